Source: an optimization exercise on an open RTL-to-GDS flow (aim: small area, a short achievable clock period and few clock cycles per item). Production flows keep margins and buffers that such runs may drop. Where RTL was checked, it was by simulation tests only, not by an equivalence proof against the original. Runs are listed by start time; runs that overlapped did not see each other's results, and the first one shown may already differ from the original design. The series may have gaps, and a smaller design here may also do less where the tests do not look. No functional check of the RTL was part of runs 4 to 7 and 21.

### flow/design.v
module v2c_coeff (
    input  wire [2:0]  role,
    input  wire [2:0]  range,
    output reg  [35:0] a,
    output reg  [2:0]  d,
    output wire [17:0] b,
    output reg  [17:0] b_sep
);
    localparam [2:0] FV = 3'd0, FI = 3'd1, CLLI = 3'd2, CLHI = 3'd3,
                     CLLV = 3'd4, CLHV = 3'd5;
    reg [35:0] a_fi, a_cli;
    always @(*) begin
        case (range)
            3'd0:    begin a_fi = 36'd43690000000; a_cli = 36'd17476000000; end
            3'd1:    begin a_fi = 36'd10922500000; a_cli = 36'd4369000000;  end
            3'd2:    begin a_fi = 36'd1092250000;  a_cli = 36'd436900000;   end
            3'd3:    begin a_fi = 36'd109225000;   a_cli = 36'd43690000;    end
            3'd4:    begin a_fi = 36'd10922500;    a_cli = 36'd4369000;     end
            default: begin a_fi = 36'd1092250;     a_cli = 36'd436900;      end
        endcase
    end
    always @(*) begin
        b_sep = 18'd98304;
        case (role)
            FV:          begin a = 36'd21845; d = 3'd7; end
            FI:          begin a = a_fi;      d = 3'd7; end
            CLLI, CLHI:  begin a = a_cli;     d = 3'd3; end
            CLLV:        begin a = 36'd8738;  d = 3'd3; b_sep = 18'd93935;  end
            default:     begin a = 36'd8738;  d = 3'd3; b_sep = 18'd102673; end
        endcase
    end
    assign b = (d == 3'd7) ? 18'd229376 : 18'd98304;
endmodule
module v2c_lane (
    input  wire [31:0] f,       
    input  wire [35:0] a,
    input  wire [2:0]  d,       
    input  wire [17:0] b,
    output wire        bad,     
    output reg  [15:0] code
);
    wire       sgn = f[31];
    wire [7:0] ex  = f[30:23];
    wire [22:0] fr = f[22:0];
    assign bad = (ex == 8'hFF);
    wire [23:0] m = (ex == 8'd0) ? {1'b0, fr} : {1'b1, fr};
    wire       huge    = (ex >= 8'd150);
    wire [7:0] sh_full = (ex == 8'd0) ? 8'd149 : (8'd150 - ex);
    wire [5:0] sh      = (sh_full > 8'd63) ? 6'd63 : sh_full[5:0];
    wire [59:0]        t  = a * m;
    wire signed [60:0] st = sgn ? -$signed({1'b0, t}) : $signed({1'b0, t});
    wire signed [60:0] q  = st >>> sh;
    wire signed [61:0] n  = q + $signed({44'd0, b});
    wire [18:0] lim = (d == 3'd7) ? 19'd458745 : 19'd196605;    
    always @(*) begin
        if (huge)
            code = sgn ? 16'd0 : 16'd65535;
        else if (n < 0)
            code = 16'd0;
        else if (n >= $signed({43'd0, lim}))
            code = 16'd65535;
        else
            code = (d == 3'd7) ? n[18:0] / 19'd7 : n[18:0] / 19'd3;
    end
endmodule
module smu_dac_conv (
    input  wire        clk,
    input  wire        rst,         
    input  wire        in_valid,
    output wire        in_ready,
    input  wire [3:0]  in_role,     
    input  wire [7:0]  in_range,    
    input  wire [31:0] in_x,        
    input  wire [31:0] in_cllv,     
    input  wire [31:0] in_clhv,     
    output wire        out_valid,
    input  wire        out_ready,
    output wire [15:0] out_code,
    output wire        out_err      
);
    localparam [1:0] S_IDLE = 2'd0, S_X = 2'd1, S_SEP = 2'd2, S_DONE = 2'd3;
    localparam [2:0] CLLI = 3'd2, CLHI = 3'd3, CLLV = 3'd4, CLHV = 3'd5;
    localparam [15:0] CLLI_MAX = 16'd29127;
    localparam [15:0] CLHI_MIN = 16'd36408;
    reg [1:0]  state;
    reg [2:0]  role_r;
    reg [2:0]  range_r;
    reg        args_ok_r;
    reg [31:0] x_r;
    reg [31:0] sep_r;      
    reg [15:0] code_r;
    reg        err_r;
    wire [35:0] a;
    wire [2:0]  d;
    wire [17:0] b, b_sep;
    v2c_coeff u_coeff (
        .role  (role_r),
        .range (range_r),
        .a     (a),
        .d     (d),
        .b     (b),
        .b_sep (b_sep)
    );
    wire        lane_bad;
    wire [15:0] lane_code;
    v2c_lane u_lane (
        .f    ((state == S_SEP) ? sep_r : x_r),
        .a    (a),
        .d    (d),
        .b    ((state == S_SEP) ? b_sep : b),
        .bad  (lane_bad),
        .code (lane_code)
    );
    always @(posedge clk) begin
        if (rst) begin
            state  <= S_IDLE;
            code_r <= 16'd0;
            err_r  <= 1'b0;
        end else begin
            case (state)
                S_IDLE: begin
                    if (in_valid) begin
                        role_r    <= in_role[2:0];
                        range_r   <= in_range[2:0];
                        args_ok_r <= (in_role < 4'd6) && (in_range < 8'd6);
                        x_r       <= in_x;
                        sep_r     <= (in_role[2:0] == CLLV) ? in_clhv : in_cllv;
                        state     <= S_X;
                    end
                end
                S_X: begin
                    if (!args_ok_r || lane_bad) begin
                        err_r  <= 1'b1;
                        code_r <= 16'd0;
                        state  <= S_DONE;
                    end else begin
                        err_r <= 1'b0;
                        case (role_r)
                            CLLI:    code_r <= (lane_code < CLLI_MAX) ? lane_code : CLLI_MAX;
                            CLHI:    code_r <= (lane_code > CLHI_MIN) ? lane_code : CLHI_MIN;
                            default: code_r <= lane_code;
                        endcase
                        state <= (role_r == CLLV || role_r == CLHV) ? S_SEP : S_DONE;
                    end
                end
                S_SEP: begin
                    if (lane_bad) begin
                        err_r  <= 1'b1;
                        code_r <= 16'd0;
                    end else if (role_r == CLLV) begin
                        if (lane_code < code_r) code_r <= lane_code;
                    end else begin
                        if (lane_code > code_r) code_r <= lane_code;
                    end
                    state <= S_DONE;
                end
                default: begin
                    if (out_ready) state <= S_IDLE;
                end
            endcase
        end
    end
    assign in_ready  = (state == S_IDLE);
    assign out_valid = (state == S_DONE);
    assign out_code  = code_r;
    assign out_err   = err_r;
endmodule
### flow/constraint.sdc
create_clock -name core_clock -period 40.0 [get_ports {clk}]
set_input_delay 8.0000 -clock core_clock [delete_from_list [all_inputs] [get_ports {clk}]]
set_output_delay 8.0000 -clock core_clock [all_outputs]
set_load 0.01 [all_outputs]
### flow/run.sh
#!/bin/bash
# synth_recipe.tcl (not shown) runs the flow's synth.tcl, then flattens the netlist and writes it again
# the make line also repeats each setting of config.mk as NAME=value (left out here)
make -C /OpenROAD-flow-scripts/flow DESIGN_CONFIG=/design/flow/config.mk WORK_HOME=/design/flow/orfs CLKGATE_MAP_FILE= SYNTH_SCRIPT=/design/flow/synth_recipe.tcl finish
### flow/config.mk
export PLATFORM = sky130hd
export DESIGN_NAME = smu_dac_conv
export DESIGN_NICKNAME = smu_dac_conv
export VERILOG_FILES = /design/flow/design.v
export SDC_FILE = /design/flow/constraint.sdc
export NUM_CORES = 4
export LEC_CHECK = 0
export CAP_MARGIN = 20
export CORE_MARGIN = 2
export CORE_UTILIZATION = 40
export SLEW_MARGIN = 20
==> results of run 1 <==
-- state kept, by name, summed over array words and instances (netlist names) --
signal,count
args_ok_r,1
state,2
code_r,16
sep_r,32
range_r,3
x_r,32
role_r,3
err_r,1
-- cells in the final DEF, fill, tap and decap left out, drive strengths merged, types with 40 or more instances in the layout --
cell and instances:
a21o 62, ha 248, and3 49, a31oi 68, nor4 58, nand4 92, edfxtp 71, inv 718
o21a 40, xnor2 121, clkdlybuf4s50 130, nand3 117, a211oi 55, mux2i 139, or3 50, nor3 117
o21ai 269, or2 46, fa 747, a21oi 296, mux2 78, nand2 704, xor2 60, buf 444
and2 64, nor2 913, o211ai 68
-- how the worst max path moves through the flow --
stage | start | end | slack, ns | depth (start not counted)
2_1_floorplan | state[0] | code_r[6] | 0.02 | 195
3_3_place_gp | state[0] | code_r[8] | 0.68 | 173
3_5_place_dp | state[0] | code_r[6] | 0.08 | 177
4_1_cts | state[0] | code_r[8] | 0.20 | 177
5_1_grt | state[0] | code_r[0] | -0.24 | 186
6_report | role_r[2] | code_r[7] | 2.14 | 182
-- cells by family (layout without fill, tap and decap cells) --
kind of cell             Yosys count  count (layout)
other                              0               2
XOR/XNOR                         181             181
flip-flops                        90              90
buffers and inverters           1046            1307
AND/OR/NAND/NOR                 2359            2360
adder cells (fa/ha/maj)          996             996
multiplexers                     217             217
AO/OA/AOI/OAI                   1216            1216
-- per-stage QoR --
stage / cells / hold WS, ns / util
2_1_floorplan: 6105 / 0.5089 / -
3_3_place_gp: 7800 / 0.5104 / 0.4459
3_5_place_dp: 7800 / 0.5145 / 0.4460
4_1_cts: 7816 / 0.5254 / 0.4484
5_1_grt: 7903 / 0.5544 / 0.4666
6_report: 7905 / 0.5255 / 0.4666
-- what timing repair did --
| action | CTS | global route |
|---|---|---|
| pin swaps | 0 | 81 |
| cloned | 0 | 3 |
| endpoints found under the setup margin | 7 | 16 |
| resized for setup | 1 | 360 |
| setup buffers | 0 | 84 |
| hold buffers | 0 | 0 |
-- synth_stat cells, drive strengths merged, types with 19 or more instances --
cell and count:
buf 60, mux2i 139, xnor2 121, or3 50, nand4 92, and3 49
edfxtp 71, a211oi 55, o21a 40, nand3 117, or4 26, o211ai 68
xor2 60, o21ai 269, and2 64, inv 714, nor2 913, nor3 117
or2 46, mux2 78, a21oi 296, a21o 62, dfxtp 19, fa 747
a2111oi 19, ha 248, a31oi 68, clkbuf 271, nor2b 24, nor4 58
o31ai 33, nand2b 29, nand2 704, o22ai 20
-- final cells by class --
class / instances / area share
Clock buffer: 9 / 0.004082
Antenna cell: 2 / 0.00009071
Timing Repair Buffer: 576 / 0.08903
Tap cell: 1536 / 0.03483
Inverter: 715 / 0.04871
Sequential cell: 90 / 0.04558
Clock inverter: 7 / 0.001066
Multi-Input combinational cell: 4970 / 0.7766
-- metal layers --
layer  up-vias  global-route usage  share of wire
li1      21210                   -              -
met1     23630              0.4462           0.43
met3       330             0.05842          0.098
met2      2391              0.4838           0.44
met5         -                   0        0.00010
met4         2             0.08726          0.035
-- tightest hold or removal path, stage by stage (launching register included) --
cell and delay (ns):
sky130_fd_sc_hd__dfxtp_1 0.33, sky130_fd_sc_hd__nor2_1 0.10, sky130_fd_sc_hd__a311oi_1 0.05
==> implementation parameters, run 1 <==
Parameter                              Value

Finish
  Share of cells above drive strength 1 ... 0.1525
  Final design area excluding fillers ... 55180 um^2
  Layout overhead on the synthesized area ... 15.51%
  Total area of sequential cells ... 2515 um^2
  Net count of the finished layout ... between 7000 and 8000
  Filler Cell Count ... about 12000
  Area taken by multi-input logic gates ... around 43000 um^2

Global routing
  GRT overflow ... 0
  Initial antenna violation count ... 5
  Overall routing resource usage ... 0.3131
  Pin count of the biggest net entering global routing ... 65
  Number of global-route vias before repair ... 47060
  Wire length of the first global-routing pass ... 292800 um

Critical path
  FF-to-FF setup slack ... 2.14 ns
  Beginning of the worst register-to-register path ... role_r[2]
  Worst path most repeated cell ... sky130_fd_sc_hd__ha_1
  End of the worst register-to-register path ... code_r[7]
  Slowest cell on crit path ... sky130_fd_sc_hd__fa_1
  Required time reported for the critical path endpoint ... 40.29 ns
  Crit-path max FO ... 30
  Cells on worst reg2reg path ... ~180
  Startpoint types ... flop
  Data arrival time of the worst path ... approximately 38 ns
  Critical Path Max Stage Delay ... 0.67 ns
  Type of destination of the critical path ... flop
  Kind of cell adding the most delay to the critical path ... simple AND/OR/NAND/NOR gates
  CP bufs+invs ... 19
  CP Class ... flop to flop

Floorplan
  Core area ... 118200 um^2
  Placement Rows ... between 100 and 150
  Die X ... 349.6 um
  IO Pins ... 131
  Die height ... 349.6 um
  Initial cell density of the core ... 0.4040
  Die footprint ... 122200 um^2

Timing
  Number of pins with negative max-slew slack in the final report ... 0
  Accumulated negative setup slack ... 0 ns
  Tightest slew margin relative to the limit ... 0.2440
  Number of setup violations in the final report ... 0
  Max Freq ... around 26 MHz
  Post-Route Skew ... 0.01167 ns
  Share of the clock period used by the worst path after layout ... 0.9464
  Final hold vios ... 0
  Slew @ Worst Pin ... 1.126 ns
  Worst path setup slack after routing ... 2.143 ns
  Post-layout min period ... 37.86 ns

Synth
  Top post-synthesis cells by area ... sky130_fd_sc_hd__fa_1, sky130_fd_sc_hd__nor2_1, sky130_fd_sc_hd__ha_1
  Library cells used by synthesis ... 140
  Number of enable-type register cells in the synthesized netlist ... 71
  Share of synthesized cell area in full adder, half adder and majority cells ... 0.3782
  Synthesized netlist cell count ... 6105
  Ys async rst share ... 0
  Area share of the largest cell type after synthesis ... 0.3131
  Xor and xnor area share after synthesis ... 0.03389
  Simple-Gate Fraction of Synth Area ... 0.2282
  Net count after synthesis ... approximately 7200
  Dominant combinational cell family by area after synthesis ... adder cells
  Post-synthesis sequential area ratio ... 0.05260
  Primary FF master, synth ... sky130_fd_sc_hd__edfxtp_1
  Yosys warns ... 3
  Cell type with the largest total area after synthesis ... sky130_fd_sc_hd__fa_1
  Flip-flop and latch count after synthesis ... 90
  Fraction of synthesized area in multiplexers ... 0.04820
  Area fraction in compound gates after synthesis ... 0.1756
  Summed instance area of the synthesized netlist ... about 48000 um^2
  Mean area per synthesized cell ... 7.824 um^2

Drt
  DRC violations left ... 0
  Overall via count from detail_route ... 47560
  Drt total wl ... ~190000 um
  Routed wire per std cell ... around 25 um
  Number of nets still failing antenna checks after routing ... 0
  Detail-routed via count per cell ... about 6
  Iteration count of the initial detailed-routing pass ... 6
  First-iteration detailed-routing DRC count ... 5100

Clocking
  CTS sink count ... 90
  Root Buffer ... sky130_fd_sc_hd__clkbuf_16
  Number of buffers inserted during clock tree synthesis ... 9
  Largest buffer count on any clock path ... 2
  Clock-pin slew on the worst setup and hold paths ... 0.08 ns
  Clock insertion delay at the later pin of the skew report ... ~0.41 ns
  Clock tree from TritonCTS ... built
  Level count of the clock H-tree ... 3

Min path
  Min-Delay Endpoint ... code_r[3]
  Min-delay src ... code_r[3]
  Worst hold path class ... flop to flop
  Worst hold path cell count ... 2

Placed design
  Placement-stage cell area ... 52730 um^2
  Placer congestion estimate ... 1.017
  Final HPWL DP ... roughly 160000 um
  Post-Place Worst Slack ... 0.08371 ns
  # port buffers ... 130

Outcome
  Status ... no timing/DRC/antenna violations

Run
  Max_cap viols ... 0
Testbench counts, summed over its fixed seeds: cycles 15,966, items 4,800.
Power of run 1 is left out: the tool's default activity adds up to more than one toggle a clock period on the data nets, which glitch-free logic cannot reach.
==> run 2, diff against run 1 <==
==> flow/design.v (replaced) <==
module v2c_coeff (
    input  wire [2:0] role,
    input  wire [2:0] range,
    output reg  [2:0] q,
    output reg  [7:0] k,
    output reg  [7:0] tb,
    output wire       d7
);
    reg [3:0] p;
    always @(*) begin
        case (role)
            3'd0: begin q = 3'd1; p = 4'd0; end                  
            3'd1: case (range)                                   
                3'd0:    begin q = 3'd7; p = 4'd7; end
                3'd1:    begin q = 3'd7; p = 4'd5; end
                3'd2:    begin q = 3'd6; p = 4'd4; end
                3'd3:    begin q = 3'd5; p = 4'd3; end
                3'd4:    begin q = 3'd4; p = 4'd2; end
                default: begin q = 3'd3; p = 4'd1; end
            endcase
            3'd2, 3'd3: case (range)                             
                3'd0:    begin q = 3'd6; p = 4'd8; end
                3'd1:    begin q = 3'd6; p = 4'd6; end
                3'd2:    begin q = 3'd5; p = 4'd5; end
                3'd3:    begin q = 3'd4; p = 4'd4; end
                3'd4:    begin q = 3'd3; p = 4'd3; end
                default: begin q = 3'd2; p = 4'd2; end
            endcase
            default: begin q = 3'd0; p = 4'd1; end               
        endcase
        k  = 8'd133 - {4'd0, p} - {4'd0, q, 1'b0};
        tb = 8'd150 - {4'd0, p};
    end
    assign d7 = (role == 3'd0) || (role == 3'd1);
endmodule
module v2c_prod (
    input  wire [31:0] f,
    input  wire [2:0]  q,
    input  wire [7:0]  k,       
    input  wire [7:0]  tb,      
    output wire [21:0] ph,      
    output wire        sat,     
    output wire        zero,    
    output wire [4:0]  u,
    output wire        sticky,
    output wire        bad
);
    wire [7:0]  ex  = f[30:23];
    wire        nz  = |ex;
    wire [23:0] m   = {nz, f[22:0]};
    wire [7:0]  exe = nz ? ex : 8'd1;
    assign bad = &ex;
    wire [8:0] us = {1'b0, k} - {1'b0, exe};
    assign sat  = us[8];
    assign zero = !us[8] && (us[7:0] > 8'd21);
    assign u    = us[4:0];
    wire [8:0] ts = {1'b0, tb} - {1'b0, exe};    
    reg st;
    integer i;
    always @(*) begin
        st = 1'b0;
        for (i = 0; i < 24; i = i + 1)
            if (ts[8] == 1'b0 && ts[7:0] > i[7:0]) st = st | m[i];
    end
    assign sticky = st;
    wire [26:0] y1 = {1'b0, m, 2'b0} + (q[0] ? {3'b0, m} : 27'd0);
    wire [30:0] y2 = {y1, 4'b0} + (q[1] ? ({1'b0, y1, 3'b0} + {4'b0, y1}) : 31'd0);
    wire [40:0] y3 = {2'b0, y2, 8'b0} +
                     (q[2] ? ({2'b0, y2, 8'b0} + {3'b0, y2, 7'b0} + {10'b0, y2} - {6'b0, y2, 4'b0}) : 41'd0);
    wire [52:0] pn = {12'b0, y3} + {8'b0, y3, 4'b0} + {4'b0, y3, 8'b0} + {y3, 12'b0};
    assign ph = pn[52:31];
endmodule
module v2c_sprod (
    input  wire [31:0] f,
    output wire [17:0] ph,      
    output wire        sat,
    output wire        zero,
    output wire [4:0]  u,
    output wire        sticky,
    output wire        bad
);
    wire [7:0]  ex  = f[30:23];
    wire        nz  = |ex;
    wire [23:0] m   = {nz, f[22:0]};
    wire [7:0]  exe = nz ? ex : 8'd1;
    assign bad = &ex;
    wire [8:0] us = 9'd130 - {1'b0, exe};
    assign sat  = us[8];
    assign zero = !us[8] && (us[7:0] > 8'd17);
    assign u    = us[4:0];
    wire [8:0] ts = 9'd149 - {1'b0, exe};
    reg st;
    integer i;
    always @(*) begin
        st = 1'b0;
        for (i = 0; i < 24; i = i + 1)
            if (ts[8] == 1'b0 && ts[7:0] > i[7:0]) st = st | m[i];
    end
    assign sticky = st;
    wire [36:0] ps = {13'b0, m} + {9'b0, m, 4'b0} + {5'b0, m, 8'b0} + {1'b0, m, 12'b0};
    assign ph = ps[36:19];
endmodule
module v2c_div #(parameter W = 19) (
    input  wire [W-1:0] n,
    input  wire         d7,
    output reg  [W-1:0] quo,
    output wire         inexact
);
    reg [3:0] v;
    reg [2:0] r;
    integer i;
    always @(*) begin
        r = 3'd0;
        for (i = W - 1; i >= 0; i = i - 1) begin
            v = {r, n[i]};
            if (d7) begin
                quo[i] = (v >= 4'd7);
                r = quo[i] ? (v - 4'd7) : v[2:0];
            end else begin
                quo[i] = (v >= 4'd3);
                r = quo[i] ? (v - 4'd3) : v[2:0];
            end
        end
    end
    assign inexact = (r != 3'd0);
endmodule
module smu_dac_conv (
    input  wire        clk,
    input  wire        rst,         
    input  wire        in_valid,
    output wire        in_ready,
    input  wire [3:0]  in_role,     
    input  wire [7:0]  in_range,    
    input  wire [31:0] in_x,        
    input  wire [31:0] in_cllv,     
    input  wire [31:0] in_clhv,     
    output wire        out_valid,
    input  wire        out_ready,
    output wire [15:0] out_code,
    output wire        out_err      
);
    localparam [2:0] CLLI = 3'd2, CLHI = 3'd3, CLLV = 3'd4, CLHV = 3'd5;
    localparam [15:0] CLLI_MAX = 16'd29127;
    localparam [15:0] CLHI_MIN = 16'd36408;
    localparam [2:0] CAP = 3'd4;       
    reg  [2:0] cnt;                    
    reg        rdy_r;
    wire       acc  = in_valid && rdy_r;
    wire       take;
    wire [2:0] cnt_n = cnt + {2'b0, acc} - {2'b0, take};
    always @(posedge clk) begin
        if (rst) begin
            cnt   <= 3'd0;
            rdy_r <= 1'b1;
        end else begin
            cnt   <= cnt_n;
            rdy_r <= (cnt_n < CAP);
        end
    end
    assign in_ready = rdy_r;
    reg        v0;
    reg [2:0]  role0, range0;
    reg        ok0;
    reg [31:0] x0, c0;
    always @(posedge clk) begin
        v0     <= acc && !rst;
        role0  <= in_role[2:0];
        range0 <= in_range[2:0];
        ok0    <= (in_role < 4'd6) && (in_range < 8'd6);
        x0     <= in_x;
        c0     <= (in_role[2:0] == CLLV) ? in_clhv : in_cllv;
    end
    wire [2:0] q;
    wire [7:0] k, tb;
    wire       d7;
    v2c_coeff u_coeff (.role(role0), .range(range0), .q(q), .k(k), .tb(tb), .d7(d7));
    wire [21:0] ph;
    wire [4:0]  u;
    wire        sat, zero, sticky, bad;
    v2c_prod u_prod (.f(x0), .q(q), .k(k), .tb(tb), .ph(ph), .sat(sat), .zero(zero),
                     .u(u), .sticky(sticky), .bad(bad));
    wire [17:0] phs;
    wire [4:0]  us;
    wire        sats, zeros, stickys, bads;
    v2c_sprod u_sprod (.f(c0), .ph(phs), .sat(sats), .zero(zeros), .u(us),
                       .sticky(stickys), .bad(bads));
    reg        v1;
    reg [2:0]  role1;
    reg        d71, sgn1, sat1, zero1, sticky1, err1;
    reg [4:0]  u1;
    reg [21:0] ph1;
    reg        sgns1, sats1, zeros1, stickys1;
    reg [4:0]  us1;
    reg [17:0] phs1;
    always @(posedge clk) begin
        v1       <= v0 && !rst;
        role1    <= role0;
        d71      <= d7;
        err1     <= !ok0 || bad || (role0[2] && bads);
        sgn1     <= x0[31];
        sat1     <= sat;
        zero1    <= zero;
        sticky1  <= sticky;
        u1       <= u;
        ph1      <= ph;
        sgns1    <= c0[31];
        sats1    <= sats;
        zeros1   <= zeros;
        stickys1 <= stickys;
        us1      <= us;
        phs1     <= phs;
    end
    wire [21:0] nsh  = zero1 ? 22'd0 : (ph1 >> u1);
    wire        ovf  = sat1 || (|nsh[21:19]);
    wire [18:0] quo;
    wire        inx_r;
    v2c_div #(.W(19)) u_div (.n(nsh[18:0]), .d7(d71), .quo(quo), .inexact(inx_r));
    wire        inx  = inx_r || sticky1;
    wire [15:0] cneg = {1'b0, ~quo[14:0]} + {15'd0, !inx};
    reg  [15:0] code_x;
    always @(*) begin
        if (!sgn1) begin
            if (ovf || quo >= 19'd32767) code_x = 16'hFFFF;
            else                         code_x = {1'b1, quo[14:0]};
        end else begin
            if (ovf || quo >= 19'd32768 || (quo == 19'd32767 && inx)) code_x = 16'd0;
            else                                                    code_x = cneg;
        end
    end
    wire [17:0] nss  = zeros1 ? 18'd0 : (phs1 >> us1);
    wire        ovfs = sats1 || nss[17];
    wire [19:0] bsep = (role1 == CLLV) ? 20'd93935 : 20'd102673;
    wire [19:0] ns   = bsep + (sgns1 ? ~{3'b0, nss[16:0]} : {3'b0, nss[16:0]})
                            + {19'd0, sgns1 && !stickys1};
    wire [17:0] quos;
    wire        inxs_unused;
    v2c_div #(.W(18)) u_divs (.n(ns[17:0]), .d7(1'b0), .quo(quos), .inexact(inxs_unused));
    reg  [15:0] code_s;
    always @(*) begin
        if (ovfs)                       code_s = sgns1 ? 16'd0 : 16'hFFFF;
        else if (ns[19])                code_s = 16'd0;
        else if (ns[18:0] >= 19'd196605) code_s = 16'hFFFF;
        else                            code_s = quos[15:0];
    end
    wire [15:0] bound = role1[2] ? code_s : (role1[0] ? CLHI_MIN : CLLI_MAX);
    wire        lower = (role1 == CLLI) || (role1 == CLLV);
    wire        upper = (role1 == CLHI) || (role1 == CLHV);
    wire        below = code_x < bound;
    reg  [15:0] code;
    always @(*) begin
        if (lower)      code = below ? code_x : bound;
        else if (upper) code = below ? bound : code_x;
        else            code = code_x;
    end
    wire [16:0] res = err1 ? 17'h10000 : {1'b0, code};
    reg        ov;
    reg [16:0] ob;                      
    reg [16:0] buf0, buf1, buf2;
    reg [1:0]  bwr, brd;
    reg [1:0]  bcnt;
    assign take = ov && out_ready;
    wire       ofree = !ov || out_ready;
    reg [16:0] bhead;
    always @(*) begin
        case (brd)
            2'd0:    bhead = buf0;
            2'd1:    bhead = buf1;
            default: bhead = buf2;
        endcase
    end
    wire bpush = v1 && (!ofree || bcnt != 2'd0);
    wire bpop  = ofree && bcnt != 2'd0;
    always @(posedge clk) begin
        if (rst) begin
            ov   <= 1'b0;
            bwr  <= 2'd0;
            brd  <= 2'd0;
            bcnt <= 2'd0;
        end else begin
            if (ofree) begin
                if (bcnt != 2'd0) begin
                    ov <= 1'b1;
                    ob <= bhead;
                end else begin
                    ov <= v1;
                    ob <= res;
                end
            end
            if (bpush) begin
                case (bwr)
                    2'd0:    buf0 <= res;
                    2'd1:    buf1 <= res;
                    default: buf2 <= res;
                endcase
                bwr <= (bwr == 2'd2) ? 2'd0 : bwr + 2'd1;
            end
            if (bpop) brd <= (brd == 2'd2) ? 2'd0 : brd + 2'd1;
            bcnt <= bcnt + {1'b0, bpush} - {1'b0, bpop};
        end
    end
    assign out_valid = ov;
    assign out_code  = ob[15:0];
    assign out_err   = ob[16];
endmodule
==> run 2 against run 1 <==
  * First-iteration DRC count is 62% lower
  * Highest routed layer is now met4
  * Final cell count fell by 35%
  * Clock-buffer cell count up 29
  * Non-clock buffer count decreased by 416
  * Worst hold slack got worse by 0.20 ns
  * Via count shrank 40%
  * Global-route usage is 12 points lower
==> implementation parameters, run 2 <==
Parameter                              Value

Synth
  Top post-synthesis cells by area ... sky130_fd_sc_hd__ha_1, sky130_fd_sc_hd__dfxtp_1, sky130_fd_sc_hd__edfxtp_1
  Area share of the largest cell type after synthesis ... 0.1529 (-0.1602)
  Net count after synthesis ... 4645 (-36%)
  Flip-flop and latch count after synthesis ... 215 (+140%)
  Number of enable-type register cells in the synthesized netlist ... 68 (-4.2%)
  Most common library cells after synthesis ... sky130_fd_sc_hd__inv_1, sky130_fd_sc_hd__ha_1, sky130_fd_sc_hd__nor2_1
  Cell type with the largest total area after synthesis ... sky130_fd_sc_hd__ha_1
  Post-synthesis sequential area ratio ... 0.1574 (+0.1048)
  Synthesized netlist cell count ... 4057 (-34%)
  Most repeated cell in the gate-level netlist after synthesis ... sky130_fd_sc_hd__inv_1
  Mean area per synthesized cell ... 7.806 um^2 (-0.24%)
  Summed instance area of the synthesized netlist ... 31670 um^2 (-34%)
  Ys async rst share ... 0 (unchanged)
  Yosys warns ... 6 (+3)
  Primary FF master, synth ... sky130_fd_sc_hd__dfxtp_1
  Library cells used by synthesis ... 121 (-14%)

Drt
  Routed wire per std cell ... 15.64 um (-36%)
  Number of nets still failing antenna checks after routing ... 0 (unchanged)
  Drt total wl ... 80800 um (-58%)
  Met2 wire length ... 36470 um (-57%)
  Overall via count from detail_route ... 28540 (-40%)
  Total length of routed met3 wires ... 3333 um (-82%)
  First-iteration detailed-routing DRC count ... 1939 (-62%)
  DR top layer ... met4
  DRC violations left ... 0 (unchanged)
  Iteration count of the initial detailed-routing pass ... 6 (unchanged)
  Detail-routed via count per cell ... 5.526 (-8.1%)
  Met1 Routed Length ... 39360 um (-53%)

Timing
  Tightest slew margin relative to the limit ... 0.2971 (+0.05303)
  Worst Hold Margin ... 0.3288 ns (-0.1968 ns)
  Worst path setup slack after routing ... 17.09 ns (+14.95 ns)
  Post-Route Skew ... 0.01967 ns (+0.007999 ns)
  Max Freq ... 43.66 MHz (+65%)
  Number of pins with negative max-slew slack in the final report ... 0 (unchanged)
  Number of setup violations in the final report ... 0 (unchanged)
  Post-layout min period ... 22.91 ns (-14.95 ns)
  Final hold vios ... 0 (unchanged)
  RSZ-0062 raised after global routing ... false
  Share of the clock period used by the worst path after layout ... 0.5727 (-0.3737)
  Slew @ Worst Pin ... 1.047 ns (-0.07856 ns)
  Accumulated negative setup slack ... 0 ns (unchanged)

Clocking
  Hold-fix buffers at CTS ... 0 (unchanged)
  Root Buffer ... sky130_fd_sc_hd__clkbuf_16
  Number of buffers inserted during clock tree synthesis ... 24 (+15)
  Clock-pin slew on the worst setup and hold paths ... 0.06 ns (-0.02 ns)
  Clock tree from TritonCTS ... built
  Level count of the clock H-tree ... 1 (-2)
  CTS-repair resized insts ... 0 (-1)
  CTS sink count ... 215 (+140%)
  Largest buffer count on any clock path ... 3 (+1)
  Clock insertion delay at the later pin of the skew report ... 0.55 ns (+0.14 ns)
  Number of setup buffers added after CTS ... 0 (unchanged)

Critical path
  Slowest cell on crit path ... sky130_fd_sc_hd__dfxtp_1
  CP Class ... flop to flop
  Kind of cell adding the most delay to the critical path ... compound AO/OA/AOI/OAI gates
  Startpoint types ... flop
  Worst path most repeated cell ... sky130_fd_sc_hd__ha_1
  Type of destination of the critical path ... flop
  Critical Path Max Stage Delay ... 0.95 ns (+0.28 ns)
  Required time reported for the critical path endpoint ... 40.25 ns (-0.04 ns)
  Data arrival time of the worst path ... 23.16 ns (-14.99 ns)
  CP bufs+invs ... 7 (-12)
  Crit-path max FO ... 31 (+3.3%)
  FF-to-FF setup slack ... 17.09 ns (+14.95 ns)

Floorplan
  IO Pins ... 131 (unchanged)
  Die height ... 285.4 um (-18%)
  Initial cell density of the core ... 0.4022 (-0.001826)
  Core area ... 78740 um^2 (-33%)
  Placement Rows ... 103 (-18%)
  Die X ... 285.4 um (-18%)
  Die footprint ... 81440 um^2 (-33%)

Run
  Max_cap viols ... 0 (unchanged)

Placed design
  # port buffers ... 130 (unchanged)
  Final HPWL DP ... 64660 um (-59%)
  Placer congestion estimate ... 0.8916 (-12%)
  Post-Place Worst Slack ... 17.45 ns (+17.36 ns)

Outcome
  Status ... no timing/DRC/antenna violations

Global routing
  Wire length of the first global-routing pass ... 133000 um (-55%)
  GRT overflow ... 0 (unchanged)
  Number of global-route vias before repair ... 26710 (-43%)
  Pin count of the biggest net entering global routing ... 82 (+26%)
  Initial antenna violation count ... 6 (+1)
  Overall routing resource usage ... 0.1920 (-0.1211)

Finish
  Regs by FF count ... c0: 32 flops, x0: 32 flops, ph1: 22 flops
  Antenna diode count ... 0 (-2)
  Leading cell type in the layout, fill and taps excluded ... sky130_fd_sc_hd__inv_1
  Leading cell types in the layout, fill and taps excluded ... sky130_fd_sc_hd__inv_1, sky130_fd_sc_hd__ha_1, sky130_fd_sc_hd__nor2_1
  Layout overhead on the synthesized area ... 9.645%
  Net count of the finished layout ... 4685 (-37%)
  Share of cells above drive strength 1 ... 0.05638 (-0.09613)

Min path
  Worst hold path class ... flop to flop
run 2: changes by cell type after synthesis, sizes merged, moves of 139 or more:
| cell | before | now |
|---|---|---|
| fa | 747 | 89 |
| inv | 714 | 398 |
| nor2 | 913 | 360 |
| clkbuf | 271 | 98 |
| nand2 | 704 | 263 |
| ha | 248 | 387 |
run 2: kinds of logic (layout without fill, tap and decap cells):
family / count (synthesis) / after routing / synth area share
AOI/OAI and AO/OA: 1183 / 1183 / 0.2550
xor gates and xnor gates: 237 / 237 / 0.06602
adders and majority gates: 480 / 480 / 0.2104
buffers and inverters: 545 / 603 / 0.06756
DFF: 215 / 215 / 0.1574
muxes: 137 / 137 / 0.04757
and+or+nand+nor: 1260 / 1260 / 0.1960
run 2: final cells by class:
type	count	area, um^2
Sequential cell	215	4989
Tap cell	1050	1314
Clock buffer	38	705.7
Multi-Input combinational cell	3297	24580
Fill cell	7933	44020
Inverter	399	1498
Clock inverter	6	105.1
Timing Repair Buffer	160	1526
run 2: path summary, 6_finish.rpt:
| kind | from | end | cells after the start |
|---|---|---|---|
| max | us1[1] | ob[4] | 96 |
| min | x0[31] | sgn1 | 0 |
| max reg2reg | us1[1] | ob[4] | 96 |
| min reg2reg | x0[31] | sgn1 | 0 |
run 2: layer usage:
metal  vias up  global-route usage
met5         -                   0
met4         0             0.03874
met3        90             0.01592
met2       617              0.3207
met1     13130              0.2702
li1      14710                   -
run 2: per-stage QoR:
step | cell area (um^2) | util | std cells
2_1_floorplan | 31670 | - | 4057
3_3_place_gp | 33910 | 0.4307 | 5121
3_5_place_dp | 33910 | 0.4307 | 5121
4_1_cts | 34720 | 0.4410 | 5165
5_1_grt | 34720 | 0.4410 | 5165
6_report | 34720 | 0.4410 | 5165
Testbench counts for the RTL of run 2, summed over its fixed seeds: cycles 4,824, items 4,800.
Power of run 2 is left out for the same reason.
==> run 3, diff against run 2 <==
==> flow/design.v (replaced) <==
module v2c_coeff (
    input  wire [2:0] role,
    input  wire [2:0] range,
    output reg  [2:0] q,
    output reg  [7:0] k,
    output reg  [7:0] tb,
    output wire       d7
);
    reg [3:0] p;
    always @(*) begin
        case (role)
            3'd0: begin q = 3'd1; p = 4'd0; end                  
            3'd1: case (range)                                   
                3'd0:    begin q = 3'd7; p = 4'd7; end
                3'd1:    begin q = 3'd7; p = 4'd5; end
                3'd2:    begin q = 3'd6; p = 4'd4; end
                3'd3:    begin q = 3'd5; p = 4'd3; end
                3'd4:    begin q = 3'd4; p = 4'd2; end
                default: begin q = 3'd3; p = 4'd1; end
            endcase
            3'd2, 3'd3: case (range)                             
                3'd0:    begin q = 3'd6; p = 4'd8; end
                3'd1:    begin q = 3'd6; p = 4'd6; end
                3'd2:    begin q = 3'd5; p = 4'd5; end
                3'd3:    begin q = 3'd4; p = 4'd4; end
                3'd4:    begin q = 3'd3; p = 4'd3; end
                default: begin q = 3'd2; p = 4'd2; end
            endcase
            default: begin q = 3'd0; p = 4'd1; end               
        endcase
        k  = 8'd133 - {4'd0, p} - {4'd0, q, 1'b0};
        tb = 8'd150 - {4'd0, p};
    end
    assign d7 = (role == 3'd0) || (role == 3'd1);
endmodule
module v2c_cpa #(parameter W = 8) (
    input  wire [W-1:0] a,
    input  wire [W-1:0] b,
    input  wire         ci,
    output wire [W-1:0] s
);
    localparam NG = (W + 1) / 2;
    wire [2*NG-1:0] ae = {{(2*NG-W){1'b0}}, a};
    wire [2*NG-1:0] be = {{(2*NG-W){1'b0}}, b};
    wire [2*NG-1:0] p  = ae ^ be;
    wire [2*NG-1:0] g  = ae & be;
    wire [2*NG-1:0] se;
    wire [NG:0]     c;
    assign c[0] = ci;
    genvar i;
    generate for (i = 0; i < NG; i = i + 1) begin : grp
        wire cm = g[2*i] | (p[2*i] & c[i]);
        assign c[i+1]    = g[2*i+1] | (p[2*i+1] & g[2*i]) | (p[2*i+1] & p[2*i] & c[i]);
        assign se[2*i]   = p[2*i] ^ c[i];
        assign se[2*i+1] = p[2*i+1] ^ cm;
    end endgenerate
    assign s = se[W-1:0];
endmodule
module v2c_csa #(parameter W = 8) (
    input  wire [W-1:0] a,
    input  wire [W-1:0] b,
    input  wire [W-1:0] c,
    output wire [W-1:0] s,
    output wire [W-1:0] t       
);
    wire [W-1:0] mj = (a & b) | (a & c) | (b & c);
    assign s = a ^ b ^ c;
    assign t = {mj[W-2:0], 1'b0};
endmodule
module v2c_m4369 (
    input  wire [23:0] m,
    output wire [36:0] z
);
    wire [36:0] r0 = {13'b0, m};
    wire [36:0] r1 = {9'b0, m, 4'b0};
    wire [36:0] r2 = {5'b0, m, 8'b0};
    wire [36:0] r3 = {1'b0, m, 12'b0};
    wire [36:0] sa, ta, sb, tb;
    v2c_csa #(37) ca (.a(r0), .b(r1), .c(r2), .s(sa), .t(ta));
    v2c_csa #(37) cb (.a(sa), .b(ta), .c(r3), .s(sb), .t(tb));
    v2c_cpa #(37) ap (.a(sb), .b(tb), .ci(1'b0), .s(z));
endmodule
module v2c_unpack #(parameter UMAX = 21) (
    input  wire [31:0] f,
    input  wire [7:0]  kb,
    input  wire [7:0]  tb,
    output wire [23:0] m,
    output wire        sat,
    output wire        zero,
    output wire [4:0]  u,
    output wire        sticky,
    output wire        bad
);
    wire [7:0] ex  = f[30:23];
    wire       nz  = |ex;
    wire [7:0] exe = nz ? ex : 8'd1;
    assign m   = {nz, f[22:0]};
    assign bad = &ex;
    wire [8:0] us = {1'b0, kb} - {1'b0, exe};
    assign sat  = us[8];
    assign zero = !us[8] && (us[7:0] > UMAX);
    assign u    = us[4:0];
    wire [8:0] ts = {1'b0, tb} - {1'b0, exe};
    reg st;
    integer i;
    always @(*) begin
        st = 1'b0;
        for (i = 0; i < 24; i = i + 1)
            if (ts[8] == 1'b0 && ts[7:0] > i[7:0]) st = st | m[i];
    end
    assign sticky = st;
endmodule
module v2c_div7 #(parameter W = 20) (
    input  wire [W-1:0] n,
    output wire [W-1:0] quo
);
    wire [2:0] r [0:W];
    assign r[W] = 3'd0;
    genvar i;
    generate for (i = W - 1; i >= 0; i = i - 1) begin : st
        wire r2 = r[i+1][2], r1 = r[i+1][1], r0 = r[i+1][0], b = n[i];
        assign quo[i]  = r2 | (r1 & r0 & b);
        assign r[i][2] = r2 ? (r1 | (r0 & b)) : (r1 & !(r0 & b));
        assign r[i][1] = r2 ? (r0 ^ b)       : (r0 & !(r1 & b));
        assign r[i][0] = r2 ? !b             : (b & !(r1 & r0));
    end endgenerate
endmodule
module v2c_div3 #(parameter W = 20) (
    input  wire [W-1:0] n,
    output wire [W-1:0] quo
);
    wire [1:0] r [0:W];
    assign r[W] = 2'd0;
    genvar i;
    generate for (i = W - 1; i >= 0; i = i - 1) begin : st
        wire r1 = r[i+1][1], r0 = r[i+1][0], b = n[i];
        assign quo[i]  = r1 | (r0 & b);
        assign r[i][1] = (r0 & !b) | (r1 & b);
        assign r[i][0] = (!r1 & !r0 & b) | (r1 & !b);
    end endgenerate
endmodule
module smu_dac_conv (
    input  wire        clk,
    input  wire        rst,         
    input  wire        in_valid,
    output wire        in_ready,
    input  wire [3:0]  in_role,     
    input  wire [7:0]  in_range,    
    input  wire [31:0] in_x,        
    input  wire [31:0] in_cllv,     
    input  wire [31:0] in_clhv,     
    output wire        out_valid,
    input  wire        out_ready,
    output wire [15:0] out_code,
    output wire        out_err      
);
    localparam [2:0] CLLI = 3'd2, CLHI = 3'd3, CLLV = 3'd4, CLHV = 3'd5;
    localparam [20:0] CLLI_N = 21'd87381;
    localparam [20:0] CLHI_N = 21'd109226;
    localparam [2:0] CAP = 3'd5;       
    reg  [2:0] cnt;                    
    reg        rdy_r;
    wire       acc  = in_valid && rdy_r;
    wire       take;
    wire [2:0] cnt_up = cnt + 3'd1;
    wire [2:0] cnt_dn = cnt - 3'd1;
    always @(posedge clk) begin
        if (rst) begin
            cnt   <= 3'd0;
            rdy_r <= 1'b1;
        end else if (acc && !take) begin
            cnt   <= cnt_up;
            rdy_r <= (cnt < CAP - 3'd1);
        end else if (take && !acc) begin
            cnt   <= cnt_dn;
            rdy_r <= 1'b1;
        end
    end
    assign in_ready = rdy_r;
    reg        v0;
    reg [2:0]  role0, range0;
    reg        ok0;
    reg [31:0] x0, c0;
    always @(posedge clk) begin
        v0     <= acc && !rst;
        role0  <= in_role[2:0];
        range0 <= in_range[2:0];
        ok0    <= (in_role < 4'd6) && (in_range < 8'd6);
        x0     <= in_x;
        c0     <= (in_role[2:0] == CLLV) ? in_clhv : in_cllv;
    end
    wire [2:0] q;
    wire [7:0] k, tb;
    wire       d7;
    v2c_coeff u_coeff (.role(role0), .range(range0), .q(q), .k(k), .tb(tb), .d7(d7));
    wire [23:0] mx;
    wire [4:0]  ux;
    wire        satx, zerox, stkx, badx;
    v2c_unpack #(.UMAX(21)) u_upx (.f(x0), .kb(k), .tb(tb), .m(mx), .sat(satx),
                                   .zero(zerox), .u(ux), .sticky(stkx), .bad(badx));
    wire [36:0] zx;
    v2c_m4369 u_zx (.m(mx), .z(zx));
    reg  [43:0] ra, rb, rc;
    always @(*) begin
        case (q[1:0])
            2'd0:    begin ra = {1'b0, zx, 6'b0}; rb = 44'd0;              rc = 44'd0;            end
            2'd1:    begin ra = {1'b0, zx, 6'b0}; rb = {3'b0, zx, 4'b0};   rc = 44'd0;            end
            2'd2:    begin ra = {1'b0, zx, 6'b0}; rb = {2'b0, zx, 5'b0};   rc = {5'b0, zx, 2'b0}; end
            default: begin ra = {zx, 7'b0};       rb = ~{5'b0, zx, 2'b0};  rc = {7'b0, zx};       end
        endcase
    end
    wire [43:0] sw, tw, w;
    v2c_csa #(44) u_cw (.a(ra), .b(rb), .c(rc), .s(sw), .t(tw));
    v2c_cpa #(44) u_aw (.a(sw), .b(tw), .ci(q[1:0] == 2'd3), .s(w));
    wire [23:0] mc;
    wire [4:0]  uc;
    wire        satc, zeroc, stkc, badc;
    v2c_unpack #(.UMAX(17)) u_upc (.f(c0), .kb(8'd130), .tb(8'd149), .m(mc), .sat(satc),
                                   .zero(zeroc), .u(uc), .sticky(stkc), .bad(badc));
    wire [36:0] zc;
    v2c_m4369 u_zc (.m(mc), .z(zc));
    wire [17:0] nsc  = zeroc ? 18'd0 : (zc[36:19] >> uc);
    wire        ovfc = satc || nsc[17];
    wire        sgnc = c0[31];
    wire [20:0] bc   = (role0 == CLLV) ? 21'd93935 : 21'd102673;
    wire [20:0] ac   = sgnc ? ~{4'b0, nsc[16:0]} : {4'b0, nsc[16:0]};
    wire [20:0] ncs;
    v2c_cpa #(21) u_anc (.a(bc), .b(ac), .ci(sgnc && !stkc), .s(ncs));
    wire [20:0] nc   = ovfc ? (sgnc ? 21'h1FFFFF : 21'h0FFFFF) : ncs;
    wire [20:0] nb   = role0[2] ? nc : (role0[0] ? CLHI_N : CLLI_N);
    reg        va;
    reg        d7a, q2a, sgna, sata, zeroa, stka, erra, lowa, uppa;
    reg [4:0]  ua;
    reg [43:0] wa;
    reg [20:0] nba;
    always @(posedge clk) begin
        va    <= v0 && !rst;
        d7a   <= d7;
        q2a   <= q[2];
        erra  <= !ok0 || badx || (role0[2] && badc);
        lowa  <= (role0 == CLLI) || (role0 == CLLV);
        uppa  <= (role0 == CLHI) || (role0 == CLHV);
        sgna  <= x0[31];
        sata  <= satx;
        zeroa <= zerox;
        stka  <= stkx;
        ua    <= ux;
        wa    <= w;
        nba   <= nb;
    end
    wire [52:0] p0 = {wa, 9'b0};
    wire [52:0] p1 = {2'b0, wa, 7'b0};
    wire [52:0] p2 = ~{5'b0, wa, 4'b0};
    wire [52:0] p3 = {9'b0, wa};
    wire [52:0] s5a, t5a, s5b, t5b, p625;
    v2c_csa #(53) u_c5a (.a(p0), .b(p1), .c(p2), .s(s5a), .t(t5a));
    v2c_csa #(53) u_c5b (.a(s5a), .b(t5a), .c(p3), .s(s5b), .t(t5b));
    v2c_cpa #(53) u_a5 (.a(s5b), .b(t5b), .ci(1'b1), .s(p625));
    wire [21:0] ph  = q2a ? p625[52:31] : {1'b0, wa[43:23]};
    wire [21:0] nsh = zeroa ? 22'd0 : (ph >> ua);
    wire        ovf = sata || (|nsh[21:19]);
    wire [20:0] bx  = d7a ? 21'd229376 : 21'd98304;
    wire [20:0] axn = sgna ? ~{2'b0, nsh[18:0]} : {2'b0, nsh[18:0]};
    wire [20:0] nxs;
    v2c_cpa #(21) u_anx (.a(bx), .b(axn), .ci(sgna && !stka), .s(nxs));
    wire [20:0] nx  = ovf ? (sgna ? 21'h1FFFFF : 21'h0FFFFF) : nxs;
    reg        vb;
    reg        d7b, errb, lowb, uppb;
    reg [20:0] nxb, nbb;
    always @(posedge clk) begin
        vb   <= va && !rst;
        d7b  <= d7a;
        errb <= erra;
        lowb <= lowa;
        uppb <= uppa;
        nxb  <= nx;
        nbb  <= nba;
    end
    wire        below = $signed(nxb) < $signed(nbb);
    wire        selb  = (lowb && !below) || (uppb && below);
    wire [20:0] n3    = selb ? nbb : nxb;
    wire [19:0] q7, q3;
    v2c_div7 #(.W(20)) u_d7 (.n(nxb[19:0]), .quo(q7));
    v2c_div3 #(.W(20)) u_d3 (.n(n3[19:0]), .quo(q3));
    wire [19:0] quo   = d7b ? q7 : q3;
    wire        neg   = d7b ? nxb[20] : n3[20];
    wire [15:0] code  = neg ? 16'd0 : ((|quo[19:16]) ? 16'hFFFF : quo[15:0]);
    wire [16:0] res   = errb ? 17'h10000 : {1'b0, code};
    reg        ov;
    reg [16:0] ob;                      
    reg [16:0] bm [0:3];
    reg [1:0]  bwr, brd;
    reg [2:0]  bcnt;
    assign take = ov && out_ready;
    wire       ofree = !ov || out_ready;
    wire       bpush = vb && (!ofree || bcnt != 3'd0);
    wire       bpop  = ofree && bcnt != 3'd0;
    always @(posedge clk) begin
        if (rst) begin
            ov   <= 1'b0;
            bwr  <= 2'd0;
            brd  <= 2'd0;
            bcnt <= 3'd0;
        end else begin
            if (ofree) begin
                if (bcnt != 3'd0) begin
                    ov <= 1'b1;
                    ob <= bm[brd];
                end else begin
                    ov <= vb;
                    ob <= res;
                end
            end
            if (bpush) begin
                bm[bwr] <= res;
                bwr     <= bwr + 2'd1;
            end
            if (bpop) brd <= brd + 2'd1;
            bcnt <= bcnt + {2'b0, bpush} - {2'b0, bpop};
        end
    end
    assign out_valid = ov;
    assign out_code  = ob[15:0];
    assign out_err   = ob[16];
endmodule
--- a/flow/config.mk
+++ b/flow/config.mk
@@ -6,4 +6,5 @@
 export NUM_CORES = 4
 export LEC_CHECK = 0
+export ABC_AREA = 1
 export CAP_MARGIN = 20
 export CORE_MARGIN = 2
==> run 3 against run 2 <==
  * Still clean
  * Clock skew increased by 0.0032 ns
  * Setup slack better by 13 ns
  * Worst hold slack lost 0.012 ns
  * Sequential share of layout area is 7.0 points higher
  * Clock-buffer cell count grew 11
  * Via count is 21% lower
  * Utilization increased by 1.4 points
  * Critical endpoint is now bcnt[2]
==> implementation parameters, run 3 <==
Parameter                              Value

Placed design
  Final HPWL DP ... 52840 um (-18%)
  # port buffers ... 130 (unchanged)
  Number of instances in the placed design ... 4540 (-11%)
  Post-Place Worst Slack ... 29.76 ns (+12.32 ns)
  Placer congestion estimate ... 0.8925 (+0.10%)

Clocking
  CTS sink count ... 298 (+39%)
  Number of buffers inserted during clock tree synthesis ... 37 (+54%)
  Largest buffer count on any clock path ... 3 (unchanged)
  Root Buffer ... sky130_fd_sc_hd__clkbuf_16
  Hold-fix buffers at CTS ... 0 (unchanged)
  Level count of the clock H-tree ... 2 (+1)
  Clock insertion delay at the later pin of the skew report ... 0.58 ns (+0.03 ns)
  Number of setup buffers added after CTS ... 0 (unchanged)
  CTS-repair resized insts ... 0 (unchanged)
  Clock tree from TritonCTS ... built
  Clock-pin slew on the worst setup and hold paths ... 0.06 ns (about the same)

Drt
  DRC violations left ... 0 (unchanged)
  Routed wire per std cell ... 14.11 um (-9.8%)
  Drt total wl ... 64980 um (-20%)
  Overall via count from detail_route ... 22520 (-21%)
  First-iteration detailed-routing DRC count ... 1586 (-18%)
  Number of nets still failing antenna checks after routing ... 0 (unchanged)
  Detail-routed via count per cell ... 4.888 (-12%)
  Iteration count of the initial detailed-routing pass ... 6 (unchanged)

Synth
  Most common library cells after synthesis ... sky130_fd_sc_hd__inv_1, sky130_fd_sc_hd__nand2_1, sky130_fd_sc_hd__ha_1
  Net count after synthesis ... 4187 (-9.9%)
  Area share of the largest cell type after synthesis ... 0.1684 (+0.01546)
  Cell type with the largest total area after synthesis ... sky130_fd_sc_hd__fa_1
  Most repeated cell in the gate-level netlist after synthesis ... sky130_fd_sc_hd__inv_1
  Summed instance area of the synthesized netlist ... 28300 um^2 (-11%)
  Primary FF master, synth ... sky130_fd_sc_hd__dfxtp_1
  Flip-flop and latch count after synthesis ... 298 (+39%)
  Mean area per synthesized cell ... 8.005 um^2 (+2.6%)
  Number of enable-type register cells in the synthesized netlist ... 85 (+25%)
  Top post-synthesis cells by area ... sky130_fd_sc_hd__fa_1, sky130_fd_sc_hd__dfxtp_1, sky130_fd_sc_hd__ha_1
  Library cells used by synthesis ... 64 (-47%)
  Ys async rst share ... 0 (unchanged)
  Synthesized netlist cell count ... 3535 (-13%)
  Yosys warns ... 6 (unchanged)
  Post-synthesis sequential area ratio ... 0.2409 (+0.08347)

Timing
  Tightest slew margin relative to the limit ... 0.3749 (+0.07778)
  Slew @ Worst Pin ... 0.9367 ns (-0.1106 ns)
  Worst path setup slack after routing ... 30.36 ns (+13.26 ns)
  Post-Route Skew ... 0.02288 ns (+0.003214 ns)
  Final hold vios ... 0 (unchanged)
  Max Freq ... 103.7 MHz (+140%)
  Accumulated negative setup slack ... 0 ns (unchanged)
  Number of setup violations in the final report ... 0 (unchanged)
  Post-layout min period ... 9.643 ns (-13.26 ns)
  Share of the clock period used by the worst path after layout ... 0.2411 (-0.3316)
  RSZ-0062 raised after global routing ... false
  Number of pins with negative max-slew slack in the final report ... 0 (unchanged)

Finish
  Register with the most flip-flops ... bm
  Share of the core filled with cells in the final layout ... 0.4553 (+0.01429)
  Share of cells above drive strength 1 ... 0.06572 (+0.009342)
  Net count of the finished layout ... 4291 (-8.4%)
  Non-filler instance count after layout ... 4607 (-11%)
  Regs by FF count ... bm: 68 flops, wa: 44 flops
  Leading cell types in the layout, fill and taps excluded ... sky130_fd_sc_hd__inv_1, sky130_fd_sc_hd__nand2_1, sky130_fd_sc_hd__ha_1
  Layout overhead on the synthesized area ... 12.66%
  Leading cell type in the layout, fill and taps excluded ... sky130_fd_sc_hd__inv_1
  Largest register FFs ... 68
  Antenna diode count ... 0 (unchanged)

Critical path
  Data arrival time of the worst path ... 10.15 ns (-13.01 ns)
  Crit-path max FO ... 5 (-84%)
  Startpoint types ... input pin
  Type of destination of the critical path ... flop
  CP Class ... input pin to flop
  Required time reported for the critical path endpoint ... 40.51 ns (+0.26 ns)

Floorplan
  Die height ... 270.0 um (-5.4%)
  Initial cell density of the core ... 0.4041 (+0.001925)
  IO Pins ... 131 (unchanged)
  Placement Rows ... 97 (-5.8%)
  Die footprint ... 72890 um^2 (-10%)
  Core area ... 70030 um^2 (-11%)
  Die X ... 270.0 um (-5.4%)

Global routing
  Pin count of the biggest net entering global routing ... 85 (+3.7%)
  Number of global-route vias before repair ... 22070 (-17%)
  Wire length of the first global-routing pass ... 109600 um (-18%)
  Overall routing resource usage ... 0.1803 (-0.01166)
  GRT overflow ... 0 (unchanged)
  Initial antenna violation count ... 0 (-6)

Run
  Max_cap viols ... 0 (unchanged)

Outcome
  Status ... no timing/DRC/antenna violations

Min path
  Worst hold path class ... flop to flop
## run 3: logic make-up after synthesis
family	synth area share
compound gates	0.1358
fa+ha+maj	0.3019
xor+xnor	0.03714
mux	0.01662
buf+inv	0.1030
flops	0.2409
simple gates	0.1646
## run 3: final cells by class
| cell class | instances | area [um^2] |
|---|---|---|
| Clock buffer | 49 | 1054 |
| Fill cell | 6934 | 38150 |
| Clock inverter | 18 | 254.0 |
| Tap cell | 940 | 1176 |
| Inverter | 680 | 2552 |
| Multi-Input combinational cell | 2471 | 18570 |
| Timing Repair Buffer | 151 | 1459 |
| Sequential cell | 298 | 6817 |
## run 3: worst paths after layout
| kind | from | to | slack, ns | depth (start not counted) |
|---|---|---|---|---|
| setup / recovery | out_ready | bcnt[2] | 30.36 | 11 |
| setup reg to reg | x0[1] | wa[42] | 31.28 | 44 |
| hold / removal | uppa | uppb | 0.32 | 0 |
| hold reg to reg | uppa | uppb | 0.32 | 0 |
## run 3: stage by stage
| step | area (um^2) | hold slack (ns) |
|---|---|---|
| final | 31880 | 0.3163 |
| after global routing | 31880 | 0.3227 |
| after CTS | 31880 | 0.3131 |
| after detailed placement | 30570 | 0.3121 |
| after global placement | 30570 | 0.3100 |
| after floorplan | 28300 | 0.3096 |
## run 3: worst max-delay path, stage by stage
cell	delay, ns
sky130_fd_sc_hd__clkdlybuf4s50_1	0.44
sky130_fd_sc_hd__o21ai_0	0.32
sky130_fd_sc_hd__nand2_1	0.19
sky130_fd_sc_hd__ha_1	0.33
sky130_fd_sc_hd__inv_1	0.06
sky130_fd_sc_hd__ha_1	0.13
sky130_fd_sc_hd__inv_1	0.05
sky130_fd_sc_hd__fa_1	0.36
sky130_fd_sc_hd__inv_1	0.07
sky130_fd_sc_hd__o21ai_0	0.08
sky130_fd_sc_hd__a21oi_1	0.11
## run 3: metal layers
layer	up-vias	share of wire	GRT usage
li1	11640	-	-
met3	104	0.045	0.02596
met5	-	0	0
met1	10310	0.50	0.2536
met4	0	0.024	0.04737
met2	473	0.43	0.2897
Testbench counts for the RTL of run 3, summed over its fixed seeds: cycles 4,832, items 4,800.
Power of run 3 is left out for the same reason.
==> run 4, diff against run 3 <==
--- a/flow/design.v
+++ b/flow/design.v
@@ -101,13 +101,13 @@
     assign zero = !us[8] && (us[7:0] > UMAX);
     assign u    = us[4:0];
-    wire [8:0] ts = {1'b0, tb} - {1'b0, exe};
-    reg st;
-    integer i;
-    always @(*) begin
-        st = 1'b0;
-        for (i = 0; i < 24; i = i + 1)
-            if (ts[8] == 1'b0 && ts[7:0] > i[7:0]) st = st | m[i];
-    end
-    assign sticky = st;
+    wire [8:0]  ts = {1'b0, tb} - {1'b0, exe};
+    wire [24:0] suf;
+    assign suf[0] = 1'b0;
+    genvar i;
+    generate for (i = 1; i <= 24; i = i + 1) begin : sf
+        assign suf[i] = suf[i-1] | m[i-1];
+    end endgenerate
+    wire [4:0] tc = ts[8] ? 5'd0 : ((ts[7:0] > 8'd24) ? 5'd24 : ts[4:0]);
+    assign sticky = suf[tc];
 endmodule
 module v2c_div7 #(parameter W = 20) (
@@ -156,22 +156,21 @@
 );
     localparam [2:0] CLLI = 3'd2, CLHI = 3'd3, CLLV = 3'd4, CLHV = 3'd5;
-    localparam [20:0] CLLI_N = 21'd87381;
-    localparam [20:0] CLHI_N = 21'd109226;
-    localparam [2:0] CAP = 3'd5;       
-    reg  [2:0] cnt;                    
+    localparam [20:0] CLLI_Z = -21'sd10923;
+    localparam [20:0] CLHI_Z = 21'sd10922;
+    localparam [20:0] ZNEG = -21'sd524288;
+    localparam [20:0] ZPOS = 21'sd524287;
+    reg  [4:0] ct;
     reg        rdy_r;
     wire       acc  = in_valid && rdy_r;
     wire       take;
-    wire [2:0] cnt_up = cnt + 3'd1;
-    wire [2:0] cnt_dn = cnt - 3'd1;
     always @(posedge clk) begin
         if (rst) begin
-            cnt   <= 3'd0;
+            ct    <= 5'd0;
             rdy_r <= 1'b1;
         end else if (acc && !take) begin
-            cnt   <= cnt_up;
-            rdy_r <= (cnt < CAP - 3'd1);
+            ct    <= {ct[3:0], 1'b1};
+            rdy_r <= !ct[3];
         end else if (take && !acc) begin
-            cnt   <= cnt_dn;
+            ct    <= {1'b0, ct[4:1]};
             rdy_r <= 1'b1;
         end
@@ -223,15 +222,16 @@
     wire        ovfc = satc || nsc[17];
     wire        sgnc = c0[31];
-    wire [20:0] bc   = (role0 == CLLV) ? 21'd93935 : 21'd102673;
+    wire [20:0] bc   = (role0 == CLLV) ? -21'sd4369 : 21'sd4369;
     wire [20:0] ac   = sgnc ? ~{4'b0, nsc[16:0]} : {4'b0, nsc[16:0]};
-    wire [20:0] ncs;
-    v2c_cpa #(21) u_anc (.a(bc), .b(ac), .ci(sgnc && !stkc), .s(ncs));
-    wire [20:0] nc   = ovfc ? (sgnc ? 21'h1FFFFF : 21'h0FFFFF) : ncs;
-    wire [20:0] nb   = role0[2] ? nc : (role0[0] ? CLHI_N : CLLI_N);
+    wire [20:0] tcs;
+    v2c_cpa #(21) u_anc (.a(bc), .b(ac), .ci(sgnc && !stkc), .s(tcs));
+    wire [20:0] tc   = ovfc ? (sgnc ? ZNEG : ZPOS) : tcs;
+    wire [20:0] zb   = role0[2] ? tc : (role0[0] ? CLHI_Z : CLLI_Z);
+    wire [20:0] wb   = x0[31] ? ~zb : zb;
     reg        va;
     reg        d7a, q2a, sgna, sata, zeroa, stka, erra, lowa, uppa;
     reg [4:0]  ua;
     reg [43:0] wa;
-    reg [20:0] nba;
+    reg [20:0] wba;
     always @(posedge clk) begin
         va    <= v0 && !rst;
@@ -247,5 +247,5 @@
         ua    <= ux;
         wa    <= w;
-        nba   <= nb;
+        wba   <= wb;
     end
     wire [52:0] p0 = {wa, 9'b0};
@@ -260,30 +260,28 @@
     wire [21:0] nsh = zeroa ? 22'd0 : (ph >> ua);
     wire        ovf = sata || (|nsh[21:19]);
-    wire [20:0] bx  = d7a ? 21'd229376 : 21'd98304;
-    wire [20:0] axn = sgna ? ~{2'b0, nsh[18:0]} : {2'b0, nsh[18:0]};
-    wire [20:0] nxs;
-    v2c_cpa #(21) u_anx (.a(bx), .b(axn), .ci(sgna && !stka), .s(nxs));
-    wire [20:0] nx  = ovf ? (sgna ? 21'h1FFFFF : 21'h0FFFFF) : nxs;
+    wire [18:0] nab = nsh[18:0];
+    wire [20:0] axn = sgna ? ~{2'b0, nab} : {2'b0, nab};
+    wire [20:0] txs = axn + {20'd0, sgna && !stka};
+    wire [20:0] tx  = ovf ? (sgna ? ZNEG : ZPOS) : txs;
+    wire [20:0] zbb   = sgna ? ~wba : wba;
+    wire        gt    = wba[20] || (nab > wba[18:0]);
+    wire        below = ovf ? sgna : (sgna ? gt : !gt);
+    wire        selb  = (lowa && !below) || (uppa && below);
     reg        vb;
-    reg        d7b, errb, lowb, uppb;
-    reg [20:0] nxb, nbb;
+    reg        d7b, errb;
+    reg [20:0] zsb;
     always @(posedge clk) begin
         vb   <= va && !rst;
         d7b  <= d7a;
         errb <= erra;
-        lowb <= lowa;
-        uppb <= uppa;
-        nxb  <= nx;
-        nbb  <= nba;
-    end
-    wire        below = $signed(nxb) < $signed(nbb);
-    wire        selb  = (lowb && !below) || (uppb && below);
-    wire [20:0] n3    = selb ? nbb : nxb;
+        zsb  <= selb ? zbb : tx;
+    end
+    wire [5:0]  nbh = zsb[20:15] + (d7b ? 6'd7 : 6'd3);
+    wire [20:0] nsb = {nbh, zsb[14:0]};
     wire [19:0] q7, q3;
-    v2c_div7 #(.W(20)) u_d7 (.n(nxb[19:0]), .quo(q7));
-    v2c_div3 #(.W(20)) u_d3 (.n(n3[19:0]), .quo(q3));
+    v2c_div7 #(.W(20)) u_d7 (.n(nsb[19:0]), .quo(q7));
+    v2c_div3 #(.W(20)) u_d3 (.n(nsb[19:0]), .quo(q3));
     wire [19:0] quo   = d7b ? q7 : q3;
-    wire        neg   = d7b ? nxb[20] : n3[20];
-    wire [15:0] code  = neg ? 16'd0 : ((|quo[19:16]) ? 16'hFFFF : quo[15:0]);
+    wire [15:0] code  = nsb[20] ? 16'd0 : ((|quo[19:16]) ? 16'hFFFF : quo[15:0]);
     wire [16:0] res   = errb ? 17'h10000 : {1'b0, code};
     reg        ov;
@@ -291,9 +289,15 @@
     reg [16:0] bm [0:3];
     reg [1:0]  bwr, brd;
-    reg [2:0]  bcnt;
+    reg [3:0]  bt;
     assign take = ov && out_ready;
     wire       ofree = !ov || out_ready;
-    wire       bpush = vb && (!ofree || bcnt != 3'd0);
-    wire       bpop  = ofree && bcnt != 3'd0;
+    wire       bne   = bt[0];
+    wire [3:0] bt_f  = (bne && !vb) ? {1'b0, bt[3:1]} : bt;     
+    wire [3:0] bt_h  = vb ? {bt[2:0], 1'b1} : bt;               
+    wire [1:0] brd_f  = bne ? brd + 2'd1 : brd;
+    wire [1:0] bwr_f  = (vb && bne) ? bwr + 2'd1 : bwr;
+    wire [1:0] bwr_h  = vb ? bwr + 2'd1 : bwr;
+    wire [16:0] onext = bne ? bm[brd] : res;
+    wire       bpush = vb && (!ofree || bne);
     always @(posedge clk) begin
         if (rst) begin
@@ -301,21 +305,17 @@
             bwr  <= 2'd0;
             brd  <= 2'd0;
-            bcnt <= 3'd0;
+            bt   <= 4'd0;
         end else begin
             if (ofree) begin
-                if (bcnt != 3'd0) begin
-                    ov <= 1'b1;
-                    ob <= bm[brd];
-                end else begin
-                    ov <= vb;
-                    ob <= res;
-                end
-            end
-            if (bpush) begin
-                bm[bwr] <= res;
-                bwr     <= bwr + 2'd1;
+                ov   <= bne || vb;
+                ob   <= onext;
+                bt   <= bt_f;
+                brd  <= brd_f;
+                bwr  <= bwr_f;
+            end else begin
+                bt   <= bt_h;
+                bwr  <= bwr_h;
             end
-            if (bpop) brd <= brd + 2'd1;
-            bcnt <= bcnt + {2'b0, bpush} - {2'b0, bpop};
+            if (bpush) bm[bwr] <= res;
         end
     end
==> run 4 against run 3 <==
  * Synthesized cell count increased by 4.0%
  * Final cell count increased by 2.8%
  * Non-clock buffer count increased by 1
  * Global-route usage increased by 0.58 points
  * Clock-buffer cell count decreased by 5
  * Via count increased by 3.4%
  * Sequential share of layout area decreased by 1.3 points
  * Highest routed layer is now met5
==> implementation parameters, run 4 <==
Parameter                              Value

Clocking
  CTS-repair resized insts ... 0 (unchanged)
  Number of setup buffers added after CTS ... 0 (unchanged)
  Clock insertion delay at the later pin of the skew report ... 0.56 ns (-0.02 ns)
  Largest buffer count on any clock path ... 3 (unchanged)
  Root Buffer ... sky130_fd_sc_hd__clkbuf_16
  Number of buffers inserted during clock tree synthesis ... 34 (-8.1%)
  Level count of the clock H-tree ... 2 (unchanged)
  Clock tree from TritonCTS ... built
  Hold-fix buffers at CTS ... 0 (unchanged)
  CTS sink count ... 277 (-7.0%)
  Clock-pin slew on the worst setup and hold paths ... 0.06 ns (about the same)

Global routing
  Wire length of the first global-routing pass ... 113500 um (+3.6%)
  Overall routing resource usage ... 0.1861 (+0.005781)
  Pin count of the biggest net entering global routing ... 93 (+9.4%)
  GRT overflow ... 0 (unchanged)
  Number of global-route vias before repair ... 22930 (+3.9%)
  Initial antenna violation count ... 1 (+1)

Synth
  Mean area per synthesized cell ... 7.729 um^2 (-3.5%)
  Number of enable-type register cells in the synthesized netlist ... 85 (unchanged)
  Yosys warns ... 4 (-2)
  Most repeated cell in the gate-level netlist after synthesis ... sky130_fd_sc_hd__nand2_1
  Cell type with the largest total area after synthesis ... sky130_fd_sc_hd__fa_1
  Flip-flop and latch count after synthesis ... 277 (-7.0%)
  Ys async rst share ... 0 (unchanged)
  Post-synthesis sequential area ratio ... 0.2250 (-0.01587)
  Primary FF master, synth ... sky130_fd_sc_hd__dfxtp_1
  Net count after synthesis ... 4319 (+3.2%)
  Most common library cells after synthesis ... sky130_fd_sc_hd__nand2_1, sky130_fd_sc_hd__inv_1, sky130_fd_sc_hd__o21ai_0
  Synthesized netlist cell count ... 3678 (+4.0%)
  Summed instance area of the synthesized netlist ... 28430 um^2 (+0.45%)
  Area share of the largest cell type after synthesis ... 0.1676 (-0.0007559)
  Library cells used by synthesis ... 63 (-1.6%)
  Top post-synthesis cells by area ... sky130_fd_sc_hd__fa_1, sky130_fd_sc_hd__dfxtp_1, sky130_fd_sc_hd__ha_1

Timing
  RSZ-0062 raised after global routing ... false
  Accumulated negative setup slack ... 0 ns (unchanged)
  Post-Route Skew ... 0.02702 ns (+0.004138 ns)
  Share of the clock period used by the worst path after layout ... 0.2376 (-0.003463)
  Final hold vios ... 0 (unchanged)
  Worst Hold Margin ... 0.3261 ns (+0.009745 ns)
  Slew @ Worst Pin ... 1.012 ns (+0.07519 ns)
  Post-layout min period ... 9.505 ns (-0.1385 ns)
  Number of pins with negative max-slew slack in the final report ... 0 (unchanged)
  Tightest slew margin relative to the limit ... 0.3245 (-0.05036)
  Number of setup violations in the final report ... 0 (unchanged)
  Max Freq ... 105.2 MHz (+1.5%)

Drt
  Detail-routed via count per cell ... 4.918 (+0.60%)
  First-iteration detailed-routing DRC count ... 1183 (-25%)
  Iteration count of the initial detailed-routing pass ... 5 (-1)
  Total length of routed met3 wires ... 2874 um (-2.3%)
  Number of nets still failing antenna checks after routing ... 0 (unchanged)
  Routed wire per std cell ... 14.21 um (+0.76%)
  DRC violations left ... 0 (unchanged)
  Drt total wl ... 67310 um (+3.6%)
  DR top layer ... met5
  Overall via count from detail_route ... 23290 (+3.4%)
  Met2 wire length ... 30570 um (+8.2%)
  Met1 Routed Length ... 31920 um (-0.89%)

Critical path
  Beginning of the worst register-to-register path ... wa[2]
  Required time reported for the critical path endpoint ... 40.23 ns (-0.28 ns)
  Type of destination of the critical path ... flop
  CP bufs+invs ... 3 (-1)
  Startpoint types ... input pin
  Kind of cell adding the most delay to the critical path ... buffers and inverters
  Crit-path max FO ... 17 (+12)
  Slowest cell on crit path ... sky130_fd_sc_hd__clkdlybuf4s50_1
  Cells on worst reg2reg path ... 80 (+82%)
  FF-to-FF setup slack ... 30.64 ns (-0.64 ns)
  Worst path most repeated cell ... sky130_fd_sc_hd__nor2_1
  Critical Path Max Stage Delay ... 0.42 ns (-0.02 ns)
  End of the worst register-to-register path ... zsb[18]
  Data arrival time of the worst path ... 9.73 ns (-0.42 ns)
  Critical-path cell list ... clkdlybuf4s50_1 -> nor2_1 -> inv_1 -> a21oi_1 -> nand2_1 -> nor2_1 -> buf_4
  CP Class ... input pin to flop

Finish
  Regs by FF count ... bm: 68 flops, wa: 44 flops
  Register with the most flip-flops ... bm
  Largest register FFs ... 68 (unchanged)
  Share of cells above drive strength 1 ... 0.05506 (-0.01066)
  Antenna diode count ... 0 (unchanged)
  Leading cell types in the layout, fill and taps excluded ... sky130_fd_sc_hd__nand2_1, sky130_fd_sc_hd__inv_1, sky130_fd_sc_hd__o21ai_0
  Net count of the finished layout ... 4411 (+2.8%)
  Layout overhead on the synthesized area ... 12.31%
  Leading cell type in the layout, fill and taps excluded ... sky130_fd_sc_hd__nand2_1
  Filler Cell Count ... 7159 (+3.2%)

Placed design
  Final HPWL DP ... 54940 um (+4.0%)
  Placer congestion estimate ... 0.9448 (+5.9%)
  # port buffers ... 130 (unchanged)

Floorplan
  Initial cell density of the core ... 0.4052 (+0.001120)
  Placement Rows ... 97 (unchanged)
  Die X ... 270.6 um (+0.22%)
  Die height ... 270.6 um (+0.22%)
  IO Pins ... 131 (unchanged)
  Die footprint ... 73210 um^2 (+0.44%)
  Core area ... 70150 um^2 (+0.17%)

Min path
  Worst hold path cell count ... 0 (unchanged)
  Min-Delay Endpoint ... d7b
  Min-delay src ... d7a
  Worst hold path class ... flop to flop

Outcome
  Status ... no timing/DRC/antenna violations

Run
  Max_cap viols ... 0 (unchanged)
[run 4: per-stage QoR]
step                instances  utilization  cell area, um^2  setup slack (ns)
floorplan                3678            -            28430             30.15
global placement         4674       0.4378            30710             29.97
detailed placement       4674       0.4378            30710             29.93
CTS                      4736       0.4550            31920             30.44
global route             4736       0.4551            31920             29.34
finish                   4736       0.4551            31920             30.50
[run 4: logic make-up after synthesis]
logic type	after synthesis	share of synthesized area
and+or+nand+nor	1240	0.1834
buffers and inverters	771	0.1020
AOI/OAI and AO/OA	681	0.1346
adders and majority gates	529	0.2957
DFF	277	0.2250
xor gates and xnor gates	139	0.04349
muxes	41	0.01585
[run 4: how the worst max path moves through the flow]
stage          startpoint          end  slack, ns  depth (start not counted)
5_1_grt             wa[2]      zsb[18]      29.34                         80
2_1_floorplan   out_ready     bm[0][0]      30.15                          5
6_report        out_ready     bm[3][7]      30.50                          7
4_1_cts             ob[9]  out_code[9]      30.44                          1
3_3_place_gp    out_ready    bm[2][11]      29.97                          7
3_5_place_dp    out_ready    bm[2][11]      29.93                          7
[run 4: cell type report]
class,instances,area (um^2),area share
clock inverter,18,240.2,0.007525
multi-input combinational,2630,19140,0.5995
timing repair buffer,152,1466,0.04593
clock buffer,44,972.2,0.03045
tap,940,1176,0.03684
sequential,277,6396,0.2004
inverter,675,2534,0.07936
[run 4: per-layer routing]
layer  vias up  global-route usage
met1     10580              0.2512
met4         2             0.05685
met3       112             0.02325
li1      12060                   -
met2       543              0.3106
met5         -                   0
Power of run 4 is left out for the same reason.
==> run 5, diff against run 4 <==
--- a/flow/config.mk
+++ b/flow/config.mk
@@ -10,3 +10,4 @@
 export CORE_MARGIN = 2
 export CORE_UTILIZATION = 40
+export CTS_BUF_LIST = sky130_fd_sc_hd__clkbuf_4 sky130_fd_sc_hd__clkbuf_8
 export SLEW_MARGIN = 20
==> run 5 against run 4 <==
  * Wire length barely moved
  * Sequential share of layout area rose by 0.11 points
  * Via count rose by 0.13%
  * Sequential cell count did not move
  * Design area fell by 0.56%
  * Non-clock buffer count did not move
  * Maximum frequency fell by 0.63%
  * Die area did not move
  * First-iteration DRC count rose by 10%
  * Clock skew rose by 0.035 ns
  * Global-route usage barely moved
  * Critical endpoint is now in_ready
  * Largest cell class unchanged
==> implementation parameters, run 5 <==
Parameter                              Value

Outcome
  Status ... no timing/DRC/antenna violations

Synth
  Yosys warns ... 4 (unchanged)
  Simple-Gate Fraction of Synth Area ... 0.1834 (unchanged)
  Dominant combinational cell family by area after synthesis ... adder cells
  Most repeated cell in the gate-level netlist after synthesis ... sky130_fd_sc_hd__nand2_1
  Number of enable-type register cells in the synthesized netlist ... 85 (unchanged)
  Library cells used by synthesis ... 63 (unchanged)
  Primary FF master, synth ... sky130_fd_sc_hd__dfxtp_1
  Ys async rst share ... 0 (unchanged)
  Share of synthesized cell area in full adder, half adder and majority cells ... 0.2957 (unchanged)
  Net count after synthesis ... 4319 (unchanged)
  Summed instance area of the synthesized netlist ... 28430 um^2 (unchanged)
  Mean area per synthesized cell ... 7.729 um^2 (unchanged)
  Area fraction in compound gates after synthesis ... 0.1346 (unchanged)
  Most common library cells after synthesis ... sky130_fd_sc_hd__nand2_1, sky130_fd_sc_hd__inv_1, sky130_fd_sc_hd__o21ai_0
  Fraction of synthesized area in multiplexers ... 0.01585 (unchanged)
  Post-synthesis sequential area ratio ... 0.2250 (unchanged)
  Cell type with the largest total area after synthesis ... sky130_fd_sc_hd__fa_1
  Xor and xnor area share after synthesis ... 0.04349 (unchanged)
  Synthesized netlist cell count ... 3678 (unchanged)
  Top post-synthesis cells by area ... sky130_fd_sc_hd__fa_1, sky130_fd_sc_hd__dfxtp_1, sky130_fd_sc_hd__ha_1
  Flip-flop and latch count after synthesis ... 277 (unchanged)
  Area share of the largest cell type after synthesis ... 0.1676 (unchanged)

Min path
  Worst hold path class ... flop to flop

Timing
  Post-Route Skew ... 0.06246 ns (+0.03544 ns)
  Max Freq ... 104.5 MHz (-0.63%)
  Accumulated negative setup slack ... 0 ns (unchanged)
  Post-layout min period ... 9.565 ns (+0.06060 ns)
  RSZ-0062 raised after global routing ... false
  Number of pins with negative max-slew slack in the final report ... 0 (unchanged)
  Tightest slew margin relative to the limit ... 0.3197 (-0.004794)
  Share of the clock period used by the worst path after layout ... 0.2391 (+0.001515)
  Number of setup violations in the final report ... 0 (unchanged)
  Worst Hold Margin ... 0.3280 ns (+0.001878 ns)
  Final hold vios ... 0 (unchanged)
  Slew @ Worst Pin ... 1.014 ns (+0.001775 ns)

Critical path
  Critical Path Max Stage Delay ... 0.55 ns (+0.13 ns)
  Data arrival time of the worst path ... 1.57 ns (-8.16 ns)
  Type of destination of the critical path ... output port
  Slowest cell on crit path ... sky130_fd_sc_hd__clkdlybuf4s50_1
  Required time reported for the critical path endpoint ... 32.00 ns (-8.23 ns)
  Critical-path cell list ... clkdlybuf4s50_1
  FF-to-FF setup slack ... 30.69 ns (+0.05 ns)
  CP Class ... flop to output port
  Crit-path max FO ... 3 (-14)
  Kind of cell adding the most delay to the critical path ... buffers and inverters
  CP bufs+invs ... 1 (-2)
  Startpoint types ... flop

Placed design
  Final HPWL DP ... 54940 um (unchanged)
  Placer congestion estimate ... 0.9448 (unchanged)
  Placement-stage cell area ... 30710 um^2 (unchanged)
  # port buffers ... 130 (unchanged)

Drt
  Routed wire per std cell ... 14.11 um (-0.69%)
  Drt total wl ... 67260 um (about the same)
  First-iteration detailed-routing DRC count ... 1307 (+10%)
  Detail-routed via count per cell ... 4.894 (-0.48%)
  Number of nets still failing antenna checks after routing ... 0 (unchanged)
  Overall via count from detail_route ... 23320 (+0.13%)
  Iteration count of the initial detailed-routing pass ... 6 (+1)
  DRC violations left ... 0 (unchanged)

Finish
  Largest register FFs ... 68 (unchanged)
  Share of cells above drive strength 1 ... 0.06224 (+0.007181)
  Final design area excluding fillers ... 31750 um^2 (-0.56%)
  Regs by FF count ... bm: 68 flops, wa: 44 flops
  Net count of the finished layout ... 4426 (+0.34%)
  Register with the most flip-flops ... bm
  Layout overhead on the synthesized area ... 11.68%
  Leading cell type in the layout, fill and taps excluded ... sky130_fd_sc_hd__nand2_1
  Share of the core filled with cells in the final layout ... 0.4525 (-0.002551)
  Filler Cell Count ... 7206 (+0.66%)
  Leading cell types in the layout, fill and taps excluded ... sky130_fd_sc_hd__nand2_1, sky130_fd_sc_hd__inv_1, sky130_fd_sc_hd__o21ai_0

Clocking
  Level count of the clock H-tree ... 2 (unchanged)
  Number of setup buffers added after CTS ... 0 (unchanged)
  Clock tree from TritonCTS ... built
  Clock insertion delay at the later pin of the skew report ... 0.67 ns (+0.11 ns)
  Root Buffer ... sky130_fd_sc_hd__clkbuf_8
  Largest buffer count on any clock path ... 3 (unchanged)
  Hold-fix buffers at CTS ... 0 (unchanged)
  CTS-repair resized insts ... 0 (unchanged)
  Number of buffers inserted during clock tree synthesis ... 49 (+44%)
  CTS sink count ... 277 (unchanged)
  Clock-pin slew on the worst setup and hold paths ... 0.06 ns (about the same)

Floorplan
  Placement Rows ... 97 (unchanged)
  Initial cell density of the core ... 0.4052 (unchanged)
  Die height ... 270.6 um (unchanged)
  Die footprint ... 73210 um^2 (unchanged)
  IO Pins ... 131 (unchanged)
  Core area ... 70150 um^2 (unchanged)
  Die X ... 270.6 um (unchanged)

Global routing
  Pin count of the biggest net entering global routing ... 93 (unchanged)
  Overall routing resource usage ... 0.1865 (+0.0004133)
  Initial antenna violation count ... 2 (+1)
  GRT overflow ... 0 (unchanged)
  Wire length of the first global-routing pass ... 113800 um (+0.25%)
  Number of global-route vias before repair ... 23020 (+0.41%)

Run
  Max_cap viols ... 0 (unchanged)
==> run 5: cell counts after synthesis <==
Identical to the previous run, type by type.
==> run 5: final timing paths <==
kind              start       end  cells after the start
setup / recovery  rdy_r  in_ready                      1
hold / removal      d7a       d7b                      0
setup reg to reg  wa[2]   zsb[18]                     80
hold reg to reg     d7a       d7b                      0
==> run 5: metal layers <==
metal,vias to the layer above,part of all wire,track usage
li1,12090,-,-
met1,10580,0.47,0.2508
met2,537,0.46,0.3121
met3,107,0.047,0.02663
met4,2,0.024,0.05205
met5,-,0.00016,0
==> run 5: layout make-up <==
type / instances / area (um^2) / area share
Timing Repair Buffer: 152 / 1466 / 0.04619
Antenna cell: 1 / 2.502 / 0.00007883
Multi-Input combinational cell: 2630 / 19140 / 0.6029
Tap cell: 940 / 1176 / 0.03705
Inverter: 675 / 2534 / 0.07981
Clock buffer: 61 / 783.3 / 0.02467
Sequential cell: 277 / 6396 / 0.2015
Clock inverter: 29 / 247.7 / 0.007804
==> run 5: kinds of logic after synthesis <==
logic type / Yosys count
buffers and inverters: 771
DFF: 277
AOI/OAI and AO/OA: 681
adders and majority gates: 529
xor gates and xnor gates: 139
and+or+nand+nor: 1240
muxes: 41
==> run 5: per-stage QoR <==
stage,instances,worst slack [ns]
detailed placement,4674,29.93
floorplan,3678,30.15
global route,4765,29.40
global placement,4674,29.97
CTS,4764,30.33
finish,4765,30.43
Power of run 5 is left out for the same reason.
==> run 6, diff against run 5 <==
==> flow/flow/run.sh (new file) <==
#!/bin/bash
# The standard layout, with plain buffers (sky130_fd_sc_hd__buf_1) on the ports
# instead of the delay buffers buffer_ports picks by default.
set -euo pipefail
bash standard.sh "BUFFER_PORTS_ARGS=-buffer_cell sky130_fd_sc_hd__buf_1" finish > standard.log 2>&1
==> flow/standard.sh (new file) <==
#!/bin/bash
# synth_recipe.tcl (not shown) runs the flow's synth.tcl, then flattens the netlist and writes it again
# the make line also repeats each setting of config.mk as NAME=value (left out here)
make -C /OpenROAD-flow-scripts/flow DESIGN_CONFIG=/design/flow/config.mk WORK_HOME=/design/flow/orfs CLKGATE_MAP_FILE= SYNTH_SCRIPT=/design/flow/synth_recipe.tcl "${@:-finish}"
removed: flow/run.sh
==> run 6 against run 5 <==
  * First-iteration DRC count down 1.1%
  * Die area unchanged
  * Clock skew down 0.0012 ns
  * Critical path depth up 6
  * Maximum frequency up 0.54%
  * Synthesized cell count unchanged
  * Sequential share of layout area up 0.53 points
  * Register-to-register slack better by 0.05 ns
  * Non-clock buffer count unchanged
  * Via count up 0.36%
  * Sequential cell count unchanged
==> implementation parameters, run 6 <==
Parameter                              Value

Outcome
  Status ... no timing/DRC/antenna violations

Timing
  Final hold vios ... 0 (unchanged)
  Accumulated negative setup slack ... 0 ns (unchanged)
  Number of setup violations in the final report ... 0 (unchanged)
  Slew @ Worst Pin ... 1.025 ns (+0.01125 ns)
  Share of the clock period used by the worst path after layout ... 0.2378 (-0.001278)
  RSZ-0062 raised after global routing ... false
  Post-Route Skew ... 0.06131 ns (-0.001155 ns)
  Number of pins with negative max-slew slack in the final report ... 0 (unchanged)
  Max Freq ... 105.1 MHz (+0.54%)
  Tightest slew margin relative to the limit ... 0.3121 (-0.007554)
  Post-layout min period ... 9.514 ns (-0.05110 ns)

Finish
  Total area of sequential cells ... 6396 um^2 (unchanged)
  Share of cells above drive strength 1 ... 0.06150 (-0.0007363)
  Largest register FFs ... 68 (unchanged)
  Leading cell type in the layout, fill and taps excluded ... sky130_fd_sc_hd__nand2_1
  Area taken by multi-input logic gates ... 19140 um^2 (about the same)
  Regs by FF count ... bm: 68 flops, wa: 44 flops
  Net count of the finished layout ... 4426 (unchanged)
  Leading cell types in the layout, fill and taps excluded ... sky130_fd_sc_hd__nand2_1, sky130_fd_sc_hd__inv_1, sky130_fd_sc_hd__o21ai_0
  Register with the most flip-flops ... bm
  Layout overhead on the synthesized area ... 8.799%
  Filler Cell Count ... 7205 (-0.014%)

Synth
  Top post-synthesis cells by area ... sky130_fd_sc_hd__fa_1, sky130_fd_sc_hd__dfxtp_1, sky130_fd_sc_hd__ha_1
  Summed instance area of the synthesized netlist ... 28430 um^2 (unchanged)
  Cell type with the largest total area after synthesis ... sky130_fd_sc_hd__fa_1
  Synthesized netlist cell count ... 3678 (unchanged)
  Most common library cells after synthesis ... sky130_fd_sc_hd__nand2_1, sky130_fd_sc_hd__inv_1, sky130_fd_sc_hd__o21ai_0
  Yosys warns ... 4 (unchanged)
  Library cells used by synthesis ... 63 (unchanged)
  Net count after synthesis ... 4319 (unchanged)
  Most repeated cell in the gate-level netlist after synthesis ... sky130_fd_sc_hd__nand2_1
  Number of enable-type register cells in the synthesized netlist ... 85 (unchanged)
  Mean area per synthesized cell ... 7.729 um^2 (unchanged)
  Ys async rst share ... 0 (unchanged)
  Flip-flop and latch count after synthesis ... 277 (unchanged)
  Area share of the largest cell type after synthesis ... 0.1676 (unchanged)
  Primary FF master, synth ... sky130_fd_sc_hd__dfxtp_1
  Post-synthesis sequential area ratio ... 0.2250 (unchanged)

Critical path
  Slowest cell on crit path ... sky130_fd_sc_hd__nor2_1
  CP bufs+invs ... 3 (+2)
  Critical Path Max Stage Delay ... 0.57 ns (+0.02 ns)
  Startpoint types ... input pin
  FF-to-FF setup slack ... 30.74 ns (+0.05 ns)
  End of the worst register-to-register path ... zsb[0]
  Data arrival time of the worst path ... 9.83 ns (+8.26 ns)
  Type of destination of the critical path ... flop
  Beginning of the worst register-to-register path ... wa[2]
  Cells on worst reg2reg path ... 79 (-1.3%)
  Kind of cell adding the most delay to the critical path ... simple AND/OR/NAND/NOR gates
  Crit-path max FO ... 10 (+7)
  CP Class ... input pin to flop
  Critical-path cell list ... buf_1 -> nor2_1 -> inv_1 -> a21oi_1 -> nand2_1 -> nor2_1 -> buf_4
  Required time reported for the critical path endpoint ... 40.32 ns (+8.32 ns)
  Worst path most repeated cell ... sky130_fd_sc_hd__nor2_1

Global routing
  Pin count of the biggest net entering global routing ... 93 (unchanged)
  Initial antenna violation count ... 3 (+1)
  Number of global-route vias before repair ... 23280 (+1.1%)
  Overall routing resource usage ... 0.1872 (+0.0006497)
  Wire length of the first global-routing pass ... 113900 um (+0.12%)
  GRT overflow ... 0 (unchanged)

Clocking
  Number of setup buffers added after CTS ... 0 (unchanged)
  Hold-fix buffers at CTS ... 0 (unchanged)
  CTS sink count ... 277 (unchanged)
  CTS-repair resized insts ... 0 (unchanged)
  Number of buffers inserted during clock tree synthesis ... 49 (unchanged)
  Clock-pin slew on the worst setup and hold paths ... 0.06 ns (about the same)
  Clock tree from TritonCTS ... built
  Largest buffer count on any clock path ... 3 (unchanged)
  Root Buffer ... sky130_fd_sc_hd__clkbuf_8
  Level count of the clock H-tree ... 2 (unchanged)
  Clock insertion delay at the later pin of the skew report ... 0.66 ns (about the same)

Floorplan
  Die height ... 270.6 um (unchanged)
  Die footprint ... 73210 um^2 (unchanged)
  IO Pins ... 131 (unchanged)
  Core area ... 70150 um^2 (unchanged)
  Initial cell density of the core ... 0.4052 (unchanged)
  Placement Rows ... 97 (unchanged)
  Die X ... 270.6 um (unchanged)

Drt
  Detail-routed via count per cell ... 4.912 (+0.36%)
  DRC violations left ... 0 (unchanged)
  Routed wire per std cell ... 14.16 um (+0.34%)
  Overall via count from detail_route ... 23410 (+0.36%)
  Number of nets still failing antenna checks after routing ... 0 (unchanged)
  First-iteration detailed-routing DRC count ... 1293 (-1.1%)
  Iteration count of the initial detailed-routing pass ... 7 (+1)
  Drt total wl ... 67490 um (+0.34%)

Min path
  Worst hold path cell count ... 0 (unchanged)
  Worst hold path class ... flop to flop
  Min-delay src ... d7a
  Min-Delay Endpoint ... d7b

Run
  Max_cap viols ... 0 (unchanged)

Placed design
  # port buffers ... 130 (unchanged)
  Final HPWL DP ... 54770 um (-0.31%)
  Placer congestion estimate ... 0.9054 (-4.2%)
## run 6: worst max path at each step
stage	cells after the start	start	to
after CTS	7	out_ready	bm[2][11]
after detailed placement	7	out_ready	bm[2][11]
final	7	out_ready	bm[2][11]
after floorplan	5	out_ready	bm[0][0]
after global placement	7	out_ready	bm[2][11]
after global routing	81	wa[2]	zsb[18]
## run 6: layout make-up
type,count,share of cell area
multi-input combinational,2630,0.6187
clock buffer,68,0.02743
inverter,675,0.08192
sequential,277,0.2068
antenna,4,0.0003237
tap,940,0.03803
timing repair buffer,152,0.02112
clock inverter,19,0.005623
## run 6: cells by family after synthesis
kind of cell | count (synthesis) | share of synthesized area
DFF | 277 | 0.2250
AOI/OAI and AO/OA | 681 | 0.1346
xor gates and xnor gates | 139 | 0.04349
adders and majority gates | 529 | 0.2957
buffers and inverters | 771 | 0.1020
and+or+nand+nor | 1240 | 0.1834
muxes | 41 | 0.01585
## run 6: layer usage
| metal | share of wire | track usage | vias to the layer above |
|---|---|---|---|
| met1 | 0.48 | 0.2528 | 10680 |
| met5 | 0.00039 | 0 | - |
| met4 | 0.024 | 0.05350 | 4 |
| li1 | - | - | 12090 |
| met2 | 0.45 | 0.3133 | 519 |
| met3 | 0.047 | 0.02414 | 105 |
## run 6: per-stage QoR
step / hold WS (ns) / util / instance area, um^2 / setup slack (ns) / std cells
3_5_place_dp: 0.3189 / 0.4261 / 29890 / 29.79 / 4673
6_report: 0.3298 / 0.4409 / 30930 / 30.49 / 4765
4_1_cts: 0.3324 / 0.4406 / 30910 / 30.48 / 4760
3_3_place_gp: 0.3136 / 0.4261 / 29890 / 29.84 / 4673
2_1_floorplan: 0.3096 / - / 28430 / 30.15 / 3678
5_1_grt: 0.3434 / 0.4409 / 30930 / 29.46 / 4765
Power of run 6 is left out for the same reason.
==> run 7, diff against run 6 <==
==> flow/flow/run.sh (replaced) <==
#!/bin/bash
# The standard layout, with plain buffers (sky130_fd_sc_hd__buf_2) on the ports
# instead of the delay buffers buffer_ports picks by default.
set -euo pipefail
bash standard.sh "BUFFER_PORTS_ARGS=-buffer_cell sky130_fd_sc_hd__buf_2" finish > standard.log 2>&1
==> run 7 against run 6 <==
  * Still clean
  * Register-to-register slack worse by 0.16 ns
  * Clock-buffer cell count up 9
  * Sequential cell count unchanged
  * Clock skew is 0.030 ns lower
  * Synthesized area unchanged
  * Critical path depth unchanged
  * Global-route usage is essentially flat
  * Highest routed layer unchanged
==> implementation parameters, run 7 <==
Parameter                              Value

Global routing
  Wire length of the first global-routing pass ... 114100 um (+0.19%)
  Initial antenna violation count ... 3 (unchanged)
  Number of global-route vias before repair ... 23290 (+0.064%)
  Pin count of the biggest net entering global routing ... 93 (unchanged)
  Overall routing resource usage ... 0.1872 (about the same)
  GRT overflow ... 0 (unchanged)

Finish
  Filler Cell Count ... 7251 (+0.64%)
  Total area of sequential cells ... 6396 um^2 (unchanged)
  Share of cells above drive strength 1 ... 0.09825 (+0.03675)
  Area taken by multi-input logic gates ... 19140 um^2 (about the same)
  Regs by FF count ... bm: 68 flops, wa: 44 flops
  Largest register FFs ... 68 (unchanged)
  Layout overhead on the synthesized area ... 9.631%
  Leading cell type in the layout, fill and taps excluded ... sky130_fd_sc_hd__nand2_1
  Leading cell types in the layout, fill and taps excluded ... sky130_fd_sc_hd__nand2_1, sky130_fd_sc_hd__inv_1, sky130_fd_sc_hd__o21ai_0
  Non-filler instance count after layout ... 4770 (+0.10%)
  Register with the most flip-flops ... bm
  Net count of the finished layout ... 4427 (+0.023%)

Synth
  Synthesized netlist cell count ... 3678 (unchanged)
  Dominant combinational cell family by area after synthesis ... adder cells
  Flip-flop and latch count after synthesis ... 277 (unchanged)
  Share of synthesized cell area in full adder, half adder and majority cells ... 0.2957 (unchanged)
  Yosys warns ... 4 (unchanged)
  Area share of the largest cell type after synthesis ... 0.1676 (unchanged)
  Net count after synthesis ... 4319 (unchanged)
  Summed instance area of the synthesized netlist ... 28430 um^2 (unchanged)
  Post-synthesis sequential area ratio ... 0.2250 (unchanged)
  Number of enable-type register cells in the synthesized netlist ... 85 (unchanged)
  Mean area per synthesized cell ... 7.729 um^2 (unchanged)
  Xor and xnor area share after synthesis ... 0.04349 (unchanged)
  Library cells used by synthesis ... 63 (unchanged)
  Simple-Gate Fraction of Synth Area ... 0.1834 (unchanged)
  Most repeated cell in the gate-level netlist after synthesis ... sky130_fd_sc_hd__nand2_1
  Cell type with the largest total area after synthesis ... sky130_fd_sc_hd__fa_1
  Fraction of synthesized area in multiplexers ... 0.01585 (unchanged)
  Primary FF master, synth ... sky130_fd_sc_hd__dfxtp_1
  Top post-synthesis cells by area ... sky130_fd_sc_hd__fa_1, sky130_fd_sc_hd__dfxtp_1, sky130_fd_sc_hd__ha_1
  Most common library cells after synthesis ... sky130_fd_sc_hd__nand2_1, sky130_fd_sc_hd__inv_1, sky130_fd_sc_hd__o21ai_0
  Ys async rst share ... 0 (unchanged)
  Area fraction in compound gates after synthesis ... 0.1346 (unchanged)

Clocking
  Clock-pin slew on the worst setup and hold paths ... 0.06 ns (about the same)
  CTS sink count ... 277 (unchanged)
  CTS-repair resized insts ... 0 (unchanged)
  Number of buffers inserted during clock tree synthesis ... 50 (+2.0%)
  Hold-fix buffers at CTS ... 0 (unchanged)
  Largest buffer count on any clock path ... 3 (unchanged)
  Root Buffer ... sky130_fd_sc_hd__clkbuf_8
  Clock insertion delay at the later pin of the skew report ... 0.64 ns (-0.02 ns)
  Level count of the clock H-tree ... 2 (unchanged)
  Clock tree from TritonCTS ... built
  Number of setup buffers added after CTS ... 0 (unchanged)

Floorplan
  Initial cell density of the core ... 0.4052 (unchanged)
  Core area ... 70150 um^2 (unchanged)
  Die height ... 270.6 um (unchanged)
  Die footprint ... 73210 um^2 (unchanged)
  Placement Rows ... 97 (unchanged)
  Die X ... 270.6 um (unchanged)
  IO Pins ... 131 (unchanged)

Timing
  Worst Hold Margin ... 0.3340 ns (+0.004127 ns)
  Slew @ Worst Pin ... 1.009 ns (-0.01545 ns)
  Max Freq ... 105.3 MHz (+0.20%)
  Number of pins with negative max-slew slack in the final report ... 0 (unchanged)
  Tightest slew margin relative to the limit ... 0.3225 (+0.01037)
  Final hold vios ... 0 (unchanged)
  Post-Route Skew ... 0.03132 ns (-0.02999 ns)
  Number of setup violations in the final report ... 0 (unchanged)
  Accumulated negative setup slack ... 0 ns (unchanged)
  Post-layout min period ... 9.495 ns (-0.01900 ns)
  RSZ-0062 raised after global routing ... false
  Share of the clock period used by the worst path after layout ... 0.2374 (-0.0004750)

Critical path
  Slowest cell on crit path ... sky130_fd_sc_hd__nor2_1
  Worst path most repeated cell ... sky130_fd_sc_hd__nor2_1
  CP Class ... input pin to flop
  Required time reported for the critical path endpoint ... 40.31 ns (about the same)
  CP bufs+invs ... 3 (unchanged)
  Critical Path Max Stage Delay ... 0.51 ns (-0.06 ns)
  Data arrival time of the worst path ... 9.81 ns (-0.02 ns)
  Type of destination of the critical path ... flop
  Crit-path max FO ... 11 (+1)
  Critical-path cell list ... buf_2 -> nor2_1 -> inv_1 -> a21oi_1 -> nand2_1 -> nor2_1 -> buf_4
  Kind of cell adding the most delay to the critical path ... simple AND/OR/NAND/NOR gates
  Startpoint types ... input pin

Min path
  Worst hold path class ... flop to flop

Placed design
  # port buffers ... 130 (unchanged)
  Number of instances in the placed design ... 4674 (+0.021%)
  Final HPWL DP ... 54580 um (-0.34%)
  Placer congestion estimate ... 0.8971 (-0.92%)

Drt
  First-iteration detailed-routing DRC count ... 1445 (+12%)
  Detail-routed via count per cell ... 4.913 (about the same)
  Overall via count from detail_route ... 23430 (+0.12%)
  Iteration count of the initial detailed-routing pass ... 6 (-1)
  Number of nets still failing antenna checks after routing ... 0 (unchanged)
  Drt total wl ... 67230 um (-0.38%)
  DRC violations left ... 0 (unchanged)
  Routed wire per std cell ... 14.09 um (-0.48%)

Run
  Max_cap viols ... 0 (unchanged)

Outcome
  Status ... no timing/DRC/antenna violations
## run 7: final timing paths
check | start | to | slack [ns] | depth (start not counted)
max reg2reg | wa[2] | zsb[18] | 30.58 | 80
max | out_ready | bm[2][11] | 30.51 | 7
min reg2reg | d7a | d7b | 0.33 | 0
min | d7a | d7b | 0.33 | 0
## run 7: kinds of logic (layout without fill, tap and decap cells)
group	after synthesis	count (layout)
AO/OA/AOI/OAI	681	681
XOR/XNOR	139	139
adder cells (fa/ha/maj)	529	529
buffers and inverters	771	920
flip-flops	277	277
multiplexers	41	41
other	0	3
AND/OR/NAND/NOR	1240	1240
## run 7: layout make-up
cell class	instances	share of cell area
clock buffer	77	0.02999
sequential	277	0.2052
multi-input combinational	2630	0.6142
tap	940	0.03774
inverter	675	0.08130
timing repair buffer	152	0.02618
clock inverter	16	0.005139
antenna	3	0.0002409
## run 7: stage by stage
step	util	instance area, um^2	setup slack [ns]
2_1_floorplan	-	28430	30.15
3_5_place_dp	0.4285	30060	29.86
3_3_place_gp	0.4285	30060	29.87
6_report	0.4442	31160	30.51
4_1_cts	0.4441	31150	30.56
5_1_grt	0.4442	31160	29.29
## run 7: per-layer routing
metal	global-route usage	share of wire	wire, um	vias to the layer above
met1	0.2545	0.48	32500	10720
met5	0	0.00016	11	-
met3	0.02263	0.041	2767	95
li1	-	-	-	12110
met4	0.05467	0.026	1738	2
met2	0.3121	0.45	30220	502
Power of run 7 is left out for the same reason.
==> run 8, diff against run 7 <==
--- a/flow/design.v
+++ b/flow/design.v
@@ -299,5 +299,4 @@
     wire [1:0] bwr_h  = vb ? bwr + 2'd1 : bwr;
     wire [16:0] onext = bne ? bm[brd] : res;
-    wire       bpush = vb && (!ofree || bne);
     always @(posedge clk) begin
         if (rst) begin
@@ -317,5 +316,5 @@
                 bwr  <= bwr_h;
             end
-            if (bpush) bm[bwr] <= res;
+            if (vb) bm[bwr] <= res;
         end
     end
==> flow/flow/run.sh (replaced) <==
#!/bin/bash
# The standard layout, with plain buffers (sky130_fd_sc_hd__buf_1) on the ports
# instead of the delay buffers buffer_ports picks by default.
set -euo pipefail
bash standard.sh "BUFFER_PORTS_ARGS=-buffer_cell sky130_fd_sc_hd__buf_1" finish > standard.log 2>&1
==> run 8 against run 7 <==
  * Utilization fell by 0.28 points
  * Synthesized area grew 0.36%
  * Critical path type is now flop to flop
  * Sequential share of layout area up 0.095 points
  * Setup slack lost 0.0072 ns
  * Worst hold slack worse by 0.0085 ns
  * Still clean
  * Register-to-register slack worse by 0.08 ns
==> implementation parameters, run 8 <==
Parameter                              Value

Synth
  Most common library cells after synthesis ... sky130_fd_sc_hd__nand2_1, sky130_fd_sc_hd__inv_1, sky130_fd_sc_hd__ha_1
  Cell type with the largest total area after synthesis ... sky130_fd_sc_hd__fa_1
  Post-synthesis sequential area ratio ... 0.2242 (-0.0007994)
  Library cells used by synthesis ... 60 (-4.8%)
  Number of enable-type register cells in the synthesized netlist ... 85 (unchanged)
  Summed instance area of the synthesized netlist ... 28530 um^2 (+0.36%)
  Mean area per synthesized cell ... 7.716 um^2 (-0.16%)
  Area share of the largest cell type after synthesis ... 0.1670 (-0.0005955)
  Net count after synthesis ... 4338 (+0.44%)
  Flip-flop and latch count after synthesis ... 277 (unchanged)
  Primary FF master, synth ... sky130_fd_sc_hd__dfxtp_1
  Top post-synthesis cells by area ... sky130_fd_sc_hd__fa_1, sky130_fd_sc_hd__dfxtp_1, sky130_fd_sc_hd__ha_1
  Most repeated cell in the gate-level netlist after synthesis ... sky130_fd_sc_hd__nand2_1
  Ys async rst share ... 0 (unchanged)
  Synthesized netlist cell count ... 3697 (+0.52%)
  Yosys warns ... 4 (unchanged)

Timing
  Slew @ Worst Pin ... 0.9952 ns (-0.01427 ns)
  Number of pins with negative max-slew slack in the final report ... 0 (unchanged)
  RSZ-0062 raised after global routing ... false
  Post-layout min period ... 9.502 ns (+0.007200 ns)
  Share of the clock period used by the worst path after layout ... 0.2376 (about the same)
  Number of setup violations in the final report ... 0 (unchanged)
  Post-Route Skew ... 0.03284 ns (+0.001520 ns)
  Worst Hold Margin ... 0.3255 ns (-0.008502 ns)
  Tightest slew margin relative to the limit ... 0.3321 (+0.009575)
  Accumulated negative setup slack ... 0 ns (unchanged)
  Final hold vios ... 0 (unchanged)
  Max Freq ... 105.2 MHz (about the same)

Finish
  Total area of sequential cells ... 6396 um^2 (unchanged)
  Register with the most flip-flops ... bm
  Leading cell types in the layout, fill and taps excluded ... sky130_fd_sc_hd__nand2_1, sky130_fd_sc_hd__inv_1, sky130_fd_sc_hd__ha_1
  Area taken by multi-input logic gates ... 19200 um^2 (+0.34%)
  Filler Cell Count ... 7106 (-2.0%)
  Regs by FF count ... bm: 68 flops, wa: 44 flops
  Largest register FFs ... 68 (unchanged)
  Share of cells above drive strength 1 ... 0.06177 (-0.03648)
  Layout overhead on the synthesized area ... 8.737%
  Share of the core filled with cells in the final layout ... 0.4414 (-0.002815)
  Non-filler instance count after layout ... 4782 (+0.25%)
  Leading cell type in the layout, fill and taps excluded ... sky130_fd_sc_hd__nand2_1
  Net count of the finished layout ... 4443 (+0.36%)

Floorplan
  Die height ... 271.1 um (+0.18%)
  Placement Rows ... 97 (unchanged)
  Initial cell density of the core ... 0.4060 (+0.0007424)
  Die X ... 271.1 um (+0.18%)
  Die footprint ... 73470 um^2 (+0.35%)
  Core area ... 70270 um^2 (+0.17%)
  IO Pins ... 131 (unchanged)

Clocking
  Largest buffer count on any clock path ... 3 (unchanged)
  Number of buffers inserted during clock tree synthesis ... 49 (-2.0%)
  CTS-repair resized insts ... 0 (unchanged)
  CTS sink count ... 277 (unchanged)
  Level count of the clock H-tree ... 2 (unchanged)
  Hold-fix buffers at CTS ... 0 (unchanged)
  Clock tree from TritonCTS ... built
  Root Buffer ... sky130_fd_sc_hd__clkbuf_8
  Clock insertion delay at the later pin of the skew report ... 0.64 ns (about the same)
  Clock-pin slew on the worst setup and hold paths ... 0.06 ns (about the same)
  Number of setup buffers added after CTS ... 0 (unchanged)

Critical path
  Slowest cell on crit path ... sky130_fd_sc_hd__o21ai_1
  Startpoint types ... flop
  CP Class ... flop to flop
  Beginning of the worst register-to-register path ... wa[2]
  Cells on worst reg2reg path ... 78 (-2.5%)
  Crit-path max FO ... 13 (+2)
  FF-to-FF setup slack ... 30.50 ns (-0.08 ns)
  End of the worst register-to-register path ... zsb[11]
  Critical Path Max Stage Delay ... 0.77 ns (+0.26 ns)
  Worst path most repeated cell ... sky130_fd_sc_hd__nand2_1
  Type of destination of the critical path ... flop
  Required time reported for the critical path endpoint ... 40.49 ns (+0.18 ns)
  Data arrival time of the worst path ... 9.99 ns (+0.18 ns)

Min path
  Worst hold path class ... flop to flop
  Min-delay src ... d7a
  Worst hold path cell count ... 0 (unchanged)
  Min-Delay Endpoint ... d7b

Drt
  Iteration count of the initial detailed-routing pass ... 6 (unchanged)
  Overall via count from detail_route ... 23300 (-0.55%)
  First-iteration detailed-routing DRC count ... 1622 (+12%)
  Detail-routed via count per cell ... 4.873 (-0.80%)
  Number of nets still failing antenna checks after routing ... 0 (unchanged)
  Routed wire per std cell ... 13.91 um (-1.3%)
  Drt total wl ... 66540 um (-1.0%)
  DRC violations left ... 0 (unchanged)

Placed design
  Final HPWL DP ... 53810 um (-1.4%)
  Placer congestion estimate ... 0.8899 (-0.80%)
  Number of instances in the placed design ... 4691 (+0.36%)
  # port buffers ... 130 (unchanged)

Global routing
  Initial antenna violation count ... 1 (-2)
  Number of global-route vias before repair ... 23020 (-1.2%)
  Wire length of the first global-routing pass ... 113900 um (-0.20%)
  GRT overflow ... 0 (unchanged)
  Overall routing resource usage ... 0.1856 (-0.001591)
  Pin count of the biggest net entering global routing ... 79 (-15%)

Outcome
  Status ... no timing/DRC/antenna violations

Run
  Max_cap viols ... 0 (unchanged)
run 8: changes by cell type in the layout (fill, tap and decap cells not counted), sizes merged, moves of 9 or more:
cell / change
nand4: -10
nand2: +22
clkbuf: -9
nor3: -11
o21ai: -35
nor2: +10
run 8: final cells by class:
class                      count  share of cell area
multi-input combinational   2639              0.6191
antenna                        5           0.0004034
inverter                     682             0.08253
sequential                   277              0.2062
clock inverter                18            0.004800
tap                          940             0.03792
clock buffer                  68             0.02775
timing repair buffer         153             0.02130
run 8: per-stage QoR:
stage / cell area [um^2] / setup slack, ns
floorplan: 28530 / 30.66
global placement: 29990 / 30.62
detailed placement: 29990 / 30.45
CTS: 31000 / 30.47
global route: 31020 / 29.21
finish: 31020 / 30.50
run 8: worst max path at each step:
stage                     start  depth (start not counted)  endpoint
final                     wa[2]                         78   zsb[11]
after global routing      wa[2]                         75   zsb[13]
after CTS                 wa[2]                         76   zsb[17]
after detailed placement  wa[2]                         76   zsb[11]
after global placement      rst                          5  bm[2][4]
after floorplan             rst                          2     ob[0]
run 8: logic make-up (layout without fill, tap and decap cells):
| family | Yosys count | in the layout | share of synthesized area |
|---|---|---|---|
| XOR/XNOR | 137 | 137 | 0.04272 |
| adder cells (fa/ha/maj) | 529 | 529 | 0.2946 |
| multiplexers | 43 | 43 | 0.01649 |
| AO/OA/AOI/OAI | 672 | 672 | 0.1350 |
| flip-flops | 277 | 277 | 0.2242 |
| other | 0 | 5 | 0 |
| buffers and inverters | 781 | 921 | 0.1031 |
| AND/OR/NAND/NOR | 1258 | 1258 | 0.1839 |
run 8: worst max-delay path, delay by kind of cell (launching register included):
family                     cells  cell delay [ns]
adders and majority gates      5             1.94
muxes                          2             0.38
xor gates and xnor gates       2             0.23
AOI/OAI and AO/OA             11             2.44
buffers and inverters          5             0.74
and+or+nand+nor               53             3.25
DFF                            1             0.39
run 8: metal layers:
layer | GRT usage | vias to the layer above | wire, um | part of all wire
met3 | 0.02148 | 92 | 2742 | 0.041
met4 | 0.04318 | 0 | 1375 | 0.021
met5 | 0 | - | 0 | 0
met1 | 0.2638 | 10580 | 33470 | 0.50
li1 | - | 12140 | - | -
met2 | 0.3010 | 492 | 28940 | 0.43
Testbench counts for the RTL of run 8, summed over its fixed seeds: cycles 4,832, items 4,800.
Power of run 8 is left out for the same reason.
==> run 9, diff against run 8 <==
--- a/flow/config.mk
+++ b/flow/config.mk
@@ -10,4 +10,6 @@
 export CORE_MARGIN = 2
 export CORE_UTILIZATION = 40
-export CTS_BUF_LIST = sky130_fd_sc_hd__clkbuf_4 sky130_fd_sc_hd__clkbuf_8
+export CTS_BUF_LIST = sky130_fd_sc_hd__clkbuf_8 sky130_fd_sc_hd__clkbuf_16
+export CTS_CLUSTER_DIAMETER = 60
+export CTS_CLUSTER_SIZE = 20
 export SLEW_MARGIN = 20
==> run 9 against run 8 <==
  * Maximum frequency about the same
  * Critical path depth decreased by 2
  * Non-clock buffer count unchanged
  * Via count decreased by 0.53%
  * Synthesized cell count unchanged
  * Global-route usage decreased by 0.28 points
  * Critical endpoint unchanged
==> implementation parameters, run 9 <==
Parameter                              Value

Synth
  Library cells used by synthesis ... 60 (unchanged)
  Summed instance area of the synthesized netlist ... 28530 um^2 (unchanged)
  Top post-synthesis cells by area ... sky130_fd_sc_hd__fa_1, sky130_fd_sc_hd__dfxtp_1, sky130_fd_sc_hd__ha_1
  Synthesized netlist cell count ... 3697 (unchanged)
  Ys async rst share ... 0 (unchanged)
  Most repeated cell in the gate-level netlist after synthesis ... sky130_fd_sc_hd__nand2_1
  Most common library cells after synthesis ... sky130_fd_sc_hd__nand2_1, sky130_fd_sc_hd__inv_1, sky130_fd_sc_hd__ha_1
  Flip-flop and latch count after synthesis ... 277 (unchanged)
  Cell type with the largest total area after synthesis ... sky130_fd_sc_hd__fa_1
  Mean area per synthesized cell ... 7.716 um^2 (unchanged)
  Net count after synthesis ... 4338 (unchanged)
  Primary FF master, synth ... sky130_fd_sc_hd__dfxtp_1
  Post-synthesis sequential area ratio ... 0.2242 (unchanged)
  Number of enable-type register cells in the synthesized netlist ... 85 (unchanged)
  Yosys warns ... 4 (unchanged)
  Area share of the largest cell type after synthesis ... 0.1670 (unchanged)

Drt
  DRC violations left ... 0 (unchanged)
  Detail-routed via count per cell ... 4.886 (+0.26%)
  Routed wire per std cell ... 13.89 um (-0.16%)
  Number of nets still failing antenna checks after routing ... 0 (unchanged)
  Iteration count of the initial detailed-routing pass ... 5 (-1)
  Overall via count from detail_route ... 23180 (-0.53%)
  First-iteration detailed-routing DRC count ... 1440 (-11%)
  Drt total wl ... 65900 um (-0.95%)

Timing
  Post-layout min period ... 9.494 ns (-0.007700 ns)
  Final hold vios ... 0 (unchanged)
  Share of the clock period used by the worst path after layout ... 0.2374 (about the same)
  Max Freq ... 105.3 MHz (about the same)
  Slew @ Worst Pin ... 0.9947 ns (-0.0004560 ns)
  Post-Route Skew ... 0.02163 ns (-0.01121 ns)
  Tightest slew margin relative to the limit ... 0.3359 (+0.003848)
  RSZ-0062 raised after global routing ... false
  Accumulated negative setup slack ... 0 ns (unchanged)
  Number of setup violations in the final report ... 0 (unchanged)
  Number of pins with negative max-slew slack in the final report ... 0 (unchanged)

Floorplan
  Die height ... 271.1 um (unchanged)
  Initial cell density of the core ... 0.4060 (unchanged)
  Die X ... 271.1 um (unchanged)
  IO Pins ... 131 (unchanged)
  Die footprint ... 73470 um^2 (unchanged)
  Core area ... 70270 um^2 (unchanged)
  Placement Rows ... 97 (unchanged)

Critical path
  Type of destination of the critical path ... flop
  Data arrival time of the worst path ... 9.94 ns (-0.05 ns)
  Slowest cell on crit path ... sky130_fd_sc_hd__o21ai_1
  Critical Path Max Stage Delay ... 0.76 ns (about the same)
  Crit-path max FO ... 13 (unchanged)
  Startpoint types ... flop
  Worst path most repeated cell ... sky130_fd_sc_hd__nand2_1
  CP Class ... flop to flop
  Required time reported for the critical path endpoint ... 40.45 ns (-0.04 ns)

Outcome
  Status ... no timing/DRC/antenna violations

Clocking
  Clock insertion delay at the later pin of the skew report ... 0.61 ns (-0.03 ns)
  Level count of the clock H-tree ... 1 (-1)
  Number of setup buffers added after CTS ... 0 (unchanged)
  Hold-fix buffers at CTS ... 0 (unchanged)
  Largest buffer count on any clock path ... 3 (unchanged)
  Root Buffer ... sky130_fd_sc_hd__clkbuf_16
  Clock tree from TritonCTS ... built
  Number of buffers inserted during clock tree synthesis ... 29 (-41%)
  CTS-repair resized insts ... 0 (unchanged)
  CTS sink count ... 277 (unchanged)
  Clock-pin slew on the worst setup and hold paths ... 0.07 ns (about the same)

Finish
  Leading cell type in the layout, fill and taps excluded ... sky130_fd_sc_hd__nand2_1
  Largest register FFs ... 68 (unchanged)
  Share of cells above drive strength 1 ... 0.05389 (-0.007876)
  Regs by FF count ... bm: 68 flops, wa: 44 flops
  Register with the most flip-flops ... bm
  Leading cell types in the layout, fill and taps excluded ... sky130_fd_sc_hd__nand2_1, sky130_fd_sc_hd__inv_1, sky130_fd_sc_hd__ha_1
  Net count of the finished layout ... 4423 (-0.45%)
  Antenna diode count ... 0 (-5)
  Layout overhead on the synthesized area ... 8.956%

Global routing
  Overall routing resource usage ... 0.1828 (-0.002799)
  Wire length of the first global-routing pass ... 112800 um (-0.95%)
  GRT overflow ... 0 (unchanged)
  Number of global-route vias before repair ... 22780 (-1.1%)
  Initial antenna violation count ... 0 (-1)
  Pin count of the biggest net entering global routing ... 79 (unchanged)

Placed design
  # port buffers ... 130 (unchanged)
  Final HPWL DP ... 53810 um (unchanged)
  Placer congestion estimate ... 0.8899 (unchanged)

Run
  Max_cap viols ... 0 (unchanged)

Min path
  Worst hold path class ... flop to flop
run 9: changes by cell type in the layout (fill, tap and decap cells not counted), sizes merged:
cell      previous run  this run
clkbuf              68        30
inv                678       690
diode                5         0
clkinv              18        13
bufinv               1         2
clkinvlp             3         0
run 9: path summary, 6_finish.rpt:
check	start	end	slack [ns]	cells after the start
worst max-delay path	wa[2]	zsb[11]	30.51	76
worst min-delay path	d7a	d7b	0.33	0
worst max register to register	wa[2]	zsb[11]	30.51	76
worst min register to register	d7a	d7b	0.33	0
run 9: cell families after synthesis:
family                   count (synthesis)  synth area share
AND/OR/NAND/NOR                       1258            0.1839
buffers and inverters                  781            0.1031
AO/OA/AOI/OAI                          672            0.1350
adder cells (fa/ha/maj)                529            0.2946
flip-flops                             277            0.2242
XOR/XNOR                               137           0.04272
multiplexers                            43           0.01649
run 9: critical path, delay by kind of cell, from the launching register on:
family / cells / cell delay [ns]
buf+inv: 6 / 0.84
simple gates: 49 / 2.83
fa+ha+maj: 5 / 2.06
compound gates: 14 / 2.97
xor+xnor: 1 / 0.09
mux: 1 / 0.16
flops: 1 / 0.39
run 9: per-layer routing:
metal,routed length (um),vias to the layer above,global-route usage
met1,33240,10520,0.2626
met4,1473,0,0.04085
met3,2710,85,0.01837
met2,28480,492,0.2960
li1,-,12080,-
met5,0,-,0
run 9: stage by stage:
stage / hold WS [ns] / worst slack, ns / utilization / area [um^2] / cells
2_1_floorplan: 0.3096 / 30.66 / - / 28530 / 3697
3_3_place_gp: 0.3108 / 30.62 / 0.4268 / 29990 / 4691
3_5_place_dp: 0.3121 / 30.45 / 0.4268 / 29990 / 4691
4_1_cts: 0.3294 / 30.43 / 0.4422 / 31070 / 4744
5_1_grt: 0.3608 / 29.19 / 0.4423 / 31080 / 4744
6_report: 0.3297 / 30.51 / 0.4423 / 31080 / 4744
run 9: final cells by class:
type	instances	area, um^2
Tap cell	940	1176
Fill cell	7078	39190
Multi-Input combinational cell	2639	19200
Timing Repair Buffer	153	660.6
Clock buffer	30	739.5
Clock inverter	23	345.3
Sequential cell	277	6396
Inverter	682	2560
Power of run 9 is left out for the same reason.
==> run 10, diff against run 9 <==
==> flow/config.mk (replaced) <==
export PLATFORM = sky130hd
export DESIGN_NAME = smu_dac_conv
export DESIGN_NICKNAME = smu_dac_conv
export VERILOG_FILES = /design/flow/design.v
export SDC_FILE = /design/flow/constraint.sdc
export NUM_CORES = 4
export LEC_CHECK = 0
export ABC_AREA = 1
export CAP_MARGIN = 50
export CORE_MARGIN = 2
export CORE_UTILIZATION = 40
export CTS_BUF_LIST = sky130_fd_sc_hd__clkbuf_4 sky130_fd_sc_hd__clkbuf_8
export SLEW_MARGIN = 70
==> run 10 against run 9 <==
  * Setup slack gained 0.34 ns
  * Die area is the same
  * Sequential cell count is the same
  * Global-route usage grew 0.14 points
  * Clock-buffer cell count grew 36
  * Via count grew 1.2%
  * Critical path depth shrank 75
  * Critical endpoint is now in_ready
  * Largest cell class unchanged
==> implementation parameters, run 10 <==
Parameter                              Value

Finish
  Net count of the finished layout ... 4450 (+0.61%)
  Register with the most flip-flops ... bm
  Share of the core filled with cells in the final layout ... 0.4452 (+0.002884)
  Share of cells above drive strength 1 ... 0.07572 (+0.02183)
  Total area of sequential cells ... 6412 um^2 (+0.25%)
  Regs by FF count ... bm: 68 flops, wa: 44 flops
  Filler Cell Count ... 7098 (+0.28%)
  Leading cell types in the layout, fill and taps excluded ... sky130_fd_sc_hd__nand2_1, sky130_fd_sc_hd__inv_1, sky130_fd_sc_hd__ha_1
  Leading cell type in the layout, fill and taps excluded ... sky130_fd_sc_hd__nand2_1
  Largest register FFs ... 68 (unchanged)
  Area taken by multi-input logic gates ... 19370 um^2 (+0.84%)
  Layout overhead on the synthesized area ... 9.667%

Critical path
  Kind of cell adding the most delay to the critical path ... flip-flops
  Critical Path Max Stage Delay ... 0.35 ns (-0.41 ns)
  WP depth ... 1 (-99%)
  Required time reported for the critical path endpoint ... 32.00 ns (-8.45 ns)
  CP bufs+invs ... 1 (-5)
  Crit-path max FO ... 3 (-10)
  Data arrival time of the worst path ... 1.15 ns (-8.79 ns)
  Type of destination of the critical path ... output port
  Startpoint types ... flop
  CP Class ... flop to output port
  Critical-path cell list ... buf_1
  Slowest cell on crit path ... sky130_fd_sc_hd__dfxtp_1
  Cells on worst reg2reg path ... 66 (-13%)

Synth
  Mean area per synthesized cell ... 7.716 um^2 (unchanged)
  Yosys warns ... 4 (unchanged)
  Summed instance area of the synthesized netlist ... 28530 um^2 (unchanged)
  Synthesized netlist cell count ... 3697 (unchanged)
  Top post-synthesis cells by area ... sky130_fd_sc_hd__fa_1, sky130_fd_sc_hd__dfxtp_1, sky130_fd_sc_hd__ha_1
  Primary FF master, synth ... sky130_fd_sc_hd__dfxtp_1
  Most repeated cell in the gate-level netlist after synthesis ... sky130_fd_sc_hd__nand2_1
  Post-synthesis sequential area ratio ... 0.2242 (unchanged)
  Net count after synthesis ... 4338 (unchanged)
  Area share of the largest cell type after synthesis ... 0.1670 (unchanged)
  Flip-flop and latch count after synthesis ... 277 (unchanged)
  Ys async rst share ... 0 (unchanged)
  Library cells used by synthesis ... 60 (unchanged)
  Cell type with the largest total area after synthesis ... sky130_fd_sc_hd__fa_1
  Most common library cells after synthesis ... sky130_fd_sc_hd__nand2_1, sky130_fd_sc_hd__inv_1, sky130_fd_sc_hd__ha_1
  Number of enable-type register cells in the synthesized netlist ... 85 (unchanged)

Timing
  Number of pins with negative max-slew slack in the final report ... 0 (unchanged)
  Slew @ Worst Pin ... 0.4641 ns (-0.5306 ns)
  Max Freq ... 109.3 MHz (+3.7%)
  Share of the clock period used by the worst path after layout ... 0.2288 (-0.008543)
  Post-Route Skew ... 0.07007 ns (+0.04844 ns)
  Post-layout min period ... 9.153 ns (-0.3417 ns)
  Accumulated negative setup slack ... 0 ns (unchanged)
  Final hold vios ... 0 (unchanged)
  Tightest slew margin relative to the limit ... 0.6882 (+0.3523)
  RSZ-0062 raised after global routing ... false
  Worst path setup slack after routing ... 30.85 ns (+0.3417 ns)
  Number of setup violations in the final report ... 0 (unchanged)

Floorplan
  Die X ... 271.1 um (unchanged)
  Die footprint ... 73470 um^2 (unchanged)
  Initial cell density of the core ... 0.4060 (unchanged)
  Placement Rows ... 97 (unchanged)
  Die height ... 271.1 um (unchanged)
  Core area ... 70270 um^2 (unchanged)
  IO Pins ... 131 (unchanged)

Drt
  DRC violations left ... 0 (unchanged)
  Iteration count of the initial detailed-routing pass ... 5 (unchanged)
  Drt total wl ... 66320 um (+0.64%)
  Total length of routed met3 wires ... 2810 um (+3.7%)
  Routed wire per std cell ... 13.85 um (-0.29%)
  DR top layer ... met4
  Number of nets still failing antenna checks after routing ... 0 (unchanged)
  First-iteration detailed-routing DRC count ... 1589 (+10%)
  Overall via count from detail_route ... 23460 (+1.2%)
  Met2 wire length ... 28960 um (+1.7%)
  Met1 Routed Length ... 33290 um (+0.13%)
  Detail-routed via count per cell ... 4.900 (+0.30%)

Clocking
  Clock tree from TritonCTS ... built
  Clock-pin slew on the worst setup and hold paths ... 0.06 ns (about the same)
  CTS-repair resized insts ... 0 (unchanged)
  Largest buffer count on any clock path ... 3 (unchanged)
  Level count of the clock H-tree ... 2 (+1)
  Root Buffer ... sky130_fd_sc_hd__clkbuf_8
  Hold-fix buffers at CTS ... 0 (unchanged)
  Number of buffers inserted during clock tree synthesis ... 49 (+69%)
  Number of setup buffers added after CTS ... 0 (unchanged)
  CTS sink count ... 277 (unchanged)
  Clock insertion delay at the later pin of the skew report ... 0.66 ns (+0.05 ns)

Global routing
  Wire length of the first global-routing pass ... 113100 um (+0.24%)
  Initial antenna violation count ... 2 (+2)
  Pin count of the biggest net entering global routing ... 79 (unchanged)
  Overall routing resource usage ... 0.1842 (+0.001403)
  GRT overflow ... 0 (unchanged)
  Number of global-route vias before repair ... 22950 (+0.76%)

Placed design
  Placer congestion estimate ... 0.8899 (unchanged)
  # port buffers ... 130 (unchanged)
  Final HPWL DP ... 53930 um (+0.21%)
  Post-Place Worst Slack ... 30.78 ns (+0.3306 ns)

Outcome
  Status ... no timing/DRC/antenna violations

Run
  Max_cap viols ... 0 (unchanged)

Min path
  Worst hold path cell count ... 0 (unchanged)
  Worst hold path class ... flop to flop
run 10: cell counts after synthesis:
Identical to the previous run, type by type.
run 10: routing by layer:
metal | GRT usage | up-vias
met5 | 0 | -
met4 | 0.04245 | 0
met3 | 0.02103 | 89
met2 | 0.2997 | 499
met1 | 0.2614 | 10720
li1 | - | 12160
run 10: path summary, 6_finish.rpt:
path / start / end / slack [ns]
hold reg to reg: d7a / d7b / 0.33
setup / recovery: rdy_r / in_ready / 30.85
hold / removal: d7a / d7b / 0.33
setup reg to reg: d7b / bm[1][0] / 31.07
run 10: kinds of logic (layout without fill, tap and decap cells):
| kind of cell | Yosys count | count (layout) | synth area share |
|---|---|---|---|
| AO/OA/AOI/OAI | 672 | 672 | 0.1350 |
| multiplexers | 43 | 43 | 0.01649 |
| AND/OR/NAND/NOR | 1258 | 1258 | 0.1839 |
| other | 0 | 5 | 0 |
| flip-flops | 277 | 277 | 0.2242 |
| buffers and inverters | 781 | 927 | 0.1031 |
| adder cells (fa/ha/maj) | 529 | 529 | 0.2946 |
| XOR/XNOR | 137 | 137 | 0.04272 |
run 10: area by class of cell:
class	instances	area share
Clock buffer	66	0.02664
Sequential cell	277	0.2050
Inverter	682	0.08203
Tap cell	940	0.03759
Clock inverter	19	0.005799
Multi-Input combinational cell	2639	0.6190
Antenna cell	5	0.0003999
Timing Repair Buffer	160	0.02356
run 10: per-stage QoR:
stage | hold slack [ns] | std cells | area (um^2)
floorplan | 0.3096 | 3697 | 28530
global placement | 0.3108 | 4691 | 29990
detailed placement | 0.3121 | 4694 | 30170
CTS | 0.3265 | 4779 | 31180
global route | 0.3590 | 4787 | 31280
finish | 0.3266 | 4788 | 31290
Power of run 10 is left out for the same reason.
==> run 11, diff against run 10 <==
--- a/flow/config.mk
+++ b/flow/config.mk
@@ -7,7 +7,7 @@
 export LEC_CHECK = 0
 export ABC_AREA = 1
-export CAP_MARGIN = 50
+export CAP_MARGIN = 70
 export CORE_MARGIN = 2
 export CORE_UTILIZATION = 40
 export CTS_BUF_LIST = sky130_fd_sc_hd__clkbuf_4 sky130_fd_sc_hd__clkbuf_8
-export SLEW_MARGIN = 70
+export SLEW_MARGIN = 85
==> run 11 against run 10 <==
  * Highest routed layer is now met5
  * First-iteration DRC count is 10% lower
  * Utilization is 5.5 points higher
  * Setup slack worse by 1.9 ns
  * Register-to-register slack got worse by 2.2 ns
  * Critical path depth increased by 83
  * Design area grew 12%
  * Synthesized area did not move
  * Still clean
  * Non-clock buffer count is 113 higher
  * Final cell count is 2.4% higher
  * Worst hold slack better by 0.0019 ns
  * Critical endpoint is now zsb[7]
==> implementation parameters, run 11 <==
Parameter                              Value

Outcome
  Status ... no timing/DRC/antenna violations

Critical path
  Required time reported for the critical path endpoint ... 40.54 ns (+8.54 ns)
  Type of destination of the critical path ... flop
  CP Class ... flop to flop
  End of the worst register-to-register path ... zsb[7]
  Kind of cell adding the most delay to the critical path ... simple AND/OR/NAND/NOR gates
  Startpoint types ... flop
  Crit-path max FO ... 7 (+4)
  Worst path most repeated cell ... sky130_fd_sc_hd__nand2_1
  Data arrival time of the worst path ... 11.64 ns (+10.49 ns)
  Beginning of the worst register-to-register path ... wa[2]
  CP bufs+invs ... 12 (+11)
  Slowest cell on crit path ... sky130_fd_sc_hd__fa_1
  FF-to-FF setup slack ... 28.90 ns (-2.17 ns)
  Cells on worst reg2reg path ... 84 (+27%)
  Critical Path Max Stage Delay ... 0.53 ns (+0.18 ns)

Clocking
  Number of buffers inserted during clock tree synthesis ... 47 (-4.1%)
  CTS-repair resized insts ... 0 (unchanged)
  Largest buffer count on any clock path ... 3 (unchanged)
  Level count of the clock H-tree ... 2 (unchanged)
  Clock-pin slew on the worst setup and hold paths ... 0.06 ns (about the same)
  Hold-fix buffers at CTS ... 0 (unchanged)
  Clock insertion delay at the later pin of the skew report ... 0.67 ns (about the same)
  Number of setup buffers added after CTS ... 0 (unchanged)
  Clock tree from TritonCTS ... built
  CTS sink count ... 277 (unchanged)
  Root Buffer ... sky130_fd_sc_hd__clkbuf_8

Synth
  Most repeated cell in the gate-level netlist after synthesis ... sky130_fd_sc_hd__nand2_1
  Primary FF master, synth ... sky130_fd_sc_hd__dfxtp_1
  Mean area per synthesized cell ... 7.716 um^2 (unchanged)
  Net count after synthesis ... 4338 (unchanged)
  Synthesized netlist cell count ... 3697 (unchanged)
  Number of enable-type register cells in the synthesized netlist ... 85 (unchanged)
  Flip-flop and latch count after synthesis ... 277 (unchanged)
  Most common library cells after synthesis ... sky130_fd_sc_hd__nand2_1, sky130_fd_sc_hd__inv_1, sky130_fd_sc_hd__ha_1
  Top post-synthesis cells by area ... sky130_fd_sc_hd__fa_1, sky130_fd_sc_hd__dfxtp_1, sky130_fd_sc_hd__ha_1
  Library cells used by synthesis ... 60 (unchanged)
  Post-synthesis sequential area ratio ... 0.2242 (unchanged)
  Ys async rst share ... 0 (unchanged)
  Summed instance area of the synthesized netlist ... 28530 um^2 (unchanged)
  Cell type with the largest total area after synthesis ... sky130_fd_sc_hd__fa_1
  Yosys warns ... 4 (unchanged)
  Area share of the largest cell type after synthesis ... 0.1670 (unchanged)

Finish
  Largest register FFs ... 68 (unchanged)
  Non-filler instance count after layout ... 4901 (+2.4%)
  Leading cell types in the layout, fill and taps excluded ... sky130_fd_sc_hd__nand2_1, sky130_fd_sc_hd__inv_1, sky130_fd_sc_hd__ha_1
  Register with the most flip-flops ... bm
  Final design area excluding fillers ... 35130 um^2 (+12%)
  Leading cell type in the layout, fill and taps excluded ... sky130_fd_sc_hd__nand2_1
  Regs by FF count ... bm: 68 flops, wa: 44 flops
  Layout overhead on the synthesized area ... 23.13%
  Share of cells above drive strength 1 ... 0.2085 (+0.1328)
  Net count of the finished layout ... 4561 (+2.5%)

Floorplan
  Die footprint ... 73470 um^2 (unchanged)
  Core area ... 70270 um^2 (unchanged)
  Die X ... 271.1 um (unchanged)
  Initial cell density of the core ... 0.4060 (unchanged)
  Placement Rows ... 97 (unchanged)
  Die height ... 271.1 um (unchanged)
  IO Pins ... 131 (unchanged)

Placed design
  Number of instances in the placed design ... 4787 (+2.0%)
  Placer congestion estimate ... 0.8899 (unchanged)
  Post-Place Worst Slack ... 29.81 ns (-0.9637 ns)
  Final HPWL DP ... 56770 um (+5.3%)
  Placement-stage cell area ... 33050 um^2 (+9.5%)
  # port buffers ... 130 (unchanged)

Timing
  Number of pins with negative max-slew slack in the final report ... 0 (unchanged)
  Number of setup violations in the final report ... 0 (unchanged)
  RSZ-0062 raised after global routing ... false
  Slew @ Worst Pin ... 0.2621 ns (-0.2021 ns)
  Max Freq ... 90.10 MHz (-18%)
  Worst path setup slack after routing ... 28.90 ns (-1.946 ns)
  Post-layout min period ... 11.10 ns (+1.946 ns)
  Accumulated negative setup slack ... 0 ns (unchanged)
  Tightest slew margin relative to the limit ... 0.8245 (+0.1363)
  Share of the clock period used by the worst path after layout ... 0.2775 (+0.04865)
  Post-Route Skew ... 0.07356 ns (+0.003489 ns)
  Final hold vios ... 0 (unchanged)

Drt
  First-iteration detailed-routing DRC count ... 1427 (-10%)
  DRC violations left ... 0 (unchanged)
  Detail-routed via count per cell ... 4.941 (+0.83%)
  Routed wire per std cell ... 14.28 um (+3.1%)
  Drt total wl ... 70000 um (+5.5%)
  Overall via count from detail_route ... 24220 (+3.2%)
  Number of nets still failing antenna checks after routing ... 0 (unchanged)
  Iteration count of the initial detailed-routing pass ... 8 (+3)

Global routing
  Wire length of the first global-routing pass ... 118000 um (+4.3%)
  GRT overflow ... 0 (unchanged)
  Pin count of the biggest net entering global routing ... 35 (-56%)
  Overall routing resource usage ... 0.1920 (+0.007816)
  Number of global-route vias before repair ... 23910 (+4.2%)
  Initial antenna violation count ... 2 (unchanged)

Run
  Max_cap viols ... 0 (unchanged)

Min path
  Worst hold path cell count ... 0 (unchanged)
  Worst hold path class ... flop to flop
  Min-delay src ... d7a
  Min-Delay Endpoint ... d7b
## run 11: cell counts after synthesis
Identical to the previous run, type by type.
## run 11: kinds of logic (layout without fill, tap and decap cells)
group,count (synthesis),in the layout,synth area share
flops,277,277,0.2242
buf+inv,781,1041,0.1031
mux,43,43,0.01649
simple gates,1258,1258,0.1839
fa+ha+maj,529,529,0.2946
xor+xnor,137,137,0.04272
compound gates,672,672,0.1350
other cells,0,4,0
## run 11: metrics by stage
step | utilization | hold WS, ns
global placement | 0.4268 | 0.3108
finish | 0.4999 | 0.3286
CTS | 0.4845 | 0.3282
detailed placement | 0.4703 | 0.3128
floorplan | - | 0.3096
global route | 0.4999 | 0.3303
## run 11: area by class of cell
cell class / count / area [um^2]
Fill cell: 6607 / 35150
Multi-Input combinational cell: 2639 / 21790
Sequential cell: 277 / 6613
Inverter: 682 / 2656
Timing Repair Buffer: 273 / 1877
Tap cell: 940 / 1176
Clock buffer: 65 / 794.5
Clock inverter: 21 / 206.4
Antenna cell: 4 / 10.01
## run 11: how the worst max path moves through the flow
stage	start	to	slack [ns]	depth (start not counted)
6_report	wa[2]	zsb[7]	28.90	84
5_1_grt	wa[2]	zsb[7]	27.74	85
4_1_cts	wa[2]	zsb[7]	29.81	82
3_5_place_dp	wa[2]	zsb[7]	29.81	82
3_3_place_gp	rst	bm[2][4]	30.62	5
2_1_floorplan	rst	ob[0]	30.66	2
## run 11: layer usage
layer	GRT usage	wire length [um]	share of wire	vias to the layer above
met5	0	9	0.00013	-
met4	0.05496	1802	0.026	2
met3	0.02689	2984	0.043	113
met2	0.3136	31340	0.45	480
met1	0.2643	33860	0.48	11230
li1	-	-	-	12390
Power of run 11 is left out for the same reason.
==> run 12, diff against run 11 <==
--- a/flow/config.mk
+++ b/flow/config.mk
@@ -7,7 +7,9 @@
 export LEC_CHECK = 0
 export ABC_AREA = 1
-export CAP_MARGIN = 70
+export CAP_MARGIN = 50
 export CORE_MARGIN = 2
 export CORE_UTILIZATION = 40
-export CTS_BUF_LIST = sky130_fd_sc_hd__clkbuf_4 sky130_fd_sc_hd__clkbuf_8
-export SLEW_MARGIN = 85
+export CTS_BUF_LIST = sky130_fd_sc_hd__clkbuf_16
+export CTS_CLUSTER_DIAMETER = 100
+export CTS_CLUSTER_SIZE = 20
+export SLEW_MARGIN = 70
==> run 12 against run 11 <==
  * Still clean
  * Global-route usage is 1.0 points lower
  * Design area is 12% lower
  * First-iteration DRC count is 8.7% higher
  * Non-clock buffer count is 113 lower
  * Maximum frequency is 22% higher
  * Die area stayed put
  * Wire length is 6.3% lower
  * Sequential share of layout area is 1.9 points higher
  * Critical endpoint is now out_code[0]
==> implementation parameters, run 12 <==
Parameter                              Value

Drt
  Detail-routed via count per cell ... 4.885 (-1.1%)
  Overall via count from detail_route ... 23120 (-4.5%)
  Drt total wl ... 65610 um (-6.3%)
  DRC violations left ... 0 (unchanged)
  First-iteration detailed-routing DRC count ... 1551 (+8.7%)
  Number of nets still failing antenna checks after routing ... 0 (unchanged)
  Routed wire per std cell ... 13.86 um (-3.0%)
  Iteration count of the initial detailed-routing pass ... 6 (-2)

Outcome
  Status ... no timing/DRC/antenna violations

Global routing
  Pin count of the biggest net entering global routing ... 79 (+130%)
  Initial antenna violation count ... 1 (-1)
  Overall routing resource usage ... 0.1819 (-0.01012)
  GRT overflow ... 0 (unchanged)
  Number of global-route vias before repair ... 22650 (-5.3%)
  Wire length of the first global-routing pass ... 112200 um (-4.9%)

Synth
  Number of enable-type register cells in the synthesized netlist ... 85 (unchanged)
  Flip-flop and latch count after synthesis ... 277 (unchanged)
  Dominant combinational cell family by area after synthesis ... adder cells
  Xor and xnor area share after synthesis ... 0.04272 (unchanged)
  Simple-Gate Fraction of Synth Area ... 0.1839 (unchanged)
  Post-synthesis sequential area ratio ... 0.2242 (unchanged)
  Area share of the largest cell type after synthesis ... 0.1670 (unchanged)
  Synthesized netlist cell count ... 3697 (unchanged)
  Cell type with the largest total area after synthesis ... sky130_fd_sc_hd__fa_1
  Net count after synthesis ... 4338 (unchanged)
  Ys async rst share ... 0 (unchanged)
  Yosys warns ... 4 (unchanged)
  Most repeated cell in the gate-level netlist after synthesis ... sky130_fd_sc_hd__nand2_1
  Top post-synthesis cells by area ... sky130_fd_sc_hd__fa_1, sky130_fd_sc_hd__dfxtp_1, sky130_fd_sc_hd__ha_1
  Primary FF master, synth ... sky130_fd_sc_hd__dfxtp_1
  Most common library cells after synthesis ... sky130_fd_sc_hd__nand2_1, sky130_fd_sc_hd__inv_1, sky130_fd_sc_hd__ha_1
  Summed instance area of the synthesized netlist ... 28530 um^2 (unchanged)
  Mean area per synthesized cell ... 7.716 um^2 (unchanged)
  Fraction of synthesized area in multiplexers ... 0.01649 (unchanged)
  Share of synthesized cell area in full adder, half adder and majority cells ... 0.2946 (unchanged)
  Library cells used by synthesis ... 60 (unchanged)
  Area fraction in compound gates after synthesis ... 0.1350 (unchanged)

Floorplan
  Die height ... 271.1 um (unchanged)
  Initial cell density of the core ... 0.4060 (unchanged)
  Die footprint ... 73470 um^2 (unchanged)
  Core area ... 70270 um^2 (unchanged)
  Placement Rows ... 97 (unchanged)
  Die X ... 271.1 um (unchanged)
  IO Pins ... 131 (unchanged)

Min path
  Worst hold path class ... flop to flop
  Min-delay src ... d7a

Timing
  Max Freq ... 109.9 MHz (+22%)
  Post-Route Skew ... 0.03143 ns (-0.04213 ns)
  Post-layout min period ... 9.100 ns (-1.999 ns)
  Number of setup violations in the final report ... 0 (unchanged)
  Accumulated negative setup slack ... 0 ns (unchanged)
  Slew @ Worst Pin ... 0.4734 ns (+0.2113 ns)
  RSZ-0062 raised after global routing ... false
  Worst Hold Margin ... 0.3331 ns (+0.004550 ns)
  Share of the clock period used by the worst path after layout ... 0.2275 (-0.04997)
  Tightest slew margin relative to the limit ... 0.6820 (-0.1426)
  Final hold vios ... 0 (unchanged)
  Number of pins with negative max-slew slack in the final report ... 0 (unchanged)

Critical path
  Crit-path max FO ... 1 (-6)
  Type of destination of the critical path ... output port
  Kind of cell adding the most delay to the critical path ... flip-flops
  Beginning of the worst register-to-register path ... d7b
  Critical-path cell list ... buf_1
  Slowest cell on crit path ... sky130_fd_sc_hd__edfxtp_1
  Startpoint types ... flop
  CP bufs+invs ... 1 (-11)
  Required time reported for the critical path endpoint ... 32.00 ns (-8.54 ns)
  Critical Path Max Stage Delay ... 0.39 ns (-0.14 ns)
  Data arrival time of the worst path ... 1.10 ns (-10.54 ns)
  First element of the critical path ... ob[0]
  CP Class ... flop to output port

Finish
  Largest register FFs ... 68 (unchanged)
  Register with the most flip-flops ... bm
  Filler Cell Count ... 7121 (+7.8%)
  Layout overhead on the synthesized area ... 8.316%
  Leading cell type in the layout, fill and taps excluded ... sky130_fd_sc_hd__nand2_1
  Share of the core filled with cells in the final layout ... 0.4397 (-0.06015)
  Net count of the finished layout ... 4421 (-3.1%)
  Leading cell types in the layout, fill and taps excluded ... sky130_fd_sc_hd__nand2_1, sky130_fd_sc_hd__inv_1, sky130_fd_sc_hd__ha_1
  Regs by FF count ... bm: 68 flops, wa: 44 flops
  Share of cells above drive strength 1 ... 0.06327 (-0.1452)

Clocking
  Number of buffers inserted during clock tree synthesis ... 20 (-57%)
  Clock insertion delay at the later pin of the skew report ... 0.56 ns (-0.11 ns)
  Hold-fix buffers at CTS ... 0 (unchanged)
  CTS sink count ... 277 (unchanged)
  CTS-repair resized insts ... 0 (unchanged)
  Number of setup buffers added after CTS ... 0 (unchanged)
  Level count of the clock H-tree ... 1 (-1)
  Clock-pin slew on the worst setup and hold paths ... 0.08 ns (+0.02 ns)
  Largest buffer count on any clock path ... 3 (unchanged)
  Clock tree from TritonCTS ... built
  Root Buffer ... sky130_fd_sc_hd__clkbuf_16

Placed design
  # port buffers ... 130 (unchanged)
  Placer congestion estimate ... 0.8899 (unchanged)
  Final HPWL DP ... 53930 um (-5.0%)

Run
  Max_cap viols ... 0 (unchanged)
-- run 12: layout make-up --
cell class / count / area [um^2] / share of cell area
Inverter: 682 / 2566 / 0.08305
Sequential cell: 277 / 6412 / 0.2075
Clock buffer: 21 / 525.5 / 0.01701
Timing Repair Buffer: 160 / 737.0 / 0.02385
Tap cell: 940 / 1176 / 0.03806
Clock inverter: 14 / 113.9 / 0.003685
Antenna cell: 1 / 2.502 / 0.00008098
Multi-Input combinational cell: 2639 / 19370 / 0.6267
-- run 12: metal layers --
layer  global-route usage  routed length, um  part of all wire  up-vias
met4              0.03446               1067             0.016        0
li1                     -                  -                 -    12080
met2               0.2980              28750              0.44      446
met1               0.2622              33110              0.50    10540
met3              0.01624               2685             0.041       64
met5                    0                  0                 0        -
-- run 12: per-stage QoR --
step / instance area (um^2) / setup WS [ns] / instances
2_1_floorplan: 28530 / 30.66 / 3697
3_3_place_gp: 29990 / 30.62 / 4691
3_5_place_dp: 30170 / 30.78 / 4694
4_1_cts: 30800 / 30.86 / 4729
5_1_grt: 30900 / 29.96 / 4733
6_report: 30900 / 30.90 / 4734
-- run 12: logic make-up (layout without fill, tap and decap cells) --
kind of cell	count (synthesis)	after routing
adders and majority gates	529	529
and+or+nand+nor	1258	1258
DFF	277	277
xor gates and xnor gates	137	137
buffers and inverters	781	877
AOI/OAI and AO/OA	672	672
other	0	1
muxes	43	43
-- run 12: path summary, 6_finish.rpt --
path / end / depth (start not counted) / slack [ns]
worst min register to register: d7b / 0 / 0.33
worst max register to register: bm[1][0] / 66 / 31.11
worst min-delay path: d7b / 0 / 0.33
worst max-delay path: out_code[0] / 1 / 30.90
Power of run 12 is left out for the same reason.
==> run 13, diff against run 12 <==
--- a/flow/design.v
+++ b/flow/design.v
@@ -228,10 +228,9 @@
     wire [20:0] tc   = ovfc ? (sgnc ? ZNEG : ZPOS) : tcs;
     wire [20:0] zb   = role0[2] ? tc : (role0[0] ? CLHI_Z : CLLI_Z);
-    wire [20:0] wb   = x0[31] ? ~zb : zb;
     reg        va;
     reg        d7a, q2a, sgna, sata, zeroa, stka, erra, lowa, uppa;
     reg [4:0]  ua;
     reg [43:0] wa;
-    reg [20:0] wba;
+    reg [20:0] zba;
     always @(posedge clk) begin
         va    <= v0 && !rst;
@@ -247,5 +246,5 @@
         ua    <= ux;
         wa    <= w;
-        wba   <= wb;
+        zba   <= zb;
     end
     wire [52:0] p0 = {wa, 9'b0};
@@ -264,5 +263,5 @@
     wire [20:0] txs = axn + {20'd0, sgna && !stka};
     wire [20:0] tx  = ovf ? (sgna ? ZNEG : ZPOS) : txs;
-    wire [20:0] zbb   = sgna ? ~wba : wba;
+    wire [20:0] wba   = sgna ? ~zba : zba;
     wire        gt    = wba[20] || (nab > wba[18:0]);
     wire        below = ovf ? sgna : (sgna ? gt : !gt);
@@ -275,13 +274,17 @@
         d7b  <= d7a;
         errb <= erra;
-        zsb  <= selb ? zbb : tx;
+        zsb  <= selb ? zba : tx;
     end
     wire [5:0]  nbh = zsb[20:15] + (d7b ? 6'd7 : 6'd3);
     wire [20:0] nsb = {nbh, zsb[14:0]};
-    wire [19:0] q7, q3;
-    v2c_div7 #(.W(20)) u_d7 (.n(nsb[19:0]), .quo(q7));
-    v2c_div3 #(.W(20)) u_d3 (.n(nsb[19:0]), .quo(q3));
-    wire [19:0] quo   = d7b ? q7 : q3;
-    wire [15:0] code  = nsb[20] ? 16'd0 : ((|quo[19:16]) ? 16'hFFFF : quo[15:0]);
+    wire [18:0] q7;
+    wire [17:0] q3;
+    v2c_div7 #(.W(19)) u_d7 (.n(nsb[18:0]), .quo(q7));
+    v2c_div3 #(.W(18)) u_d3 (.n(nsb[17:0]), .quo(q3));
+    wire        sat7  = nsb[19] || (|q7[18:16]);
+    wire        sat3  = (|nsb[19:18]) || (|q3[17:16]);
+    wire [15:0] quo   = d7b ? q7[15:0] : q3[15:0];
+    wire        satq  = d7b ? sat7 : sat3;
+    wire [15:0] code  = nsb[20] ? 16'd0 : (satq ? 16'hFFFF : quo);
     wire [16:0] res   = errb ? 17'h10000 : {1'b0, code};
     reg        ov;
--- a/flow/config.mk
+++ b/flow/config.mk
@@ -10,6 +10,4 @@
 export CORE_MARGIN = 2
 export CORE_UTILIZATION = 40
-export CTS_BUF_LIST = sky130_fd_sc_hd__clkbuf_16
-export CTS_CLUSTER_DIAMETER = 100
-export CTS_CLUSTER_SIZE = 20
+export CTS_BUF_LIST = sky130_fd_sc_hd__clkbuf_4 sky130_fd_sc_hd__clkbuf_8
 export SLEW_MARGIN = 70
==> run 13 against run 12 <==
  * Die area decreased by 2.1%
  * Clock skew is 0.016 ns higher
  * Design area shrank 0.54%
  * Register-to-register slack improved by 0.20 ns
==> implementation parameters, run 13 <==
Parameter                              Value

Outcome
  Status ... no timing/DRC/antenna violations

Synth
  Flip-flop and latch count after synthesis ... 277 (unchanged)
  Synthesized netlist cell count ... 3559 (-3.7%)
  Net count after synthesis ... 4199 (-3.2%)
  Post-synthesis sequential area ratio ... 0.2291 (+0.004904)
  Summed instance area of the synthesized netlist ... 27920 um^2 (-2.1%)
  Top post-synthesis cells by area ... sky130_fd_sc_hd__fa_1, sky130_fd_sc_hd__dfxtp_1, sky130_fd_sc_hd__ha_1
  Area share of the largest cell type after synthesis ... 0.1714 (+0.004370)
  Library cells used by synthesis ... 62 (+3.3%)
  Most repeated cell in the gate-level netlist after synthesis ... sky130_fd_sc_hd__nand2_1
  Yosys warns ... 4 (unchanged)
  Primary FF master, synth ... sky130_fd_sc_hd__dfxtp_1
  Number of enable-type register cells in the synthesized netlist ... 85 (unchanged)
  Mean area per synthesized cell ... 7.844 um^2 (+1.7%)
  Cell type with the largest total area after synthesis ... sky130_fd_sc_hd__fa_1
  Ys async rst share ... 0 (unchanged)
  Most common library cells after synthesis ... sky130_fd_sc_hd__nand2_1, sky130_fd_sc_hd__inv_1, sky130_fd_sc_hd__ha_1

Global routing
  Overall routing resource usage ... 0.1883 (+0.006379)
  GRT overflow ... 0 (unchanged)
  Number of global-route vias before repair ... 22620 (-0.11%)
  Wire length of the first global-routing pass ... 110900 um (-1.1%)
  Initial antenna violation count ... 1 (unchanged)
  Pin count of the biggest net entering global routing ... 52 (-34%)

Timing
  Number of pins with negative max-slew slack in the final report ... 0 (unchanged)
  RSZ-0062 raised after global routing ... false
  Accumulated negative setup slack ... 0 ns (unchanged)
  Post-Route Skew ... 0.04694 ns (+0.01551 ns)
  Final hold vios ... 0 (unchanged)
  Max Freq ... 109.1 MHz (-0.73%)
  Tightest slew margin relative to the limit ... 0.6867 (+0.004721)
  Number of setup violations in the final report ... 0 (unchanged)
  Share of the clock period used by the worst path after layout ... 0.2292 (+0.001675)
  Slew @ Worst Pin ... 0.4700 ns (-0.003439 ns)
  Post-layout min period ... 9.167 ns (+0.06700 ns)

Critical path
  Type of destination of the critical path ... output port
  Data arrival time of the worst path ... 1.17 ns (+0.07 ns)
  CP bufs+invs ... 1 (unchanged)
  Critical Path Max Stage Delay ... 0.36 ns (-0.03 ns)
  Critical-path cell list ... buf_1
  Crit-path max FO ... 3 (+2)
  Kind of cell adding the most delay to the critical path ... flip-flops
  Startpoint types ... flop
  WP depth ... 1 (unchanged)
  Cells on worst reg2reg path ... 80 (+21%)
  Required time reported for the critical path endpoint ... 32.00 ns (about the same)
  CP Class ... flop to output port
  Slowest cell on crit path ... sky130_fd_sc_hd__dfxtp_1

Placed design
  # port buffers ... 130 (unchanged)
  Number of instances in the placed design ... 4551 (-3.0%)
  Placer congestion estimate ... 0.8992 (+1.0%)
  Final HPWL DP ... 53680 um (-0.45%)

Finish
  Regs by FF count ... bm: 68 flops, wa: 44 flops
  Register with the most flip-flops ... bm
  Filler Cell Count ... 6999 (-1.7%)
  Net count of the finished layout ... 4313 (-2.4%)
  Leading cell types in the layout, fill and taps excluded ... sky130_fd_sc_hd__nand2_1, sky130_fd_sc_hd__inv_1, sky130_fd_sc_hd__ha_1
  Share of cells above drive strength 1 ... 0.07730 (+0.01402)
  Layout overhead on the synthesized area ... 10.08%
  Largest register FFs ... 68 (unchanged)
  Non-filler instance count after layout ... 4645 (-1.9%)
  Leading cell type in the layout, fill and taps excluded ... sky130_fd_sc_hd__nand2_1

Clocking
  CTS sink count ... 277 (unchanged)
  Largest buffer count on any clock path ... 3 (unchanged)
  Level count of the clock H-tree ... 2 (+1)
  Number of buffers inserted during clock tree synthesis ... 50 (+150%)
  CTS-repair resized insts ... 0 (unchanged)
  Clock tree from TritonCTS ... built
  Number of setup buffers added after CTS ... 0 (unchanged)
  Hold-fix buffers at CTS ... 0 (unchanged)
  Clock-pin slew on the worst setup and hold paths ... 0.07 ns (about the same)
  Root Buffer ... sky130_fd_sc_hd__clkbuf_8
  Clock insertion delay at the later pin of the skew report ... 0.67 ns (+0.11 ns)

Floorplan
  Die footprint ... 71920 um^2 (-2.1%)
  IO Pins ... 131 (unchanged)
  Die X ... 268.2 um (-1.1%)
  Die height ... 268.2 um (-1.1%)
  Placement Rows ... 96 (-1.0%)
  Initial cell density of the core ... 0.4056 (about the same)
  Core area ... 68830 um^2 (-2.1%)

Drt
  First-iteration detailed-routing DRC count ... 1308 (-16%)
  Overall via count from detail_route ... 23040 (-0.36%)
  DRC violations left ... 0 (unchanged)
  Number of nets still failing antenna checks after routing ... 0 (unchanged)
  Routed wire per std cell ... 14.21 um (+2.5%)
  Iteration count of the initial detailed-routing pass ... 5 (-1)
  Drt total wl ... 66010 um (+0.61%)
  Detail-routed via count per cell ... 4.960 (+1.5%)

Min path
  Worst hold path cell count ... 0 (unchanged)
  Worst hold path class ... flop to flop

Run
  Max_cap viols ... 0 (unchanged)
-- run 13: logic make-up after synthesis --
family	count (synthesis)	share of synthesized area
and+or+nand+nor	1167	0.1744
adders and majority gates	528	0.3009
xor gates and xnor gates	131	0.04110
muxes	42	0.01649
buffers and inverters	736	0.09932
AOI/OAI and AO/OA	678	0.1387
DFF	277	0.2291
-- run 13: path summary, 6_finish.rpt --
| path | startpoint | end | slack [ns] |
|---|---|---|---|
| setup / recovery | ov | out_valid | 30.83 |
| hold / removal | d7a | d7b | 0.31 |
| setup reg to reg | wa[2] | zsb[18] | 31.31 |
| hold reg to reg | d7a | d7b | 0.31 |
-- run 13: area by class of cell --
class | count | area (um^2) | area share
tap | 931 | 1165 | 0.03790
inverter | 643 | 2421 | 0.07878
antenna | 1 | 2.502 | 0.00008143
clock buffer | 64 | 824.5 | 0.02683
sequential | 277 | 6417 | 0.2088
clock inverter | 28 | 269.0 | 0.008753
timing repair buffer | 155 | 720.7 | 0.02345
multi-input combinational | 2546 | 18910 | 0.6154
-- run 13: metrics by stage --
stage / utilization / hold slack, ns / worst slack (ns) / cell area [um^2]
6_report: 0.4465 / 0.3135 / 30.83 / 30730
5_1_grt: 0.4465 / 0.3212 / 30.02 / 30730
4_1_cts: 0.4451 / 0.3152 / 30.77 / 30630
3_5_place_dp: 0.4292 / 0.3128 / 30.55 / 29540
3_3_place_gp: 0.4268 / 0.3109 / 30.24 / 29380
2_1_floorplan: - / 0.3096 / 30.66 / 27920
-- run 13: routing by layer --
metal  global-route usage  wire length (um)  up-vias
met5                    0                 0        -
li1                     -                 -    11780
met3              0.02566              2941      103
met4              0.05164              1542        0
met1               0.2529             31580    10640
met2               0.3171             29950      509
Testbench counts for the RTL of run 13, summed over its fixed seeds: cycles 4,832, items 4,800.
Power of run 13 is left out for the same reason.
==> run 14, diff against run 13 <==
--- a/flow/config.mk
+++ b/flow/config.mk
@@ -9,5 +9,7 @@
 export CAP_MARGIN = 50
 export CORE_MARGIN = 2
-export CORE_UTILIZATION = 40
-export CTS_BUF_LIST = sky130_fd_sc_hd__clkbuf_4 sky130_fd_sc_hd__clkbuf_8
+export CORE_UTILIZATION = 75
+export CTS_BUF_LIST = sky130_fd_sc_hd__clkbuf_16
+export CTS_CLUSTER_DIAMETER = 100
+export CTS_CLUSTER_SIZE = 20
 export SLEW_MARGIN = 70
==> run 14 against run 13 <==
  * Synthesized area stayed put
  * Critical path depth rose by 80
  * Highest routed layer unchanged
  * Wire length rose by 4.4%
  * Utilization increased by 36 points
  * Register-to-register slack worse by 0.42 ns
  * Via count up 6.8%
  * Clock-buffer cell count down 45
  * First-iteration DRC count increased by 79%
  * Critical endpoint is now zsb[18]
==> implementation parameters, run 14 <==
Parameter                              Value

Synth
  Area fraction in compound gates after synthesis ... 0.1387 (unchanged)
  Number of enable-type register cells in the synthesized netlist ... 85 (unchanged)
  Fraction of synthesized area in multiplexers ... 0.01649 (unchanged)
  Net count after synthesis ... 4199 (unchanged)
  Xor and xnor area share after synthesis ... 0.04110 (unchanged)
  Most common library cells after synthesis ... sky130_fd_sc_hd__nand2_1, sky130_fd_sc_hd__inv_1, sky130_fd_sc_hd__ha_1
  Share of synthesized cell area in full adder, half adder and majority cells ... 0.3009 (unchanged)
  Yosys warns ... 4 (unchanged)
  Mean area per synthesized cell ... 7.844 um^2 (unchanged)
  Most repeated cell in the gate-level netlist after synthesis ... sky130_fd_sc_hd__nand2_1
  Flip-flop and latch count after synthesis ... 277 (unchanged)
  Primary FF master, synth ... sky130_fd_sc_hd__dfxtp_1
  Ys async rst share ... 0 (unchanged)
  Top post-synthesis cells by area ... sky130_fd_sc_hd__fa_1, sky130_fd_sc_hd__dfxtp_1, sky130_fd_sc_hd__ha_1
  Post-synthesis sequential area ratio ... 0.2291 (unchanged)
  Area share of the largest cell type after synthesis ... 0.1714 (unchanged)
  Dominant combinational cell family by area after synthesis ... adder cells
  Library cells used by synthesis ... 62 (unchanged)
  Simple-Gate Fraction of Synth Area ... 0.1744 (unchanged)
  Cell type with the largest total area after synthesis ... sky130_fd_sc_hd__fa_1
  Summed instance area of the synthesized netlist ... 27920 um^2 (unchanged)
  Synthesized netlist cell count ... 3559 (unchanged)

Min path
  Min-delay src ... d7a
  Worst hold path class ... flop to flop
  Min-Delay Endpoint ... d7b
  Worst hold path cell count ... 0 (unchanged)

Drt
  DRC violations left ... 0 (unchanged)
  Detail-routed via count per cell ... 5.977 (+20%)
  Number of nets still failing antenna checks after routing ... 0 (unchanged)
  Routed wire per std cell ... 16.75 um (+18%)
  First-iteration detailed-routing DRC count ... 2339 (+79%)
  Overall via count from detail_route ... 24600 (+6.8%)
  Drt total wl ... 68930 um (+4.4%)
  Iteration count of the initial detailed-routing pass ... 6 (+1)

Global routing
  Overall routing resource usage ... 0.3567 (+0.1684)
  Pin count of the biggest net entering global routing ... 92 (+77%)
  Number of global-route vias before repair ... 24080 (+6.4%)
  Wire length of the first global-routing pass ... 113300 um (+2.1%)
  Initial antenna violation count ... 0 (-1)
  GRT overflow ... 0 (unchanged)

Clocking
  Level count of the clock H-tree ... 1 (-1)
  Largest buffer count on any clock path ... 3 (unchanged)
  Number of buffers inserted during clock tree synthesis ... 18 (-64%)
  CTS-repair resized insts ... 0 (unchanged)
  Clock tree from TritonCTS ... built
  Hold-fix buffers at CTS ... 0 (unchanged)
  Root Buffer ... sky130_fd_sc_hd__clkbuf_16
  CTS sink count ... 277 (unchanged)
  Clock-pin slew on the worst setup and hold paths ... 0.09 ns (+0.02 ns)
  Clock insertion delay at the later pin of the skew report ... 0.53 ns (-0.14 ns)
  Number of setup buffers added after CTS ... 0 (unchanged)

Placed design
  # port buffers ... 130 (unchanged)
  Placer congestion estimate ... 0.9612 (+6.9%)
  Final HPWL DP ... 55960 um (+4.2%)

Timing
  Worst Hold Margin ... 0.3588 ns (+0.04534 ns)
  Tightest slew margin relative to the limit ... 0.7136 (+0.02690)
  Post-Route Skew ... 0.02596 ns (-0.02097 ns)
  Share of the clock period used by the worst path after layout ... 0.2278 (-0.001393)
  Post-layout min period ... 9.111 ns (-0.05570 ns)
  Slew @ Worst Pin ... 0.4251 ns (-0.04484 ns)
  Final hold vios ... 0 (unchanged)
  Number of setup violations in the final report ... 0 (unchanged)
  Max Freq ... 109.8 MHz (+0.61%)
  RSZ-0062 raised after global routing ... false
  Accumulated negative setup slack ... 0 ns (unchanged)
  Number of pins with negative max-slew slack in the final report ... 0 (unchanged)

Critical path
  Beginning of the worst register-to-register path ... wa[2]
  Critical Path Max Stage Delay ... 0.52 ns (+0.16 ns)
  Worst path most repeated cell ... sky130_fd_sc_hd__nand2_1
  FF-to-FF setup slack ... 30.89 ns (-0.42 ns)
  End of the worst register-to-register path ... zsb[18]
  Crit-path max FO ... 14 (+11)
  Cells on worst reg2reg path ... 81 (+1.3%)
  Data arrival time of the worst path ... 9.55 ns (+8.38 ns)
  Type of destination of the critical path ... flop
  Startpoint types ... flop
  Slowest cell on crit path ... sky130_fd_sc_hd__fa_1
  Required time reported for the critical path endpoint ... 40.44 ns (+8.44 ns)
  CP bufs+invs ... 7 (+6)
  CP Class ... flop to flop
  Kind of cell adding the most delay to the critical path ... simple AND/OR/NAND/NOR gates

Floorplan
  Die X ... 196.9 um (-27%)
  Die height ... 196.9 um (-27%)
  Placement Rows ... 70 (-27%)
  IO Pins ... 131 (unchanged)
  Initial cell density of the core ... 0.7625 (+0.3569)
  Core area ... 36610 um^2 (-47%)
  Die footprint ... 38780 um^2 (-46%)

Finish
  Leading cell type in the layout, fill and taps excluded ... sky130_fd_sc_hd__nand2_1
  Area taken by multi-input logic gates ... 18920 um^2 (about the same)
  Net count of the finished layout ... 4279 (-0.79%)
  Share of cells above drive strength 1 ... 0.06031 (-0.01699)
  Layout overhead on the synthesized area ... 6.082%
  Antenna diode count ... 0 (-1)
  Regs by FF count ... bm: 68 flops, wa: 44 flops
  Filler Cell Count ... 2431 (-65%)
  Leading cell types in the layout, fill and taps excluded ... sky130_fd_sc_hd__nand2_1, sky130_fd_sc_hd__inv_1, sky130_fd_sc_hd__ha_1
  Largest register FFs ... 68 (unchanged)
  Total area of sequential cells ... 6419 um^2 (about the same)
  Register with the most flip-flops ... bm

Run
  Max_cap viols ... 0 (unchanged)

Outcome
  Status ... no timing/DRC/antenna violations
==> run 14: cell types whose count changed in the layout (fill, tap and decap cells not counted), moves of 5 or more <==
cell | before | now
sky130_fd_sc_hd__clkbuf_4 | 9 | 0
sky130_fd_sc_hd__clkinvlp_4 | 5 | 0
sky130_fd_sc_hd__inv_1 | 614 | 621
sky130_fd_sc_hd__clkinv_1 | 8 | 1
sky130_fd_sc_hd__clkinv_2 | 12 | 3
sky130_fd_sc_hd__clkbuf_16 | 0 | 19
sky130_fd_sc_hd__clkbuf_8 | 55 | 0
==> run 14: how the worst max path moves through the flow <==
stage | cells past startpoint | endpoint | startpoint | slack, ns
detailed placement | 4 | bm[1][7] | rst | 30.71
floorplan | 2 | ob[0] | rst | 30.66
global placement | 4 | bm[1][10] | rst | 30.11
global route | 80 | zsb[18] | wa[2] | 29.87
finish | 81 | zsb[18] | wa[2] | 30.89
CTS | 1 | out_code[2] | ob[2] | 30.91
==> run 14: per-stage QoR <==
stage	area (um^2)	utilization	std cells	setup WS [ns]
5_1_grt	29610	0.8089	4116	29.87
2_1_floorplan	27920	-	3559	30.66
3_5_place_dp	28950	0.7907	4084	30.71
6_report	29610	0.8089	4116	30.89
4_1_cts	29480	0.8052	4113	30.91
3_3_place_gp	28750	0.7854	4080	30.11
==> run 14: routing by layer <==
layer	global-route usage	wire length (um)	up-vias
li1	-	-	11710
met3	0.05561	5959	167
met4	0.07909	1648	0
met2	0.5977	31790	1168
met5	0	0	-
met1	0.4918	29530	11560
==> run 14: kinds of logic (layout without fill, tap and decap cells) <==
| logic type | Yosys count | after routing |
|---|---|---|
| simple gates | 1167 | 1167 |
| xor+xnor | 131 | 131 |
| compound gates | 678 | 678 |
| flops | 277 | 277 |
| fa+ha+maj | 528 | 528 |
| buf+inv | 736 | 825 |
| mux | 42 | 42 |
==> run 14: area by class of cell <==
type	instances	area share
inverter	643	0.08188
sequential	277	0.2167
multi-input combinational	2546	0.6388
clock inverter	10	0.001859
tap	468	0.01977
timing repair buffer	153	0.02493
clock buffer	19	0.01605
Power of run 14 is left out for the same reason.
==> run 15, diff against run 14 <==
--- a/flow/config.mk
+++ b/flow/config.mk
@@ -9,5 +9,5 @@
 export CAP_MARGIN = 50
 export CORE_MARGIN = 2
-export CORE_UTILIZATION = 75
+export CORE_UTILIZATION = 60
 export CTS_BUF_LIST = sky130_fd_sc_hd__clkbuf_16
 export CTS_CLUSTER_DIAMETER = 100
==> run 15 against run 14 <==
  * Sequential cell count unchanged
  * Synthesized cell count unchanged
  * Global-route usage decreased by 7.0 points
  * Maximum frequency rose by 0.36%
  * Setup slack improved by 0.033 ns
  * First-iteration DRC count down 23%
  * Non-clock buffer count did not move
  * Clock skew is 0.013 ns higher
  * Critical endpoint is now out_code[1]
  * Highest routed layer unchanged
==> implementation parameters, run 15 <==
Parameter                              Value

Finish
  Net count of the finished layout ... 4279 (unchanged)
  Register with the most flip-flops ... bm
  Leading cell type in the layout, fill and taps excluded ... sky130_fd_sc_hd__nand2_1
  Regs by FF count ... bm: 68 flops, wa: 44 flops
  Leading cell types in the layout, fill and taps excluded ... sky130_fd_sc_hd__nand2_1, sky130_fd_sc_hd__inv_1, sky130_fd_sc_hd__ha_1
  Largest register FFs ... 68 (unchanged)
  Layout overhead on the synthesized area ... 6.911%
  Antenna diode count ... 0 (unchanged)
  Share of cells above drive strength 1 ... 0.06466 (+0.004351)

Min path
  Worst hold path cell count ... 0 (unchanged)
  Worst hold path class ... flop to flop
  Min-delay src ... x0[31]
  Min-Delay Endpoint ... sgna

Critical path
  CP bufs+invs ... 1 (-6)
  Data arrival time of the worst path ... 1.08 ns (-8.47 ns)
  Beginning of the worst register-to-register path ... wa[2]
  Kind of cell adding the most delay to the critical path ... flip-flops
  Type of destination of the critical path ... output port
  End of the worst register-to-register path ... zsb[18]
  CP Class ... flop to output port
  Critical Path Max Stage Delay ... 0.39 ns (-0.13 ns)
  Required time reported for the critical path endpoint ... 32.00 ns (-8.44 ns)
  Crit-path max FO ... 1 (-13)
  First element of the critical path ... ob[1]
  Slowest cell on crit path ... sky130_fd_sc_hd__edfxtp_1
  FF-to-FF setup slack ... 31.31 ns (+0.42 ns)
  Critical-path cell list ... buf_1
  Startpoint types ... flop
  Cells on worst reg2reg path ... 81 (unchanged)

Drt
  Detail-routed via count per cell ... 5.515 (-7.7%)
  Routed wire per std cell ... 15.96 um (-4.7%)
  Drt total wl ... 67930 um (-1.5%)
  Overall via count from detail_route ... 23480 (-4.6%)
  Number of nets still failing antenna checks after routing ... 0 (unchanged)
  Iteration count of the initial detailed-routing pass ... 6 (unchanged)
  First-iteration detailed-routing DRC count ... 1791 (-23%)
  DRC violations left ... 0 (unchanged)

Timing
  Post-Route Skew ... 0.03887 ns (+0.01290 ns)
  Accumulated negative setup slack ... 0 ns (unchanged)
  Final hold vios ... 0 (unchanged)
  Slew @ Worst Pin ... 0.4352 ns (+0.01009 ns)
  Tightest slew margin relative to the limit ... 0.7076 (-0.005964)
  Number of setup violations in the final report ... 0 (unchanged)
  RSZ-0062 raised after global routing ... false
  Worst Hold Margin ... 0.3299 ns (-0.02889 ns)
  Post-layout min period ... 9.079 ns (-0.03280 ns)
  Max Freq ... 110.2 MHz (+0.36%)
  Share of the clock period used by the worst path after layout ... 0.2270 (-0.0008200)
  Number of pins with negative max-slew slack in the final report ... 0 (unchanged)

Clocking
  CTS sink count ... 277 (unchanged)
  Number of setup buffers added after CTS ... 0 (unchanged)
  Level count of the clock H-tree ... 1 (unchanged)
  Clock insertion delay at the later pin of the skew report ... 0.55 ns (+0.02 ns)
  CTS-repair resized insts ... 0 (unchanged)
  Largest buffer count on any clock path ... 3 (unchanged)
  Hold-fix buffers at CTS ... 0 (unchanged)
  Clock tree from TritonCTS ... built
  Clock-pin slew on the worst setup and hold paths ... 0.09 ns (about the same)
  Number of buffers inserted during clock tree synthesis ... 18 (unchanged)
  Root Buffer ... sky130_fd_sc_hd__clkbuf_16

Synth
  Flip-flop and latch count after synthesis ... 277 (unchanged)
  Mean area per synthesized cell ... 7.844 um^2 (unchanged)
  Library cells used by synthesis ... 62 (unchanged)
  Synthesized netlist cell count ... 3559 (unchanged)
  Area share of the largest cell type after synthesis ... 0.1714 (unchanged)
  Most repeated cell in the gate-level netlist after synthesis ... sky130_fd_sc_hd__nand2_1
  Top post-synthesis cells by area ... sky130_fd_sc_hd__fa_1, sky130_fd_sc_hd__dfxtp_1, sky130_fd_sc_hd__ha_1
  Ys async rst share ... 0 (unchanged)
  Post-synthesis sequential area ratio ... 0.2291 (unchanged)
  Cell type with the largest total area after synthesis ... sky130_fd_sc_hd__fa_1
  Most common library cells after synthesis ... sky130_fd_sc_hd__nand2_1, sky130_fd_sc_hd__inv_1, sky130_fd_sc_hd__ha_1
  Yosys warns ... 4 (unchanged)
  Primary FF master, synth ... sky130_fd_sc_hd__dfxtp_1
  Summed instance area of the synthesized netlist ... 27920 um^2 (unchanged)
  Number of enable-type register cells in the synthesized netlist ... 85 (unchanged)
  Net count after synthesis ... 4199 (unchanged)

Global routing
  Wire length of the first global-routing pass ... 112600 um (-0.63%)
  Number of global-route vias before repair ... 22950 (-4.7%)
  GRT overflow ... 0 (unchanged)
  Pin count of the biggest net entering global routing ... 48 (-48%)
  Overall routing resource usage ... 0.2865 (-0.07017)
  Initial antenna violation count ... 0 (unchanged)

Floorplan
  Placement Rows ... 79 (+13%)
  Die X ... 219.7 um (+12%)
  Die height ... 219.7 um (+12%)
  Die footprint ... 48270 um^2 (+24%)
  IO Pins ... 131 (unchanged)
  Core area ... 46260 um^2 (+26%)
  Initial cell density of the core ... 0.6035 (-0.1591)

Placed design
  Placer congestion estimate ... 0.9246 (-3.8%)
  # port buffers ... 130 (unchanged)
  Final HPWL DP ... 55890 um (-0.12%)

Outcome
  Status ... no timing/DRC/antenna violations

Run
  Max_cap viols ... 0 (unchanged)
-- run 15: cell counts after synthesis --
Identical to the previous run, type by type.
-- run 15: metrics by stage --
stage / util / setup WS (ns) / cell area (um^2) / instances
2_1_floorplan: - / 30.66 / 27920 / 3559
5_1_grt: 0.6452 / 30.07 / 29850 / 4257
3_5_place_dp: 0.6312 / 30.51 / 29200 / 4224
4_1_cts: 0.6430 / 30.89 / 29740 / 4255
6_report: 0.6452 / 30.92 / 29850 / 4257
3_3_place_gp: 0.6255 / 30.25 / 28940 / 4220
-- run 15: worst max-delay path by stage --
stage	to	cells past startpoint	slack, ns
global route	zsb[18]	81	30.07
floorplan	ob[0]	2	30.66
detailed placement	bm[2][11]	5	30.51
global placement	bm[3][10]	4	30.25
CTS	out_code[1]	1	30.89
finish	out_code[1]	1	30.92
-- run 15: final cells by class --
| cell class | instances | area (um^2) |
|---|---|---|
| multi-input combinational | 2546 | 18970 |
| fill | 4036 | 16410 |
| sequential | 277 | 6424 |
| inverter | 643 | 2421 |
| tap | 607 | 759.5 |
| timing repair buffer | 153 | 728.2 |
| clock buffer | 18 | 450.4 |
| clock inverter | 13 | 96.34 |
-- run 15: cells by family after synthesis --
kind of cell,Yosys count,share of synthesized area
buffers and inverters,736,0.09932
adder cells (fa/ha/maj),528,0.3009
AO/OA/AOI/OAI,678,0.1387
AND/OR/NAND/NOR,1167,0.1744
multiplexers,42,0.01649
flip-flops,277,0.2291
XOR/XNOR,131,0.04110
-- run 15: routing by layer --
layer	global-route usage	vias up	part of all wire
met4	0.05056	0	0.016
met3	0.03147	72	0.057
met5	0	-	0
met1	0.4287	11050	0.49
met2	0.4531	669	0.44
li1	-	11680	-
Power of run 15 is left out for the same reason.
==> run 16, diff against run 15 <==
--- a/flow/config.mk
+++ b/flow/config.mk
@@ -9,5 +9,5 @@
 export CAP_MARGIN = 50
 export CORE_MARGIN = 2
-export CORE_UTILIZATION = 60
+export CORE_UTILIZATION = 67
 export CTS_BUF_LIST = sky130_fd_sc_hd__clkbuf_16
 export CTS_CLUSTER_DIAMETER = 100
==> run 16 against run 15 <==
  * Worst hold slack better by 0.0048 ns
  * Critical endpoint is now out_code[15]
  * Still clean on timing, DRC and antenna
  * Die area fell by 10%
  * Sequential share of layout area is 0.057 points higher
  * Final cell count decreased by 1.7%
  * First-iteration DRC count grew 13%
  * Synthesized area is the same
  * Sequential cell count stayed put
  * Synthesized cell count unchanged
  * Via count increased by 1.9%
  * Setup slack improved by 0.0015 ns
  * Critical path type unchanged
  * Global-route usage is 3.5 points higher
==> implementation parameters, run 16 <==
Parameter                              Value

Finish
  Register with the most flip-flops ... bm
  Leading cell type in the layout, fill and taps excluded ... sky130_fd_sc_hd__nand2_1
  Leading cell types in the layout, fill and taps excluded ... sky130_fd_sc_hd__nand2_1, sky130_fd_sc_hd__inv_1, sky130_fd_sc_hd__ha_1
  Share of cells above drive strength 1 ... 0.06272 (-0.001935)
  Final design area excluding fillers ... 29740 um^2 (-0.34%)
  Regs by FF count ... bm: 68 flops, wa: 44 flops
  Net count of the finished layout ... 4281 (+0.047%)
  Layout overhead on the synthesized area ... 6.543%
  Largest register FFs ... 68 (unchanged)
  Antenna diode count ... 0 (unchanged)

Clocking
  Hold-fix buffers at CTS ... 0 (unchanged)
  Clock insertion delay at the later pin of the skew report ... 0.54 ns (about the same)
  Clock-pin slew on the worst setup and hold paths ... 0.08 ns (about the same)
  Number of setup buffers added after CTS ... 0 (unchanged)
  CTS sink count ... 277 (unchanged)
  Level count of the clock H-tree ... 1 (unchanged)
  Clock tree from TritonCTS ... built
  Largest buffer count on any clock path ... 3 (unchanged)
  Number of buffers inserted during clock tree synthesis ... 19 (+1)
  Root Buffer ... sky130_fd_sc_hd__clkbuf_16
  CTS-repair resized insts ... 0 (unchanged)

Critical path
  Kind of cell adding the most delay to the critical path ... flip-flops
  CP bufs+invs ... 1 (unchanged)
  Slowest cell on crit path ... sky130_fd_sc_hd__edfxtp_1
  Data arrival time of the worst path ... 1.08 ns (about the same)
  Critical Path Max Stage Delay ... 0.38 ns (about the same)
  Crit-path max FO ... 1 (unchanged)
  Critical-path cell list ... buf_1
  Type of destination of the critical path ... output port
  CP Class ... flop to output port
  Required time reported for the critical path endpoint ... 32.00 ns (about the same)
  First element of the critical path ... ob[15]
  Beginning of the worst register-to-register path ... wa[2]
  Startpoint types ... flop

Floorplan
  Core area ... 41020 um^2 (-11%)
  Die X ... 208.1 um (-5.3%)
  Die footprint ... 43320 um^2 (-10%)
  Die height ... 208.1 um (-5.3%)
  Placement Rows ... 74 (-6.3%)
  Initial cell density of the core ... 0.6806 (+0.07713)
  IO Pins ... 131 (unchanged)

Drt
  Drt total wl ... 69040 um (+1.6%)
  Detail-routed via count per cell ... 5.721 (+3.7%)
  First-iteration detailed-routing DRC count ... 2027 (+13%)
  Routed wire per std cell ... 16.51 um (+3.4%)
  Number of nets still failing antenna checks after routing ... 0 (unchanged)
  Iteration count of the initial detailed-routing pass ... 6 (unchanged)
  Overall via count from detail_route ... 23930 (+1.9%)
  DRC violations left ... 0 (unchanged)

Timing
  Post-Route Skew ... 0.01661 ns (-0.02225 ns)
  Post-layout min period ... 9.077 ns (-0.001500 ns)
  Share of the clock period used by the worst path after layout ... 0.2269 (about the same)
  Tightest slew margin relative to the limit ... 0.6937 (-0.01389)
  Number of setup violations in the final report ... 0 (unchanged)
  RSZ-0062 raised after global routing ... false
  Accumulated negative setup slack ... 0 ns (unchanged)
  Number of pins with negative max-slew slack in the final report ... 0 (unchanged)
  Max Freq ... 110.2 MHz (about the same)
  Slew @ Worst Pin ... 0.4580 ns (+0.02277 ns)
  Final hold vios ... 0 (unchanged)

Synth
  Library cells used by synthesis ... 62 (unchanged)
  Most repeated cell in the gate-level netlist after synthesis ... sky130_fd_sc_hd__nand2_1
  Cell type with the largest total area after synthesis ... sky130_fd_sc_hd__fa_1
  Number of enable-type register cells in the synthesized netlist ... 85 (unchanged)
  Synthesized netlist cell count ... 3559 (unchanged)
  Post-synthesis sequential area ratio ... 0.2291 (unchanged)
  Top post-synthesis cells by area ... sky130_fd_sc_hd__fa_1, sky130_fd_sc_hd__dfxtp_1, sky130_fd_sc_hd__ha_1
  Net count after synthesis ... 4199 (unchanged)
  Mean area per synthesized cell ... 7.844 um^2 (unchanged)
  Ys async rst share ... 0 (unchanged)
  Most common library cells after synthesis ... sky130_fd_sc_hd__nand2_1, sky130_fd_sc_hd__inv_1, sky130_fd_sc_hd__ha_1
  Summed instance area of the synthesized netlist ... 27920 um^2 (unchanged)
  Area share of the largest cell type after synthesis ... 0.1714 (unchanged)
  Primary FF master, synth ... sky130_fd_sc_hd__dfxtp_1
  Yosys warns ... 4 (unchanged)
  Flip-flop and latch count after synthesis ... 277 (unchanged)

Min path
  Min-delay src ... d7a
  Worst hold path class ... flop to flop

Placed design
  Placement-stage cell area ... 29080 um^2 (-0.39%)
  Final HPWL DP ... 56570 um (+1.2%)
  Placer congestion estimate ... 0.9522 (+3.0%)
  # port buffers ... 130 (unchanged)

Global routing
  GRT overflow ... 0 (unchanged)
  Initial antenna violation count ... 0 (unchanged)
  Number of global-route vias before repair ... 23980 (+4.5%)
  Overall routing resource usage ... 0.3214 (+0.03489)
  Pin count of the biggest net entering global routing ... 92 (+92%)
  Wire length of the first global-routing pass ... 115500 um (+2.6%)

Outcome
  Status ... no timing/DRC/antenna violations

Run
  Max_cap viols ... 0 (unchanged)
==> run 16: cell families (layout without fill, tap and decap cells) <==
kind of cell    Yosys count  count (layout)  share of synthesized area
buf+inv                 736             828                    0.09932
mux                      42              42                    0.01649
simple gates           1167            1167                     0.1744
xor+xnor                131             131                    0.04110
compound gates          678             678                     0.1387
flops                   277             277                     0.2291
fa+ha+maj               528             528                     0.3009
==> run 16: area by class of cell <==
cell class	count	area (um^2)
inverter	643	2421
clock inverter	12	83.83
tap	532	665.6
timing repair buffer	154	733.2
fill	3254	11270
multi-input combinational	2546	18950
clock buffer	19	475.5
sequential	277	6419
==> run 16: layer usage <==
layer / GRT usage / vias to the layer above / wire, um
li1: - / 11680 / -
met1: 0.4591 / 11320 / 31670
met2: 0.5299 / 828 / 31290
met3: 0.03774 / 105 / 4755
met4: 0.06748 / 0 / 1330
met5: 0 / - / 0
==> run 16: path summary, 6_finish.rpt <==
kind                                      to  slack [ns]  cells after the start
worst max-delay path            out_code[15]       30.92                      1
worst max register to register       zsb[18]       30.99                     81
worst min-delay path                     d7b        0.33                      0
worst min register to register           d7b        0.33                      0
==> run 16: metrics by stage <==
stage               std cells    util  worst slack [ns]  hold WS [ns]
floorplan                3559       -             30.66        0.3096
global placement         4145  0.7032             30.34        0.3131
detailed placement       4148  0.7091             30.73        0.3171
CTS                      4179  0.7227             30.90        0.3362
global route             4183  0.7252             29.90        0.3389
finish                   4183  0.7252             30.92        0.3347
Power of run 16 is left out for the same reason.
==> run 17, diff against run 16 <==
--- a/flow/config.mk
+++ b/flow/config.mk
@@ -9,7 +9,7 @@
 export CAP_MARGIN = 50
 export CORE_MARGIN = 2
-export CORE_UTILIZATION = 67
+export CORE_UTILIZATION = 60
 export CTS_BUF_LIST = sky130_fd_sc_hd__clkbuf_16
 export CTS_CLUSTER_DIAMETER = 100
 export CTS_CLUSTER_SIZE = 20
-export SLEW_MARGIN = 70
+export SLEW_MARGIN = 60
==> run 17 against run 16 <==
  * Sequential cell count unchanged
  * Register-to-register slack better by 0.06 ns
  * Worst hold slack worse by 0.0063 ns
  * Still clean on timing, DRC and antenna
  * Utilization decreased by 8.5 points
  * Critical endpoint is now in_ready
  * Largest cell class unchanged
==> implementation parameters, run 17 <==
Parameter                              Value

Outcome
  Status ... no timing/DRC/antenna violations

Clocking
  Largest buffer count on any clock path ... 3 (unchanged)
  Root Buffer ... sky130_fd_sc_hd__clkbuf_16
  Hold-fix buffers at CTS ... 0 (unchanged)
  Clock tree from TritonCTS ... built
  CTS sink count ... 277 (unchanged)
  Clock-pin slew on the worst setup and hold paths ... 0.09 ns (about the same)
  Level count of the clock H-tree ... 1 (unchanged)
  Clock insertion delay at the later pin of the skew report ... 0.55 ns (about the same)
  Number of setup buffers added after CTS ... 0 (unchanged)
  CTS-repair resized insts ... 0 (unchanged)
  Number of buffers inserted during clock tree synthesis ... 18 (-1)

Finish
  Leading cell types in the layout, fill and taps excluded ... sky130_fd_sc_hd__nand2_1, sky130_fd_sc_hd__inv_1, sky130_fd_sc_hd__ha_1
  Register with the most flip-flops ... bm
  Share of the core filled with cells in the final layout ... 0.6398 (-0.08537)
  Net count of the finished layout ... 4276 (-0.12%)
  Regs by FF count ... bm: 68 flops, wa: 44 flops
  Antenna diode count ... 0 (unchanged)
  Largest register FFs ... 68 (unchanged)
  Share of cells above drive strength 1 ... 0.05184 (-0.01088)
  Leading cell type in the layout, fill and taps excluded ... sky130_fd_sc_hd__nand2_1
  Layout overhead on the synthesized area ... 6.015%

Timing
  Worst path setup slack after routing ... 30.92 ns (-0.006700 ns)
  Accumulated negative setup slack ... 0 ns (unchanged)
  Max Freq ... 110.1 MHz (about the same)
  Number of setup violations in the final report ... 0 (unchanged)
  Final hold vios ... 0 (unchanged)
  Number of pins with negative max-slew slack in the final report ... 0 (unchanged)
  Slew @ Worst Pin ... 0.6200 ns (+0.1621 ns)
  RSZ-0062 raised after global routing ... false
  Tightest slew margin relative to the limit ... 0.5852 (-0.1085)
  Post-Route Skew ... 0.03191 ns (+0.01529 ns)
  Post-layout min period ... 9.084 ns (+0.006700 ns)
  Share of the clock period used by the worst path after layout ... 0.2271 (about the same)

Run
  Max_cap viols ... 0 (unchanged)

Drt
  Number of nets still failing antenna checks after routing ... 0 (unchanged)
  Routed wire per std cell ... 16.00 um (-3.0%)
  Iteration count of the initial detailed-routing pass ... 6 (unchanged)
  Overall via count from detail_route ... 23430 (-2.1%)
  DRC violations left ... 0 (unchanged)
  First-iteration detailed-routing DRC count ... 1806 (-11%)
  Detail-routed via count per cell ... 5.508 (-3.7%)
  Drt total wl ... 68060 um (-1.4%)

Synth
  Simple-Gate Fraction of Synth Area ... 0.1744 (unchanged)
  Most repeated cell in the gate-level netlist after synthesis ... sky130_fd_sc_hd__nand2_1
  Primary FF master, synth ... sky130_fd_sc_hd__dfxtp_1
  Synthesized netlist cell count ... 3559 (unchanged)
  Mean area per synthesized cell ... 7.844 um^2 (unchanged)
  Dominant combinational cell family by area after synthesis ... adder cells
  Cell type with the largest total area after synthesis ... sky130_fd_sc_hd__fa_1
  Library cells used by synthesis ... 62 (unchanged)
  Fraction of synthesized area in multiplexers ... 0.01649 (unchanged)
  Ys async rst share ... 0 (unchanged)
  Xor and xnor area share after synthesis ... 0.04110 (unchanged)
  Area share of the largest cell type after synthesis ... 0.1714 (unchanged)
  Flip-flop and latch count after synthesis ... 277 (unchanged)
  Yosys warns ... 4 (unchanged)
  Number of enable-type register cells in the synthesized netlist ... 85 (unchanged)
  Summed instance area of the synthesized netlist ... 27920 um^2 (unchanged)
  Net count after synthesis ... 4199 (unchanged)
  Top post-synthesis cells by area ... sky130_fd_sc_hd__fa_1, sky130_fd_sc_hd__dfxtp_1, sky130_fd_sc_hd__ha_1
  Most common library cells after synthesis ... sky130_fd_sc_hd__nand2_1, sky130_fd_sc_hd__inv_1, sky130_fd_sc_hd__ha_1
  Post-synthesis sequential area ratio ... 0.2291 (unchanged)
  Share of synthesized cell area in full adder, half adder and majority cells ... 0.3009 (unchanged)
  Area fraction in compound gates after synthesis ... 0.1387 (unchanged)

Critical path
  Slowest cell on crit path ... sky130_fd_sc_hd__dfxtp_1
  CP Class ... flop to output port
  Data arrival time of the worst path ... 1.08 ns (about the same)
  Crit-path max FO ... 3 (+2)
  Cells on worst reg2reg path ... 43 (-47%)
  Kind of cell adding the most delay to the critical path ... flip-flops
  Startpoint types ... flop
  Type of destination of the critical path ... output port
  Critical Path Max Stage Delay ... 0.36 ns (-0.02 ns)
  CP bufs+invs ... 1 (unchanged)
  Critical-path cell list ... buf_1
  Required time reported for the critical path endpoint ... 32.00 ns (about the same)
  WP depth ... 1 (unchanged)

Global routing
  Pin count of the biggest net entering global routing ... 92 (unchanged)
  Met3 routing resource usage after global routing ... 0.03906 (+0.001326)
  Overall routing resource usage ... 0.2848 (-0.03656)
  Initial antenna violation count ... 0 (unchanged)
  Wire length of the first global-routing pass ... 111200 um (-3.7%)
  Grt peak-use layer ... met2
  Grt met2 use ... 0.4496 (-0.08022)
  Number of global-route vias before repair ... 22770 (-5.0%)
  Met1 Resource Use GR ... 0.4203 (-0.03881)
  GRT overflow ... 0 (unchanged)

Floorplan
  IO Pins ... 131 (unchanged)
  Initial cell density of the core ... 0.6035 (-0.07713)
  Die height ... 219.7 um (+5.6%)
  Die footprint ... 48270 um^2 (+11%)
  Die X ... 219.7 um (+5.6%)
  Core area ... 46260 um^2 (+13%)
  Placement Rows ... 79 (+6.8%)

Placed design
  Placer congestion estimate ... 0.9246 (-2.9%)
  Post-Place Worst Slack ... 30.41 ns (-0.3240 ns)
  # port buffers ... 130 (unchanged)
  Final HPWL DP ... 55810 um (-1.3%)

Min path
  Worst hold path cell count ... 0 (unchanged)
  Worst hold path class ... flop to flop
## run 17: cell counts after synthesis
Identical to the previous run, type by type.
## run 17: worst paths after layout
check	end	slack [ns]	startpoint
setup / recovery	in_ready	30.92	rdy_r
hold / removal	sgna	0.33	x0[31]
setup reg to reg	wa[42]	31.05	x0[1]
hold reg to reg	sgna	0.33	x0[31]
## run 17: per-layer routing
layer,vias to the layer above,part of all wire,wire length [um]
li1,11700,-,-
met1,10970,0.48,32910
met2,674,0.44,29800
met3,85,0.062,4208
met4,0,0.017,1141
met5,-,0,0
## run 17: kinds of logic (layout without fill, tap and decap cells)
group,Yosys count,after routing
and+or+nand+nor,1167,1167
buffers and inverters,736,823
AOI/OAI and AO/OA,678,678
adders and majority gates,528,528
DFF,277,277
xor gates and xnor gates,131,131
muxes,42,42
## run 17: layout make-up
class	count	area, um^2
Multi-Input combinational cell	2546	18840
Fill cell	4102	16660
Timing Repair Buffer	150	659.4
Clock buffer	18	450.4
Inverter	643	2414
Sequential cell	277	6405
Tap cell	607	759.5
Clock inverter	12	72.57
## run 17: stage by stage
step,instances,instance area [um^2],hold WS [ns]
after CTS,4251,29510,0.3310
after floorplan,3559,27920,0.3096
after detailed placement,4221,28980,0.3168
final,4253,29600,0.3283
after global placement,4220,28940,0.3144
after global routing,4253,29600,0.3405
Power of run 17 is left out for the same reason.
==> run 18, diff against run 17 <==
--- a/flow/config.mk
+++ b/flow/config.mk
@@ -7,5 +7,5 @@
 export LEC_CHECK = 0
 export ABC_AREA = 1
-export CAP_MARGIN = 50
+export CAP_MARGIN = 35
 export CORE_MARGIN = 2
 export CORE_UTILIZATION = 60
@@ -13,3 +13,3 @@
 export CTS_CLUSTER_DIAMETER = 100
 export CTS_CLUSTER_SIZE = 20
-export SLEW_MARGIN = 60
+export SLEW_MARGIN = 70
==> run 18 against run 17 <==
  * Register-to-register slack gained 0.26 ns
  * Sequential share of layout area decreased by 0.12 points
  * Utilization up 0.54 points
  * Clock-buffer cell count stayed put
  * Clock skew rose by 0.0070 ns
  * Largest cell class unchanged
==> implementation parameters, run 18 <==
Parameter                              Value

Finish
  Largest register FFs ... 68 (unchanged)
  Antenna diode count ... 0 (unchanged)
  Share of cells above drive strength 1 ... 0.06466 (+0.01282)
  Leading cell type in the layout, fill and taps excluded ... sky130_fd_sc_hd__nand2_1
  Non-filler instance count after layout ... 4257 (+0.094%)
  Filler Cell Count ... 4036 (-1.6%)
  Area taken by multi-input logic gates ... 18970 um^2 (+0.70%)
  Layout overhead on the synthesized area ... 6.911%
  Share of the core filled with cells in the final layout ... 0.6452 (+0.005410)
  Leading cell types in the layout, fill and taps excluded ... sky130_fd_sc_hd__nand2_1, sky130_fd_sc_hd__inv_1, sky130_fd_sc_hd__ha_1
  Net count of the finished layout ... 4279 (+0.070%)
  Total area of sequential cells ... 6424 um^2 (+0.29%)
  Regs by FF count ... bm: 68 flops, wa: 44 flops
  Register with the most flip-flops ... bm

Global routing
  Number of global-route vias before repair ... 22950 (+0.78%)
  GRT overflow ... 0 (unchanged)
  Overall routing resource usage ... 0.2865 (+0.001677)
  Wire length of the first global-routing pass ... 112600 um (+1.2%)
  Initial antenna violation count ... 0 (unchanged)
  Pin count of the biggest net entering global routing ... 48 (-48%)

Critical path
  Slowest cell on crit path ... sky130_fd_sc_hd__edfxtp_1
  Data arrival time of the worst path ... 1.08 ns (about the same)
  Critical Path Max Stage Delay ... 0.39 ns (+0.03 ns)
  CP bufs+invs ... 1 (unchanged)
  Type of destination of the critical path ... output port
  Startpoint types ... flop
  Kind of cell adding the most delay to the critical path ... flip-flops
  CP Class ... flop to output port
  Required time reported for the critical path endpoint ... 32.00 ns (about the same)
  Crit-path max FO ... 1 (-2)
  Critical-path cell list ... buf_1

Placed design
  Number of instances in the placed design ... 4224 (+0.071%)
  Placer congestion estimate ... 0.9246 (unchanged)
  Final HPWL DP ... 55890 um (+0.15%)
  # port buffers ... 130 (unchanged)
  Post-Place Worst Slack ... 30.51 ns (+0.09540 ns)

Timing
  Accumulated negative setup slack ... 0 ns (unchanged)
  Number of setup violations in the final report ... 0 (unchanged)
  Max Freq ... 110.2 MHz (about the same)
  Worst path setup slack after routing ... 30.92 ns (+0.005200 ns)
  Post-Route Skew ... 0.03887 ns (+0.006961 ns)
  Slew @ Worst Pin ... 0.4352 ns (-0.1848 ns)
  Number of pins with negative max-slew slack in the final report ... 0 (unchanged)
  Final hold vios ... 0 (unchanged)
  RSZ-0062 raised after global routing ... false
  Post-layout min period ... 9.079 ns (-0.005200 ns)
  Tightest slew margin relative to the limit ... 0.7076 (+0.1224)
  Share of the clock period used by the worst path after layout ... 0.2270 (about the same)

Floorplan
  Core area ... 46260 um^2 (unchanged)
  Placement Rows ... 79 (unchanged)
  IO Pins ... 131 (unchanged)
  Die height ... 219.7 um (unchanged)
  Initial cell density of the core ... 0.6035 (unchanged)
  Die X ... 219.7 um (unchanged)
  Die footprint ... 48270 um^2 (unchanged)

Clocking
  CTS sink count ... 277 (unchanged)
  Root Buffer ... sky130_fd_sc_hd__clkbuf_16
  CTS-repair resized insts ... 0 (unchanged)
  Clock insertion delay at the later pin of the skew report ... 0.55 ns (about the same)
  Number of setup buffers added after CTS ... 0 (unchanged)
  Number of buffers inserted during clock tree synthesis ... 18 (unchanged)
  Level count of the clock H-tree ... 1 (unchanged)
  Clock-pin slew on the worst setup and hold paths ... 0.09 ns (about the same)
  Largest buffer count on any clock path ... 3 (unchanged)
  Hold-fix buffers at CTS ... 0 (unchanged)
  Clock tree from TritonCTS ... built

Synth
  Mean area per synthesized cell ... 7.844 um^2 (unchanged)
  Post-synthesis sequential area ratio ... 0.2291 (unchanged)
  Net count after synthesis ... 4199 (unchanged)
  Area share of the largest cell type after synthesis ... 0.1714 (unchanged)
  Primary FF master, synth ... sky130_fd_sc_hd__dfxtp_1
  Most common library cells after synthesis ... sky130_fd_sc_hd__nand2_1, sky130_fd_sc_hd__inv_1, sky130_fd_sc_hd__ha_1
  Most repeated cell in the gate-level netlist after synthesis ... sky130_fd_sc_hd__nand2_1
  Flip-flop and latch count after synthesis ... 277 (unchanged)
  Number of enable-type register cells in the synthesized netlist ... 85 (unchanged)
  Summed instance area of the synthesized netlist ... 27920 um^2 (unchanged)
  Yosys warns ... 4 (unchanged)
  Cell type with the largest total area after synthesis ... sky130_fd_sc_hd__fa_1
  Synthesized netlist cell count ... 3559 (unchanged)
  Top post-synthesis cells by area ... sky130_fd_sc_hd__fa_1, sky130_fd_sc_hd__dfxtp_1, sky130_fd_sc_hd__ha_1
  Library cells used by synthesis ... 62 (unchanged)
  Ys async rst share ... 0 (unchanged)

Drt
  Detail-routed via count per cell ... 5.515 (+0.14%)
  Number of nets still failing antenna checks after routing ... 0 (unchanged)
  First-iteration detailed-routing DRC count ... 1791 (-0.83%)
  Iteration count of the initial detailed-routing pass ... 6 (unchanged)
  DRC violations left ... 0 (unchanged)
  Overall via count from detail_route ... 23480 (+0.23%)
  Drt total wl ... 67930 um (-0.20%)
  Routed wire per std cell ... 15.96 um (-0.29%)

Min path
  Worst hold path class ... flop to flop

Run
  Max_cap viols ... 0 (unchanged)

Outcome
  Status ... no timing/DRC/antenna violations
-- run 18: worst paths after layout --
kind	slack, ns	cells after the start	to	startpoint
setup / recovery	30.92	1	out_code[1]	ob[1]
hold / removal	0.33	0	sgna	x0[31]
setup reg to reg	31.31	81	zsb[18]	wa[2]
hold reg to reg	0.33	0	sgna	x0[31]
-- run 18: routing by layer --
layer / GRT usage / wire (um)
met5: 0 / 0
met4: 0.05056 / 1053
met3: 0.03147 / 3843
met2: 0.4531 / 29790
met1: 0.4287 / 33240
-- run 18: kinds of logic after synthesis --
family / count (synthesis) / share of synthesized area
adders and majority gates: 528 / 0.3009
xor gates and xnor gates: 131 / 0.04110
muxes: 42 / 0.01649
and+or+nand+nor: 1167 / 0.1744
DFF: 277 / 0.2291
AOI/OAI and AO/OA: 678 / 0.1387
buffers and inverters: 736 / 0.09932
-- run 18: layout make-up --
class / count / share of cell area
multi-input cells: 2546 / 0.6355
flip-flops and latches: 277 / 0.2152
inverters: 643 / 0.08112
well taps: 607 / 0.02545
repair buffers: 153 / 0.02440
clock buffers: 18 / 0.01509
clock inverters: 13 / 0.003228
-- run 18: through the flow --
step | instance area, um^2 | hold slack [ns]
after CTS | 29740 | 0.3309
after global routing | 29850 | 0.3401
after detailed placement | 29200 | 0.3168
after floorplan | 27920 | 0.3096
final | 29850 | 0.3299
after global placement | 28940 | 0.3144
Power of run 18 is left out for the same reason.
==> run 19, diff against run 18 <==
--- a/flow/config.mk
+++ b/flow/config.mk
@@ -7,5 +7,5 @@
 export LEC_CHECK = 0
 export ABC_AREA = 1
-export CAP_MARGIN = 35
+export CAP_MARGIN = 50
 export CORE_MARGIN = 2
 export CORE_UTILIZATION = 60
@@ -13,3 +13,3 @@
 export CTS_CLUSTER_DIAMETER = 100
 export CTS_CLUSTER_SIZE = 20
-export SLEW_MARGIN = 70
+export SLEW_MARGIN = 75
==> run 19 against run 18 <==
  * Clock skew shrank 0.016 ns
  * Synthesized area did not move
  * Non-clock buffer count is 8 higher
  * Clock-buffer cell count unchanged
  * Worst hold slack got worse by 0.00071 ns
  * Via count grew 0.23%
  * Critical endpoint is now out_code[15]
  * Largest cell class unchanged
  * Highest routed layer unchanged
==> implementation parameters, run 19 <==
Parameter                              Value

Global routing
  Wire length of the first global-routing pass ... 111300 um (-1.1%)
  Initial antenna violation count ... 0 (unchanged)
  GRT overflow ... 0 (unchanged)
  Overall routing resource usage ... 0.2835 (-0.002965)
  Pin count of the biggest net entering global routing ... 46 (-4.2%)
  Number of global-route vias before repair ... 22740 (-0.89%)

Critical path
  Kind of cell adding the most delay to the critical path ... flip-flops
  CP bufs+invs ... 1 (unchanged)
  Critical-path cell list ... buf_1
  Startpoint types ... flop
  CP Class ... flop to output port
  Required time reported for the critical path endpoint ... 32.00 ns (about the same)
  Critical Path Max Stage Delay ... 0.38 ns (about the same)
  FF-to-FF setup slack ... 31.26 ns (-0.05 ns)
  Type of destination of the critical path ... output port
  Crit-path max FO ... 1 (unchanged)
  Slowest cell on crit path ... sky130_fd_sc_hd__edfxtp_1
  Data arrival time of the worst path ... 1.07 ns (about the same)

Drt
  Routed wire per std cell ... 15.94 um (-0.13%)
  DRC violations left ... 0 (unchanged)
  Drt total wl ... 67950 um (about the same)
  Detail-routed via count per cell ... 5.519 (about the same)
  Number of nets still failing antenna checks after routing ... 0 (unchanged)
  First-iteration detailed-routing DRC count ... 1776 (-0.84%)
  Overall via count from detail_route ... 23530 (+0.23%)
  Iteration count of the initial detailed-routing pass ... 6 (unchanged)

Timing
  Post-layout min period ... 9.073 ns (-0.006000 ns)
  Final hold vios ... 0 (unchanged)
  Tightest slew margin relative to the limit ... 0.7425 (+0.03486)
  Accumulated negative setup slack ... 0 ns (unchanged)
  Worst path setup slack after routing ... 30.93 ns (+0.006000 ns)
  RSZ-0062 raised after global routing ... false
  Share of the clock period used by the worst path after layout ... 0.2268 (about the same)
  Number of setup violations in the final report ... 0 (unchanged)
  Number of pins with negative max-slew slack in the final report ... 0 (unchanged)
  Post-Route Skew ... 0.02269 ns (-0.01618 ns)
  Max Freq ... 110.2 MHz (about the same)
  Slew @ Worst Pin ... 0.3822 ns (-0.05299 ns)

Finish
  Register with the most flip-flops ... bm
  Net count of the finished layout ... 4287 (+0.19%)
  Leading cell types in the layout, fill and taps excluded ... sky130_fd_sc_hd__nand2_1, sky130_fd_sc_hd__inv_1, sky130_fd_sc_hd__ha_1
  Regs by FF count ... bm: 68 flops, wa: 44 flops
  Antenna diode count ... 0 (unchanged)
  Leading cell type in the layout, fill and taps excluded ... sky130_fd_sc_hd__nand2_1
  Share of cells above drive strength 1 ... 0.07547 (+0.01081)
  Largest register FFs ... 68 (unchanged)
  Layout overhead on the synthesized area ... 7.973%

Placed design
  # port buffers ... 130 (unchanged)
  Placer congestion estimate ... 0.9246 (unchanged)
  Post-Place Worst Slack ... 30.52 ns (+0.01420 ns)
  Final HPWL DP ... 55910 um (about the same)

Clocking
  CTS-repair resized insts ... 0 (unchanged)
  Clock tree from TritonCTS ... built
  Hold-fix buffers at CTS ... 0 (unchanged)
  CTS sink count ... 277 (unchanged)
  Level count of the clock H-tree ... 1 (unchanged)
  Largest buffer count on any clock path ... 3 (unchanged)
  Clock-pin slew on the worst setup and hold paths ... 0.08 ns (about the same)
  Number of setup buffers added after CTS ... 0 (unchanged)
  Clock insertion delay at the later pin of the skew report ... 0.54 ns (about the same)
  Root Buffer ... sky130_fd_sc_hd__clkbuf_16
  Number of buffers inserted during clock tree synthesis ... 18 (unchanged)

Synth
  Ys async rst share ... 0 (unchanged)
  Number of enable-type register cells in the synthesized netlist ... 85 (unchanged)
  Cell type with the largest total area after synthesis ... sky130_fd_sc_hd__fa_1
  Primary FF master, synth ... sky130_fd_sc_hd__dfxtp_1
  Top post-synthesis cells by area ... sky130_fd_sc_hd__fa_1, sky130_fd_sc_hd__dfxtp_1, sky130_fd_sc_hd__ha_1
  Post-synthesis sequential area ratio ... 0.2291 (unchanged)
  Mean area per synthesized cell ... 7.844 um^2 (unchanged)
  Net count after synthesis ... 4199 (unchanged)
  Most common library cells after synthesis ... sky130_fd_sc_hd__nand2_1, sky130_fd_sc_hd__inv_1, sky130_fd_sc_hd__ha_1
  Flip-flop and latch count after synthesis ... 277 (unchanged)
  Area share of the largest cell type after synthesis ... 0.1714 (unchanged)
  Summed instance area of the synthesized netlist ... 27920 um^2 (unchanged)
  Synthesized netlist cell count ... 3559 (unchanged)
  Library cells used by synthesis ... 62 (unchanged)
  Yosys warns ... 4 (unchanged)
  Most repeated cell in the gate-level netlist after synthesis ... sky130_fd_sc_hd__nand2_1

Floorplan
  Initial cell density of the core ... 0.6035 (unchanged)
  Die footprint ... 48270 um^2 (unchanged)
  Placement Rows ... 79 (unchanged)
  IO Pins ... 131 (unchanged)
  Die X ... 219.7 um (unchanged)
  Core area ... 46260 um^2 (unchanged)
  Die height ... 219.7 um (unchanged)

Min path
  Worst hold path class ... flop to flop

Outcome
  Status ... no timing/DRC/antenna violations

Run
  Max_cap viols ... 0 (unchanged)
==> run 19: cell counts after synthesis <==
No cell type changed its count.
==> run 19: cell families (layout without fill, tap and decap cells) <==
| logic type | Yosys count | in the layout | share of synthesized area |
|---|---|---|---|
| fa+ha+maj | 528 | 528 | 0.3009 |
| flops | 277 | 277 | 0.2291 |
| xor+xnor | 131 | 131 | 0.04110 |
| simple gates | 1167 | 1167 | 0.1744 |
| compound gates | 678 | 678 | 0.1387 |
| mux | 42 | 42 | 0.01649 |
| buf+inv | 736 | 834 | 0.09932 |
==> run 19: routing by layer <==
metal	vias up	global-route usage	share of wire
met3	74	0.04224	0.064
met4	0	0.05414	0.016
met1	11070	0.4171	0.48
met2	684	0.4465	0.44
met5	-	0	0
li1	11710	-	-
==> run 19: layout make-up <==
type	count	area, um^2
clock buffer	18	450.4
sequential	277	6445
tap	607	759.5
clock inverter	12	95.09
fill	4044	16120
inverter	643	2436
multi-input combinational	2546	19140
timing repair buffer	161	815.8
==> run 19: worst paths after layout <==
path / start / to / cells after the start
worst max register to register: wa[2] / zsb[18] / 81
worst min-delay path: x0[31] / sgna / 0
worst max-delay path: ob[15] / out_code[15] / 1
worst min register to register: x0[31] / sgna / 0
==> run 19: metrics by stage <==
step	utilization	cell area, um^2	hold slack [ns]	cells
6_report	0.6516	30140	0.3292	4264
5_1_grt	0.6516	30140	0.3402	4264
4_1_cts	0.6472	29940	0.3310	4261
3_5_place_dp	0.6354	29390	0.3168	4231
3_3_place_gp	0.6255	28940	0.3144	4220
2_1_floorplan	-	27920	0.3096	3559
Power of run 19 is left out for the same reason.
==> run 20, diff against run 19 <==
--- a/flow/config.mk
+++ b/flow/config.mk
@@ -13,3 +13,3 @@
 export CTS_CLUSTER_DIAMETER = 100
 export CTS_CLUSTER_SIZE = 20
-export SLEW_MARGIN = 75
+export SLEW_MARGIN = 65
==> run 20 against run 19 <==
  * Synthesized area unchanged
  * Wire length rose by 0.18%
  * Register-to-register slack lost 0.37 ns
  * Still clean on timing, DRC and antenna
  * Clock-buffer cell count stayed put
  * Maximum frequency down 0.45%
  * Final cell count fell by 0.26%
  * Global-route usage is 0.28 points higher
  * Critical path depth up 42
  * Clock skew increased by 0.012 ns
  * Setup slack got worse by 0.041 ns
  * Largest cell class unchanged
==> implementation parameters, run 20 <==
Parameter                              Value

Global routing
  Wire length of the first global-routing pass ... 112300 um (+0.93%)
  Pin count of the biggest net entering global routing ... 92 (+100%)
  GRT overflow ... 0 (unchanged)
  Overall routing resource usage ... 0.2863 (+0.002790)
  Number of global-route vias before repair ... 22930 (+0.85%)
  Initial antenna violation count ... 0 (unchanged)

Synth
  Simple-Gate Fraction of Synth Area ... 0.1744 (unchanged)
  Post-synthesis sequential area ratio ... 0.2291 (unchanged)
  Area fraction in compound gates after synthesis ... 0.1387 (unchanged)
  Top post-synthesis cells by area ... sky130_fd_sc_hd__fa_1, sky130_fd_sc_hd__dfxtp_1, sky130_fd_sc_hd__ha_1
  Mean area per synthesized cell ... 7.844 um^2 (unchanged)
  Fraction of synthesized area in multiplexers ... 0.01649 (unchanged)
  Xor and xnor area share after synthesis ... 0.04110 (unchanged)
  Summed instance area of the synthesized netlist ... 27920 um^2 (unchanged)
  Area share of the largest cell type after synthesis ... 0.1714 (unchanged)
  Cell type with the largest total area after synthesis ... sky130_fd_sc_hd__fa_1
  Net count after synthesis ... 4199 (unchanged)
  Most repeated cell in the gate-level netlist after synthesis ... sky130_fd_sc_hd__nand2_1
  Synthesized netlist cell count ... 3559 (unchanged)
  Primary FF master, synth ... sky130_fd_sc_hd__dfxtp_1
  Share of synthesized cell area in full adder, half adder and majority cells ... 0.3009 (unchanged)
  Yosys warns ... 4 (unchanged)
  Most common library cells after synthesis ... sky130_fd_sc_hd__nand2_1, sky130_fd_sc_hd__inv_1, sky130_fd_sc_hd__ha_1
  Flip-flop and latch count after synthesis ... 277 (unchanged)
  Ys async rst share ... 0 (unchanged)
  Library cells used by synthesis ... 62 (unchanged)
  Dominant combinational cell family by area after synthesis ... adder cells
  Number of enable-type register cells in the synthesized netlist ... 85 (unchanged)

Drt
  Detail-routed via count per cell ... 5.501 (-0.32%)
  Drt total wl ... 68070 um (+0.18%)
  First-iteration detailed-routing DRC count ... 1878 (+5.7%)
  DRC violations left ... 0 (unchanged)
  Iteration count of the initial detailed-routing pass ... 6 (unchanged)
  Overall via count from detail_route ... 23400 (-0.57%)
  Number of nets still failing antenna checks after routing ... 0 (unchanged)
  Routed wire per std cell ... 16.01 um (+0.44%)

Critical path
  CP Class ... flop to flop
  Data arrival time of the worst path ... 9.58 ns (+8.51 ns)
  Slowest cell on crit path ... sky130_fd_sc_hd__dfxtp_1
  Required time reported for the critical path endpoint ... 40.46 ns (+8.46 ns)
  Kind of cell adding the most delay to the critical path ... compound AO/OA/AOI/OAI gates
  Startpoint types ... flop
  Crit-path max FO ... 9 (+8)
  Worst path most repeated cell ... sky130_fd_sc_hd__inv_1
  Critical Path Max Stage Delay ... 0.62 ns (+0.24 ns)
  CP bufs+invs ... 8 (+7)
  Type of destination of the critical path ... flop

Clocking
  Clock tree from TritonCTS ... built
  Clock insertion delay at the later pin of the skew report ... 0.55 ns (about the same)
  CTS sink count ... 277 (unchanged)
  Root Buffer ... sky130_fd_sc_hd__clkbuf_16
  CTS-repair resized insts ... 0 (unchanged)
  Number of buffers inserted during clock tree synthesis ... 18 (unchanged)
  Hold-fix buffers at CTS ... 0 (unchanged)
  Clock-pin slew on the worst setup and hold paths ... 0.07 ns (about the same)
  Largest buffer count on any clock path ... 3 (unchanged)
  Level count of the clock H-tree ... 1 (unchanged)
  Number of setup buffers added after CTS ... 0 (unchanged)

Finish
  Leading cell type in the layout, fill and taps excluded ... sky130_fd_sc_hd__nand2_1
  Register with the most flip-flops ... bm
  Share of cells above drive strength 1 ... 0.05623 (-0.01925)
  Leading cell types in the layout, fill and taps excluded ... sky130_fd_sc_hd__nand2_1, sky130_fd_sc_hd__inv_1, sky130_fd_sc_hd__ha_1
  Net count of the finished layout ... 4276 (-0.26%)
  Area taken by multi-input logic gates ... 18890 um^2 (-1.3%)
  Antenna diode count ... 0 (unchanged)
  Largest register FFs ... 68 (unchanged)
  Non-filler instance count after layout ... 4253 (-0.26%)
  Total area of sequential cells ... 6406 um^2 (-0.60%)
  Layout overhead on the synthesized area ... 6.329%
  Filler Cell Count ... 4108 (+1.6%)
  Regs by FF count ... bm: 68 flops, wa: 44 flops

Floorplan
  Die X ... 219.7 um (unchanged)
  Core area ... 46260 um^2 (unchanged)
  Die footprint ... 48270 um^2 (unchanged)
  Placement Rows ... 79 (unchanged)
  Die height ... 219.7 um (unchanged)
  Initial cell density of the core ... 0.6035 (unchanged)
  IO Pins ... 131 (unchanged)

Min path
  Worst hold path class ... flop to flop

Placed design
  Post-Place Worst Slack ... 30.50 ns (-0.01880 ns)
  Placer congestion estimate ... 0.9246 (unchanged)
  Number of instances in the placed design ... 4223 (-0.19%)
  Final HPWL DP ... 56010 um (+0.18%)
  # port buffers ... 130 (unchanged)

Run
  Max_cap viols ... 0 (unchanged)

Timing
  Final hold vios ... 0 (unchanged)
  RSZ-0062 raised after global routing ... false
  Number of setup violations in the final report ... 0 (unchanged)
  Worst path setup slack after routing ... 30.89 ns (-0.04120 ns)
  Number of pins with negative max-slew slack in the final report ... 0 (unchanged)
  Post-layout min period ... 9.114 ns (+0.04120 ns)
  Max Freq ... 109.7 MHz (-0.45%)
  Post-Route Skew ... 0.03464 ns (+0.01195 ns)
  Share of the clock period used by the worst path after layout ... 0.2278 (+0.001030)
  Accumulated negative setup slack ... 0 ns (unchanged)
  Tightest slew margin relative to the limit ... 0.6500 (-0.09248)
  Slew @ Worst Pin ... 0.5195 ns (+0.1373 ns)

Outcome
  Status ... no timing/DRC/antenna violations
run 20: cell counts after synthesis:
No cell type changed its count.
run 20: cells by family (layout without fill, tap and decap cells):
logic type,after synthesis,in the layout
adder cells (fa/ha/maj),528,528
XOR/XNOR,131,131
AO/OA/AOI/OAI,678,678
flip-flops,277,277
buffers and inverters,736,823
AND/OR/NAND/NOR,1167,1167
multiplexers,42,42
run 20: metal layers:
layer,up-vias,GRT usage,part of all wire
met5,-,0,0
met4,0,0.04564,0.013
met3,57,0.03520,0.059
met2,622,0.4547,0.44
met1,11030,0.4263,0.49
li1,11690,-,-
run 20: cell type report:
class                           count  share of cell area
Multi-Input combinational cell   2546              0.6364
Sequential cell                   277              0.2158
Inverter                          643             0.08139
Tap cell                          607             0.02559
Timing Repair Buffer              150             0.02327
Clock buffer                       18             0.01517
Clock inverter                     12            0.002360
run 20: stage by stage:
step / hold WS (ns) / cell area [um^2] / utilization
global route: 0.3400 / 29680 / 0.6417
finish: 0.3292 / 29680 / 0.6417
floorplan: 0.3096 / 27920 / -
CTS: 0.3307 / 29640 / 0.6408
global placement: 0.3144 / 28940 / 0.6255
detailed placement: 0.3168 / 29120 / 0.6295
run 20: path summary, 6_finish.rpt:
path / start / endpoint / slack [ns] / cells after the start
setup / recovery: x0[1] / wa[42] / 30.89 / 43
hold / removal: x0[31] / sgna / 0.33 / 0
setup reg to reg: x0[1] / wa[42] / 30.89 / 43
hold reg to reg: x0[31] / sgna / 0.33 / 0
Power of run 20 is left out for the same reason.
==> run 21, diff against run 20 <==
--- a/flow/design.v
+++ b/flow/design.v
@@ -3,9 +3,6 @@
     input  wire [2:0] range,
     output reg  [2:0] q,
-    output reg  [7:0] k,
-    output reg  [7:0] tb,
-    output wire       d7
+    output reg  [3:0] p
 );
-    reg [3:0] p;
     always @(*) begin
         case (role)
@@ -29,8 +26,5 @@
             default: begin q = 3'd0; p = 4'd1; end               
         endcase
-        k  = 8'd133 - {4'd0, p} - {4'd0, q, 1'b0};
-        tb = 8'd150 - {4'd0, p};
     end
-    assign d7 = (role == 3'd0) || (role == 3'd1);
 endmodule
 module v2c_cpa #(parameter W = 8) (
@@ -177,6 +171,10 @@
     end
     assign in_ready = rdy_r;
+    wire [2:0] qi;
+    wire [3:0] pi;
+    v2c_coeff u_coeff (.role(in_role[2:0]), .range(in_range[2:0]), .q(qi), .p(pi));
     reg        v0;
-    reg [2:0]  role0, range0;
+    reg [2:0]  role0, q;
+    reg [3:0]  ps0;
     reg        ok0;
     reg [31:0] x0, c0;
@@ -184,13 +182,13 @@
         v0     <= acc && !rst;
         role0  <= in_role[2:0];
-        range0 <= in_range[2:0];
+        q      <= qi;
+        ps0     <= pi;
         ok0    <= (in_role < 4'd6) && (in_range < 8'd6);
         x0     <= in_x;
         c0     <= (in_role[2:0] == CLLV) ? in_clhv : in_cllv;
     end
-    wire [2:0] q;
-    wire [7:0] k, tb;
-    wire       d7;
-    v2c_coeff u_coeff (.role(role0), .range(range0), .q(q), .k(k), .tb(tb), .d7(d7));
+    wire [7:0] k  = 8'd133 - {4'd0, ps0} - {4'd0, q, 1'b0};
+    wire [7:0] tb = 8'd150 - {4'd0, ps0};
+    wire       d7 = (role0 == 3'd0) || (role0 == 3'd1);
     wire [23:0] mx;
     wire [4:0]  ux;
@@ -198,18 +196,24 @@
     v2c_unpack #(.UMAX(21)) u_upx (.f(x0), .kb(k), .tb(tb), .m(mx), .sat(satx),
                                    .zero(zerox), .u(ux), .sticky(stkx), .bad(badx));
-    wire [36:0] zx;
-    v2c_m4369 u_zx (.m(mx), .z(zx));
-    reg  [43:0] ra, rb, rc;
+    reg  [30:0] ra, rb, rc;
     always @(*) begin
         case (q[1:0])
-            2'd0:    begin ra = {1'b0, zx, 6'b0}; rb = 44'd0;              rc = 44'd0;            end
-            2'd1:    begin ra = {1'b0, zx, 6'b0}; rb = {3'b0, zx, 4'b0};   rc = 44'd0;            end
-            2'd2:    begin ra = {1'b0, zx, 6'b0}; rb = {2'b0, zx, 5'b0};   rc = {5'b0, zx, 2'b0}; end
-            default: begin ra = {zx, 7'b0};       rb = ~{5'b0, zx, 2'b0};  rc = {7'b0, zx};       end
+            2'd0:    begin ra = {1'b0, mx, 6'b0}; rb = 31'd0;              rc = 31'd0;            end
+            2'd1:    begin ra = {1'b0, mx, 6'b0}; rb = {3'b0, mx, 4'b0};   rc = 31'd0;            end
+            2'd2:    begin ra = {1'b0, mx, 6'b0}; rb = {2'b0, mx, 5'b0};   rc = {5'b0, mx, 2'b0}; end
+            default: begin ra = {mx, 7'b0};       rb = ~{5'b0, mx, 2'b0};  rc = {7'b0, mx};       end
         endcase
     end
-    wire [43:0] sw, tw, w;
-    v2c_csa #(44) u_cw (.a(ra), .b(rb), .c(rc), .s(sw), .t(tw));
-    v2c_cpa #(44) u_aw (.a(sw), .b(tw), .ci(q[1:0] == 2'd3), .s(w));
+    wire [30:0] sy, ty, y;
+    v2c_csa #(31) u_cy (.a(ra), .b(rb), .c(rc), .s(sy), .t(ty));
+    v2c_cpa #(31) u_ay (.a(sy), .b(ty), .ci(q[1:0] == 2'd3), .s(y));
+    wire [43:0] r0 = {13'b0, y};
+    wire [43:0] r1 = {9'b0, y, 4'b0};
+    wire [43:0] r2 = {5'b0, y, 8'b0};
+    wire [43:0] r3 = {1'b0, y, 12'b0};
+    wire [43:0] sw1, tw1, sw, tw, w;
+    v2c_csa #(44) u_cw1 (.a(r0), .b(r1), .c(r2), .s(sw1), .t(tw1));
+    v2c_csa #(44) u_cw2 (.a(sw1), .b(tw1), .c(r3), .s(sw), .t(tw));
+    v2c_cpa #(44) u_aw (.a(sw), .b(tw), .ci(1'b0), .s(w));
     wire [23:0] mc;
     wire [4:0]  uc;
--- a/flow/config.mk
+++ b/flow/config.mk
@@ -13,3 +13,3 @@
 export CTS_CLUSTER_DIAMETER = 100
 export CTS_CLUSTER_SIZE = 20
-export SLEW_MARGIN = 65
+export SLEW_MARGIN = 70
==> run 21 against run 20 <==
  * Still clean on timing, DRC and antenna
  * Design area shrank 1.6%
  * Maximum frequency down 4.2%
  * Synthesized cell count is 4.2% lower
  * Worst hold slack better by 0.0030 ns
  * Clock-buffer cell count unchanged
  * Register-to-register slack worse by 0.40 ns
  * Non-clock buffer count is 3 higher
  * Sequential share of layout area rose by 0.66 points
  * Die area fell by 2.1%
  * Utilization grew 0.44 points
  * Setup slack worse by 0.40 ns
==> implementation parameters, run 21 <==
Parameter                              Value

Outcome
  Status ... no timing/DRC/antenna violations

Drt
  First-iteration detailed-routing DRC count ... 1474 (-22%)
  Drt total wl ... 64450 um (-5.3%)
  Iteration count of the initial detailed-routing pass ... 5 (-1)
  Number of nets still failing antenna checks after routing ... 0 (unchanged)
  Overall via count from detail_route ... 22550 (-3.6%)
  Detail-routed via count per cell ... 5.493 (-0.14%)
  DRC violations left ... 0 (unchanged)
  Routed wire per std cell ... 15.70 um (-1.9%)

Synth
  Synthesized netlist cell count ... 3411 (-4.2%)
  Ys async rst share ... 0 (unchanged)
  Most common library cells after synthesis ... sky130_fd_sc_hd__nand2_1, sky130_fd_sc_hd__inv_1, sky130_fd_sc_hd__ha_1
  Top post-synthesis cells by area ... sky130_fd_sc_hd__fa_1, sky130_fd_sc_hd__dfxtp_1, sky130_fd_sc_hd__ha_1
  Mean area per synthesized cell ... 8.007 um^2 (+2.1%)
  Flip-flop and latch count after synthesis ... 281 (+1.4%)
  Library cells used by synthesis ... 62 (unchanged)
  Most repeated cell in the gate-level netlist after synthesis ... sky130_fd_sc_hd__nand2_1
  Yosys warns ... 4 (unchanged)
  Post-synthesis sequential area ratio ... 0.2371 (+0.008012)
  Summed instance area of the synthesized netlist ... 27310 um^2 (-2.2%)
  Area share of the largest cell type after synthesis ... 0.1730 (+0.001601)
  Cell type with the largest total area after synthesis ... sky130_fd_sc_hd__fa_1
  Primary FF master, synth ... sky130_fd_sc_hd__dfxtp_1
  Net count after synthesis ... 4045 (-3.7%)
  Number of enable-type register cells in the synthesized netlist ... 85 (unchanged)

Min path
  Worst hold path class ... flop to flop

Timing
  Tightest slew margin relative to the limit ... 0.6957 (+0.04571)
  Slew @ Worst Pin ... 0.4516 ns (-0.06785 ns)
  Accumulated negative setup slack ... 0 ns (unchanged)
  Post-layout min period ... 9.515 ns (+0.4011 ns)
  Post-Route Skew ... 0.03560 ns (+0.0009623 ns)
  Final hold vios ... 0 (unchanged)
  Share of the clock period used by the worst path after layout ... 0.2379 (+0.01003)
  Max Freq ... 105.1 MHz (-4.2%)
  Number of pins with negative max-slew slack in the final report ... 0 (unchanged)
  Number of setup violations in the final report ... 0 (unchanged)
  RSZ-0062 raised after global routing ... false

Floorplan
  Die height ... 217.4 um (-1.1%)
  Core area ... 45190 um^2 (-2.3%)
  Die X ... 217.4 um (-1.1%)
  Placement Rows ... 78 (-1.3%)
  Initial cell density of the core ... 0.6044 (+0.0009356)
  IO Pins ... 131 (unchanged)
  Die footprint ... 47240 um^2 (-2.1%)

Clocking
  Number of setup buffers added after CTS ... 0 (unchanged)
  CTS sink count ... 281 (+1.4%)
  Root Buffer ... sky130_fd_sc_hd__clkbuf_16
  Clock-pin slew on the worst setup and hold paths ... 0.08 ns (about the same)
  Clock insertion delay at the later pin of the skew report ... 0.55 ns (about the same)
  Clock tree from TritonCTS ... built
  Largest buffer count on any clock path ... 3 (unchanged)
  Level count of the clock H-tree ... 1 (unchanged)
  Number of buffers inserted during clock tree synthesis ... 18 (unchanged)
  CTS-repair resized insts ... 0 (unchanged)
  Hold-fix buffers at CTS ... 0 (unchanged)

Critical path
  Data arrival time of the worst path ... 9.94 ns (+0.36 ns)
  Crit-path max FO ... 47 (+38)
  Kind of cell adding the most delay to the critical path ... compound AO/OA/AOI/OAI gates
  Type of destination of the critical path ... flop
  CP bufs+invs ... 11 (+3)
  FF-to-FF setup slack ... 30.49 ns (-0.40 ns)
  Critical Path Max Stage Delay ... 0.61 ns (about the same)
  CP Class ... flop to flop
  Startpoint types ... flop
  Slowest cell on crit path ... sky130_fd_sc_hd__fa_1
  Required time reported for the critical path endpoint ... 40.43 ns (-0.03 ns)

Placed design
  Placer congestion estimate ... 0.9093 (-1.7%)
  Final HPWL DP ... 53160 um (-5.1%)
  # port buffers ... 130 (unchanged)

Finish
  Layout overhead on the synthesized area ... 6.899%
  Net count of the finished layout ... 4129 (-3.4%)
  Share of cells above drive strength 1 ... 0.06592 (+0.009699)
  Regs by FF count ... bm: 68 flops, wa: 44 flops
  Leading cell type in the layout, fill and taps excluded ... sky130_fd_sc_hd__nand2_1
  Largest register FFs ... 68 (unchanged)
  Register with the most flip-flops ... bm
  Filler Cell Count ... 3930 (-4.3%)
  Leading cell types in the layout, fill and taps excluded ... sky130_fd_sc_hd__nand2_1, sky130_fd_sc_hd__inv_1, sky130_fd_sc_hd__ha_1
  Antenna diode count ... 0 (unchanged)

Global routing
  GRT overflow ... 0 (unchanged)
  Initial antenna violation count ... 1 (+1)
  Overall routing resource usage ... 0.2799 (-0.006430)
  Wire length of the first global-routing pass ... 109000 um (-3.0%)
  Pin count of the biggest net entering global routing ... 48 (-48%)
  Number of global-route vias before repair ... 22580 (-1.5%)

Run
  Max_cap viols ... 0 (unchanged)
-- run 21: cell types whose count changed in the layout (fill, tap and decap cells not counted), sizes merged, moves of 6 or more --
cell / previous run / this run
inv: 646 / 566
nand3: 155 / 146
nand4: 28 / 34
o211ai: 20 / 12
o21ai: 289 / 268
o21bai: 6 / 17
o22ai: 44 / 23
xnor2: 48 / 54
xor2: 83 / 73
-- run 21: area by class of cell --
cell class	count	area (um^2)	area share
clock inverter	11	66.31	0.002271
multi-input combinational	2480	18620	0.6378
sequential	281	6492	0.2224
tap	600	750.7	0.02571
clock buffer	18	450.4	0.01543
timing repair buffer	153	699.4	0.02396
inverter	561	2116	0.07247
-- run 21: worst paths after layout --
path,from,to,depth (start not counted)
min,x0[31],sgna,0
max,q[1],wa[42],49
max reg2reg,q[1],wa[42],49
min reg2reg,x0[31],sgna,0
-- run 21: cell families after synthesis --
kind of cell             Yosys count  share of synthesized area
AO/OA/AOI/OAI                    632                     0.1324
XOR/XNOR                         127                    0.04073
adder cells (fa/ha/maj)          522                     0.3040
buffers and inverters            650                    0.09007
flip-flops                       281                     0.2371
multiplexers                      46                    0.01833
AND/OR/NAND/NOR                 1153                     0.1773
-- run 21: stage by stage --
step | utilization | instances | worst slack (ns) | hold WS (ns) | area (um^2)
2_1_floorplan | - | 3411 | 30.65 | 0.3096 | 27310
6_report | 0.6461 | 4104 | 30.49 | 0.3321 | 29200
4_1_cts | 0.6443 | 4103 | 30.24 | 0.3329 | 29110
3_3_place_gp | 0.6268 | 4069 | 29.96 | 0.3132 | 28320
3_5_place_dp | 0.6329 | 4074 | 30.25 | 0.3174 | 28600
5_1_grt | 0.6461 | 4104 | 29.25 | 0.3410 | 29200
-- run 21: per-layer routing --
| metal | vias to the layer above | GRT usage | part of all wire |
|---|---|---|---|
| met5 | - | 0 | 0 |
| met4 | 0 | 0.05594 | 0.018 |
| met3 | 75 | 0.03075 | 0.055 |
| met2 | 627 | 0.4838 | 0.47 |
| met1 | 10600 | 0.3813 | 0.45 |
| li1 | 11240 | - | - |
Power of run 21 is left out for the same reason.
==> run 22, diff against run 21 <==
==> flow/design.v: back to that of run 13 <==
--- a/flow/config.mk
+++ b/flow/config.mk
@@ -12,4 +12,4 @@
 export CTS_BUF_LIST = sky130_fd_sc_hd__clkbuf_16
 export CTS_CLUSTER_DIAMETER = 100
-export CTS_CLUSTER_SIZE = 20
+export CTS_CLUSTER_SIZE = 25
 export SLEW_MARGIN = 70
==> run 22 against run 21 <==
  * Synthesized cell count rose by 4.3%
  * Design area rose by 2.1%
  * First-iteration DRC count rose by 32%
  * Wire length rose by 5.4%
  * Maximum frequency rose by 5.0%
  * Sequential share of layout area fell by 0.68 points
  * Still clean on timing, DRC and antenna
  * Sequential cell count fell by 4
==> implementation parameters, run 22 <==
Parameter                              Value

Outcome
  Status ... no timing/DRC/antenna violations

Synth
  Library cells used by synthesis ... 62 (unchanged)
  Dominant combinational cell family by area after synthesis ... adder cells
  Area fraction in compound gates after synthesis ... 0.1387 (+0.006225)
  Post-synthesis sequential area ratio ... 0.2291 (-0.008012)
  Share of synthesized cell area in full adder, half adder and majority cells ... 0.3009 (-0.003099)
  Cell type with the largest total area after synthesis ... sky130_fd_sc_hd__fa_1
  Fraction of synthesized area in multiplexers ... 0.01649 (-0.001832)
  Area share of the largest cell type after synthesis ... 0.1714 (-0.001601)
  Primary FF master, synth ... sky130_fd_sc_hd__dfxtp_1
  Number of enable-type register cells in the synthesized netlist ... 85 (unchanged)
  Ys async rst share ... 0 (unchanged)
  Yosys warns ... 4 (unchanged)
  Top post-synthesis cells by area ... sky130_fd_sc_hd__fa_1, sky130_fd_sc_hd__dfxtp_1, sky130_fd_sc_hd__ha_1
  Mean area per synthesized cell ... 7.844 um^2 (-2.0%)
  Xor and xnor area share after synthesis ... 0.04110 (+0.0003715)
  Most common library cells after synthesis ... sky130_fd_sc_hd__nand2_1, sky130_fd_sc_hd__inv_1, sky130_fd_sc_hd__ha_1
  Net count after synthesis ... 4199 (+3.8%)
  Flip-flop and latch count after synthesis ... 277 (-1.4%)
  Most repeated cell in the gate-level netlist after synthesis ... sky130_fd_sc_hd__nand2_1
  Synthesized netlist cell count ... 3559 (+4.3%)
  Simple-Gate Fraction of Synth Area ... 0.1744 (-0.002905)
  Summed instance area of the synthesized netlist ... 27920 um^2 (+2.2%)

Timing
  Share of the clock period used by the worst path after layout ... 0.2265 (-0.01140)
  Post-Route Skew ... 0.01907 ns (-0.01653 ns)
  Accumulated negative setup slack ... 0 ns (unchanged)
  Max Freq ... 110.4 MHz (+5.0%)
  Final hold vios ... 0 (unchanged)
  RSZ-0062 raised after global routing ... false
  Post-layout min period ... 9.059 ns (-0.4561 ns)
  Tightest slew margin relative to the limit ... 0.7022 (+0.006483)
  Number of pins with negative max-slew slack in the final report ... 0 (unchanged)
  Number of setup violations in the final report ... 0 (unchanged)
  Slew @ Worst Pin ... 0.4433 ns (-0.008362 ns)

Clocking
  Level count of the clock H-tree ... 1 (unchanged)
  Hold-fix buffers at CTS ... 0 (unchanged)
  CTS-repair resized insts ... 0 (unchanged)
  Clock-pin slew on the worst setup and hold paths ... 0.09 ns (about the same)
  Root Buffer ... sky130_fd_sc_hd__clkbuf_16
  Clock insertion delay at the later pin of the skew report ... 0.54 ns (about the same)
  Number of buffers inserted during clock tree synthesis ... 16 (-2)
  Clock tree from TritonCTS ... built
  CTS sink count ... 277 (-1.4%)
  Number of setup buffers added after CTS ... 0 (unchanged)
  Largest buffer count on any clock path ... 3 (unchanged)

Finish
  Share of the core filled with cells in the final layout ... 0.6442 (-0.001931)
  Share of cells above drive strength 1 ... 0.06416 (-0.001762)
  Antenna diode count ... 0 (unchanged)
  Leading cell types in the layout, fill and taps excluded ... sky130_fd_sc_hd__nand2_1, sky130_fd_sc_hd__inv_1, sky130_fd_sc_hd__ha_1
  Layout overhead on the synthesized area ... 6.745%
  Net count of the finished layout ... 4277 (+3.6%)
  Leading cell type in the layout, fill and taps excluded ... sky130_fd_sc_hd__nand2_1
  Largest register FFs ... 68 (unchanged)
  Register with the most flip-flops ... bm
  Regs by FF count ... bm: 68 flops, wa: 44 flops

Drt
  First-iteration detailed-routing DRC count ... 1948 (+32%)
  Drt total wl ... 67900 um (+5.4%)
  Detail-routed via count per cell ... 5.499 (about the same)
  Overall via count from detail_route ... 23390 (+3.8%)
  Iteration count of the initial detailed-routing pass ... 6 (+1)
  DRC violations left ... 0 (unchanged)
  Routed wire per std cell ... 15.96 um (+1.6%)
  Number of nets still failing antenna checks after routing ... 0 (unchanged)

Global routing
  Wire length of the first global-routing pass ... 112500 um (+3.2%)
  Pin count of the biggest net entering global routing ... 48 (unchanged)
  Overall routing resource usage ... 0.2867 (+0.006786)
  Initial antenna violation count ... 0 (-1)
  Number of global-route vias before repair ... 22880 (+1.3%)
  GRT overflow ... 0 (unchanged)

Placed design
  Placer congestion estimate ... 0.9246 (+1.7%)
  Final HPWL DP ... 55890 um (+5.1%)
  # port buffers ... 130 (unchanged)

Critical path
  CP Class ... flop to output port
  Startpoint types ... flop
  Kind of cell adding the most delay to the critical path ... flip-flops
  Required time reported for the critical path endpoint ... 32.00 ns (-8.43 ns)
  Type of destination of the critical path ... output port
  FF-to-FF setup slack ... 31.29 ns (+0.80 ns)
  Critical-path cell list ... buf_1
  Crit-path max FO ... 1 (-98%)
  Critical Path Max Stage Delay ... 0.38 ns (-0.23 ns)
  Data arrival time of the worst path ... 1.06 ns (-8.88 ns)
  Slowest cell on crit path ... sky130_fd_sc_hd__edfxtp_1
  CP bufs+invs ... 1 (-10)

Floorplan
  Initial cell density of the core ... 0.6035 (-0.0009356)
  Die X ... 219.7 um (+1.1%)
  Die height ... 219.7 um (+1.1%)
  Die footprint ... 48270 um^2 (+2.2%)
  Core area ... 46260 um^2 (+2.4%)
  Placement Rows ... 79 (+1.3%)
  IO Pins ... 131 (unchanged)

Run
  Max_cap viols ... 0 (unchanged)

Min path
  Worst hold path class ... flop to flop
[run 22: final timing paths]
kind | from | endpoint | cells after the start
worst max-delay path | ob[1] | out_code[1] | 1
worst min-delay path | x0[31] | sgna | 0
worst max register to register | wa[2] | zsb[18] | 79
worst min register to register | x0[31] | sgna | 0
[run 22: cells by family (layout without fill, tap and decap cells)]
group,count (synthesis),in the layout
fa+ha+maj,528,528
mux,42,42
compound gates,678,678
buf+inv,736,824
xor+xnor,131,131
flops,277,277
simple gates,1167,1167
[run 22: metrics by stage]
stage          cell area [um^2]  hold WS (ns)  cells  setup slack, ns
2_1_floorplan             27920        0.3096   3559            30.66
3_3_place_gp              28940        0.3144   4220            30.25
3_5_place_dp              29200        0.3168   4224            30.51
4_1_cts                   29700        0.3322   4252            30.92
5_1_grt                   29800        0.3414   4254            30.08
6_report                  29800        0.3309   4254            30.94
[run 22: layout make-up]
type	count	area, um^2
multi-input cells	2546	18970
fillers	4038	16460
flip-flops and latches	277	6424
inverters	643	2421
well taps	607	759.5
repair buffers	153	728.2
clock buffers	17	425.4
clock inverters	11	75.07
[run 22: layer usage]
layer / up-vias / global-route usage / share of wire
li1: 11670 / - / -
met1: 10990 / 0.4285 / 0.49
met2: 663 / 0.4538 / 0.44
met3: 72 / 0.03230 / 0.061
met4: 0 / 0.04944 / 0.015
met5: - / 0 / 0
Testbench counts for the RTL of run 22, summed over its fixed seeds: cycles 4,832, items 4,800.
Power of run 22 is left out for the same reason.
==> run 23, diff against run 22 <==
--- a/flow/config.mk
+++ b/flow/config.mk
@@ -11,5 +11,5 @@
 export CORE_UTILIZATION = 60
 export CTS_BUF_LIST = sky130_fd_sc_hd__clkbuf_16
-export CTS_CLUSTER_DIAMETER = 100
-export CTS_CLUSTER_SIZE = 25
+export CTS_CLUSTER_DIAMETER = 200
+export CTS_CLUSTER_SIZE = 20
 export SLEW_MARGIN = 70
==> run 23 against run 22 <==
  * Final cell count hardly changed
  * Clock-buffer cell count stayed put
  * Synthesized area stayed put
  * First-iteration DRC count is 3.1% lower
  * Maximum frequency hardly changed
  * Critical endpoint unchanged
==> implementation parameters, run 23 <==
Parameter                              Value

Finish
  Leading cell type in the layout, fill and taps excluded ... sky130_fd_sc_hd__nand2_1
  Share of cells above drive strength 1 ... 0.06363 (-0.0005309)
  Register with the most flip-flops ... bm
  Area taken by multi-input logic gates ... 18970 um^2 (unchanged)
  Antenna diode count ... 0 (unchanged)
  Regs by FF count ... bm: 68 flops, wa: 44 flops
  Filler Cell Count ... 4050 (+0.30%)
  Total area of sequential cells ... 6424 um^2 (unchanged)
  Layout overhead on the synthesized area ... 6.633%
  Net count of the finished layout ... 4278 (+0.023%)
  Largest register FFs ... 68 (unchanged)
  Leading cell types in the layout, fill and taps excluded ... sky130_fd_sc_hd__nand2_1, sky130_fd_sc_hd__inv_1, sky130_fd_sc_hd__ha_1

Synth
  Most common library cells after synthesis ... sky130_fd_sc_hd__nand2_1, sky130_fd_sc_hd__inv_1, sky130_fd_sc_hd__ha_1
  Library cells used by synthesis ... 62 (unchanged)
  Post-synthesis sequential area ratio ... 0.2291 (unchanged)
  Yosys warns ... 4 (unchanged)
  Number of enable-type register cells in the synthesized netlist ... 85 (unchanged)
  Summed instance area of the synthesized netlist ... 27920 um^2 (unchanged)
  Synthesized netlist cell count ... 3559 (unchanged)
  Cell type with the largest total area after synthesis ... sky130_fd_sc_hd__fa_1
  Mean area per synthesized cell ... 7.844 um^2 (unchanged)
  Ys async rst share ... 0 (unchanged)
  Net count after synthesis ... 4199 (unchanged)
  Area share of the largest cell type after synthesis ... 0.1714 (unchanged)
  Flip-flop and latch count after synthesis ... 277 (unchanged)
  Primary FF master, synth ... sky130_fd_sc_hd__dfxtp_1
  Most repeated cell in the gate-level netlist after synthesis ... sky130_fd_sc_hd__nand2_1
  Top post-synthesis cells by area ... sky130_fd_sc_hd__fa_1, sky130_fd_sc_hd__dfxtp_1, sky130_fd_sc_hd__ha_1

Clocking
  Clock insertion delay at the later pin of the skew report ... 0.54 ns (about the same)
  Clock-pin slew on the worst setup and hold paths ... 0.10 ns (about the same)
  CTS sink count ... 277 (unchanged)
  Number of setup buffers added after CTS ... 0 (unchanged)
  Hold-fix buffers at CTS ... 0 (unchanged)
  CTS-repair resized insts ... 0 (unchanged)
  Number of buffers inserted during clock tree synthesis ... 17 (+1)
  Level count of the clock H-tree ... 1 (unchanged)
  Clock tree from TritonCTS ... built
  Largest buffer count on any clock path ... 3 (unchanged)
  Root Buffer ... sky130_fd_sc_hd__clkbuf_16

Timing
  Accumulated negative setup slack ... 0 ns (unchanged)
  Max Freq ... 110.3 MHz (about the same)
  Number of pins with negative max-slew slack in the final report ... 0 (unchanged)
  RSZ-0062 raised after global routing ... false
  Tightest slew margin relative to the limit ... 0.7021 (about the same)
  Post-layout min period ... 9.068 ns (+0.009000 ns)
  Slew @ Worst Pin ... 0.4434 ns (+0.0001488 ns)
  Final hold vios ... 0 (unchanged)
  Share of the clock period used by the worst path after layout ... 0.2267 (about the same)
  Number of setup violations in the final report ... 0 (unchanged)
  Post-Route Skew ... 0.03231 ns (+0.01324 ns)

Min path
  Worst hold path cell count ... 0 (unchanged)
  Worst hold path class ... flop to flop

Global routing
  Wire length of the first global-routing pass ... 112800 um (+0.20%)
  GRT overflow ... 0 (unchanged)
  Pin count of the biggest net entering global routing ... 48 (unchanged)
  Number of global-route vias before repair ... 22950 (+0.32%)
  Overall routing resource usage ... 0.2875 (+0.0008473)
  Initial antenna violation count ... 0 (unchanged)

Floorplan
  Core area ... 46260 um^2 (unchanged)
  Placement Rows ... 79 (unchanged)
  Die height ... 219.7 um (unchanged)
  Die footprint ... 48270 um^2 (unchanged)
  IO Pins ... 131 (unchanged)
  Initial cell density of the core ... 0.6035 (unchanged)
  Die X ... 219.7 um (unchanged)

Critical path
  Kind of cell adding the most delay to the critical path ... flip-flops
  Critical Path Max Stage Delay ... 0.38 ns (about the same)
  Data arrival time of the worst path ... 1.07 ns (about the same)
  Cells on worst reg2reg path ... 81 (+2.5%)
  Crit-path max FO ... 1 (unchanged)
  CP Class ... flop to output port
  End of the worst register-to-register path ... zsb[18]
  Type of destination of the critical path ... output port
  Beginning of the worst register-to-register path ... wa[2]
  WP depth ... 1 (unchanged)
  FF-to-FF setup slack ... 31.29 ns (about the same)
  CP bufs+invs ... 1 (unchanged)
  Slowest cell on crit path ... sky130_fd_sc_hd__edfxtp_1
  Startpoint types ... flop
  Worst setup path end ... out_code[1]
  Critical-path cell list ... buf_1
  First element of the critical path ... ob[1]
  Required time reported for the critical path endpoint ... 32.00 ns (about the same)

Placed design
  # port buffers ... 130 (unchanged)
  Final HPWL DP ... 55890 um (unchanged)
  Placer congestion estimate ... 0.9246 (unchanged)

Drt
  Iteration count of the initial detailed-routing pass ... 7 (+1)
  Routed wire per std cell ... 16.01 um (+0.30%)
  First-iteration detailed-routing DRC count ... 1888 (-3.1%)
  DRC violations left ... 0 (unchanged)
  Number of nets still failing antenna checks after routing ... 0 (unchanged)
  Detail-routed via count per cell ... 5.506 (+0.14%)
  Drt total wl ... 68090 um (+0.28%)
  Overall via count from detail_route ... 23420 (+0.12%)

Run
  Max_cap viols ... 0 (unchanged)

Outcome
  Status ... no timing/DRC/antenna violations
-- run 23: changes by cell type in the layout (fill, tap and decap cells not counted) --
cell / before / now
sky130_fd_sc_hd__clkinv_1: 3 / 2
sky130_fd_sc_hd__inv_8: 1 / 0
sky130_fd_sc_hd__inv_16: 1 / 0
sky130_fd_sc_hd__inv_1: 620 / 622
sky130_fd_sc_hd__clkinv_4: 1 / 0
sky130_fd_sc_hd__clkinv_2: 4 / 5
-- run 23: cell type report --
| cell class | instances | share of cell area |
|---|---|---|
| multi-input cells | 2546 | 0.6371 |
| well taps | 607 | 0.02551 |
| repair buffers | 153 | 0.02446 |
| flip-flops and latches | 277 | 0.2158 |
| inverters | 643 | 0.08133 |
| clock inverters | 10 | 0.001471 |
| clock buffers | 17 | 0.01429 |
-- run 23: worst min-delay path by stage --
stage	startpoint	endpoint	slack, ns
6_report	x0[31]	sgna	0.33
5_1_grt	x0[31]	sgna	0.34
4_1_cts	x0[31]	sgna	0.34
3_5_place_dp	x0[31]	sgna	0.32
3_3_place_gp	x0[31]	sgna	0.31
2_1_floorplan	d7a	d7b	0.31
-- run 23: worst register-to-register path: cells and delay by family, from the launching register on --
kind                     cells  cell delay (ns)
buffers and inverters        7             0.57
AO/OA/AOI/OAI               10             1.11
AND/OR/NAND/NOR             57             4.32
multiplexers                 2             0.29
flip-flops                   1             0.39
adder cells (fa/ha/maj)      5             1.89
-- run 23: routing by layer --
metal / vias up / track usage / wire (um)
met3: 74 / 0.03257 / 3927
li1: 11670 / - / -
met1: 11030 / 0.4295 / 33170
met5: - / 0 / 0
met2: 644 / 0.4556 / 29890
met4: 0 / 0.04899 / 1102
-- run 23: per-stage QoR --
step                      setup WS [ns]  utilization  area, um^2  hold WS [ns]  cells
after floorplan                   30.66            -       27920        0.3096   3559
after global placement            30.25       0.6255       28940        0.3144   4220
after detailed placement          30.51       0.6312       29200        0.3168   4224
after CTS                         30.90       0.6413       29670        0.3356   4251
after global routing              30.05       0.6435       29770        0.3448   4253
final                             30.93       0.6435       29770        0.3343   4253
-- run 23: cell families (layout without fill, tap and decap cells) --
group	Yosys count	in the layout	synth area share
AND/OR/NAND/NOR	1167	1167	0.1744
buffers and inverters	736	823	0.09932
AO/OA/AOI/OAI	678	678	0.1387
adder cells (fa/ha/maj)	528	528	0.3009
flip-flops	277	277	0.2291
XOR/XNOR	131	131	0.04110
multiplexers	42	42	0.01649
Power of run 23 is left out for the same reason.
==> run 24, diff against run 23 <==
--- a/flow/design.v
+++ b/flow/design.v
@@ -270,9 +270,15 @@
     reg        d7b, errb;
     reg [20:0] zsb;
+    reg [2:0]  bt;                      
+    wire       bhold = vb && bt[2];
     always @(posedge clk) begin
-        vb   <= va && !rst;
-        d7b  <= d7a;
-        errb <= erra;
-        zsb  <= selb ? zba : tx;
+        if (rst) begin
+            vb   <= 1'b0;
+        end else if (!bhold) begin
+            vb   <= va;
+            d7b  <= d7a;
+            errb <= erra;
+            zsb  <= selb ? zba : tx;
+        end
     end
     wire [5:0]  nbh = zsb[20:15] + (d7b ? 6'd7 : 6'd3);
@@ -290,15 +296,17 @@
     reg        ov;
     reg [16:0] ob;                      
-    reg [16:0] bm [0:3];
+    reg [16:0] bm [0:2];
     reg [1:0]  bwr, brd;
-    reg [3:0]  bt;
     assign take = ov && out_ready;
+    wire       vo    = vb && !bt[2];
     wire       ofree = !ov || out_ready;
     wire       bne   = bt[0];
-    wire [3:0] bt_f  = (bne && !vb) ? {1'b0, bt[3:1]} : bt;     
-    wire [3:0] bt_h  = vb ? {bt[2:0], 1'b1} : bt;               
-    wire [1:0] brd_f  = bne ? brd + 2'd1 : brd;
-    wire [1:0] bwr_f  = (vb && bne) ? bwr + 2'd1 : bwr;
-    wire [1:0] bwr_h  = vb ? bwr + 2'd1 : bwr;
+    wire [2:0] bt_f  = (bne && !vo) ? {1'b0, bt[2:1]} : bt;     
+    wire [2:0] bt_h  = vo ? {bt[1:0], 1'b1} : bt;               
+    wire [1:0] brd_1 = (brd == 2'd2) ? 2'd0 : brd + 2'd1;
+    wire [1:0] bwr_1 = (bwr == 2'd2) ? 2'd0 : bwr + 2'd1;
+    wire [1:0] brd_f = bne ? brd_1 : brd;
+    wire [1:0] bwr_f = (vo && bne) ? bwr_1 : bwr;
+    wire [1:0] bwr_h = vo ? bwr_1 : bwr;
     wire [16:0] onext = bne ? bm[brd] : res;
     always @(posedge clk) begin
@@ -307,8 +315,8 @@
             bwr  <= 2'd0;
             brd  <= 2'd0;
-            bt   <= 4'd0;
+            bt   <= 3'd0;
         end else begin
             if (ofree) begin
-                ov   <= bne || vb;
+                ov   <= bne || vo;
                 ob   <= onext;
                 bt   <= bt_f;
@@ -319,5 +327,5 @@
                 bwr  <= bwr_h;
             end
-            if (vb) bm[bwr] <= res;
+            if (vo) bm[bwr] <= res;
         end
     end
==> run 24 against run 23 <==
  * Design area down 2.0%
  * Sequential share of layout area is 0.56 points lower
  * Non-clock buffer count up 3
  * Sequential cell count down 18
  * Worst hold slack better by 0.063 ns
  * Synthesized cell count decreased by 0.76%
  * Die area decreased by 2.0%
  * Critical endpoint is now out_valid
  * Largest cell class unchanged
==> implementation parameters, run 24 <==
Parameter                              Value

Critical path
  Beginning of the worst register-to-register path ... wa[2]
  Cells on worst reg2reg path ... 78 (-3.7%)
  Crit-path max FO ... 3 (+2)
  Startpoint types ... flop
  Required time reported for the critical path endpoint ... 32.00 ns (about the same)
  Slowest cell on crit path ... sky130_fd_sc_hd__dfxtp_1
  End of the worst register-to-register path ... zsb[18]
  CP Class ... flop to output port
  Kind of cell adding the most delay to the critical path ... flip-flops
  FF-to-FF setup slack ... 31.13 ns (-0.16 ns)
  CP bufs+invs ... 1 (unchanged)
  Type of destination of the critical path ... output port
  Data arrival time of the worst path ... 1.04 ns (-0.03 ns)
  Critical Path Max Stage Delay ... 0.36 ns (-0.02 ns)
  Critical-path cell list ... buf_1

Finish
  Non-filler instance count after layout ... 4225 (-0.66%)
  Regs by FF count ... bm: 51 flops, wa: 44 flops
  Layout overhead on the synthesized area ... 6.598% (about the same)
  Area taken by multi-input logic gates ... 18680 um^2 (-1.5%)
  Register with the most flip-flops ... bm
  Antenna diode count ... 0 (unchanged)
  Share of cells above drive strength 1 ... 0.05379 (-0.009838)
  Total area of sequential cells ... 6130 um^2 (-4.6%)
  Filler Cell Count ... 4002 (-1.2%)
  Net count of the finished layout ... 4253 (-0.58%)
  Leading cell type in the layout, fill and taps excluded ... sky130_fd_sc_hd__nand2_1
  Leading cell types in the layout, fill and taps excluded ... sky130_fd_sc_hd__nand2_1, sky130_fd_sc_hd__inv_1, sky130_fd_sc_hd__ha_1
  Largest register FFs ... 51 (-25%)

Clocking
  Level count of the clock H-tree ... 1 (unchanged)
  Number of setup buffers added after CTS ... 0 (unchanged)
  Root Buffer ... sky130_fd_sc_hd__clkbuf_16
  Clock tree from TritonCTS ... built
  CTS-repair resized insts ... 0 (unchanged)
  Clock-pin slew on the worst setup and hold paths ... 0.09 ns (about the same)
  Hold-fix buffers at CTS ... 0 (unchanged)
  Largest buffer count on any clock path ... 3 (unchanged)
  CTS sink count ... 259 (-6.5%)
  Number of buffers inserted during clock tree synthesis ... 16 (-1)
  Clock insertion delay at the later pin of the skew report ... 0.52 ns (-0.02 ns)

Timing
  Post-Route Skew ... 0.01991 ns (-0.01240 ns)
  Tightest slew margin relative to the limit ... 0.6942 (-0.007935)
  Accumulated negative setup slack ... 0 ns (unchanged)
  Final hold vios ... 0 (unchanged)
  Number of setup violations in the final report ... 0 (unchanged)
  Number of pins with negative max-slew slack in the final report ... 0 (unchanged)
  Slew @ Worst Pin ... 0.4540 ns (+0.01052 ns)
  RSZ-0062 raised after global routing ... false
  Post-layout min period ... 9.039 ns (-0.02910 ns)
  Max Freq ... 110.6 MHz (+0.32%)
  Share of the clock period used by the worst path after layout ... 0.2260 (-0.0007275)
  Worst Hold Margin ... 0.3977 ns (+0.06336 ns)

Drt
  Drt total wl ... 64380 um (-5.4%)
  Iteration count of the initial detailed-routing pass ... 5 (-2)
  Overall via count from detail_route ... 23250 (-0.71%)
  First-iteration detailed-routing DRC count ... 1416 (-25%)
  Routed wire per std cell ... 15.24 um (-4.8%)
  Detail-routed via count per cell ... 5.504 (about the same)
  Number of nets still failing antenna checks after routing ... 0 (unchanged)
  DRC violations left ... 0 (unchanged)

Outcome
  Status ... no timing/DRC/antenna violations

Placed design
  # port buffers ... 130 (unchanged)
  Number of instances in the placed design ... 4195 (-0.69%)
  Placer congestion estimate ... 0.9582 (+3.6%)
  Final HPWL DP ... 53490 um (-4.3%)

Floorplan
  Initial cell density of the core ... 0.6056 (+0.002071)
  Die footprint ... 47330 um^2 (-2.0%)
  Core area ... 45190 um^2 (-2.3%)
  IO Pins ... 131 (unchanged)
  Die height ... 217.6 um (-0.98%)
  Placement Rows ... 78 (-1.3%)
  Die X ... 217.6 um (-0.98%)

Synth
  Most repeated cell in the gate-level netlist after synthesis ... sky130_fd_sc_hd__nand2_1
  Synthesized netlist cell count ... 3532 (-0.76%)
  Flip-flop and latch count after synthesis ... 259 (-6.5%)
  Yosys warns ... 4 (unchanged)
  Top post-synthesis cells by area ... sky130_fd_sc_hd__fa_1, sky130_fd_sc_hd__ha_1, sky130_fd_sc_hd__dfxtp_1
  Net count after synthesis ... 4168 (-0.74%)
  Number of enable-type register cells in the synthesized netlist ... 91 (+7.1%)
  Primary FF master, synth ... sky130_fd_sc_hd__dfxtp_1
  Most common library cells after synthesis ... sky130_fd_sc_hd__nand2_1, sky130_fd_sc_hd__inv_1, sky130_fd_sc_hd__ha_1
  Post-synthesis sequential area ratio ... 0.2228 (-0.006333)
  Ys async rst share ... 0 (unchanged)
  Area share of the largest cell type after synthesis ... 0.1749 (+0.003472)
  Library cells used by synthesis ... 54 (-13%)
  Mean area per synthesized cell ... 7.747 um^2 (-1.2%)
  Cell type with the largest total area after synthesis ... sky130_fd_sc_hd__fa_1
  Summed instance area of the synthesized netlist ... 27360 um^2 (-2.0%)

Run
  Max_cap viols ... 0 (unchanged)

Global routing
  GRT overflow ... 0 (unchanged)
  Wire length of the first global-routing pass ... 108300 um (-3.9%)
  Pin count of the biggest net entering global routing ... 79 (+65%)
  Initial antenna violation count ... 0 (unchanged)
  Number of global-route vias before repair ... 23370 (+1.8%)
  Overall routing resource usage ... 0.2755 (-0.01205)

Min path
  Min-delay src ... x0[31]
  Min-Delay Endpoint ... sgna
  Worst hold path cell count ... 0 (unchanged)
  Worst hold path class ... flop to flop
run 24: cells by family after synthesis:
family / Yosys count / share of synthesized area
and+or+nand+nor: 1175 / 0.1760
buffers and inverters: 728 / 0.1002
AOI/OAI and AO/OA: 675 / 0.1374
adders and majority gates: 524 / 0.3052
DFF: 259 / 0.2228
xor gates and xnor gates: 123 / 0.03937
muxes: 48 / 0.01902
run 24: worst max path at each step:
stage	start	to	slack, ns	cells after the start
floorplan	rst	bm[2][0]	30.18	3
global placement	in_role[1]	c0[17]	30.34	4
detailed placement	rst	bm[2][5]	30.74	5
CTS	ob[16]	out_err	30.94	1
global route	wa[2]	zsb[18]	30.07	78
finish	ov	out_valid	30.96	1
run 24: metrics by stage:
step	instance area [um^2]	setup WS [ns]	utilization
global route	29170	30.07	0.6455
CTS	29030	30.94	0.6425
floorplan	27360	30.18	-
finish	29170	30.96	0.6455
detailed placement	28570	30.74	0.6324
global placement	28410	30.34	0.6288
run 24: metal layers:
metal,share of wire,global-route usage
met1,0.45,0.3583
met2,0.48,0.4875
met3,0.050,0.03445
met4,0.022,0.06598
met5,0,0
run 24: final cells by class:
| cell class | instances | area share |
|---|---|---|
| flip-flops and latches | 259 | 0.2101 |
| inverters | 639 | 0.08253 |
| well taps | 600 | 0.02574 |
| clock buffers | 17 | 0.01458 |
| repair buffers | 156 | 0.02552 |
| clock inverters | 9 | 0.001158 |
| multi-input cells | 2545 | 0.6403 |
Testbench counts for the RTL of run 24, summed over its fixed seeds: cycles 4,832, items 4,800.
Power of run 24 is left out for the same reason.
==> run 25, diff against run 24 <==
--- a/flow/config.mk
+++ b/flow/config.mk
@@ -12,4 +12,4 @@
 export CTS_BUF_LIST = sky130_fd_sc_hd__clkbuf_16
 export CTS_CLUSTER_DIAMETER = 200
-export CTS_CLUSTER_SIZE = 20
+export CTS_CLUSTER_SIZE = 25
 export SLEW_MARGIN = 70
==> run 25 against run 24 <==
  * Maximum frequency is essentially flat
  * Die area is the same
  * Global-route usage down 0.11 points
  * Via count fell by 0.19%
  * Largest cell class unchanged
  * Sequential share of layout area about the same
  * First-iteration DRC count grew 0.28%
  * Design area fell by 0.15%
  * Synthesized area stayed put
  * Setup slack got worse by 0.0012 ns
  * Utilization is 0.10 points lower
  * Worst hold slack got worse by 0.0076 ns
  * Clock-buffer cell count shrank 2
==> implementation parameters, run 25 <==
Parameter                              Value

Outcome
  Status ... no timing/DRC/antenna violations

Drt
  DRC violations left ... 0 (unchanged)
  Number of nets still failing antenna checks after routing ... 0 (unchanged)
  Detail-routed via count per cell ... 5.498 (about the same)
  Drt total wl ... 64100 um (-0.44%)
  Iteration count of the initial detailed-routing pass ... 5 (unchanged)
  Routed wire per std cell ... 15.19 um (-0.34%)
  Overall via count from detail_route ... 23210 (-0.19%)
  First-iteration detailed-routing DRC count ... 1420 (+0.28%)

Placed design
  # port buffers ... 130 (unchanged)
  Placement-stage cell area ... 28570 um^2 (unchanged)
  Number of instances in the placed design ... 4195 (unchanged)
  Placer congestion estimate ... 0.9582 (unchanged)
  Final HPWL DP ... 53490 um (unchanged)

Floorplan
  Placement Rows ... 78 (unchanged)
  Core area ... 45190 um^2 (unchanged)
  Die X ... 217.6 um (unchanged)
  IO Pins ... 131 (unchanged)
  Initial cell density of the core ... 0.6056 (unchanged)
  Die footprint ... 47330 um^2 (unchanged)
  Die height ... 217.6 um (unchanged)

Clocking
  Clock insertion delay at the later pin of the skew report ... 0.52 ns (about the same)
  Number of buffers inserted during clock tree synthesis ... 14 (-2)
  Clock tree from TritonCTS ... built
  Largest buffer count on any clock path ... 3 (unchanged)
  Root Buffer ... sky130_fd_sc_hd__clkbuf_16
  Number of setup buffers added after CTS ... 0 (unchanged)
  Level count of the clock H-tree ... 1 (unchanged)
  CTS sink count ... 259 (unchanged)
  CTS-repair resized insts ... 0 (unchanged)
  Clock-pin slew on the worst setup and hold paths ... 0.10 ns (about the same)
  Hold-fix buffers at CTS ... 0 (unchanged)

Synth
  Synthesized netlist cell count ... 3532 (unchanged)
  Library cells used by synthesis ... 54 (unchanged)
  Ys async rst share ... 0 (unchanged)
  Summed instance area of the synthesized netlist ... 27360 um^2 (unchanged)
  Primary FF master, synth ... sky130_fd_sc_hd__dfxtp_1
  Flip-flop and latch count after synthesis ... 259 (unchanged)
  Cell type with the largest total area after synthesis ... sky130_fd_sc_hd__fa_1
  Mean area per synthesized cell ... 7.747 um^2 (unchanged)
  Net count after synthesis ... 4168 (unchanged)
  Number of enable-type register cells in the synthesized netlist ... 91 (unchanged)
  Area share of the largest cell type after synthesis ... 0.1749 (unchanged)
  Top post-synthesis cells by area ... sky130_fd_sc_hd__fa_1, sky130_fd_sc_hd__ha_1, sky130_fd_sc_hd__dfxtp_1
  Post-synthesis sequential area ratio ... 0.2228 (unchanged)
  Most common library cells after synthesis ... sky130_fd_sc_hd__nand2_1, sky130_fd_sc_hd__inv_1, sky130_fd_sc_hd__ha_1
  Yosys warns ... 4 (unchanged)
  Most repeated cell in the gate-level netlist after synthesis ... sky130_fd_sc_hd__nand2_1

Critical path
  CP Class ... flop to output port
  End of the worst register-to-register path ... zsb[18]
  CP bufs+invs ... 1 (unchanged)
  Worst setup path end ... out_valid
  Startpoint types ... flop
  Cells on worst reg2reg path ... 78 (unchanged)
  Type of destination of the critical path ... output port
  FF-to-FF setup slack ... 31.12 ns (about the same)
  First element of the critical path ... ov
  Required time reported for the critical path endpoint ... 32.00 ns (about the same)
  Critical Path Max Stage Delay ... 0.37 ns (about the same)
  Critical-path cell list ... buf_1
  Slowest cell on crit path ... sky130_fd_sc_hd__dfxtp_1
  Data arrival time of the worst path ... 1.04 ns (about the same)
  Kind of cell adding the most delay to the critical path ... flip-flops
  Crit-path max FO ... 3 (unchanged)
  Beginning of the worst register-to-register path ... wa[2]
  WP depth ... 1 (unchanged)

Timing
  Number of pins with negative max-slew slack in the final report ... 0 (unchanged)
  RSZ-0062 raised after global routing ... false
  Final hold vios ... 0 (unchanged)
  Max Freq ... 110.6 MHz (about the same)
  Slew @ Worst Pin ... 0.4380 ns (-0.01596 ns)
  Accumulated negative setup slack ... 0 ns (unchanged)
  Number of setup violations in the final report ... 0 (unchanged)
  Worst Hold Margin ... 0.3901 ns (-0.007573 ns)
  Tightest slew margin relative to the limit ... 0.7049 (+0.01075)
  Share of the clock period used by the worst path after layout ... 0.2260 (about the same)
  Post-layout min period ... 9.040 ns (+0.001200 ns)
  Post-Route Skew ... 0.04162 ns (+0.02171 ns)

Finish
  Final design area excluding fillers ... 29120 um^2 (-0.15%)
  Largest register FFs ... 51 (unchanged)
  Register with the most flip-flops ... bm
  Net count of the finished layout ... 4251 (-0.047%)
  Regs by FF count ... bm: 51 flops, wa: 44 flops
  Non-filler instance count after layout ... 4221 (-0.095%)
  Antenna diode count ... 0 (unchanged)
  Leading cell type in the layout, fill and taps excluded ... sky130_fd_sc_hd__nand2_1
  Filler Cell Count ... 4002 (unchanged)
  Share of cells above drive strength 1 ... 0.05358 (-0.0002167)
  Leading cell types in the layout, fill and taps excluded ... sky130_fd_sc_hd__nand2_1, sky130_fd_sc_hd__inv_1, sky130_fd_sc_hd__ha_1
  Layout overhead on the synthesized area ... 6.434%

Run
  Max_cap viols ... 0 (unchanged)

Global routing
  GRT overflow ... 0 (unchanged)
  Overall routing resource usage ... 0.2743 (-0.001148)
  Initial antenna violation count ... 0 (unchanged)
  Number of global-route vias before repair ... 23280 (-0.36%)
  Wire length of the first global-routing pass ... 108100 um (-0.26%)
  Pin count of the biggest net entering global routing ... 79 (unchanged)

Min path
  Worst hold path class ... flop to flop
## run 25: cell counts after synthesis
Identical to the previous run, type by type.
## run 25: layout make-up
class | instances | area (um^2) | share of cell area
Clock inverter | 7 | 38.79 | 0.001332
Multi-Input combinational cell | 2545 | 18680 | 0.6413
Sequential cell | 259 | 6130 | 0.2105
Timing Repair Buffer | 156 | 744.5 | 0.02556
Tap cell | 600 | 750.7 | 0.02578
Inverter | 639 | 2407 | 0.08266
Clock buffer | 15 | 375.4 | 0.01289
## run 25: worst min-delay path by stage
stage | startpoint | depth (start not counted) | slack, ns | end
after floorplan | x0[31] | 0 | 0.31 | sgna
after global placement | v0 | 2 | 0.40 | va
after detailed placement | x0[31] | 0 | 0.39 | sgna
after CTS | x0[31] | 0 | 0.41 | sgna
after global routing | x0[31] | 0 | 0.41 | sgna
final | x0[31] | 0 | 0.39 | sgna
## run 25: kinds of logic after synthesis
group | Yosys count | share of synthesized area
buffers and inverters | 728 | 0.1002
muxes | 48 | 0.01902
adders and majority gates | 524 | 0.3052
DFF | 259 | 0.2228
and+or+nand+nor | 1175 | 0.1760
xor gates and xnor gates | 123 | 0.03937
AOI/OAI and AO/OA | 675 | 0.1374
## run 25: metrics by stage
step | util | worst slack (ns)
6_report | 0.6445 | 30.96
3_3_place_gp | 0.6288 | 30.34
4_1_cts | 0.6416 | 30.93
3_5_place_dp | 0.6324 | 30.74
2_1_floorplan | - | 30.18
5_1_grt | 0.6445 | 30.07
## run 25: layer usage
layer | vias up | GRT usage | wire length, um | part of all wire
met2 | 595 | 0.4843 | 31020 | 0.48
li1 | 11590 | - | - | -
met1 | 10940 | 0.3575 | 28370 | 0.44
met5 | - | 0 | 0 | 0
met4 | 0 | 0.06621 | 1383 | 0.022
met3 | 92 | 0.03445 | 3330 | 0.052
Power of run 25 is left out for the same reason.
==> run 26, diff against run 25 <==
--- a/flow/design.v
+++ b/flow/design.v
@@ -3,9 +3,6 @@
     input  wire [2:0] range,
     output reg  [2:0] q,
-    output reg  [7:0] k,
-    output reg  [7:0] tb,
-    output wire       d7
+    output reg  [3:0] p
 );
-    reg [3:0] p;
     always @(*) begin
         case (role)
@@ -29,8 +26,5 @@
             default: begin q = 3'd0; p = 4'd1; end               
         endcase
-        k  = 8'd133 - {4'd0, p} - {4'd0, q, 1'b0};
-        tb = 8'd150 - {4'd0, p};
     end
-    assign d7 = (role == 3'd0) || (role == 3'd1);
 endmodule
 module v2c_cpa #(parameter W = 8) (
@@ -177,6 +171,10 @@
     end
     assign in_ready = rdy_r;
+    wire [2:0] qi;
+    wire [3:0] pi;
+    v2c_coeff u_coeff (.role(in_role[2:0]), .range(in_range[2:0]), .q(qi), .p(pi));
     reg        v0;
-    reg [2:0]  role0, range0;
+    reg [2:0]  role0, q;
+    reg [3:0]  pw0;
     reg        ok0;
     reg [31:0] x0, c0;
@@ -184,13 +182,13 @@
         v0     <= acc && !rst;
         role0  <= in_role[2:0];
-        range0 <= in_range[2:0];
+        q      <= qi;
+        pw0    <= pi;
         ok0    <= (in_role < 4'd6) && (in_range < 8'd6);
         x0     <= in_x;
         c0     <= (in_role[2:0] == CLLV) ? in_clhv : in_cllv;
     end
-    wire [2:0] q;
-    wire [7:0] k, tb;
-    wire       d7;
-    v2c_coeff u_coeff (.role(role0), .range(range0), .q(q), .k(k), .tb(tb), .d7(d7));
+    wire [7:0] k  = 8'd133 - {4'd0, pw0} - {4'd0, q, 1'b0};
+    wire [7:0] tb = 8'd150 - {4'd0, pw0};
+    wire       d7 = (role0 == 3'd0) || (role0 == 3'd1);
     wire [23:0] mx;
     wire [4:0]  ux;
@@ -198,18 +196,24 @@
     v2c_unpack #(.UMAX(21)) u_upx (.f(x0), .kb(k), .tb(tb), .m(mx), .sat(satx),
                                    .zero(zerox), .u(ux), .sticky(stkx), .bad(badx));
-    wire [36:0] zx;
-    v2c_m4369 u_zx (.m(mx), .z(zx));
-    reg  [43:0] ra, rb, rc;
+    reg  [30:0] ra, rb, rc;
     always @(*) begin
         case (q[1:0])
-            2'd0:    begin ra = {1'b0, zx, 6'b0}; rb = 44'd0;              rc = 44'd0;            end
-            2'd1:    begin ra = {1'b0, zx, 6'b0}; rb = {3'b0, zx, 4'b0};   rc = 44'd0;            end
-            2'd2:    begin ra = {1'b0, zx, 6'b0}; rb = {2'b0, zx, 5'b0};   rc = {5'b0, zx, 2'b0}; end
-            default: begin ra = {zx, 7'b0};       rb = ~{5'b0, zx, 2'b0};  rc = {7'b0, zx};       end
+            2'd0:    begin ra = {1'b0, mx, 6'b0}; rb = 31'd0;              rc = 31'd0;            end
+            2'd1:    begin ra = {1'b0, mx, 6'b0}; rb = {3'b0, mx, 4'b0};   rc = 31'd0;            end
+            2'd2:    begin ra = {1'b0, mx, 6'b0}; rb = {2'b0, mx, 5'b0};   rc = {5'b0, mx, 2'b0}; end
+            default: begin ra = {mx, 7'b0};       rb = ~{5'b0, mx, 2'b0};  rc = {7'b0, mx};       end
         endcase
     end
-    wire [43:0] sw, tw, w;
-    v2c_csa #(44) u_cw (.a(ra), .b(rb), .c(rc), .s(sw), .t(tw));
-    v2c_cpa #(44) u_aw (.a(sw), .b(tw), .ci(q[1:0] == 2'd3), .s(w));
+    wire [30:0] sy, ty, y;
+    v2c_csa #(31) u_cy (.a(ra), .b(rb), .c(rc), .s(sy), .t(ty));
+    v2c_cpa #(31) u_ay (.a(sy), .b(ty), .ci(q[1:0] == 2'd3), .s(y));
+    wire [43:0] r0 = {13'b0, y};
+    wire [43:0] r1 = {9'b0, y, 4'b0};
+    wire [43:0] r2 = {5'b0, y, 8'b0};
+    wire [43:0] r3 = {1'b0, y, 12'b0};
+    wire [43:0] sw1, tw1, sw, tw, w;
+    v2c_csa #(44) u_cw1 (.a(r0), .b(r1), .c(r2), .s(sw1), .t(tw1));
+    v2c_csa #(44) u_cw2 (.a(sw1), .b(tw1), .c(r3), .s(sw), .t(tw));
+    v2c_cpa #(44) u_aw (.a(sw), .b(tw), .ci(1'b0), .s(w));
     wire [23:0] mc;
     wire [4:0]  uc;
--- a/flow/config.mk
+++ b/flow/config.mk
@@ -12,4 +12,4 @@
 export CTS_BUF_LIST = sky130_fd_sc_hd__clkbuf_16
 export CTS_CLUSTER_DIAMETER = 200
-export CTS_CLUSTER_SIZE = 25
+export CTS_CLUSTER_SIZE = 20
 export SLEW_MARGIN = 70
==> run 26 against run 25 <==
  * Design area fell by 2.1%
  * Synthesized area fell by 2.3%
  * Utilization rose by 0.17 points
  * Die area fell by 2.2%
  * Register-to-register slack got worse by 0.70 ns
  * Maximum frequency fell by 5.6%
  * Global-route usage fell by 0.074 points
  * Non-clock buffer count fell by 7
  * Critical endpoint is now wa[42]
  * Largest cell class unchanged
==> implementation parameters, run 26 <==
Parameter                              Value

Clocking
  Largest buffer count on any clock path ... 3 (unchanged)
  Clock tree from TritonCTS ... built
  Clock-pin slew on the worst setup and hold paths ... 0.08 ns (-0.02 ns)
  CTS sink count ... 263 (+1.5%)
  Root Buffer ... sky130_fd_sc_hd__clkbuf_16
  Hold-fix buffers at CTS ... 0 (unchanged)
  Number of buffers inserted during clock tree synthesis ... 17 (+3)
  CTS-repair resized insts ... 0 (unchanged)
  Number of setup buffers added after CTS ... 0 (unchanged)
  Level count of the clock H-tree ... 1 (unchanged)
  Clock insertion delay at the later pin of the skew report ... 0.54 ns (+0.02 ns)

Floorplan
  Die X ... 215.1 um (-1.1%)
  Core area ... 44120 um^2 (-2.3%)
  Die footprint ... 46260 um^2 (-2.2%)
  IO Pins ... 131 (unchanged)
  Placement Rows ... 77 (-1.3%)
  Initial cell density of the core ... 0.6059 (about the same)
  Die height ... 215.1 um (-1.1%)

Finish
  Leading cell types in the layout, fill and taps excluded ... sky130_fd_sc_hd__nand2_1, sky130_fd_sc_hd__inv_1, sky130_fd_sc_hd__ha_1
  Net count of the finished layout ... 4084 (-3.9%)
  Share of the core filled with cells in the final layout ... 0.6462 (+0.001688)
  Largest register FFs ... 51 (unchanged)
  Filler Cell Count ... 3884 (-2.9%)
  Layout overhead on the synthesized area ... 6.650%
  Regs by FF count ... bm: 51 flops, wa: 44 flops
  Share of cells above drive strength 1 ... 0.05576 (+0.002188)
  Leading cell type in the layout, fill and taps excluded ... sky130_fd_sc_hd__nand2_1
  Non-filler instance count after layout ... 4054 (-4.0%)
  Area taken by multi-input logic gates ... 18200 um^2 (-2.6%)
  Total area of sequential cells ... 6201 um^2 (+1.2%)
  Register with the most flip-flops ... bm

Synth
  Primary FF master, synth ... sky130_fd_sc_hd__dfxtp_1
  Post-synthesis sequential area ratio ... 0.2310 (+0.008219)
  Ys async rst share ... 0 (unchanged)
  Most common library cells after synthesis ... sky130_fd_sc_hd__nand2_1, sky130_fd_sc_hd__inv_1, sky130_fd_sc_hd__ha_1
  Library cells used by synthesis ... 61 (+13%)
  Top post-synthesis cells by area ... sky130_fd_sc_hd__fa_1, sky130_fd_sc_hd__ha_1, sky130_fd_sc_hd__dfxtp_1
  Summed instance area of the synthesized netlist ... 26740 um^2 (-2.3%)
  Net count after synthesis ... 3994 (-4.2%)
  Synthesized netlist cell count ... 3364 (-4.8%)
  Number of enable-type register cells in the synthesized netlist ... 91 (unchanged)
  Yosys warns ... 4 (unchanged)
  Cell type with the largest total area after synthesis ... sky130_fd_sc_hd__fa_1
  Flip-flop and latch count after synthesis ... 263 (+1.5%)
  Mean area per synthesized cell ... 7.948 um^2 (+2.6%)
  Most repeated cell in the gate-level netlist after synthesis ... sky130_fd_sc_hd__nand2_1
  Area share of the largest cell type after synthesis ... 0.1767 (+0.001853)

Global routing
  Overall routing resource usage ... 0.2736 (-0.0007412)
  Wire length of the first global-routing pass ... 105600 um (-2.2%)
  Number of global-route vias before repair ... 22070 (-5.2%)
  Initial antenna violation count ... 1 (+1)
  Pin count of the biggest net entering global routing ... 47 (-41%)
  GRT overflow ... 0 (unchanged)

Critical path
  CP Class ... flop to flop
  Required time reported for the critical path endpoint ... 40.41 ns (+8.41 ns)
  Type of destination of the critical path ... flop
  Worst path most repeated cell ... sky130_fd_sc_hd__nand2_1
  Critical Path Max Stage Delay ... 0.56 ns (+0.19 ns)
  Cells on worst reg2reg path ... 52 (-33%)
  Slowest cell on crit path ... sky130_fd_sc_hd__dfxtp_2
  Startpoint types ... flop
  Data arrival time of the worst path ... 9.99 ns (+8.95 ns)
  Beginning of the worst register-to-register path ... q[1]
  Crit-path max FO ... 46 (+43)
  First element of the critical path ... q[1]

Drt
  Detail-routed via count per cell ... 5.425 (-1.3%)
  Drt total wl ... 62190 um (-3.0%)
  Iteration count of the initial detailed-routing pass ... 5 (unchanged)
  First-iteration detailed-routing DRC count ... 1333 (-6.1%)
  Overall via count from detail_route ... 21990 (-5.2%)
  Routed wire per std cell ... 15.34 um (+1.0%)
  Number of nets still failing antenna checks after routing ... 0 (unchanged)
  DRC violations left ... 0 (unchanged)

Timing
  Number of pins with negative max-slew slack in the final report ... 0 (unchanged)
  Post-Route Skew ... 0.02801 ns (-0.01362 ns)
  RSZ-0062 raised after global routing ... false
  Post-layout min period ... 9.578 ns (+0.5379 ns)
  Number of setup violations in the final report ... 0 (unchanged)
  Slew @ Worst Pin ... 0.4274 ns (-0.01064 ns)
  Share of the clock period used by the worst path after layout ... 0.2394 (+0.01345)
  Max Freq ... 104.4 MHz (-5.6%)
  Final hold vios ... 0 (unchanged)
  Tightest slew margin relative to the limit ... 0.7115 (+0.006565)
  Accumulated negative setup slack ... 0 ns (unchanged)

Run
  Max_cap viols ... 0 (unchanged)

Placed design
  Number of instances in the placed design ... 4027 (-4.0%)
  Placer congestion estimate ... 0.9196 (-4.0%)
  # port buffers ... 130 (unchanged)
  Final HPWL DP ... 51670 um (-3.4%)

Min path
  Min-delay src ... x0[31]
  Worst hold path cell count ... 0 (unchanged)
  Worst hold path class ... flop to flop

Outcome
  Status ... no timing/DRC/antenna violations
## run 26: cell types whose count changed after synthesis, sizes merged, moves of 6 or more
| cell | before | now |
|---|---|---|
| nand2 | 721 | 669 |
| a221oi | 7 | 1 |
| inv | 633 | 593 |
| clkbuf | 72 | 63 |
| nor2 | 225 | 203 |
| nand4 | 30 | 44 |
| or2 | 16 | 32 |
| a21oi | 273 | 262 |
| o21ai | 275 | 235 |
| o21bai | 5 | 17 |
| nand3 | 146 | 138 |
| o22ai | 22 | 7 |
## run 26: final timing paths
kind	endpoint	slack [ns]
worst max-delay path	wa[42]	30.42
worst min-delay path	sgna	0.33
worst max register to register	wa[42]	30.42
worst min register to register	sgna	0.33
## run 26: critical path: cells and delay by family (launching register included)
| family | cells | cell delay, ns |
|---|---|---|
| AO/OA/AOI/OAI | 15 | 3.28 |
| adder cells (fa/ha/maj) | 7 | 2.47 |
| AND/OR/NAND/NOR | 19 | 1.96 |
| buffers and inverters | 11 | 1.19 |
| flip-flops | 1 | 0.56 |
## run 26: cell type report
class,instances,area share
well taps,592,0.02598
clock buffers,17,0.01492
inverters,597,0.07899
diodes,1,0.00008776
clock inverters,9,0.001931
flip-flops and latches,263,0.2175
repair buffers,149,0.02242
multi-input cells,2426,0.6382
## run 26: kinds of logic after synthesis
group | synth area share
AND/OR/NAND/NOR | 0.1750
flip-flops | 0.2310
multiplexers | 0.01909
AO/OA/AOI/OAI | 0.1283
adder cells (fa/ha/maj) | 0.3087
XOR/XNOR | 0.04291
buffers and inverters | 0.09500
## run 26: stage by stage
step | cell area, um^2 | hold WS (ns) | setup WS (ns)
global route | 28510 | 0.3374 | 29.54
detailed placement | 27980 | 0.3199 | 30.27
global placement | 27800 | 0.3111 | 29.99
floorplan | 26740 | 0.3096 | 30.18
finish | 28510 | 0.3323 | 30.42
CTS | 28460 | 0.3363 | 30.23
## run 26: per-layer routing
layer	GRT usage	wire length, um
met2	0.4786	29460
met4	0.05931	1306
met5	0	0
met3	0.02293	2480
met1	0.3717	28950
Testbench counts for the RTL of run 26, summed over its fixed seeds: cycles 4,832, items 4,800.
Power of run 26 is left out for the same reason.

-- what the ideal ports hide --
The results above use ideal ports. As a check the final layouts listed here were re-extracted and re-timed, cells and wires unchanged. Step 1 assumes that a clkbuf_16 drives the clock port and a buf_2 every other input. Step 2 moves the port delays by t, midway between the first and last clock arrival at a register: inputs arrive t later, outputs are due t later. That takes back most of the time a late clock gives input paths. Slacks: ideal ports / drivers / drivers and shift; pairs: ideal ports / drivers.
run | shift t [ns] | setup slack, ns | worst hold slack (ns) | worst slew at a driven data input, ns
run 1 | 0.467 | 2.143 / 2.143 / 2.143 | 0.526 / 0.526 / 0.526 | 0.09
run 2 | 0.605 | 17.093 / 17.093 / 17.093 | 0.329 / 0.329 / 0.329 | 0.07
run 3 | 0.626 | 30.357 / 30.389 / 29.763 | 0.316 / 0.316 / 0.316 | 0.05
run 4 | 0.607 | 30.496 / 30.466 / 29.925 | 0.326 / 0.326 / 0.326 | 0.10
run 5 | 0.693 | 30.435 / 30.377 / 29.887 | 0.328 / 0.328 / 0.328 | 0.08
run 6 | 0.688 | 30.486 / 30.527 / 29.839 | 0.330 / 0.330 / 0.330 | 0.06
run 7 | 0.682 | 30.505 / 30.547 / 29.864 | 0.334 / 0.334 / 0.334 | 0.07
run 8 | 0.682 | 30.498 / 30.498 / 30.498 | 0.325 / 0.325 / 0.325 | 0.04
run 9 | 0.663 | 30.505 / 30.505 / 30.505 | 0.330 / 0.330 / 0.330 | 0.04
run 10 | 0.684 | 30.847 / 30.785 / 30.784 | 0.327 / 0.327 / 0.327 | 0.04
run 11 | 0.695 | 28.901 / 28.901 / 28.901 | 0.329 / 0.329 / 0.329 | 0.04
run 12 | 0.609 | 30.900 / 30.839 / 30.795 | 0.333 / 0.333 / 0.333 | 0.04
run 13 | 0.705 | 30.833 / 30.771 / 30.567 | 0.313 / 0.313 / 0.313 | 0.05
run 14 | 0.574 | 30.889 / 30.867 / 30.742 | 0.359 / 0.359 / 0.359 | 0.06
run 15 | 0.585 | 30.921 / 30.863 / 30.623 | 0.330 / 0.330 / 0.330 | 0.04
run 16 | 0.593 | 30.923 / 30.863 / 30.727 | 0.335 / 0.335 / 0.335 | 0.04
run 17 | 0.589 | 30.916 / 30.861 / 30.506 | 0.328 / 0.328 / 0.328 | 0.04
run 18 | 0.585 | 30.921 / 30.863 / 30.623 | 0.330 / 0.330 / 0.330 | 0.04
run 19 | 0.587 | 30.927 / 30.870 / 30.622 | 0.329 / 0.329 / 0.329 | 0.04
run 20 | 0.589 | 30.886 / 30.874 / 30.496 | 0.329 / 0.329 / 0.329 | 0.04
run 21 | 0.589 | 30.485 / 30.485 / 30.485 | 0.332 / 0.332 / 0.332 | 0.04
run 22 | 0.587 | 30.941 / 30.881 / 30.623 | 0.331 / 0.331 / 0.331 | 0.04
run 23 | 0.585 | 30.932 / 30.875 / 30.619 | 0.334 / 0.334 / 0.334 | 0.04
run 24 | 0.568 | 30.961 / 30.903 / 30.746 | 0.398 / 0.398 / 0.398 | 0.05
run 25 | 0.556 | 30.960 / 30.902 / 30.750 | 0.390 / 0.390 / 0.390 | 0.05
run 26 | 0.583 | 30.422 / 30.422 / 30.422 | 0.332 / 0.332 / 0.332 | 0.04
After both steps every run listed still meets setup and hold. The setup slack of run 6, which loses most, moves by +0.041 ns with the drivers and by -0.647 ns with both steps.
